Source: an optimization exercise on an open RTL-to-GDS flow (aim: small area, a short achievable clock period and few clock cycles per item). Production flows keep margins and buffers that such runs may drop. The RTL was checked by simulation tests, not by an equivalence proof against the original design. The runs stand in the order in which they began. Some may have run side by side, so a run need not build on the results above it, and the first need not be the original design. The series may have gaps, and a smaller design here may also do less where the tests do not look. Power and IR drop assume default switching activity.

$ cat config.mk
export PLATFORM = sky130hd
export DESIGN_NAME = aq_exec
export DESIGN_NICKNAME = aq_exec
export VERILOG_FILES = /design/flow/design.v
export SDC_FILE = /design/flow/constraint.sdc
export NUM_CORES = 4
export LEC_CHECK = 0
export CAP_MARGIN = 20
export CORE_MARGIN = 2
export CORE_UTILIZATION = 40
export SLEW_MARGIN = 20
$ cat constraint.sdc
create_clock -name core_clock -period 10.0 [get_ports {clk}]
set_input_delay 2.0000 -clock core_clock [delete_from_list [all_inputs] [get_ports {clk}]]
set_output_delay 2.0000 -clock core_clock [all_outputs]
set_load 0.01 [all_outputs]
$ cat design.v
module aq_exec (
    input  wire        clk,
    input  wire        rst,
    input  wire        in_valid,
    output wire        in_ready,
    input  wire [31:0] in_insn,
    input  wire [31:0] in_a,       
    input  wire [31:0] in_b,       
    output wire        out_valid,
    input  wire        out_ready,
    output reg  [3:0]  out_rd,
    output reg         out_we,
    output reg  [31:0] out_result,
    output reg  [1:0]  out_fault   
);
    localparam OP_ADD  = 6'd2,  OP_SUB  = 6'd3,  OP_XOR  = 6'd4,  OP_OR   = 6'd5;
    localparam OP_AND  = 6'd6,  OP_SHR  = 6'd7,  OP_SHL  = 6'd8,  OP_ADDI = 6'd9;
    localparam OP_SUBI = 6'd10, OP_XORI = 6'd11, OP_ORI  = 6'd12, OP_ANDI = 6'd13;
    localparam OP_LUI  = 6'd26, OP_MUL  = 6'd30, OP_DIV  = 6'd31;
    localparam F_NONE = 2'd0, F_DBZ = 2'd1, F_ILL = 2'd2;
    localparam S_IDLE = 2'd0, S_EXEC = 2'd1, S_DIV = 2'd2, S_DONE = 2'd3;
    reg [1:0]  state;
    reg [31:0] insn_q, a_q, b_q;
    wire [5:0]  op   = insn_q[31:26];
    wire [4:0]  rs3  = insn_q[25:21];
    wire [4:0]  rs1  = insn_q[20:16];
    wire [4:0]  rs2  = insn_q[15:11];
    wire [31:0] imm  = {{16{insn_q[15]}}, insn_q[15:0]};
    wire is_rfmt = (op >= OP_ADD && op <= OP_SHL) || op == OP_MUL || op == OP_DIV;
    wire is_gfmt = (op >= OP_ADDI && op <= OP_ANDI);
    wire is_lui  = (op == OP_LUI);
    reg legal;
    always @(*) begin
        if (is_rfmt)      legal = !rs3[4] && !rs1[4] && !rs2[4];
        else if (is_gfmt) legal = !rs3[4] && !rs1[4];
        else if (is_lui)  legal = !rs3[4];
        else              legal = 1'b0;
    end
    wire [31:0] opb = is_gfmt ? imm : b_q;
    wire [31:0] product = a_q * b_q;
    reg [31:0] alu_res;
    always @(*) begin
        case (op)
            OP_ADD, OP_ADDI: alu_res = a_q + opb;
            OP_SUB, OP_SUBI: alu_res = a_q - opb;
            OP_XOR, OP_XORI: alu_res = a_q ^ opb;
            OP_OR,  OP_ORI:  alu_res = a_q | opb;
            OP_AND, OP_ANDI: alu_res = a_q & opb;
            OP_SHR:          alu_res = a_q >> b_q[4:0];
            OP_SHL:          alu_res = a_q << b_q[4:0];
            OP_LUI:          alu_res = imm << 12;
            OP_MUL:          alu_res = product;
            default:         alu_res = 32'd0;
        endcase
    end
    reg [31:0] div_rem, div_quo, div_den;
    reg [4:0]  div_cnt;
    reg        div_neg;
    wire [32:0] div_shift = {div_rem, div_quo[31]};
    wire [32:0] div_diff  = div_shift - {1'b0, div_den};
    wire [31:0] a_mag = a_q[31] ? -a_q : a_q;
    wire [31:0] b_mag = b_q[31] ? -b_q : b_q;
    wire [31:0] div_quo_next = {div_quo[30:0], !div_diff[32]};
    wire [31:0] div_rem_next = div_diff[32] ? div_shift[31:0] : div_diff[31:0];
    assign in_ready  = (state == S_IDLE) || (state == S_DONE && out_ready);
    assign out_valid = (state == S_DONE);
    always @(posedge clk) begin
        if (rst) begin
            state      <= S_IDLE;
            insn_q     <= 32'd0;
            a_q        <= 32'd0;
            b_q        <= 32'd0;
            div_rem    <= 32'd0;
            div_quo    <= 32'd0;
            div_den    <= 32'd0;
            div_cnt    <= 5'd0;
            div_neg    <= 1'b0;
            out_rd     <= 4'd0;
            out_we     <= 1'b0;
            out_result <= 32'd0;
            out_fault  <= F_NONE;
        end else begin
            case (state)
                S_IDLE, S_DONE: begin
                    if (in_valid && in_ready) begin
                        insn_q <= in_insn;
                        a_q    <= in_a;
                        b_q    <= in_b;
                        state  <= S_EXEC;
                    end else if (state == S_DONE && out_ready) begin
                        state  <= S_IDLE;
                    end
                end
                S_EXEC: begin
                    out_rd <= rs3[3:0];
                    if (!legal) begin
                        out_we     <= 1'b0;
                        out_result <= 32'd0;
                        out_fault  <= F_ILL;
                        state      <= S_DONE;
                    end else if (op == OP_DIV && b_q == 32'd0) begin
                        out_we     <= 1'b0;
                        out_result <= 32'd0;
                        out_fault  <= F_DBZ;
                        state      <= S_DONE;
                    end else if (op == OP_DIV) begin
                        div_rem <= 32'd0;
                        div_quo <= a_mag;
                        div_den <= b_mag;
                        div_neg <= a_q[31] ^ b_q[31];
                        div_cnt <= 5'd0;
                        state   <= S_DIV;
                    end else begin
                        out_we     <= (rs3[3:0] != 4'd0);
                        out_result <= alu_res;
                        out_fault  <= F_NONE;
                        state      <= S_DONE;
                    end
                end
                S_DIV: begin
                    div_rem <= div_rem_next;
                    div_quo <= div_quo_next;
                    div_cnt <= div_cnt + 5'd1;
                    if (div_cnt == 5'd31) begin
                        out_we     <= (out_rd != 4'd0);
                        out_result <= div_neg ? -div_quo_next : div_quo_next;
                        out_fault  <= F_NONE;
                        state      <= S_DONE;
                    end
                end
            endcase
        end
    end
endmodule
$ cat run.sh
#!/bin/bash
# synth_recipe.tcl (not shown) runs the flow's synth.tcl, then flattens the netlist and writes it again
# the make line also repeats each setting of config.mk as NAME=value (left out here)
make -C /OpenROAD-flow-scripts/flow DESIGN_CONFIG=/design/flow/config.mk WORK_HOME=/design/flow/orfs CLKGATE_MAP_FILE= SYNTH_SCRIPT=/design/flow/synth_recipe.tcl finish
==> results.yml, run 1 <==
grt:
  grt_overflow: 0
  antenna_found_initial: 7
  grt_pass1_vias: 34000
  grt_start_max_net_pins: 81
  grtUsageTotal_pct: 32.1
  grt_pass1_wl_um: 225000
clocking:
  postCtsSetupRepairBufs: 0
  cts_buffers: 31
  cts_sinks: 235
  cts_resized: 0
  hold_buffers: 0
  cts_buffer_depth: 3
  cts_tree: "done"
  clockRootBuffer: "clkbuf_16"
  htreeDepth: 1
  clk_pin_slew_ns: 0.06
  clk_latency_ns: 0.63
synth:
  syn_area_per_cell_um2: 7.85
  yosys_warnings: 1
  synth.distinct_cells: 81
  synth_edf_count: 0
  synthFlopType: "dfxtp_1"
  ys_async_sr_fraction_pct: 0
  synth_nets: 5447
  yosysSeqAreaShare_pct: 12.8
  synth_cells: 4676
  ys_ff_latch: 235
  syn_area_mm2: 0.0367
cells_and_area:
  nNetsFinal: 5403
  area_growth_syn_to_layout_pct: 10.0
  fin_util_pct: 44.2
  drive_above_1_share_pct: 6.44
worst_setup_path:
  critical_path_required_ns: 10.52
  cp_common_cell: "fa_1"
  path_buf_inv: 6
  r2r_end: "out_result[21]"
  max_stage_delay_ns: 1.05
  start_kind: "register"
  critPathKind: "reg -> reg"
  worstPathArrival_ns: 9.16
  r2r-start: "b_q[9]"
  crit_slowest_cell: "dfxtp_1"
  reg2reg_slack_ns: 1.35
  critical-path-top-delay-family: "adder cells"
  cp_max_fo: 18
  r2r_cells: 25
  cp-end-kind: "register"
power:
  peakVddDrop_uv: 771
  p_per_area_mw_per_mm2: 277
  p_leak_uw: 0.0174
  finalPower_uw: 11200
detailed_routing:
  wirelength_um: 152000
  drt_iter0_drc: 3589
  routed.top_layer: "met5"
  wl_met3_um: 15200
  num_vias: 34500
  wl_met2_um: 65100
  post_drt_wl_per_cell_um: 26.0
  drcViolationCount: 0
  wl_met1_um: 61700
  via_per_inst: 5.90
  drt_first_pass_iters: 8
  antenna_left: 0
floorplan:
  dieWidth_um: 307
  io_pins: 141
  initial_core_util_pct: 40.2
  core_mm2: 0.0912
  fp.dieH_um: 307
  dieArea_mm2: 0.0942
  rows: 111
timing:
  relSlewSlack_pct: 21.5
  setup_viol: 0
  fin_worst_skew_ns: 0.0193
  rsz0062_at_grt: "no"
  tightest_slew_ns: 1.17
  hold_slack_ns: 0.457
  hold_viol: 0
  fmax_ghz: 0.116
  min_period_over_period_pct: 86.5
  fin_crit_ns: 8.65
  drv_slew: 0
  tns_ns: 0
min_path:
  hold_end: "div_den[31]"
  hp-class: "reg -> reg"
  hold_depth: 2
  hp-start: "div_den[31]"
status:
  status: "no timing/DRC/antenna violations"
place:
  portBuffers: 136
  dpl.hpwl_um: 117000
  gp_congestion: 1.08
run:
  maxCapViolations: 0
==> Yosys cell counts, drive strengths merged (18+ instances only) <==
master    n  share of area (%)
dfxtp   235                 13
mux2     39                1.2
nand3    46               0.63
buf      54               0.60
xor2     53                1.3
ha      261                8.9
a221oi   21               0.50
inv     509                5.2
nor2    358                3.7
clkbuf  285                2.9
xnor2   185                4.4
a31oi    25               0.43
nand2b   22               0.37
and3     21               0.36
o211ai   38               0.78
nor3     51               0.70
a21o     37               0.76
nand2   679                6.9
fa      410                 22
nor2b    18               0.31
and2    247                4.2
mux4     27                1.7
or4      18               0.42
a22oi    52                1.1
or3      26               0.47
a211oi   80                1.6
a21oi   330                4.5
mux2i    82                2.2
o31ai    36               0.77
o21ai   190                2.6
==> cells in the final DEF (no fill, tap or decap), drive strengths merged, types with 25 or more instances in the layout <==
| cell | count |
|---|---|
| a22oi | 52 |
| clkbuf | 42 |
| nand2 | 679 |
| mux2 | 39 |
| nand3 | 46 |
| a21oi | 330 |
| xnor2 | 185 |
| xor2 | 53 |
| buf | 127 |
| and2 | 247 |
| mux2i | 82 |
| ha | 261 |
| nor2 | 358 |
| mux4 | 27 |
| a21o | 37 |
| o211ai | 38 |
| or3 | 26 |
| o21ai | 190 |
| o31ai | 36 |
| a211oi | 80 |
| dfxtp | 235 |
| clkdlybuf4s50 | 135 |
| nor3 | 51 |
| inv | 512 |
| a31oi | 25 |
| fa | 410 |
==> tightest hold or removal path, cell delays in order (launching register included) <==
cell and delay (ns):
dfxtp_1 0.31, nand2_1 0.05, a21oi_1 0.05
==> flip-flops by register name, indices dropped and copies added (netlist names), 2 cells and up <==
register / flops
a_q: 32
state: 2
div_quo: 32
div_den: 32
out_fault: 2
insn_q: 28
div_cnt: 5
out_result: 32
out_rd: 4
b_q: 32
div_rem: 32
==> per-stage QoR <==
step	std cells	setup WS [ns]	cell area [um2]
after floorplan	4676	2.20	36700
after global placement	5785	1.54	39300
after detailed placement	5785	1.51	39300
after CTS	5841	1.48	40400
after global routing	5841	0.930	40400
final	5844	1.35	40400
==> layer usage <==
metal  vias to the layer above  track usage, %
met5                         -               0
met1                     17000            42.0
met3                       418            7.79
li1                      15400               -
met2                      1634            49.0
met4                         8            16.9
==> worst max-delay path by stage <==
stage                       from        endpoint  slack (ns)  cells past startpoint
final                     b_q[9]  out_result[21]        1.35                     25
after global routing      b_q[9]  out_result[21]        0.93                     25
after CTS                 b_q[9]  out_result[21]        1.48                     25
after detailed placement  b_q[9]  out_result[21]        1.51                     25
after global placement    b_q[9]  out_result[21]        1.54                     25
after floorplan           b_q[2]  out_result[23]        2.20                     28
==> power by group <==
| part | switching, uW | internal (uW) | leakage, uW |
|---|---|---|---|
| Combinational | 5520 | 2910 | 0.0149 |
| Clock | 497 | 688 | 0.000511 |
| Sequential | 455 | 1120 | 0.00192 |
==> area by class of cell <==
cell class	instances	area, um2
clock inverters	14	165
flip-flops and latches	235	4720
repair buffers	262	2320
clock buffers	42	877
well taps	1186	1480
inverters	514	1930
diodes	3	7.51
fillers	9361	50900
multi-input cells	3588	28900
==> logic make-up after synthesis <==
group | count (synthesis) | share of synthesized area, %
simple gates | 1553 | 19.4
compound gates | 978 | 16.9
buf+inv | 853 | 8.78
fa+ha+maj | 671 | 31.3
xor+xnor | 238 | 5.68
flops | 235 | 12.8
mux | 148 | 5.09
Testbench counts, summed over its fixed seeds: cycles 57,576, items 16,000.
==> inputs of run 2 (changes only) <==
==> design.v (replaced) <==
module aq_exec (
    input  wire        clk,
    input  wire        rst,
    input  wire        in_valid,
    output wire        in_ready,
    input  wire [31:0] in_insn,
    input  wire [31:0] in_a,       
    input  wire [31:0] in_b,       
    output reg         out_valid,
    input  wire        out_ready,
    output reg  [3:0]  out_rd,
    output reg         out_we,
    output reg  [31:0] out_result,
    output reg  [1:0]  out_fault   
);
    localparam K_ADD = 0, K_SUB = 1, K_XOR = 2, K_OR = 3, K_AND = 4, K_SHR = 5,
               K_SHL = 6, K_LUI = 7, K_MUL = 8, K_DIV = 9;
    wire [5:0]  op   = in_insn[31:26];
    wire [4:0]  rs3  = in_insn[25:21];
    wire [4:0]  rs1  = in_insn[20:16];
    wire [4:0]  rs2  = in_insn[15:11];
    wire [31:0] imm  = {{16{in_insn[15]}}, in_insn[15:0]};
    wire is_rfmt = (op >= 6'd2 && op <= 6'd8) || op == 6'd30 || op == 6'd31;
    wire is_gfmt = (op >= 6'd9 && op <= 6'd13);
    wire is_lui  = (op == 6'd26);
    reg legal;
    always @(*) begin
        if (is_rfmt)      legal = !rs3[4] && !rs1[4] && !rs2[4];
        else if (is_gfmt) legal = !rs3[4] && !rs1[4];
        else if (is_lui)  legal = !rs3[4];
        else              legal = 1'b0;
    end
    wire is_div = (op == 6'd31);
    wire b_zero = (in_b == 32'd0);
    wire [1:0] fault_in = !legal ? 2'd2 : (is_div && b_zero) ? 2'd1 : 2'd0;
    wire [31:0] sa = in_a ^ {32{in_a[31]}};
    wire [31:0] sb = in_b ^ {32{in_b[31]}};
    reg  [5:0]  clz_a, clz_b;
    integer i;
    always @(*) begin
        clz_a = 6'd32;
        for (i = 0; i < 32; i = i + 1) if (sa[i]) clz_a = 6'd31 - i;
        clz_b = 6'd32;
        for (i = 0; i < 32; i = i + 1) if (sb[i]) clz_b = 6'd31 - i;
    end
    wire [6:0]  t_div  = {1'b0, clz_b} + {6'd0, in_a[31]} + 7'd1;
    wire [6:0]  n_div  = t_div - {1'b0, clz_a};
    wire        q_zero = (t_div <= {1'b0, clz_a});
    wire [5:0]  n_cl   = (n_div > 7'd32) ? 6'd32 : n_div[5:0];
    wire [4:0]  k_in   = n_cl[5:1] + {4'd0, n_cl[0]};         
    reg [9:0] kind_in;
    always @(*) begin
        kind_in = 10'd0;
        if (fault_in == 2'd0) begin
            case (op)
                6'd2, 6'd9:   kind_in[K_ADD] = 1'b1;
                6'd3, 6'd10:  kind_in[K_SUB] = 1'b1;
                6'd4, 6'd11:  kind_in[K_XOR] = 1'b1;
                6'd5, 6'd12:  kind_in[K_OR]  = 1'b1;
                6'd6, 6'd13:  kind_in[K_AND] = 1'b1;
                6'd7:         kind_in[K_SHR] = 1'b1;
                6'd8:         kind_in[K_SHL] = 1'b1;
                6'd26:        kind_in[K_LUI] = 1'b1;
                6'd30:        kind_in[K_MUL] = 1'b1;
                6'd31:        if (!q_zero) kind_in[K_DIV] = 1'b1;  
                default: ;
            endcase
        end
    end
    wire [31:0] b_in = is_gfmt ? imm : is_lui ? {imm[19:0], 12'd0} : in_b;
    reg        v1;
    reg [9:0]  k1;
    reg [3:0]  rd1;
    reg        we1;
    reg [1:0]  f1;
    reg [31:0] a1;           
    reg [33:0] b1;           
    reg [31:0] q1;           
    reg [4:0]  cnt1;         
    reg        dph1;         
    reg        neg1;         
    reg        blk1;         
    wire stall = out_valid && !out_ready;
    wire s1_last = k1[K_DIV] ? (dph1 && cnt1 == 5'd1) : 1'b1;
    assign in_ready = !stall && !blk1;
    wire [31:0] a_mag = a1[31] ? -a1 : a1;
    wire [31:0] b_mag = b1[31] ? -b1[31:0] : b1[31:0];
    wire [4:0]  dsh   = {cnt1[3:0], 1'b0} - 5'd1;            
    wire [63:0] b_al  = {32'd0, b_mag} << dsh;
    wire [34:0] dd1  = {3'b0, a1} - {1'b0, b1};
    wire        qb1  = !dd1[34];
    wire [31:0] r1   = qb1 ? dd1[31:0] : a1;
    wire [34:0] dd2  = {3'b0, r1} - {2'b0, b1[33:1]};
    wire        qb0  = !dd2[34];
    wire [31:0] r2   = qb0 ? dd2[31:0] : r1;
    wire [31:0] q_nx = {q1[29:0], qb1, qb0};
    reg  [511:0] ppf;
    reg  [31:0] ppr;
    reg  [15:0] bneg;
    reg  [2:0]  bg;
    reg  [32:0] am;
    integer j;
    always @(*) begin
        for (j = 0; j < 16; j = j + 1) begin
            bg = {b1[2*j+1], b1[2*j], (j == 0) ? 1'b0 : b1[2*j-1]};
            case (bg)
                3'b001, 3'b010: am = {1'b0, a1};
                3'b011:         am = {a1, 1'b0};
                3'b100:         am = ~{a1, 1'b0};
                3'b101, 3'b110: am = ~{1'b0, a1};
                3'b111:         am = ~33'd0;
                default:        am = 33'd0;
            endcase
            bneg[j] = bg[2];
            ppr = am[31:0] << (2 * j);
            if (j == 15) begin
                case (bg)
                    3'b001, 3'b010: ppr[31:30] = a1[1:0];
                    3'b011, 3'b100: ppr[31:30] = {a1[0], 1'b0};
                    3'b101, 3'b110: ppr[31:30] = {a1[1] ^ a1[0], a1[0]};
                    default:        ppr[31:30] = 2'b00;
                endcase
            end
            if (j > 0) ppr[2*j-2] = bneg[j-1];
            ppf[32*j +: 32] = ppr;
        end
    end
    function [63:0] csa(input [31:0] x, input [31:0] y, input [31:0] z);
        reg [31:0] s, c;
        begin
            s = x ^ y ^ z;
            c = (x & y) | (x & z) | (y & z);
            csa = {c[30:0], 1'b0, s};
        end
    endfunction
    wire [63:0] l1a = csa(ppf[31:0],  ppf[63:32],  ppf[95:64]);
    wire [63:0] l1b = csa(ppf[127:96],  ppf[159:128],  ppf[191:160]);
    wire [63:0] l1c = csa(ppf[223:192],  ppf[255:224],  ppf[287:256]);
    wire [63:0] l1d = csa(ppf[319:288],  ppf[351:320], ppf[383:352]);
    wire [63:0] l1e = csa(ppf[415:384], ppf[447:416], ppf[479:448]);
    wire [63:0] l2a = csa(l1a[31:0],  l1a[63:32], l1b[31:0]);
    wire [63:0] l2b = csa(l1b[63:32], l1c[31:0],  l1c[63:32]);
    wire [63:0] l2c = csa(l1d[31:0],  l1d[63:32], l1e[31:0]);
    wire [63:0] l3a = csa(l2a[31:0],  l2a[63:32], l2b[31:0]);
    wire [63:0] l3b = csa(l2b[63:32], l2c[31:0],  l2c[63:32]);
    wire [63:0] l4a = csa(l3a[31:0],  l3a[63:32], l3b[31:0]);
    wire [63:0] l4b = csa(l3b[63:32], l1e[63:32], ppf[511:480]);
    wire [63:0] l5a = csa(l4a[31:0],  l4a[63:32], l4b[31:0]);
    wire [63:0] l6a = csa(l5a[31:0],  l5a[63:32], l4b[63:32]);
    reg [31:0] x_nx, y_nx;
    reg        c_nx;
    always @(*) begin
        x_nx = 32'd0; y_nx = 32'd0; c_nx = 1'b0;
        if (k1[K_ADD]) begin x_nx = a1; y_nx = b1[31:0]; end
        if (k1[K_SUB]) begin x_nx = a1; y_nx = ~b1[31:0]; c_nx = 1'b1; end
        if (k1[K_XOR]) x_nx = a1 ^ b1[31:0];
        if (k1[K_OR])  x_nx = a1 | b1[31:0];
        if (k1[K_AND]) x_nx = a1 & b1[31:0];
        if (k1[K_SHR]) x_nx = a1 >> b1[4:0];
        if (k1[K_SHL]) x_nx = a1 << b1[4:0];
        if (k1[K_LUI]) x_nx = b1[31:0];
        if (k1[K_MUL]) begin x_nx = l6a[31:0]; y_nx = l6a[63:32]; end
        if (k1[K_DIV]) begin x_nx = q_nx ^ {32{neg1}}; c_nx = neg1; end
    end
    reg        v2;
    reg [31:0] x2, y2;
    reg        c2;
    reg [3:0]  rd2;
    reg        we2;
    reg [1:0]  f2;
    wire [32:0] sum = {x2, 1'b1} + {y2, c2};
    always @(posedge clk) begin
        if (rst) begin
            v1 <= 1'b0; blk1 <= 1'b0;
            v2 <= 1'b0;
            out_valid <= 1'b0;
        end else if (!stall) begin
            out_valid <= v2;
            v2 <= v1 && s1_last;
            if (in_valid && in_ready) begin
                v1   <= 1'b1;
                blk1 <= kind_in[K_DIV];
            end else if (v1 && s1_last) begin
                v1   <= 1'b0;
                blk1 <= 1'b0;
            end else if (v1 && k1[K_DIV]) begin
                blk1 <= !(dph1 ? cnt1 == 5'd2 : cnt1 == 5'd1);
            end
        end
    end
    always @(posedge clk) begin
        if (!stall) begin
            out_result <= sum[32:1];
            out_rd     <= rd2;
            out_we     <= we2;
            out_fault  <= f2;
            if (v1 && s1_last) begin
                x2 <= x_nx; y2 <= y_nx; c2 <= c_nx;
                rd2 <= rd1; we2 <= we1; f2 <= f1;
            end
            if (in_valid && in_ready) begin
                k1   <= kind_in;
                rd1  <= rs3[3:0];
                we1  <= (fault_in == 2'd0) && (rs3[3:0] != 4'd0);
                f1   <= fault_in;
                a1   <= in_a;
                b1   <= {2'b0, b_in};
                cnt1 <= k_in;
                dph1 <= 1'b0;
                neg1 <= in_a[31] ^ in_b[31];
            end else if (v1 && k1[K_DIV] && !dph1) begin
                a1   <= a_mag;
                b1   <= b_al[33:0];
                q1   <= 32'd0;
                dph1 <= 1'b1;
            end else if (v1 && k1[K_DIV]) begin
                a1   <= r2;
                b1   <= {2'b0, b1[33:2]};
                q1   <= q_nx;
                cnt1 <= cnt1 - 5'd1;
            end
        end
    end
endmodule
==> run 2 against run 1 <==
Net effect: synthesized cell count up 24%; wire length increased by 23%; still clean on timing, DRC and antenna; utilization decreased by 0.93 points; critical path depth increased by 4; non-clock buffer count increased by 59; count of clock-buffer cells in the layout is 13 lower; global-route usage rose by 1.2 points; largest cell class unchanged; synthesized area rose by 16%; flip-flop and latch count unchanged; worst setup slack improved by 0.29 ns; die area grew 15%.
==> results.yml, run 2 <==
worst_setup_path:
  critPathLaunch: "b1[23]"
  max_stage_delay_ns: 0.88
  r2r_end: "a1[25]"
  r2r_cells: 29
  r2r-start: "b1[23]"
  start_kind: "register"
  cp_max_fo: 14
  worstPathArrival_ns: 8.69
  critPathKind: "reg -> reg"
  reg2reg_slack_ns: 1.64
  cp-end-kind: "register"
  cp_common_cell: "a21oi_1"
  crit_slowest_cell: "edfxtp_1"
  critical_path_required_ns: 10.33
clocking:
  cts_tree: "done"
  postCtsSetupRepairBufs: 0
  clockRootBuffer: "clkbuf_16"
  cts_resized: 0
  htreeDepth: 1
  cts_buffer_depth: 3
  hold_buffers: 0
  cts_sinks: 235
  clk_pin_slew_ns: 0.06
  cts_buffers: 28
  clk_latency_ns: 0.61
synth:
  yosysSeqAreaShare_pct: 16.5
  synth_comb_area_leader: "compound AO/OA/AOI/OAI gates"
  synth.distinct_cells: 84
  syn_area_mm2: 0.0425
  netlist.area_leader.share_pct: 16.3
  synth_cells: 5782
  synthMuxAreaShare_pct: 7.09
  yosysMostFrequentCell: "a21oi_1"
  yosys_warnings: 1
  synth_xor_area_share_pct: 4.78
  yosysTopAreaCell: "edfxtp_1"
  syn_area_per_cell_um2: 7.34
  yosys.area_share.adder_pct: 17.1
  synth.top_cells.by_area: "edfxtp_1 (16%), fa_1 (9.7%), a21oi_1 (9.1%)"
  ys_ff_latch: 235
  synth_nets: 6340
  synth_compound_area_share_pct: 29.6
  synthFlopType: "edfxtp_1"
  ys_async_sr_fraction_pct: 0
  yosys.area_share.simple_pct: 16.1
  synth_common_cells: "a21oi_1 (776), nor2_1 (543), nand2_1 (529), o21ai_0 (492), clkbuf_1 (439)"
  synth_edf_count: 231
place:
  gp_congestion: 1.04
  dpl.hpwl_um: 130000
  portBuffers: 136
cells_and_area:
  nNetsFinal: 6084
  largest_reg_flops: 34
  fill_cells: 10700
  seq_area_mm2: 0.00702
  layout_commonest_cell: "a21oi_1"
  multi_input_area_mm2: 0.0318
  fin_util_pct: 43.3
  mostFrequentLayoutCells: "a21oi_1 (776), nor2_1 (537), nand2_1 (529)"
  regMostFlops: "b1"
  drive_above_1_share_pct: 6.22
  area_growth_syn_to_layout_pct: 7.38
run:
  maxCapViolations: 0
floorplan:
  dieArea_mm2: 0.109
  rows: 119
  fp.dieH_um: 330
  io_pins: 141
  core_mm2: 0.105
  dieWidth_um: 330
  initial_core_util_pct: 40.3
grt:
  antenna_found_initial: 13
  grt_overflow: 0
  grt_start_max_net_pins: 138
  grtUsageTotal_pct: 33.3
  grt_pass1_wl_um: 273000
  grt_pass1_vias: 41300
detailed_routing:
  via_per_inst: 6.54
  post_drt_wl_per_cell_um: 27.0
  num_vias: 45400
  drcViolationCount: 0
  antenna_left: 0
  drt_iter0_drc: 6764
  wirelength_um: 187000
  drt_first_pass_iters: 9
timing:
  fin_worst_skew_ns: 0.0155
  hold_viol: 0
  setup_viol: 0
  hold_slack_ns: 0.419
  relSlewSlack_pct: 22.3
  fmax_ghz: 0.120
  fin_crit_ns: 8.36
  tns_ns: 0
  tightest_slew_ns: 1.16
  rsz0062_at_grt: "no"
  min_period_over_period_pct: 83.6
  drv_slew: 0
min_path:
  hold_end: "out_rd[0]"
  hold_depth: 0
  hp-start: "rd2[0]"
  hp-class: "reg -> reg"
status:
  status: "no timing/DRC/antenna violations"
## run 2: changes by cell type after synthesis, moves of 150 or more
| cell | before | now |
|---|---|---|
| and2_1 | 247 | 42 |
| clkbuf_1 | 285 | 439 |
| nand2_1 | 679 | 529 |
| dfxtp_1 | 235 | 4 |
| o21ai_0 | 189 | 492 |
| inv_1 | 506 | 350 |
| fa_1 | 410 | 206 |
| a21oi_1 | 329 | 776 |
| edfxtp_1 | 0 | 231 |
| nor2_1 | 358 | 543 |
| o22ai_1 | 17 | 217 |
## run 2: worst max-delay path by stage
| stage | to |
|---|---|
| 2_1_floorplan | a1[26] |
| 3_3_place_gp | cnt1[4] |
| 3_5_place_dp | cnt1[2] |
| 4_1_cts | a1[25] |
| 5_1_grt | a1[9] |
| 6_report | a1[25] |
## run 2: cell families after synthesis
group           Yosys count
simple gates           1562
fa+ha+maj               458
buf+inv                 982
compound gates         2081
flops                   235
xor+xnor                232
mux                     232
## run 2: worst max-delay path, delay by kind of cell, from the launching register on
kind / cells / cell delay [ns]
compound gates: 17 / 3.89
fa+ha+maj: 2 / 0.91
buf+inv: 6 / 1.61
flops: 1 / 0.88
mux: 1 / 0.39
simple gates: 3 / 0.35
## run 2: layout make-up
cell class | count | share of cell area, %
clock buffer | 29 | 1.54
sequential | 235 | 15.4
antenna | 2 | 0.0110
multi-input combinational | 4565 | 69.7
tap | 1391 | 3.82
clock inverter | 20 | 0.406
timing repair buffer | 321 | 6.06
inverter | 375 | 3.09
## run 2: metrics by stage
stage / area (um2) / instances / setup slack [ns]
floorplan: 42500 / 5782 / 2.86
finish: 45600 / 6938 / 1.64
CTS: 45600 / 6936 / 2.05
global placement: 44700 / 6887 / 1.89
global route: 45600 / 6936 / 1.32
detailed placement: 44700 / 6887 / 1.93
## run 2: per-layer routing
| metal | vias to the layer above | share of wire, % | GRT usage, % |
|---|---|---|---|
| li1 | 20300 | - | - |
| met1 | 21600 | 39 | 44.4 |
| met2 | 2908 | 41 | 48.2 |
| met3 | 631 | 13 | 9.55 |
| met4 | 8 | 6.9 | 18.9 |
| met5 | - | 0.027 | 0 |
Testbench counts for the RTL of run 2, summed over its fixed seeds: cycles 18,984, items 16,000.
Power of run 2 is left out: the tool's default activity adds up to more than one toggle a clock period on the data nets, which glitch-free logic cannot reach.
==> inputs of run 3 (changes only) <==
==> design.v (replaced) <==
module aq_exec (
    input  wire        clk,
    input  wire        rst,
    input  wire        in_valid,
    output reg         in_ready,
    input  wire [31:0] in_insn,
    input  wire [31:0] in_a,       
    input  wire [31:0] in_b,       
    output reg         out_valid,
    input  wire        out_ready,
    output reg  [3:0]  out_rd,
    output reg         out_we,
    output reg  [31:0] out_result,
    output reg  [1:0]  out_fault   
);
    localparam K_ADD = 0, K_SUB = 1, K_XOR = 2, K_OR = 3, K_AND = 4, K_SHR = 5,
               K_SHL = 6, K_LUI = 7, K_MUL = 8, K_DIV = 9;
    integer i;
    wire [5:0]  op   = in_insn[31:26];
    wire [4:0]  rs3  = in_insn[25:21];
    wire [4:0]  rs1  = in_insn[20:16];
    wire [4:0]  rs2  = in_insn[15:11];
    wire [31:0] imm  = {{16{in_insn[15]}}, in_insn[15:0]};
    wire is_rfmt = (op >= 6'd2 && op <= 6'd8) || op == 6'd30 || op == 6'd31;
    wire is_gfmt = (op >= 6'd9 && op <= 6'd13);
    wire is_lui  = (op == 6'd26);
    reg legal;
    always @(*) begin
        if (is_rfmt)      legal = !rs3[4] && !rs1[4] && !rs2[4];
        else if (is_gfmt) legal = !rs3[4] && !rs1[4];
        else if (is_lui)  legal = !rs3[4];
        else              legal = 1'b0;
    end
    wire is_div = (op == 6'd31);
    wire is_mul = (op == 6'd30);
    wire b_zero = (in_b == 32'd0);
    wire [1:0] fault_in = !legal ? 2'd2 : (is_div && b_zero) ? 2'd1 : 2'd0;
    wire [31:0] sa = in_a ^ {32{in_a[31]}};
    wire [31:0] sb = in_b ^ {32{in_b[31]}};
    reg  [5:0]  clz_a, clz_b;
    always @(*) begin
        clz_a = 6'd32;
        for (i = 0; i < 32; i = i + 1) if (sa[i]) clz_a = 6'd31 - i;
        clz_b = 6'd32;
        for (i = 0; i < 32; i = i + 1) if (sb[i]) clz_b = 6'd31 - i;
    end
    reg  [31:0] sm_a;
    always @(*) begin
        sm_a = sa;
        for (i = 30; i >= 0; i = i - 1) sm_a[i] = sm_a[i] | sm_a[i+1];
    end
    wire [31:0] lim_a  = in_a[31] ? {sm_a[30:0], 1'b1} : sm_a;
    wire        q_zero = |(sb & ~lim_a);
    wire a7  = (sa[30:7]  == 24'd0), b7  = (sb[30:7]  == 24'd0);
    wire a15 = (sa[30:15] == 16'd0), b15 = (sb[30:15] == 16'd0);
    wire a23 = (sa[30:23] == 8'd0),  b23 = (sb[30:23] == 8'd0);
    wire swap = is_mul && ((a7 && !b7) || (a15 && !b15) || (a23 && !b23));
    wire m_one = swap ? a7 : b7;        
    reg [9:0] kind_in;
    always @(*) begin
        kind_in = 10'd0;
        if (fault_in == 2'd0) begin
            case (op)
                6'd2, 6'd9:   kind_in[K_ADD] = 1'b1;
                6'd3, 6'd10:  kind_in[K_SUB] = 1'b1;
                6'd4, 6'd11:  kind_in[K_XOR] = 1'b1;
                6'd5, 6'd12:  kind_in[K_OR]  = 1'b1;
                6'd6, 6'd13:  kind_in[K_AND] = 1'b1;
                6'd7:         kind_in[K_SHR] = 1'b1;
                6'd8:         kind_in[K_SHL] = 1'b1;
                6'd26:        kind_in[K_LUI] = 1'b1;
                6'd30:        kind_in[K_MUL] = 1'b1;
                6'd31:        if (!q_zero) kind_in[K_DIV] = 1'b1;  
                default: ;
            endcase
        end
    end
    wire [31:0] a_in = swap ? in_b : in_a;
    wire [31:0] b_in = swap ? in_a : is_gfmt ? imm : is_lui ? {imm[19:0], 12'd0} : in_b;
    reg        v1;
    reg [9:0]  k1;
    reg [3:0]  rd1;
    reg        we1;
    reg [1:0]  f1;
    reg [31:0] a1;           
    reg [33:0] b1;           
    reg [5:0]  ca1, cb1;     
    reg [4:0]  cnt1;         
    reg        ph1;          
    reg        bm1;          
    reg        neg1;         
    reg        bn1;          
    reg        blk1;         
    reg        v2;
    reg [31:0] x2, y2;
    reg        c2;
    reg [3:0]  rd2;
    reg        we2;
    reg [1:0]  f2;
    reg        vk;           
    reg [31:0] rk;
    reg [3:0]  rdk;
    reg        wek;
    reg [1:0]  fk;
    wire head_free = !out_valid || out_ready;
    wire s2_go     = v2 && (!vk || head_free);
    wire s2_free   = !v2 || s2_go;
    wire s1_go     = v1 && s2_free;
    wire accept    = in_valid && in_ready;
    wire d_last  = (cnt1 == 5'd0);
    wire m_last  = (b1[31:7] == {25{b1[31]}});
    wire s1_last = k1[K_DIV] ? (ph1 && d_last) : k1[K_MUL] ? m_last : 1'b1;
    wire [31:0] a_mag = (a1 ^ {32{a1[31]}}) + {31'd0, a1[31]};
    wire [6:0]  s_raw = {1'b0, cb1} - {1'b0, ca1} + {6'd0, a1[31]};
    wire [4:0]  dsh   = s_raw[5] ? 5'd31 : s_raw[4:0];       
    reg  [31:0] a_rev;
    always @(*) for (i = 0; i < 32; i = i + 1) a_rev[i] = a1[31-i];
    wire        sh_div = k1[K_DIV];
    wire [33:0] sh_src = sh_div ? b1 : {2'b0, k1[K_SHR] ? a_rev : a1};
    wire [4:0]  sh_amt = sh_div ? dsh : b1[4:0];
    wire [33:0] sh_out = sh_src << sh_amt;
    reg  [31:0] sh_rev;
    always @(*) for (i = 0; i < 32; i = i + 1) sh_rev[i] = sh_out[31-i];
    wire [33:0] dd   = {2'b0, a1} + b1 + {33'd0, !bn1};
    wire        qb   = !dd[33];
    wire [31:0] rr   = qb ? dd[31:0] : a1;
    wire [31:0] q_nx = {x2[30:0], qb};
    reg  [127:0] ppf;
    reg  [31:0]  ppr;
    reg  [3:0]   bneg;
    reg  [2:0]   bg;
    reg  [32:0]  am;
    always @(*) begin
        for (i = 0; i < 4; i = i + 1) begin
            bg = {b1[2*i+1], b1[2*i], (i == 0) ? bm1 : b1[2*i-1]};
            case (bg)
                3'b001, 3'b010: am = {1'b0, a1};
                3'b011:         am = {a1, 1'b0};
                3'b100:         am = ~{a1, 1'b0};
                3'b101, 3'b110: am = ~{1'b0, a1};
                3'b111:         am = ~33'd0;
                default:        am = 33'd0;
            endcase
            bneg[i] = bg[2];
            ppr = am[31:0] << (2 * i);
            if (i > 0) ppr[2*i-2] = bneg[i-1];
            ppf[32*i +: 32] = ppr;
        end
    end
    function [63:0] csa(input [31:0] x, input [31:0] y, input [31:0] z);
        reg [31:0] s, c;
        begin
            s = x ^ y ^ z;
            c = (x & y) | (x & z) | (y & z);
            csa = {c[30:0], 1'b0, s};
        end
    endfunction
    wire [31:0] xa = ph1 ? x2 : 32'd0;
    wire [31:0] ya = ph1 ? y2 : 32'd0;
    wire [63:0] m1a = csa(ppf[31:0], ppf[63:32], ppf[95:64]);
    wire [63:0] m1b = csa(ppf[127:96], xa, ya);
    wire [63:0] m2a = csa(m1a[31:0], m1a[63:32], m1b[31:0]);
    wire [63:0] m3a = csa(m2a[31:0], m2a[63:32], m1b[63:32]);
    wire [63:0] m4a = csa(m3a[31:0], m3a[63:32], {25'd0, bneg[3], 6'd0});
    reg [31:0] x_nx, y_nx;
    reg        c_nx;
    always @(*) begin
        x_nx = 32'd0; y_nx = 32'd0; c_nx = 1'b0;
        if (k1[K_ADD]) begin x_nx = a1; y_nx = b1[31:0]; end
        if (k1[K_SUB]) begin x_nx = a1; y_nx = ~b1[31:0]; c_nx = 1'b1; end
        if (k1[K_XOR]) x_nx = a1 ^ b1[31:0];
        if (k1[K_OR])  x_nx = a1 | b1[31:0];
        if (k1[K_AND]) x_nx = a1 & b1[31:0];
        if (k1[K_SHR]) x_nx = sh_rev;
        if (k1[K_SHL]) x_nx = sh_out[31:0];
        if (k1[K_LUI]) x_nx = b1[31:0];
        if (k1[K_MUL]) begin x_nx = m4a[31:0]; y_nx = m4a[63:32]; end
        if (k1[K_DIV]) begin
            x_nx = ph1 ? q_nx ^ {32{neg1 & d_last}} : 32'd0;
            c_nx = neg1;
        end
    end
    wire [32:0] sum = {x2, 1'b1} + {y2, c2};
    wire v1_n   = accept || (v1 && !(s1_go && s1_last));
    wire v2_n   = s1_go ? s1_last : (v2 && !s2_go);
    wire v3_n   = head_free ? (vk || s2_go) : 1'b1;
    wire vk_n   = head_free ? (vk && s2_go) : (vk || s2_go);
    reg  blk1_n;
    always @(*) begin
        blk1_n = blk1;
        if (accept)
            blk1_n = kind_in[K_DIV] || (kind_in[K_MUL] && !m_one);
        else if (s1_go && s1_last)
            blk1_n = 1'b0;
        else if (s1_go && k1[K_DIV])
            blk1_n = ph1 ? (cnt1 != 5'd1) : (dsh != 5'd0);
        else if (s1_go && k1[K_MUL])
            blk1_n = !(b1[31:15] == {17{b1[31]}});
    end
    always @(posedge clk) begin
        if (rst) begin
            v1 <= 1'b0; blk1 <= 1'b0;
            v2 <= 1'b0;
            vk <= 1'b0;
            out_valid <= 1'b0;
            in_ready  <= 1'b1;
        end else begin
            v1 <= v1_n;
            v2 <= v2_n;
            vk <= vk_n;
            out_valid <= v3_n;
            blk1 <= blk1_n;
            in_ready <= !(v1_n && v2_n && v3_n && vk_n) && !blk1_n;
        end
    end
    always @(posedge clk) begin
        if (head_free) begin
            if (vk) begin
                out_result <= rk; out_rd <= rdk; out_we <= wek; out_fault <= fk;
            end else if (s2_go) begin
                out_result <= sum[32:1]; out_rd <= rd2; out_we <= we2; out_fault <= f2;
            end
        end
        if (s2_go && (vk || !head_free)) begin
            rk <= sum[32:1]; rdk <= rd2; wek <= we2; fk <= f2;
        end
        if (s1_go) begin
            x2 <= x_nx; y2 <= y_nx; c2 <= c_nx;
            rd2 <= rd1; we2 <= we1; f2 <= f1;
        end
        if (accept) begin
            k1   <= kind_in;
            rd1  <= rs3[3:0];
            we1  <= (fault_in == 2'd0) && (rs3[3:0] != 4'd0);
            f1   <= fault_in;
            a1   <= a_in;
            b1   <= {{2{b_in[31]}}, b_in};
            ca1  <= clz_a;
            cb1  <= clz_b;
            ph1  <= 1'b0;
            bm1  <= 1'b0;
            neg1 <= in_a[31] ^ in_b[31];
            bn1  <= in_b[31];
        end else if (s1_go && k1[K_DIV] && !ph1) begin
            a1   <= a_mag;
            b1   <= sh_out ^ {34{!bn1}};
            cnt1 <= dsh;
            ph1  <= 1'b1;
        end else if (s1_go && k1[K_DIV]) begin
            a1   <= rr;
            b1   <= {1'b1, b1[33:1]};
            cnt1 <= cnt1 - 5'd1;
        end else if (s1_go && k1[K_MUL]) begin
            a1   <= {a1[23:0], 8'd0};
            b1   <= {{8{b1[33]}}, b1[33:8]};
            bm1  <= b1[7];
            ph1  <= 1'b1;
        end
    end
endmodule
==> run 3 against run 2 <==
Net effect: still clean on timing, DRC and antenna; count of clock-buffer cells in the layout up 7; sequential share of layout area up 5.0 points; fmax grew 34%; highest routed layer unchanged; synthesized area fell by 18%; first-iteration DRC count down 23%.
==> results.yml, run 3 <==
floorplan:
  fp.dieH_um: 300
  core_mm2: 0.0868
  initial_core_util_pct: 40.3
  dieWidth_um: 300
  io_pins: 141
  rows: 108
  dieArea_mm2: 0.0898
worst_setup_path:
  critPathKind: "reg -> reg"
  critical-path-top-delay-family: "adder cells"
  worstPathArrival_ns: 6.41
  cp-end-kind: "register"
  cp_max_fo: 25
  start_kind: "register"
  path_buf_inv: 4
  worstPathCellList: "buf_4 -> clkinv_1 -> nor2_2 -> buf_4 -> a21oi_1 -> o22ai_1 -> a21oi_1 -> fa_1 -> inv_1 -> fa_1 -> fa_1 -> xnor2_1 -> xnor2_1 -> xnor2_1 -> xnor2_1 -> xnor2_1 -> a22oi_1 -> o311ai_0"
  max_stage_delay_ns: 0.62
  cp_common_cell: "xnor2_1"
  critical_path_required_ns: 10.19
  crit_slowest_cell: "edfxtp_1"
detailed_routing:
  drt_first_pass_iters: 9
  drt_iter0_drc: 5209
  drcViolationCount: 0
  wl_met2_um: 67100
  wl_met3_um: 17000
  wl_met1_um: 62500
  num_vias: 36900
  routed.top_layer: "met5"
  wirelength_um: 160000
  post_drt_wl_per_cell_um: 28.6
  antenna_left: 0
  via_per_inst: 6.61
synth:
  synth_edf_count: 252
  synth_compound_area_share_pct: 31.0
  synth_nets: 4953
  ys_ff_latch: 260
  synth_xor_area_share_pct: 4.93
  yosysTopAreaCell: "edfxtp_1"
  synthMuxAreaShare_pct: 5.14
  netlist.area_leader.share_pct: 21.6
  synth_comb_area_leader: "compound AO/OA/AOI/OAI gates"
  yosys.area_share.adder_pct: 12.0
  yosys_warnings: 1
  synthFlopType: "edfxtp_1"
  syn_area_per_cell_um2: 7.62
  synth.distinct_cells: 104
  yosysSeqAreaShare_pct: 22.1
  syn_area_mm2: 0.0350
  ys_async_sr_fraction_pct: 0
  yosysMostFrequentCell: "a21oi_1"
  synth.top_cells.by_area: "edfxtp_1 (22%), a21oi_1 (8.3%), fa_1 (6.8%)"
  synth_cells: 4588
  yosys.area_share.simple_pct: 16.5
  synth_common_cells: "a21oi_1 (582), nand2_1 (402), clkbuf_1 (383), o21ai_0 (336), nor2_1 (333)"
timing:
  drv_slew: 0
  hold_viol: 0
  setup_viol: 0
  relSlewSlack_pct: 18.4
  tightest_slew_ns: 1.22
  rsz0062_at_grt: "no"
  fmax_ghz: 0.161
  min_period_over_period_pct: 62.2
  tns_ns: 0
  fin_worst_skew_ns: 0.0350
  hold_slack_ns: 0.418
  fin_crit_ns: 6.22
cells_and_area:
  fill_cells: 8946
  layout_commonest_cell: "a21oi_1"
  area_growth_syn_to_layout_pct: 8.32
  drive_above_1_share_pct: 6.70
  fin_util_pct: 43.7
  mostFrequentLayoutCells: "a21oi_1 (581), nand2_1 (400), o21ai_0 (335)"
  nNetsFinal: 4762
  regMostFlops: "b1"
  largest_reg_flops: 34
clocking:
  cts_tree: "done"
  cts_buffer_depth: 3
  clk_latency_ns: 0.59
  clockRootBuffer: "clkbuf_16"
  cts_resized: 0
  htreeDepth: 2
  clk_pin_slew_ns: 0.06
  cts_sinks: 260
  cts_buffers: 34
  hold_buffers: 0
  postCtsSetupRepairBufs: 0
run:
  maxCapViolations: 0
grt:
  grt_pass1_vias: 33800
  grt_start_max_net_pins: 119
  grt_pass1_wl_um: 231000
  grtUsageTotal_pct: 34.5
  grt_overflow: 0
  antenna_found_initial: 4
power:
  p_leak_uw: 0.0142
  p_per_area_mw_per_mm2: 230
  finalPower_uw: 8720
  peakVddDrop_uv: 175
place:
  dpl.hpwl_um: 114000
  portBuffers: 136
  gp_congestion: 1.04
status:
  status: "no timing/DRC/antenna violations"
min_path:
  hp-class: "reg -> reg"
[run 3: cell count changes after synthesis, moves of 101 or more]
cell | previous run | this run
a21oi_1 | 776 | 582
ha_1 | 252 | 147
inv_1 | 350 | 249
nand2_1 | 529 | 402
nor2_1 | 543 | 333
o21ai_0 | 492 | 336
[run 3: routing by layer]
metal	GRT usage, %	vias up
met5	0	-
met4	23.5	4
met3	7.55	531
met2	51.0	2258
met1	45.1	17600
li1	-	16500
[run 3: final timing paths]
path | start | endpoint | slack, ns | depth (start not counted)
min | rd1[1] | rd2[1] | 0.42 | 0
min reg2reg | rd1[1] | rd2[1] | 0.42 | 0
max reg2reg | b1[1] | x2[31] | 3.78 | 18
max | b1[1] | x2[31] | 3.78 | 18
[run 3: per-stage QoR]
step / std cells / cell area (um2) / setup slack [ns]
2_1_floorplan: 4588 / 35000 / 3.81
3_3_place_gp: 5515 / 36800 / 3.40
3_5_place_dp: 5515 / 36800 / 3.35
4_1_cts: 5574 / 37800 / 3.91
5_1_grt: 5575 / 37900 / 3.53
6_report: 5577 / 37900 / 3.78
[run 3: cell type report]
class	instances	area, um2	share of cell area, %
Antenna cell	2	5.00	0.0132
Clock buffer	36	858	2.27
Clock inverter	23	216	0.572
Inverter	272	1020	2.71
Multi-Input combinational cell	3582	24400	64.4
Sequential cell	260	7730	20.4
Tap cell	1155	1450	3.82
Timing Repair Buffer	247	2200	5.80
[run 3: logic make-up after synthesis]
family                     count (synthesis)
DFF                                      260
AOI/OAI and AO/OA                       1714
adders and majority gates                265
and+or+nand+nor                         1239
buffers and inverters                    746
muxes                                    172
xor gates and xnor gates                 192
[run 3: report_power, final]
group	internal [uW]	switching (uW)
sequential	1470	194
clock	705	532
combinational	2140	3680
total	4320	4410
Testbench counts for the RTL of run 3, summed over its fixed seeds: cycles 24,381, items 16,000.
==> inputs of run 4 (changes only) <==
--- a/config.mk
+++ b/config.mk
@@ -8,4 +8,5 @@
 export CAP_MARGIN = 20
 export CORE_MARGIN = 2
 export CORE_UTILIZATION = 40
+export SETUP_SLACK_MARGIN = 4
 export SLEW_MARGIN = 20
==> run 4 against run 3 <==
Net effect: flip-flop and latch count did not move; total power decreased by 0.23%; combinational power hardly changed; critical path depth decreased by 1; die area did not move.
==> results.yml, run 4 <==
status:
  status: "no timing/DRC/antenna violations"
synth:
  ys_async_sr_fraction_pct: 0
  syn_area_mm2: 0.0350
  syn_area_per_cell_um2: 7.62
  yosysTopAreaCell: "edfxtp_1"
  yosys_warnings: 1
  yosysSeqAreaShare_pct: 22.1
  synthFlopType: "edfxtp_1"
  synth_nets: 4953
  ys_ff_latch: 260
  synth_cells: 4588
  synth.distinct_cells: 104
  yosysMostFrequentCell: "a21oi_1"
  synth_edf_count: 252
  synth_common_cells: "a21oi_1 (582), nand2_1 (402), clkbuf_1 (383), o21ai_0 (336), nor2_1 (333)"
  netlist.area_leader.share_pct: 21.6
  synth.top_cells.by_area: "edfxtp_1 (22%), a21oi_1 (8.3%), fa_1 (6.8%)"
timing:
  drv_slew: 0
  hold_viol: 0
  rsz0062_at_grt: "no"
  min_period_over_period_pct: 58.1
  fin_crit_ns: 5.81
  fmax_ghz: 0.172
  final.setup.worst_slack_ns: 4.19
  tightest_slew_ns: 1.10
  hold_slack_ns: 0.417
  setup_viol: 0
  tns_ns: 0
  relSlewSlack_pct: 24.8
  fin_worst_skew_ns: 0.0279
power:
  p_per_area_mw_per_mm2: 229
  finalPower_uw: 8700
  p_leak_uw: 0.0143
  swShare_pct: 50.7
  peakVddDrop_uv: 122
  p_switching_uw: 4410
  clkPwrFrac_pct: 14.1
  combPwrFrac_pct: 66.8
  power_frac_seq_pct: 19.1
  p_int_uw: 4290
floorplan:
  core_mm2: 0.0868
  initial_core_util_pct: 40.3
  rows: 108
  dieArea_mm2: 0.0898
  dieWidth_um: 300
  fp.dieH_um: 300
  io_pins: 141
detailed_routing:
  drcViolationCount: 0
  wirelength_um: 161000
  via_per_inst: 6.62
  post_drt_wl_per_cell_um: 28.9
  num_vias: 37000
  drt_first_pass_iters: 10
  drt_iter0_drc: 5175
  antenna_left: 0
cells_and_area:
  nNetsFinal: 4764
  largest_reg_flops: 34
  fill_cells: 8902
  area_growth_syn_to_layout_pct: 8.69
  multi_input_area_mm2: 0.0244
  seq_area_mm2: 0.00773
  mostFrequentLayoutCells: "a21oi_1 (580), nand2_1 (400), o21ai_0 (335)"
  layout.cells.non_filler: 5586
  regMostFlops: "b1"
  drive_above_1_share_pct: 6.80
  layout_commonest_cell: "a21oi_1"
min_path:
  hold_depth: 0
  hp-class: "reg -> reg"
  hold_end: "rd2[2]"
  hp-start: "rd1[2]"
grt:
  grt_pass1_vias: 33400
  grt_overflow: 0
  grtUsageTotal_pct: 34.8
  grt_pass1_wl_um: 233000
  grt_start_max_net_pins: 223
  antenna_found_initial: 4
clocking:
  cts_buffer_depth: 3
  postCtsSetupRepairBufs: 0
  clk_latency_ns: 0.58
  cts_sinks: 260
  clockRootBuffer: "clkbuf_16"
  cts_tree: "done"
  htreeDepth: 2
  cts_buffers: 34
  clk_pin_slew_ns: 0.06
place:
  portBuffers: 136
  dpl.hpwl_um: 114000
  gp_congestion: 1.01
  placed_cells: 5514
  place_ws_ns: 3.41
worst_setup_path:
  path_buf_inv: 3
  worstPathCellList: "ha_1 -> inv_1 -> ha_1 -> inv_1 -> fa_1 -> xor2_1 -> nand2_1 -> a2111oi_4 -> or3_1 -> buf_4 -> mux2_2 -> mux2i_1 -> o211ai_1 -> a31oi_1 -> a211o_1 -> o21ai_0 -> a31o_2"
  max_stage_delay_ns: 0.82
  critPathKind: "reg -> reg"
  critical_path_required_ns: 10.31
  start_kind: "register"
  r2r_cells: 17
  critical-path-top-delay-family: "compound AO/OA/AOI/OAI gates"
  r2r-start: "ca1[0]"
  r2r_end: "x2[6]"
  crit_slowest_cell: "a31oi_1"
  cp_max_fo: 38
  worstPathArrival_ns: 6.13
  reg2reg_slack_ns: 4.19
  cp-end-kind: "register"
run:
  maxCapViolations: 0
-- run 4: cell counts after synthesis --
Identical to the previous run, type by type.
-- run 4: worst max path at each step --
stage | to | cells after the start | startpoint | slack [ns]
2_1_floorplan | a1[0] | 8 | out_ready | 4.57
3_3_place_gp | a1[27] | 12 | in_b[28] | 3.48
3_5_place_dp | a1[27] | 12 | in_b[28] | 3.41
4_1_cts | b1[18] | 16 | ca1[0] | 4.10
5_1_grt | a1[27] | 12 | in_b[29] | 4.04
6_report | x2[6] | 17 | ca1[0] | 4.19
-- run 4: final cells by class --
class / count / area share (%)
flip-flops and latches: 260 / 20.3
inverters: 272 / 2.71
repair buffers: 248 / 6.00
clock inverters: 23 / 0.576
well taps: 1155 / 3.80
diodes: 7 / 0.0461
clock buffers: 38 / 2.28
multi-input cells: 3583 / 64.2
-- run 4: per-stage QoR --
| step | cell area [um2] | utilization, % |
|---|---|---|
| 6_report | 38000 | 43.8 |
| 5_1_grt | 38000 | 43.8 |
| 4_1_cts | 37900 | 43.7 |
| 3_5_place_dp | 36800 | 42.4 |
| 3_3_place_gp | 36800 | 42.4 |
| 2_1_floorplan | 35000 | - |
-- run 4: power by group through the flow --
stage | logic [uW] | registers (uW) | clock network, uW
6_report | 5810 | 1660 | 1230
2_1_floorplan | 3750 | 1560 | 0
3_3_place_gp | 5550 | 1670 | 0
4_1_cts | 5620 | 1650 | 1250
5_1_grt | 6340 | 1660 | 1290
3_5_place_dp | 5570 | 1670 | 0
-- run 4: metal layers --
layer | up-vias | share of wire [%] | GRT usage, %
met4 | 2 | 7.5 | 22.4
met5 | - | 0.0093 | 0.159
li1 | 16500 | - | -
met3 | 493 | 11 | 8.44
met2 | 2355 | 43 | 51.4
met1 | 17700 | 39 | 45.5
-- run 4: kinds of logic (layout without fill, tap and decap cells) --
logic type	Yosys count	after routing	share of synthesized area [%]
AOI/OAI and AO/OA	1714	1715	31.0
xor gates and xnor gates	192	192	4.93
adders and majority gates	265	265	12.0
buffers and inverters	746	581	8.37
DFF	260	260	22.1
muxes	172	172	5.14
other	0	7	0
and+or+nand+nor	1239	1239	16.5
-- run 4: timing repair --
action	CTS	global route
gates cloned	0	1
hold buffers	0	0
gates resized for setup	1	8
pin swaps	0	2
setup endpoints to repair	1	27
-- run 4: worst reg2reg max path: cells and delay by family (launching register included) --
kind            cells  cell delay (ns)
mux                 2             0.66
simple gates        2             0.40
flops               1             0.37
xor+xnor            1             0.32
compound gates      6             2.31
buf+inv             3             0.54
fa+ha+maj           3             0.96
==> inputs of run 5 (changes only) <==
--- a/design.v
+++ b/design.v
@@ -87,10 +87,12 @@
     reg [5:0]  ca1, cb1;     
     reg [4:0]  cnt1;         
     reg        ph1;          
+    reg        al1;          
     reg        bm1;          
     reg        neg1;         
     reg        bn1;          
     reg        blk1;         
+    reg        q2f;          
     reg        v2;
     reg [31:0] x2, y2;
     reg        c2;
@@ -104,12 +106,12 @@
     reg [1:0]  fk;
     wire head_free = !out_valid || out_ready;
     wire s2_go     = v2 && (!vk || head_free);
-    wire s2_free   = !v2 || s2_go;
+    wire s2_free   = q2f || out_ready;
     wire s1_go     = v1 && s2_free;
     wire accept    = in_valid && in_ready;
     wire d_last  = (cnt1 == 5'd0);
     wire m_last  = (b1[31:7] == {25{b1[31]}});
-    wire s1_last = k1[K_DIV] ? (ph1 && d_last) : k1[K_MUL] ? m_last : 1'b1;
+    wire s1_last = k1[K_DIV] ? (al1 && d_last) : k1[K_MUL] ? m_last : 1'b1;
     wire [31:0] a_mag = (a1 ^ {32{a1[31]}}) + {31'd0, a1[31]};
     wire [6:0]  s_raw = {1'b0, cb1} - {1'b0, ca1} + {6'd0, a1[31]};
     wire [4:0]  dsh   = s_raw[5] ? 5'd31 : s_raw[4:0];       
@@ -117,7 +119,7 @@
     always @(*) for (i = 0; i < 32; i = i + 1) a_rev[i] = a1[31-i];
     wire        sh_div = k1[K_DIV];
     wire [33:0] sh_src = sh_div ? b1 : {2'b0, k1[K_SHR] ? a_rev : a1};
-    wire [4:0]  sh_amt = sh_div ? dsh : b1[4:0];
+    wire [4:0]  sh_amt = sh_div ? cnt1 : b1[4:0];
     wire [33:0] sh_out = sh_src << sh_amt;
     reg  [31:0] sh_rev;
     always @(*) for (i = 0; i < 32; i = i + 1) sh_rev[i] = sh_out[31-i];
@@ -176,7 +178,7 @@
         if (k1[K_LUI]) x_nx = b1[31:0];
         if (k1[K_MUL]) begin x_nx = m4a[31:0]; y_nx = m4a[63:32]; end
         if (k1[K_DIV]) begin
-            x_nx = ph1 ? q_nx ^ {32{neg1 & d_last}} : 32'd0;
+            x_nx = al1 ? q_nx ^ {32{neg1 & d_last}} : 32'd0;
             c_nx = neg1;
         end
     end
@@ -193,13 +195,13 @@
         else if (s1_go && s1_last)
             blk1_n = 1'b0;
         else if (s1_go && k1[K_DIV])
-            blk1_n = ph1 ? (cnt1 != 5'd1) : (dsh != 5'd0);
+            blk1_n = !ph1 || (al1 ? (cnt1 != 5'd1) : (cnt1 != 5'd0));
         else if (s1_go && k1[K_MUL])
             blk1_n = !(b1[31:15] == {17{b1[31]}});
     end
     always @(posedge clk) begin
         if (rst) begin
-            v1 <= 1'b0; blk1 <= 1'b0;
+            v1 <= 1'b0; blk1 <= 1'b0; q2f <= 1'b1;
             v2 <= 1'b0;
             vk <= 1'b0;
             out_valid <= 1'b0;
@@ -210,6 +212,7 @@
             vk <= vk_n;
             out_valid <= v3_n;
             blk1 <= blk1_n;
+            q2f  <= !v2_n || !vk_n || !v3_n;
             in_ready <= !(v1_n && v2_n && v3_n && vk_n) && !blk1_n;
         end
     end
@@ -238,14 +241,17 @@
             ca1  <= clz_a;
             cb1  <= clz_b;
             ph1  <= 1'b0;
+            al1  <= 1'b0;
             bm1  <= 1'b0;
             neg1 <= in_a[31] ^ in_b[31];
             bn1  <= in_b[31];
         end else if (s1_go && k1[K_DIV] && !ph1) begin
             a1   <= a_mag;
-            b1   <= sh_out ^ {34{!bn1}};
             cnt1 <= dsh;
             ph1  <= 1'b1;
+        end else if (s1_go && k1[K_DIV] && !al1) begin
+            b1   <= sh_out ^ {34{!bn1}};
+            al1  <= 1'b1;
         end else if (s1_go && k1[K_DIV]) begin
             a1   <= rr;
             b1   <= {1'b1, b1[33:1]};
--- a/config.mk
+++ b/config.mk
@@ -8,5 +8,4 @@
 export CAP_MARGIN = 20
 export CORE_MARGIN = 2
 export CORE_UTILIZATION = 40
-export SETUP_SLACK_MARGIN = 4
 export SLEW_MARGIN = 20
==> run 5 against run 4 <==
Net effect: total power down 46%; clock skew increased by 0.022 ns; design area is 0.93% lower; synthesized cell count is 2.0% lower; highest routed layer unchanged.
==> results.yml, run 5 <==
clocking:
  clk_pin_slew_ns: 0.06
  cts_sinks: 262
  cts_buffers: 36
  cts_tree: "done"
  cts_buffer_depth: 3
  postCtsSetupRepairBufs: 0
  htreeDepth: 2
  cts_resized: 0
  clockRootBuffer: "clkbuf_16"
  clk_latency_ns: 0.59
  hold_buffers: 0
grt:
  antenna_found_initial: 10
  grt_start_max_net_pins: 245
  grt_overflow: 0
  grt_pass1_vias: 32800
  grtUsageTotal_pct: 33.2
  grt_pass1_wl_um: 222000
worst_setup_path:
  worstPathArrival_ns: 6.11
  max_stage_delay_ns: 0.51
  path_buf_inv: 3
  critPathKind: "in -> reg"
  r2r-start: "b1[3]"
  r2r_end: "a1[22]"
  r2r_cells: 14
  reg2reg_slack_ns: 4.37
  critical-path-top-delay-family: "compound AO/OA/AOI/OAI gates"
  critical_path_required_ns: 10.29
  crit_slowest_cell: "clkinv_1"
  start_kind: "primary input"
  cp-end-kind: "register"
  worstPathCellList: "buf_2 -> clkinv_1 -> ha_1 -> nand3b_1 -> or2_2 -> o21bai_1 -> a21o_2 -> buf_4 -> o311ai_0 -> o211ai_1 -> o21ai_0"
  cp_max_fo: 50
timing:
  hold_viol: 0
  fin_crit_ns: 5.82
  fin_worst_skew_ns: 0.0503
  hold_slack_ns: 0.417
  tns_ns: 0
  min_period_over_period_pct: 58.2
  setup_viol: 0
  tightest_slew_ns: 1.25
  fmax_ghz: 0.172
  relSlewSlack_pct: 16.3
  drv_slew: 0
  rsz0062_at_grt: "no"
synth:
  synth_cells: 4497
  ys_async_sr_fraction_pct: 0
  yosysSeqAreaShare_pct: 22.6
  syn_area_mm2: 0.0344
  synthFlopType: "edfxtp_1"
  yosysMostFrequentCell: "a21oi_1"
  syn_area_per_cell_um2: 7.64
  synth_edf_count: 252
  synth.distinct_cells: 91
  netlist.area_leader.share_pct: 22.0
  ys_ff_latch: 262
  synth.top_cells.by_area: "edfxtp_1 (22%), a21oi_1 (8.0%), fa_1 (6.9%)"
  synth_common_cells: "a21oi_1 (552), nand2_1 (442), clkbuf_1 (353), o21ai_0 (342), nor2_1 (295)"
  synth_nets: 4862
  yosysTopAreaCell: "edfxtp_1"
  yosys_warnings: 1
place:
  gp_congestion: 0.987
  dpl.hpwl_um: 109000
  portBuffers: 136
power:
  p_per_area_mw_per_mm2: 124
  peakVddDrop_uv: 103
  p_leak_uw: 0.0144
cells_and_area:
  regMostFlops: "b1"
  area_growth_syn_to_layout_pct: 9.52
  fill_cells: 8729
  nNetsFinal: 4716
  drive_above_1_share_pct: 6.90
  mostFrequentLayoutCells: "a21oi_1 (551), nand2_1 (441), o21ai_0 (342)"
  layout_commonest_cell: "a21oi_1"
  largest_reg_flops: 34
detailed_routing:
  via_per_inst: 6.52
  antenna_left: 0
  drt_first_pass_iters: 6
  wirelength_um: 153000
  drt_iter0_drc: 5027
  drcViolationCount: 0
  num_vias: 36000
  post_drt_wl_per_cell_um: 27.6
floorplan:
  io_pins: 141
  initial_core_util_pct: 40.4
  dieWidth_um: 297
  core_mm2: 0.0851
  dieArea_mm2: 0.0883
  rows: 107
  fp.dieH_um: 297
status:
  status: "no timing/DRC/antenna violations"
min_path:
  hp-start: "f1[1]"
  hold_depth: 0
  hp-class: "reg -> reg"
  hold_end: "f2[1]"
run:
  maxCapViolations: 0
[run 5: cell types whose count changed after synthesis, sizes merged, moves of 8 or more]
cell,change
a221oi,-19
nor2,-38
nand3,-30
mux4,+8
xor2,+13
clkbuf,-30
o2111ai,-12
o221ai,-8
a31o,-9
a2bb2oi,-8
nand2,+39
mux2i,+13
a21oi,-30
[run 5: routing by layer]
layer / wire (um) / GRT usage (%) / vias up / share of wire, %
li1: - / - / 16100 / -
met4: 11000 / 19.8 / 10 / 7.2
met2: 64800 / 49.8 / 2249 / 42
met3: 16500 / 6.98 / 487 / 11
met1: 60300 / 43.9 / 17200 / 40
met5: 69 / 0 / - / 0.045
[run 5: logic make-up (layout without fill, tap and decap cells)]
| group | count (synthesis) | in the layout | share of synthesized area [%] |
|---|---|---|---|
| multiplexers | 198 | 198 | 6.34 |
| other | 0 | 1 | 0 |
| adder cells (fa/ha/maj) | 266 | 266 | 12.3 |
| flip-flops | 262 | 262 | 22.6 |
| XOR/XNOR | 204 | 204 | 5.20 |
| AO/OA/AOI/OAI | 1631 | 1631 | 29.3 |
| AND/OR/NAND/NOR | 1209 | 1209 | 16.2 |
| buffers and inverters | 727 | 607 | 8.17 |
[run 5: per-stage QoR]
step           utilization, %  cell area (um2)  std cells  power, uW  setup WS, ns
6_report                 44.2            37600       5522       4670          4.18
5_1_grt                  44.2            37600       5521       4930          4.05
3_5_place_dp             42.8            36400       5455       3300          3.70
2_1_floorplan               -            34400       4497       2640          3.85
3_3_place_gp             42.8            36400       5455       3290          3.70
4_1_cts                  44.2            37600       5519       4630          4.29
[run 5: worst reg2reg max path, delay by kind of cell, from the launching register on]
family | cells | cell delay, ns
DFF | 1 | 0.42
AOI/OAI and AO/OA | 6 | 1.56
and+or+nand+nor | 1 | 0.21
buffers and inverters | 5 | 2.26
adders and majority gates | 1 | 0.36
muxes | 1 | 0.42
[run 5: power breakdown]
group | switching (uW) | internal (uW) | total [uW]
clock | 547 | 792 | 1340
sequential | 50.8 | 1270 | 1320
combinational | 1270 | 744 | 2010
total | 1870 | 2800 | 4670
[run 5: how the worst max path moves through the flow]
stage	from	end	slack, ns	cells past startpoint
global placement	in_b[31]	b1[33]	3.70	11
floorplan	out_ready	a1[0]	3.85	8
finish	in_b[31]	b1[31]	4.18	11
CTS	in_b[31]	b1[31]	4.29	11
global route	in_b[31]	b1[31]	4.05	11
detailed placement	in_b[31]	b1[31]	3.70	11
[run 5: final cells by class]
cell class                      instances  area (um2)  share of cell area [%]
Sequential cell                       262        7770                    20.6
Antenna cell                            1        2.50                 0.00665
Clock inverter                         24         269                   0.714
Multi-Input combinational cell       3508       23900                    63.4
Clock buffer                           40         916                    2.43
Tap cell                             1144        1430                    3.80
Timing Repair Buffer                  266        2360                    6.28
Inverter                              277        1040                    2.77
Testbench counts for the RTL of run 5, summed over its fixed seeds: cycles 24,843, items 16,000.
==> inputs of run 6 (changes only) <==
--- a/design.v
+++ b/design.v
@@ -216,51 +216,57 @@
             in_ready <= !(v1_n && v2_n && v3_n && vk_n) && !blk1_n;
         end
     end
+    wire en1 = !v1 || s2_free;                  
+    wire en3 = head_free;
+    wire enk = !vk || head_free;
+    wire it1 = v1 && !s1_last;                  
     always @(posedge clk) begin
-        if (head_free) begin
+        if (en3) begin
             if (vk) begin
                 out_result <= rk; out_rd <= rdk; out_we <= wek; out_fault <= fk;
-            end else if (s2_go) begin
+            end else begin
                 out_result <= sum[32:1]; out_rd <= rd2; out_we <= we2; out_fault <= f2;
             end
         end
-        if (s2_go && (vk || !head_free)) begin
+        if (enk) begin
             rk <= sum[32:1]; rdk <= rd2; wek <= we2; fk <= f2;
         end
-        if (s1_go) begin
+        if (s2_free) begin
             x2 <= x_nx; y2 <= y_nx; c2 <= c_nx;
             rd2 <= rd1; we2 <= we1; f2 <= f1;
         end
-        if (accept) begin
-            k1   <= kind_in;
-            rd1  <= rs3[3:0];
-            we1  <= (fault_in == 2'd0) && (rs3[3:0] != 4'd0);
-            f1   <= fault_in;
-            a1   <= a_in;
-            b1   <= {{2{b_in[31]}}, b_in};
-            ca1  <= clz_a;
-            cb1  <= clz_b;
-            ph1  <= 1'b0;
-            al1  <= 1'b0;
-            bm1  <= 1'b0;
-            neg1 <= in_a[31] ^ in_b[31];
-            bn1  <= in_b[31];
-        end else if (s1_go && k1[K_DIV] && !ph1) begin
-            a1   <= a_mag;
-            cnt1 <= dsh;
-            ph1  <= 1'b1;
-        end else if (s1_go && k1[K_DIV] && !al1) begin
-            b1   <= sh_out ^ {34{!bn1}};
-            al1  <= 1'b1;
-        end else if (s1_go && k1[K_DIV]) begin
-            a1   <= rr;
-            b1   <= {1'b1, b1[33:1]};
-            cnt1 <= cnt1 - 5'd1;
-        end else if (s1_go && k1[K_MUL]) begin
-            a1   <= {a1[23:0], 8'd0};
-            b1   <= {{8{b1[33]}}, b1[33:8]};
-            bm1  <= b1[7];
-            ph1  <= 1'b1;
+        if (en1) begin
+            if (!it1) begin
+                k1   <= kind_in;
+                rd1  <= rs3[3:0];
+                we1  <= (fault_in == 2'd0) && (rs3[3:0] != 4'd0);
+                f1   <= fault_in;
+                a1   <= a_in;
+                b1   <= {{2{b_in[31]}}, b_in};
+                ca1  <= clz_a;
+                cb1  <= clz_b;
+                ph1  <= 1'b0;
+                al1  <= 1'b0;
+                bm1  <= 1'b0;
+                neg1 <= in_a[31] ^ in_b[31];
+                bn1  <= in_b[31];
+            end else if (k1[K_DIV] && !ph1) begin
+                a1   <= a_mag;
+                cnt1 <= dsh;
+                ph1  <= 1'b1;
+            end else if (k1[K_DIV] && !al1) begin
+                b1   <= sh_out ^ {34{!bn1}};
+                al1  <= 1'b1;
+            end else if (k1[K_DIV]) begin
+                a1   <= rr;
+                b1   <= {1'b1, b1[33:1]};
+                cnt1 <= cnt1 - 5'd1;
+            end else begin
+                a1   <= {a1[23:0], 8'd0};
+                b1   <= {{8{b1[33]}}, b1[33:8]};
+                bm1  <= b1[7];
+                ph1  <= 1'b1;
+            end
         end
     end
 endmodule
--- a/config.mk
+++ b/config.mk
@@ -5,7 +5,9 @@
 export SDC_FILE = /design/flow/constraint.sdc
 export NUM_CORES = 4
 export LEC_CHECK = 0
+export ABC_AREA = 1
 export CAP_MARGIN = 20
 export CORE_MARGIN = 2
 export CORE_UTILIZATION = 40
+export SETUP_SLACK_MARGIN = 5
 export SLEW_MARGIN = 20
==> run 6 against run 5 <==
Net effect: combinational power is 150% higher; non-clock buffer count is 37 lower; design area is 3.9% lower; global-route usage is 1.8 points higher; worst setup slack better by 0.78 ns; sequential power is 53% higher; synthesized area is 5.2% lower; flip-flop and latch count stayed put.
==> results.yml, run 6 <==
place:
  dpl.hpwl_um: 113000
  place_ws_ns: 3.90
  gp_congestion: 1.04
  portBuffers: 136
worst_setup_path:
  worstPathArrival_ns: 5.54
  r2r_end: "a1[23]"
  critical_path_required_ns: 10.50
  max_stage_delay_ns: 0.76
  worstPathCellList: "clkdlybuf4s50_1 -> xnor2_2 -> inv_2 -> nor2_2 -> inv_2 -> nor3_1 -> nand3_1 -> nor3_1 -> nand3_1 -> a21oi_1 -> a21oi_1 -> nand4_1 -> nor2_2 -> nand3_1 -> o21ai_1 -> nand2_1 -> nand3_1 -> nand2_1"
  crit_slowest_cell: "clkdlybuf4s50_1"
  critPathLaunch: "in_a[13]"
  path_buf_inv: 3
  cp-end-kind: "register"
  reg2reg_slack_ns: 5.07
  critPathKind: "in -> reg"
  start_kind: "primary input"
  cp_common_cell: "nand3_1"
  r2r-start: "b1[13]"
  cp.depth: 18
  r2r_cells: 13
  cp_max_fo: 5
  critical-path-top-delay-family: "simple AND/OR/NAND/NOR gates"
  endpoint: "in_ready"
power:
  finalPower_uw: 8240
  p_leak_uw: 0.0165
  combPwrFrac_pct: 60.2
  clkPwrFrac_pct: 15.2
  p_per_area_mw_per_mm2: 228
  swShare_pct: 49.5
  p_int_uw: 4160
  peakVddDrop_uv: 119
  power_frac_seq_pct: 24.5
  p_switching_uw: 4080
cells_and_area:
  antenna_cells: 0
  drive_above_1_share_pct: 6.36
  mostFrequentLayoutCells: "nand2_1 (1,039), inv_1 (650), o21ai_0 (535)"
  regMostFlops: "b1"
  layout_commonest_cell: "nand2_1"
  fin_util_pct: 44.9
  nNetsFinal: 5135
  largest_reg_flops: 34
  area_growth_syn_to_layout_pct: 11.1
synth:
  yosysMostFrequentCell: "nand2_1"
  yosysTopAreaCell: "edfxtp_1"
  synth_edf_count: 255
  synth_nets: 5146
  yosysSeqAreaShare_pct: 23.9
  synth_common_cells: "nand2_1 (1,046), inv_1 (657), o21ai_0 (547), nor2_1 (400), a21oi_1 (319)"
  synth.top_cells.by_area: "edfxtp_1 (24%), nand2_1 (12%), o21ai_0 (8.4%)"
  syn_area_mm2: 0.0326
  netlist.area_leader.share_pct: 23.5
  syn_area_per_cell_um2: 6.81
  synth.distinct_cells: 76
  ys_ff_latch: 262
  synth_cells: 4781
  ys_async_sr_fraction_pct: 0
  synthFlopType: "edfxtp_1"
  yosys_warnings: 1
clocking:
  htreeDepth: 2
  hold_buffers: 0
  clk_pin_slew_ns: 0.05
  cts_buffers: 34
  cts_tree: "done"
  clockRootBuffer: "clkbuf_16"
  cts_sinks: 262
  cts_buffer_depth: 3
  clk_latency_ns: 0.58
grt:
  grt_pass1_vias: 32700
  antenna_found_initial: 4
  grtUsageTotal_pct: 35.0
  grt_overflow: 0
  grt_pass1_wl_um: 216000
  grt_start_max_net_pins: 73
floorplan:
  dieWidth_um: 289
  initial_core_util_pct: 40.4
  fp.dieH_um: 289
  io_pins: 141
  rows: 104
  core_mm2: 0.0805
  dieArea_mm2: 0.0837
detailed_routing:
  drt_iter0_drc: 4054
  post_drt_wl_per_cell_um: 25.3
  via_per_inst: 5.89
  num_vias: 34500
  wirelength_um: 148000
  antenna_left: 0
  drcViolationCount: 0
  drt_first_pass_iters: 6
timing:
  min_period_over_period_pct: 50.4
  final.setup.worst_slack_ns: 4.96
  fin_crit_ns: 5.04
  relSlewSlack_pct: 20.3
  tightest_slew_ns: 1.18
  fmax_ghz: 0.198
  setup_viol: 0
  tns_ns: 0
  hold_viol: 0
  fin_worst_skew_ns: 0.0318
  drv_slew: 0
  rsz0062_at_grt: "yes"
min_path:
  hp-class: "reg -> reg"
status:
  status: "no timing/DRC/antenna violations"
run:
  maxCapViolations: 0
[run 6: kinds of logic (layout without fill, tap and decap cells)]
group / count (synthesis) / in the layout / share of synthesized area (%)
buffers and inverters: 973 / 983 / 11.8
AOI/OAI and AO/OA: 1303 / 1303 / 23.0
DFF: 262 / 262 / 23.9
xor gates and xnor gates: 181 / 181 / 5.15
and+or+nand+nor: 1787 / 1789 / 23.0
muxes: 10 / 10 / 0.307
adders and majority gates: 265 / 265 / 12.9
[run 6: worst register-to-register path: stages, from the launching register on]
cell,delay (ns)
edfxtp_1,0.66
inv_1,0.34
o41ai_1,1.13
nand2_1,0.20
o21ai_1,0.38
nor2_4,0.04
buf_4,0.23
inv_2,0.12
buf_4,0.55
nor2_1,0.28
inv_1,0.27
a21oi_1,0.08
o21ai_0,0.24
nand3_1,0.14
[run 6: layout make-up]
type,instances,area [um2]
Multi-Input combinational cell,3548,21200
Timing Repair Buffer,229,2120
Inverter,694,2660
Timing Repair inverter,1,11.3
Fill cell,8417,44400
Clock inverter,16,209
Clock buffer,43,905
Sequential cell,262,7800
Tap cell,1060,1330
[run 6: power by group through the flow]
stage | clock (uW) | sequential [uW] | combinational, uW
floorplan | 0 | 1860 | 3250
global placement | 0 | 2030 | 4790
detailed placement | 0 | 2030 | 4830
CTS | 1280 | 2010 | 4880
global route | 1310 | 2040 | 5600
finish | 1260 | 2020 | 4960
[run 6: metal layers]
layer	wire, um	vias to the layer above	track usage (%)
met5	39	-	0
met4	11800	6	22.9
met3	14900	466	7.54
met2	64300	2024	54.2
met1	57200	16000	44.1
li1	-	15900	-
[run 6: worst min-delay path by stage]
stage | start | to | cells after the start | slack, ns
floorplan | f1[0] | f2[0] | 0 | 0.40
global placement | rd1[1] | rd2[1] | 0 | 0.40
detailed placement | f1[1] | f2[1] | 0 | 0.40
CTS | rd1[3] | rd2[3] | 0 | 0.42
global route | rd1[3] | rd2[3] | 0 | 0.42
finish | rd1[3] | rd2[3] | 0 | 0.42
[run 6: metrics by stage]
step / hold WS [ns] / instance area (um2) / instances
4_1_cts: 0.419 / 35900 / 5843
3_5_place_dp: 0.405 / 34700 / 5776
6_report: 0.417 / 36200 / 5853
5_1_grt: 0.421 / 36200 / 5853
2_1_floorplan: 0.400 / 32600 / 4781
3_3_place_gp: 0.402 / 34700 / 5776
[run 6: what timing repair did]
item,4_1_cts,5_1_grt
resized for setup,16,58
pin swaps,2,6
setup buffers,6,8
setup endpoints to repair,109,123
cloned,2,1
Testbench counts for the RTL of run 6, summed over its fixed seeds: cycles 24,843, items 16,000.
==> inputs of run 7 (changes only) <==
--- a/design.v
+++ b/design.v
@@ -59,24 +59,26 @@
     reg [9:0] kind_in;
     always @(*) begin
         kind_in = 10'd0;
-        if (fault_in == 2'd0) begin
-            case (op)
-                6'd2, 6'd9:   kind_in[K_ADD] = 1'b1;
-                6'd3, 6'd10:  kind_in[K_SUB] = 1'b1;
-                6'd4, 6'd11:  kind_in[K_XOR] = 1'b1;
-                6'd5, 6'd12:  kind_in[K_OR]  = 1'b1;
-                6'd6, 6'd13:  kind_in[K_AND] = 1'b1;
-                6'd7:         kind_in[K_SHR] = 1'b1;
-                6'd8:         kind_in[K_SHL] = 1'b1;
-                6'd26:        kind_in[K_LUI] = 1'b1;
-                6'd30:        kind_in[K_MUL] = 1'b1;
-                6'd31:        if (!q_zero) kind_in[K_DIV] = 1'b1;  
-                default: ;
-            endcase
-        end
-    end
-    wire [31:0] a_in = swap ? in_b : in_a;
-    wire [31:0] b_in = swap ? in_a : is_gfmt ? imm : is_lui ? {imm[19:0], 12'd0} : in_b;
+        case (op)
+            6'd2, 6'd9:   kind_in[K_ADD] = 1'b1;
+            6'd3, 6'd10:  kind_in[K_SUB] = 1'b1;
+            6'd4, 6'd11:  kind_in[K_XOR] = 1'b1;
+            6'd5, 6'd12:  kind_in[K_OR]  = 1'b1;
+            6'd6, 6'd13:  kind_in[K_AND] = 1'b1;
+            6'd7:         kind_in[K_SHR] = 1'b1;
+            6'd8:         kind_in[K_SHL] = 1'b1;
+            6'd26:        kind_in[K_LUI] = 1'b1;
+            6'd30:        kind_in[K_MUL] = 1'b1;
+            6'd31:        if (!q_zero) kind_in[K_DIV] = 1'b1;  
+            default: ;
+        endcase
+    end
+    wire sel_i = is_gfmt;
+    wire sel_l = is_lui;
+    wire sel_b = !swap && !is_gfmt && !is_lui;
+    wire [31:0] a_in = ({32{swap}} & in_b) | ({32{!swap}} & in_a);
+    wire [31:0] b_in = ({32{swap}} & in_a) | ({32{sel_i}} & imm) |
+                       ({32{sel_l}} & {imm[19:0], 12'd0}) | ({32{sel_b}} & in_b);
     reg        v1;
     reg [9:0]  k1;
     reg [3:0]  rd1;
@@ -191,7 +193,7 @@
     always @(*) begin
         blk1_n = blk1;
         if (accept)
-            blk1_n = kind_in[K_DIV] || (kind_in[K_MUL] && !m_one);
+            blk1_n = kind_in[K_DIV] || (kind_in[K_MUL] && !(a7 || b7));
         else if (s1_go && s1_last)
             blk1_n = 1'b0;
         else if (s1_go && k1[K_DIV])
==> run 7 against run 6 <==
Net effect: worst hold slack better by 0.0030 ns; first-iteration DRC count increased by 3.3%; critical path depth fell by 4; sequential power barely moved; clock power decreased by 5%; global-route usage up 0.82 points; worst setup slack improved by 0.073 ns; die area fell by 0.23%; cell count is 0.92% lower; via count increased by 0.24%; critical path type is now reg -> reg.
==> results.yml, run 7 <==
clocking:
  cts_tree: "done"
  cts_buffers: 34
  cts_buffer_depth: 3
  clk_pin_slew_ns: 0.06
  clk_latency_ns: 0.57
  clockRootBuffer: "clkbuf_16"
  cts_sinks: 262
  htreeDepth: 2
synth:
  syn_area_per_cell_um2: 6.90
  ys_async_sr_fraction_pct: 0
  synth_cells: 4708
  yosysTopAreaCell: "edfxtp_1"
  syn_area_mm2: 0.0325
  yosysSeqAreaShare_pct: 24.0
  synth_edf_count: 255
  synth_common_cells: "nand2_1 (1,050), inv_1 (615), o21ai_0 (515), nor2_1 (416), a21oi_1 (301)"
  netlist.area_leader.share_pct: 23.6
  ys_ff_latch: 262
  synth_nets: 5073
  synth.distinct_cells: 76
  synth.top_cells.by_area: "edfxtp_1 (24%), nand2_1 (12%), o21ai_0 (7.9%)"
  synthFlopType: "edfxtp_1"
  yosysMostFrequentCell: "nand2_1"
  yosys_warnings: 1
detailed_routing:
  drt_iter0_drc: 4188
  wirelength_um: 152000
  drcViolationCount: 0
  post_drt_wl_per_cell_um: 26.3
  via_per_inst: 5.96
  drt_first_pass_iters: 6
  antenna_left: 0
  num_vias: 34500
timing:
  min_period_over_period_pct: 49.7
  fmax_ghz: 0.201
  fin_crit_ns: 4.97
  drv_slew: 0
  tightest_slew_ns: 1.12
  setup_viol: 0
  fin_worst_skew_ns: 0.0202
  relSlewSlack_pct: 24.3
  tns_ns: 0
  hold_viol: 0
  rsz0062_at_grt: "no"
grt:
  grt_overflow: 0
  antenna_found_initial: 2
  grtUsageTotal_pct: 35.9
  grt_pass1_wl_um: 218000
  grt_pass1_vias: 32300
  grt_start_max_net_pins: 80
worst_setup_path:
  r2r_end: "x2[16]"
  cp-end-kind: "register"
  critical_path_required_ns: 10.37
  cp_common_cell: "o21ai_0"
  crit_slowest_cell: "a22oi_1"
  r2r_cells: 14
  reg2reg_slack_ns: 5.03
  worstPathArrival_ns: 5.34
  path_buf_inv: 2
  cp_max_fo: 45
  critPathKind: "reg -> reg"
  start_kind: "register"
  r2r-start: "k1[5]"
  max_stage_delay_ns: 0.78
  critical-path-top-delay-family: "compound AO/OA/AOI/OAI gates"
  worstPathCellList: "clkinvlp_4 -> buf_4 -> nand2_1 -> a22oi_1 -> nand2_1 -> o21ai_0 -> mux2i_1 -> mux2i_1 -> o21ai_0 -> o21ai_1 -> o21ai_0 -> a21oi_1 -> o221ai_1 -> o31ai_1"
place:
  placed_cells: 5705
  portBuffers: 136
  gp_congestion: 1.05
  dpl.hpwl_um: 117000
  place_area_mm2: 0.0346
cells_and_area:
  layout.cells.non_filler: 5799
  fin_area_mm2: 0.0362
  mostFrequentLayoutCells: "nand2_1 (1,047), inv_1 (610), o21ai_0 (500)"
  drive_above_1_share_pct: 6.29
  nNetsFinal: 5077
  fin_util_pct: 45.0
  largest_reg_flops: 34
  regMostFlops: "b1"
  fill_cells: 8368
  area_growth_syn_to_layout_pct: 11.5
  layout_commonest_cell: "nand2_1"
floorplan:
  dieWidth_um: 289
  initial_core_util_pct: 40.3
  core_mm2: 0.0805
  io_pins: 141
  fp.dieH_um: 289
  rows: 104
  dieArea_mm2: 0.0835
power:
  peakVddDrop_uv: 109
  p_per_area_mw_per_mm2: 231
  p_leak_uw: 0.0163
min_path:
  hp-class: "reg -> reg"
  hp-start: "f1[0]"
  hold_end: "f2[0]"
  hold_depth: 0
run:
  maxCapViolations: 0
status:
  status: "no timing/DRC/antenna violations"
-- run 7: changes by cell type after synthesis, sizes merged, moves of 19 or more --
| cell | change |
|---|---|
| a21oi | -19 |
| a221oi | +19 |
| inv | -49 |
| nand3b | +44 |
| o21ai | -81 |
| o31ai | +23 |
-- run 7: cells by family after synthesis --
family / after synthesis / share of synthesized area, %
AO/OA/AOI/OAI: 1227 / 22.4
XOR/XNOR: 187 / 5.33
adder cells (fa/ha/maj): 265 / 12.9
buffers and inverters: 926 / 11.3
flip-flops: 262 / 24.0
multiplexers: 9 / 0.277
AND/OR/NAND/NOR: 1832 / 23.8
-- run 7: timing repair --
action,4_1_cts,5_1_grt
cloned,1,0
setup buffers,6,21
pin swaps,1,5
endpoints found under the setup margin,61,115
hold buffers,0,0
gates resized for setup,35,51
-- run 7: final cells by class --
type | instances | area (um2) | area share, %
multi-input cells | 3521 | 21300 | 58.8
flip-flops and latches | 262 | 7800 | 21.5
inverters | 650 | 2480 | 6.85
repair buffers | 243 | 2240 | 6.19
well taps | 1060 | 1330 | 3.66
clock buffers | 40 | 915 | 2.52
clock inverters | 21 | 164 | 0.452
diodes | 2 | 5.00 | 0.0138
-- run 7: worst max-delay path by stage --
stage              start     end  slack [ns]  depth (start not counted)
5_1_grt         in_b[31]   b1[3]        4.99                         21
3_5_place_dp    in_a[31]  a1[18]        3.72                         17
2_1_floorplan  out_ready   a1[0]        5.22                          7
6_report           k1[5]  x2[16]        5.03                         14
3_3_place_gp    in_a[31]  a1[18]        3.64                         17
4_1_cts            b1[3]  x2[31]        4.91                         23
-- run 7: through the flow --
stage,setup WS [ns],hold slack (ns),total power (uW)
CTS,4.91,0.419,8260
finish,5.03,0.420,8360
global placement,3.64,0.404,6990
floorplan,5.22,0.400,5200
detailed placement,3.72,0.405,7030
global route,4.99,0.431,9050
-- run 7: report_power, final --
part           internal, uW  switching (uW)  total, uW  leakage (uW)
sequential             1680             344       2020       0.00281
clock                   666             533       1200      0.000524
combinational          1820            3320       5140        0.0130
total                  4160            4200       8360        0.0163
-- run 7: routing by layer --
metal | vias to the layer above | wire, um | track usage, %
met4 | 4 | 12800 | 26.1
met3 | 482 | 15100 | 7.31
met2 | 2032 | 65800 | 54.5
li1 | 15800 | - | -
met5 | - | 31 | 0
met1 | 16200 | 58600 | 45.3
Testbench counts for the RTL of run 7, summed over its fixed seeds: cycles 24,843, items 16,000.
==> inputs of run 8 (changes only) <==
--- a/design.v
+++ b/design.v
@@ -44,6 +44,8 @@
         clz_b = 6'd32;
         for (i = 0; i < 32; i = i + 1) if (sb[i]) clz_b = 6'd31 - i;
     end
+    wire [6:0]  s_raw = {1'b0, clz_b} - {1'b0, clz_a} + {6'd0, in_a[31]};
+    wire [4:0]  dsh   = s_raw[5] ? 5'd31 : s_raw[4:0];
     reg  [31:0] sm_a;
     always @(*) begin
         sm_a = sa;
@@ -86,10 +88,8 @@
     reg [1:0]  f1;
     reg [31:0] a1;           
     reg [33:0] b1;           
-    reg [5:0]  ca1, cb1;     
     reg [4:0]  cnt1;         
     reg        ph1;          
-    reg        al1;          
     reg        bm1;          
     reg        neg1;         
     reg        bn1;          
@@ -113,10 +113,8 @@
     wire accept    = in_valid && in_ready;
     wire d_last  = (cnt1 == 5'd0);
     wire m_last  = (b1[31:7] == {25{b1[31]}});
-    wire s1_last = k1[K_DIV] ? (al1 && d_last) : k1[K_MUL] ? m_last : 1'b1;
+    wire s1_last = k1[K_DIV] ? (ph1 && d_last) : k1[K_MUL] ? m_last : 1'b1;
     wire [31:0] a_mag = (a1 ^ {32{a1[31]}}) + {31'd0, a1[31]};
-    wire [6:0]  s_raw = {1'b0, cb1} - {1'b0, ca1} + {6'd0, a1[31]};
-    wire [4:0]  dsh   = s_raw[5] ? 5'd31 : s_raw[4:0];       
     reg  [31:0] a_rev;
     always @(*) for (i = 0; i < 32; i = i + 1) a_rev[i] = a1[31-i];
     wire        sh_div = k1[K_DIV];
@@ -180,7 +178,7 @@
         if (k1[K_LUI]) x_nx = b1[31:0];
         if (k1[K_MUL]) begin x_nx = m4a[31:0]; y_nx = m4a[63:32]; end
         if (k1[K_DIV]) begin
-            x_nx = al1 ? q_nx ^ {32{neg1 & d_last}} : 32'd0;
+            x_nx = ph1 ? q_nx ^ {32{neg1 & d_last}} : 32'd0;
             c_nx = neg1;
         end
     end
@@ -197,7 +195,7 @@
         else if (s1_go && s1_last)
             blk1_n = 1'b0;
         else if (s1_go && k1[K_DIV])
-            blk1_n = !ph1 || (al1 ? (cnt1 != 5'd1) : (cnt1 != 5'd0));
+            blk1_n = ph1 ? (cnt1 != 5'd1) : (cnt1 != 5'd0);
         else if (s1_go && k1[K_MUL])
             blk1_n = !(b1[31:15] == {17{b1[31]}});
     end
@@ -245,20 +243,15 @@
                 f1   <= fault_in;
                 a1   <= a_in;
                 b1   <= {{2{b_in[31]}}, b_in};
-                ca1  <= clz_a;
-                cb1  <= clz_b;
+                cnt1 <= dsh;
                 ph1  <= 1'b0;
-                al1  <= 1'b0;
                 bm1  <= 1'b0;
                 neg1 <= in_a[31] ^ in_b[31];
                 bn1  <= in_b[31];
             end else if (k1[K_DIV] && !ph1) begin
                 a1   <= a_mag;
-                cnt1 <= dsh;
+                b1   <= sh_out ^ {34{!bn1}};
                 ph1  <= 1'b1;
-            end else if (k1[K_DIV] && !al1) begin
-                b1   <= sh_out ^ {34{!bn1}};
-                al1  <= 1'b1;
             end else if (k1[K_DIV]) begin
                 a1   <= rr;
                 b1   <= {1'b1, b1[33:1]};
==> run 8 against run 7 <==
Net effect: wire length is 2.9% lower; clock skew increased by 0.0022 ns; worst hold slack about the same; synthesized cell count down 2.9%; die area is 3.7% lower; register-to-register slack hardly changed; sequential share of layout area fell by 0.50 points; total power fell by 1.5%; largest cell class unchanged; largest power group unchanged.
==> results.yml, run 8 <==
power:
  swShare_pct: 51.0
  clkPwrFrac_pct: 13.6
  peakVddDrop_uv: 176
  p_switching_uw: 4200
  p_leak_uw: 0.0160
  combPwrFrac_pct: 63.3
  p_per_area_mw_per_mm2: 234
  power_frac_seq_pct: 23.1
  p_int_uw: 4030
worst_setup_path:
  path_buf_inv: 4
  cp_common_cell: "nand2_1"
  cp_max_fo: 8
  critical-path-top-delay-family: "simple AND/OR/NAND/NOR gates"
  r2r_end: "a1[12]"
  start_kind: "primary input"
  crit_slowest_cell: "ha_4"
  cp-end-kind: "register"
  critPathKind: "in -> reg"
  r2r_cells: 16
  worstPathArrival_ns: 5.78
  max_stage_delay_ns: 0.20
  reg2reg_slack_ns: 5.02
  r2r-start: "b1[7]"
  critical_path_required_ns: 10.38
timing:
  fin_worst_skew_ns: 0.0224
  setup_viol: 0
  hold_viol: 0
  rsz0062_at_grt: "yes"
  fin_crit_ns: 5.40
  drv_slew: 0
  fmax_ghz: 0.185
  min_period_over_period_pct: 54.0
  relSlewSlack_pct: 22.1
  tightest_slew_ns: 1.17
  tns_ns: 0
cells_and_area:
  fill_cells: 8188
  fin_util_pct: 45.5
  regMostFlops: "b1"
  drive_above_1_share_pct: 7.46
  largest_reg_flops: 34
  layout_commonest_cell: "nand2_1"
  nNetsFinal: 4941
  area_growth_syn_to_layout_pct: 12.7
  mostFrequentLayoutCells: "nand2_1 (1,036), inv_1 (589), o21ai_0 (482)"
place:
  portBuffers: 136
  dpl.hpwl_um: 112000
  gp_congestion: 1.05
clocking:
  htreeDepth: 1
  clk_pin_slew_ns: 0.06
  cts_buffers: 30
  clk_latency_ns: 0.64
  cts_sinks: 249
  cts_buffer_depth: 3
  cts_tree: "done"
  clockRootBuffer: "clkbuf_16"
  hold_buffers: 0
synth:
  yosysMostFrequentCell: "nand2_1"
  synth.top_cells.by_area: "edfxtp_1 (23%), nand2_1 (13%), o21ai_0 (8.0%)"
  yosys_warnings: 1
  synthFlopType: "edfxtp_1"
  synth_nets: 4938
  ys_ff_latch: 249
  synth_common_cells: "nand2_1 (1,055), inv_1 (601), o21ai_0 (503), nor2_1 (431), a21oi_1 (273)"
  syn_area_mm2: 0.0313
  yosysTopAreaCell: "edfxtp_1"
  yosysSeqAreaShare_pct: 23.7
  synth_cells: 4573
  netlist.area_leader.share_pct: 23.2
  ys_async_sr_fraction_pct: 0
  syn_area_per_cell_um2: 6.84
  synth_edf_count: 242
  synth.distinct_cells: 78
detailed_routing:
  drt_first_pass_iters: 6
  post_drt_wl_per_cell_um: 26.2
  antenna_left: 0
  drcViolationCount: 0
  num_vias: 33200
  wirelength_um: 148000
  via_per_inst: 5.89
  drt_iter0_drc: 3859
floorplan:
  initial_core_util_pct: 40.4
  core_mm2: 0.0775
  dieArea_mm2: 0.0805
  fp.dieH_um: 284
  io_pins: 141
  dieWidth_um: 284
  rows: 102
grt:
  grt_start_max_net_pins: 77
  grtUsageTotal_pct: 35.8
  grt_pass1_wl_um: 213000
  grt_overflow: 0
  antenna_found_initial: 4
  grt_pass1_vias: 31500
status:
  status: "no timing/DRC/antenna violations"
min_path:
  hp-start: "we1"
  hold_end: "we2"
  hp-class: "reg -> reg"
  hold_depth: 0
run:
  maxCapViolations: 0
-- run 8: changes by cell type after synthesis, moves of 12 or more --
cell	change
nand3_1	-12
o21ai_0	-12
o31ai_1	-17
inv_1	-14
a21oi_1	-28
a31oi_1	+12
o21ai_1	-15
nor2_1	+15
clkbuf_1	-15
nand3b_1	-19
a221oi_1	-14
edfxtp_1	-13
-- run 8: per-stage QoR --
stage	power, uW	hold slack [ns]	instances	instance area (um2)	worst slack (ns)
after CTS	8110	0.419	5630	34800	4.55
after floorplan	5080	0.400	4573	31400	4.31
final	8230	0.419	5642	35300	4.60
after global routing	8890	0.432	5640	35300	4.23
after global placement	6870	0.403	5554	33400	3.19
after detailed placement	6920	0.405	5554	33400	3.16
-- run 8: how the worst max path moves through the flow --
stage / startpoint / to / slack, ns / depth (start not counted)
after floorplan: in_b[31] / cnt1[0] / 4.31 / 46
after global placement: in_a[31] / cnt1[0] / 3.19 / 27
after detailed placement: in_a[31] / cnt1[0] / 3.16 / 27
after CTS: in_b[31] / cnt1[0] / 4.55 / 44
after global routing: in_b[1] / cnt1[0] / 4.23 / 46
final: in_b[31] / cnt1[0] / 4.60 / 46
-- run 8: layout make-up --
cell class                      instances  area (um2)  area share, %
Multi-Input combinational cell       3422       20800           58.9
Sequential cell                       249        7410           21.0
Timing Repair Buffer                  241        2350           6.67
Tap cell                             1040        1300           3.69
Antenna cell                            2        5.00         0.0142
Clock inverter                         26         218          0.618
Inverter                              632        2440           6.92
Clock buffer                           30         751           2.13
-- run 8: timing repair --
action / in CTS / in global routing
setup endpoints to repair: 105 / 107
pin swaps: 17 / 20
setup buffers: 18 / 8
gates cloned: 2 / 2
resized for setup: 109 / 82
-- run 8: cell families after synthesis --
logic type | after synthesis | share of synthesized area (%)
adders and majority gates | 265 | 13.4
buffers and inverters | 903 | 11.5
AOI/OAI and AO/OA | 1156 | 21.6
DFF | 249 | 23.7
muxes | 9 | 0.288
xor gates and xnor gates | 182 | 5.41
and+or+nand+nor | 1809 | 24.1
-- run 8: power by group through the flow --
stage	Combinational, uW	Sequential [uW]	Clock [uW]
after global placement	4960	1910	0
after detailed placement	5010	1920	0
after CTS	5080	1890	1130
after global routing	5790	1930	1170
after floorplan	3270	1800	0
final	5210	1900	1120
-- run 8: layer usage --
metal	wire, um	vias up	global-route usage (%)	part of all wire, %
met3	14600	471	7.29	9.9
met1	56500	15700	44.6	38
met2	64700	1857	56.3	44
li1	-	15300	-	-
met4	12100	4	23.7	8.2
met5	23	-	0	0.016
Testbench counts for the RTL of run 8, summed over its fixed seeds: cycles 24,381, items 16,000.
==> inputs of run 9 (changes only) <==
--- a/design.v
+++ b/design.v
@@ -2,7 +2,7 @@
     input  wire        clk,
     input  wire        rst,
     input  wire        in_valid,
-    output reg         in_ready,
+    output wire        in_ready,
     input  wire [31:0] in_insn,
     input  wire [31:0] in_a,       
     input  wire [31:0] in_b,       
@@ -101,15 +101,11 @@
     reg [3:0]  rd2;
     reg        we2;
     reg [1:0]  f2;
-    reg        vk;           
-    reg [31:0] rk;
-    reg [3:0]  rdk;
-    reg        wek;
-    reg [1:0]  fk;
     wire head_free = !out_valid || out_ready;
-    wire s2_go     = v2 && (!vk || head_free);
+    wire s2_go     = v2 && head_free;
     wire s2_free   = q2f || out_ready;
     wire s1_go     = v1 && s2_free;
+    assign in_ready = !v1 || (!blk1 && s2_free);
     wire accept    = in_valid && in_ready;
     wire d_last  = (cnt1 == 5'd0);
     wire m_last  = (b1[31:7] == {25{b1[31]}});
@@ -185,8 +181,7 @@
     wire [32:0] sum = {x2, 1'b1} + {y2, c2};
     wire v1_n   = accept || (v1 && !(s1_go && s1_last));
     wire v2_n   = s1_go ? s1_last : (v2 && !s2_go);
-    wire v3_n   = head_free ? (vk || s2_go) : 1'b1;
-    wire vk_n   = head_free ? (vk && s2_go) : (vk || s2_go);
+    wire v3_n   = head_free ? s2_go : 1'b1;
     reg  blk1_n;
     always @(*) begin
         blk1_n = blk1;
@@ -203,33 +198,21 @@
         if (rst) begin
             v1 <= 1'b0; blk1 <= 1'b0; q2f <= 1'b1;
             v2 <= 1'b0;
-            vk <= 1'b0;
             out_valid <= 1'b0;
-            in_ready  <= 1'b1;
         end else begin
             v1 <= v1_n;
             v2 <= v2_n;
-            vk <= vk_n;
             out_valid <= v3_n;
             blk1 <= blk1_n;
-            q2f  <= !v2_n || !vk_n || !v3_n;
-            in_ready <= !(v1_n && v2_n && v3_n && vk_n) && !blk1_n;
+            q2f  <= !v2_n || !v3_n;
         end
     end
     wire en1 = !v1 || s2_free;                  
     wire en3 = head_free;
-    wire enk = !vk || head_free;
     wire it1 = v1 && !s1_last;                  
     always @(posedge clk) begin
         if (en3) begin
-            if (vk) begin
-                out_result <= rk; out_rd <= rdk; out_we <= wek; out_fault <= fk;
-            end else begin
-                out_result <= sum[32:1]; out_rd <= rd2; out_we <= we2; out_fault <= f2;
-            end
-        end
-        if (enk) begin
-            rk <= sum[32:1]; rdk <= rd2; wek <= we2; fk <= f2;
+            out_result <= sum[32:1]; out_rd <= rd2; out_we <= we2; out_fault <= f2;
         end
         if (s2_free) begin
             x2 <= x_nx; y2 <= y_nx; c2 <= c_nx;
==> run 9 against run 8 <==
Net effect: still clean; combinational power down 2%; clock power shrank 4%; worst setup slack improved by 0.11 ns; fmax is 2.1% higher; total power shrank 5.8%; first-iteration DRC count increased by 8.8%; global-route usage is 0.22 points higher; non-clock buffer count is 12 higher; critical path type unchanged.
==> results.yml, run 9 <==
status:
  status: "no timing/DRC/antenna violations"
grt:
  antenna_found_initial: 4
  grt_overflow: 0
  grtUsageTotal_pct: 36.0
  grt_pass1_vias: 30200
  grt_start_max_net_pins: 81
  grt_pass1_wl_um: 200000
worst_setup_path:
  cp-end-kind: "register"
  r2r-start: "b1[28]"
  critical_path_required_ns: 10.31
  start_kind: "primary input"
  cp_max_fo: 4
  critPathLaunch: "in_a[15]"
  critPathKind: "in -> reg"
  worstPathArrival_ns: 5.60
cells_and_area:
  area_growth_syn_to_layout_pct: 13.2
  fin_util_pct: 45.7
  multi_input_area_mm2: 0.0202
  layout_commonest_cell: "nand2_1"
  largest_reg_flops: 34
  nNetsFinal: 4727
  mostFrequentLayoutCells: "nand2_1 (897), inv_1 (577), o21ai_0 (487)"
  fill_cells: 7653
  regMostFlops: "b1"
  drive_above_1_share_pct: 7.94
  seq_area_mm2: 0.00620
synth:
  synth.top_cells.by_area: "edfxtp_1 (21%), nand2_1 (12%), o21ai_0 (8.5%)"
  synth.distinct_cells: 81
  syn_area_mm2: 0.0294
  yosys_warnings: 1
  netlist.area_leader.share_pct: 20.7
  ys_async_sr_fraction_pct: 0
  yosysTopAreaCell: "edfxtp_1"
  ys_ff_latch: 208
  synth_nets: 4707
  synth_cells: 4342
  synth_edf_count: 203
  syn_area_per_cell_um2: 6.78
  synthFlopType: "edfxtp_1"
  yosysMostFrequentCell: "nand2_1"
  synth_common_cells: "nand2_1 (902), inv_1 (591), o21ai_0 (502), nor2_1 (375), a21oi_1 (281)"
  yosysSeqAreaShare_pct: 21.1
min_path:
  hp-class: "reg -> reg"
  hp-start: "we1"
place:
  dpl.hpwl_um: 105000
  portBuffers: 136
  gp_congestion: 1.05
floorplan:
  io_pins: 141
  fp.dieH_um: 275
  rows: 99
  core_mm2: 0.0730
  dieArea_mm2: 0.0758
  dieWidth_um: 275
  initial_core_util_pct: 40.3
timing:
  hold_viol: 0
  rsz0062_at_grt: "yes"
  fin_crit_ns: 5.29
  hold_slack_ns: 0.417
  relSlewSlack_pct: 25.9
  tightest_slew_ns: 1.10
  fmax_ghz: 0.189
  drv_slew: 0
  min_period_over_period_pct: 52.9
  setup_viol: 0
  fin_worst_skew_ns: 0.0255
  tns_ns: 0
detailed_routing:
  drt_first_pass_iters: 6
  drcViolationCount: 0
  drt_iter0_drc: 4198
  post_drt_wl_per_cell_um: 26.1
  wirelength_um: 139000
  antenna_left: 0
  num_vias: 31800
  via_per_inst: 5.95
power:
  p_per_area_mw_per_mm2: 233
  peakVddDrop_uv: 183
  p_leak_uw: 0.0151
clocking:
  cts_tree: "done"
  clockRootBuffer: "clkbuf_16"
  cts_sinks: 208
  cts_buffer_depth: 3
  clk_pin_slew_ns: 0.06
  clk_latency_ns: 0.60
  htreeDepth: 1
  cts_buffers: 28
run:
  maxCapViolations: 0
==> run 9: per-stage QoR <==
stage / std cells / total power, uW / cell area, um2 / worst slack, ns
after floorplan: 4342 / 4720 / 29500 / 4.41
after global placement: 5241 / 6450 / 31400 / 3.24
after detailed placement: 5241 / 6490 / 31400 / 3.31
after CTS: 5322 / 7660 / 32900 / 4.71
after global routing: 5342 / 8380 / 33300 / 4.30
final: 5344 / 7760 / 33300 / 4.71
==> run 9: critical path: stages <==
cell and delay (ns):
clkdlybuf4s50_1 0.71, xnor2_2 0.18, inv_1 0.13, nor2_1 0.24, a21oi_1 0.14, o31ai_1 0.24, nand2_1 0.11, nand2_1 0.07
nand2_1 0.04, nand3_1 0.06, nand2_1 0.05, ha_1 0.34, ha_4 0.26, nand3_2 0.07, nand3_2 0.07, nand2_1 0.06
nand2_1 0.06, a21oi_2 0.12, xnor2_1 0.14, xnor2_1 0.18, buf_4 0.16, nand2_1 0.04, nand2_1 0.06, o21ai_1 0.08
==> run 9: layer usage <==
| metal | share of wire [%] | wire length, um | vias to the layer above | track usage, % |
|---|---|---|---|---|
| li1 | - | - | 14600 | - |
| met1 | 38 | 52600 | 14900 | 44.9 |
| met2 | 44 | 60900 | 1926 | 57.2 |
| met3 | 10 | 13900 | 455 | 5.90 |
| met4 | 8.6 | 12000 | 2 | 25.1 |
| met5 | 0.0057 | 8 | - | 0 |
==> run 9: final timing paths <==
path | slack, ns | end | depth (start not counted)
hold / removal | 0.42 | we2 | 0
setup / recovery | 4.71 | cnt1[1] | 24
setup reg to reg | 5.04 | b1[19] | 14
hold reg to reg | 0.42 | we2 | 0
==> run 9: layout make-up <==
type / instances / share of cell area [%]
clock buffers: 30 / 2.19
diodes: 2 / 0.0150
repair inverters: 3 / 0.0563
well taps: 959 / 3.60
multi-input cells: 3238 / 60.5
flip-flops and latches: 208 / 18.6
repair buffers: 253 / 7.07
clock inverters: 21 / 0.695
inverters: 630 / 7.30
==> run 9: cell families after synthesis <==
family | count (synthesis) | synth area share, %
mux | 18 | 0.612
fa+ha+maj | 265 | 14.3
xor+xnor | 188 | 5.65
flops | 208 | 21.1
buf+inv | 899 | 12.1
compound gates | 1162 | 23.1
simple gates | 1602 | 23.2
==> run 9: power breakdown <==
part           total, uW  switching (uW)  internal [uW]  leakage (uW)
Sequential          1560             255           1310       0.00224
Combinational       5120            3280           1840        0.0124
Clock               1080             447            633      0.000466
Total               7760            3980           3780        0.0151
==> run 9: timing repair <==
| item | CTS | global route |
|---|---|---|
| resized for setup | 102 | 52 |
| gates cloned | 3 | 4 |
| setup buffers | 27 | 15 |
| endpoints found under the setup margin | 127 | 107 |
| pin swaps | 23 | 30 |
| hold buffers | 0 | 0 |
Testbench counts for the RTL of run 9, summed over its fixed seeds: cycles 24,381, items 16,000.
==> inputs of run 10 (changes only) <==
--- a/design.v
+++ b/design.v
@@ -6,12 +6,12 @@
     input  wire [31:0] in_insn,
     input  wire [31:0] in_a,       
     input  wire [31:0] in_b,       
-    output reg         out_valid,
+    output wire        out_valid,
     input  wire        out_ready,
-    output reg  [3:0]  out_rd,
-    output reg         out_we,
-    output reg  [31:0] out_result,
-    output reg  [1:0]  out_fault   
+    output wire [3:0]  out_rd,
+    output wire        out_we,
+    output wire [31:0] out_result,
+    output wire [1:0]  out_fault   
 );
     localparam K_ADD = 0, K_SUB = 1, K_XOR = 2, K_OR = 3, K_AND = 4, K_SHR = 5,
                K_SHL = 6, K_LUI = 7, K_MUL = 8, K_DIV = 9;
@@ -44,8 +44,6 @@
         clz_b = 6'd32;
         for (i = 0; i < 32; i = i + 1) if (sb[i]) clz_b = 6'd31 - i;
     end
-    wire [6:0]  s_raw = {1'b0, clz_b} - {1'b0, clz_a} + {6'd0, in_a[31]};
-    wire [4:0]  dsh   = s_raw[5] ? 5'd31 : s_raw[4:0];
     reg  [31:0] sm_a;
     always @(*) begin
         sm_a = sa;
@@ -89,7 +87,9 @@
     reg [31:0] a1;           
     reg [33:0] b1;           
     reg [4:0]  cnt1;         
+    reg [5:0]  ca1, cb1;     
     reg        ph1;          
+    reg        al1;          
     reg        bm1;          
     reg        neg1;         
     reg        bn1;          
@@ -101,16 +101,17 @@
     reg [3:0]  rd2;
     reg        we2;
     reg [1:0]  f2;
-    wire head_free = !out_valid || out_ready;
-    wire s2_go     = v2 && head_free;
+    wire s2_go     = v2 && out_ready;
     wire s2_free   = q2f || out_ready;
     wire s1_go     = v1 && s2_free;
     assign in_ready = !v1 || (!blk1 && s2_free);
     wire accept    = in_valid && in_ready;
     wire d_last  = (cnt1 == 5'd0);
     wire m_last  = (b1[31:7] == {25{b1[31]}});
-    wire s1_last = k1[K_DIV] ? (ph1 && d_last) : k1[K_MUL] ? m_last : 1'b1;
+    wire s1_last = k1[K_DIV] ? (al1 && d_last) : k1[K_MUL] ? m_last : 1'b1;
     wire [31:0] a_mag = (a1 ^ {32{a1[31]}}) + {31'd0, a1[31]};
+    wire [6:0]  s_raw = {1'b0, cb1} - {1'b0, ca1} + {6'd0, a1[31]};
+    wire [4:0]  dsh   = s_raw[5] ? 5'd31 : s_raw[4:0];       
     reg  [31:0] a_rev;
     always @(*) for (i = 0; i < 32; i = i + 1) a_rev[i] = a1[31-i];
     wire        sh_div = k1[K_DIV];
@@ -174,14 +175,18 @@
         if (k1[K_LUI]) x_nx = b1[31:0];
         if (k1[K_MUL]) begin x_nx = m4a[31:0]; y_nx = m4a[63:32]; end
         if (k1[K_DIV]) begin
-            x_nx = ph1 ? q_nx ^ {32{neg1 & d_last}} : 32'd0;
+            x_nx = al1 ? q_nx ^ {32{neg1 & d_last}} : 32'd0;
             c_nx = neg1;
         end
     end
     wire [32:0] sum = {x2, 1'b1} + {y2, c2};
+    assign out_valid  = v2;
+    assign out_result = sum[32:1];
+    assign out_rd     = rd2;
+    assign out_we     = we2;
+    assign out_fault  = f2;
     wire v1_n   = accept || (v1 && !(s1_go && s1_last));
     wire v2_n   = s1_go ? s1_last : (v2 && !s2_go);
-    wire v3_n   = head_free ? s2_go : 1'b1;
     reg  blk1_n;
     always @(*) begin
         blk1_n = blk1;
@@ -190,7 +195,7 @@
         else if (s1_go && s1_last)
             blk1_n = 1'b0;
         else if (s1_go && k1[K_DIV])
-            blk1_n = ph1 ? (cnt1 != 5'd1) : (cnt1 != 5'd0);
+            blk1_n = !ph1 || (al1 ? (cnt1 != 5'd1) : (cnt1 != 5'd0));
         else if (s1_go && k1[K_MUL])
             blk1_n = !(b1[31:15] == {17{b1[31]}});
     end
@@ -198,22 +203,16 @@
         if (rst) begin
             v1 <= 1'b0; blk1 <= 1'b0; q2f <= 1'b1;
             v2 <= 1'b0;
-            out_valid <= 1'b0;
         end else begin
             v1 <= v1_n;
             v2 <= v2_n;
-            out_valid <= v3_n;
             blk1 <= blk1_n;
-            q2f  <= !v2_n || !v3_n;
+            q2f  <= !v2_n;
         end
     end
     wire en1 = !v1 || s2_free;                  
-    wire en3 = head_free;
     wire it1 = v1 && !s1_last;                  
     always @(posedge clk) begin
-        if (en3) begin
-            out_result <= sum[32:1]; out_rd <= rd2; out_we <= we2; out_fault <= f2;
-        end
         if (s2_free) begin
             x2 <= x_nx; y2 <= y_nx; c2 <= c_nx;
             rd2 <= rd1; we2 <= we1; f2 <= f1;
@@ -226,15 +225,20 @@
                 f1   <= fault_in;
                 a1   <= a_in;
                 b1   <= {{2{b_in[31]}}, b_in};
-                cnt1 <= dsh;
+                ca1  <= clz_a;
+                cb1  <= clz_b;
                 ph1  <= 1'b0;
+                al1  <= 1'b0;
                 bm1  <= 1'b0;
                 neg1 <= in_a[31] ^ in_b[31];
                 bn1  <= in_b[31];
             end else if (k1[K_DIV] && !ph1) begin
                 a1   <= a_mag;
+                cnt1 <= dsh;
+                ph1  <= 1'b1;
+            end else if (k1[K_DIV] && !al1) begin
                 b1   <= sh_out ^ {34{!bn1}};
-                ph1  <= 1'b1;
+                al1  <= 1'b1;
             end else if (k1[K_DIV]) begin
                 a1   <= rr;
                 b1   <= {1'b1, b1[33:1]};
==> run 10 against run 9 <==
Net effect: critical endpoint is now out_result[25]; global-route usage is 0.48 points higher; worst hold slack improved by 0.0057 ns; clock skew rose by 0.0064 ns; utilization barely moved; die area is 2.0% lower; still clean on timing, DRC and antenna; synthesized cell count rose by 2.0%; fmax fell by 3.6%; worst setup slack got worse by 0.20 ns.
==> results.yml, run 10 <==
status:
  status: "no timing/DRC/antenna violations"
worst_setup_path:
  cp_max_fo: 3
  reg2reg_slack_ns: 5.01
  start_kind: "register"
  cp.depth: 17
  crit_slowest_cell: "fa_2"
  critical-path-top-delay-family: "compound AO/OA/AOI/OAI gates"
  worstPathArrival_ns: 3.48
  critPathLaunch: "y2[0]"
  max_stage_delay_ns: 0.42
  endpoint: "out_result[25]"
  r2r-start: "k1[5]"
  r2r_end: "x2[12]"
  cp-end-kind: "output port"
  critical_path_required_ns: 8.00
  critPathKind: "reg -> out"
  r2r_cells: 13
  path_buf_inv: 4
  cp_common_cell: "o21ai_2"
  worstPathCellList: "inv_2 -> fa_2 -> o21ai_4 -> a21boi_4 -> o21ai_2 -> a21boi_2 -> o21ai_2 -> a21boi_2 -> o21ai_2 -> a21oi_2 -> o21ai_2 -> buf_4 -> inv_2 -> o21ai_2 -> a21oi_2 -> xnor2_2 -> buf_2"
synth:
  syn_area_per_cell_um2: 6.51
  syn_area_mm2: 0.0288
  ys_async_sr_fraction_pct: 0
  synth_common_cells: "nand2_1 (884), inv_1 (657), o21ai_0 (590), nor2_1 (441), a21oi_1 (265)"
  synth_cells: 4430
  synthFlopType: "edfxtp_1"
  yosysSeqAreaShare_pct: 18.7
  synth_edf_count: 177
  synth.distinct_cells: 78
  synth.top_cells.by_area: "edfxtp_1 (18%), nand2_1 (12%), o21ai_0 (10%)"
  yosysMostFrequentCell: "nand2_1"
  ys_ff_latch: 181
  netlist.area_leader.share_pct: 18.4
  yosysTopAreaCell: "edfxtp_1"
  yosys_warnings: 1
  synth_nets: 4795
floorplan:
  fp.dieH_um: 273
  dieArea_mm2: 0.0743
  dieWidth_um: 273
  core_mm2: 0.0715
  rows: 98
  initial_core_util_pct: 40.3
  io_pins: 141
clocking:
  cts_sinks: 181
  clockRootBuffer: "clkbuf_16"
  clk_pin_slew_ns: 0.08
  htreeDepth: 4
  cts_tree: "done"
  clk_latency_ns: 0.53
  cts_buffers: 17
  cts_buffer_depth: 2
detailed_routing:
  drt_first_pass_iters: 8
  drt_iter0_drc: 4231
  antenna_left: 0
  num_vias: 32600
  via_per_inst: 6.00
  drcViolationCount: 0
  post_drt_wl_per_cell_um: 25.6
  wirelength_um: 139000
cells_and_area:
  area_growth_syn_to_layout_pct: 13.2
  layout_commonest_cell: "nand2_1"
  nNetsFinal: 4831
  mostFrequentLayoutCells: "nand2_1 (877), inv_1 (647), o21ai_0 (582)"
  largest_reg_flops: 34
  drive_above_1_share_pct: 8.04
  regMostFlops: "b1"
  fill_cells: 7475
place:
  gp_congestion: 1.09
  dpl.hpwl_um: 104000
  place_ws_ns: 3.52
  portBuffers: 136
timing:
  fmax_ghz: 0.182
  min_period_over_period_pct: 54.8
  relSlewSlack_pct: 26.5
  setup_viol: 0
  final.setup.worst_slack_ns: 4.52
  hold_viol: 0
  fin_worst_skew_ns: 0.0318
  drv_slew: 0
  tightest_slew_ns: 1.09
  tns_ns: 0
  rsz0062_at_grt: "yes"
  fin_crit_ns: 5.48
grt:
  grt_pass1_wl_um: 199000
  grt_start_max_net_pins: 73
  grtUsageTotal_pct: 36.5
  antenna_found_initial: 2
  grt_pass1_vias: 30100
  grt_overflow: 0
run:
  maxCapViolations: 0
power:
  peakVddDrop_uv: 255
  p_leak_uw: 0.0150
  p_per_area_mw_per_mm2: 242
min_path:
  hp-class: "reg -> reg"
run 10: logic make-up (layout without fill, tap and decap cells):
group | Yosys count | in the layout | synth area share [%]
buf+inv | 946 | 990 | 12.9
xor+xnor | 186 | 186 | 5.81
mux | 11 | 11 | 0.382
flops | 181 | 181 | 18.7
simple gates | 1644 | 1648 | 23.8
compound gates | 1197 | 1198 | 23.8
other cells | 0 | 4 | 0
fa+ha+maj | 265 | 265 | 14.6
run 10: worst min path at each step:
stage	from	end	slack, ns	cells after the start
2_1_floorplan	f1[0]	f2[0]	0.40	0
3_3_place_gp	rd1[0]	rd2[0]	0.40	0
3_5_place_dp	we1	we2	0.40	0
4_1_cts	we1	we2	0.42	0
5_1_grt	f1[0]	f2[0]	0.43	0
6_report	we1	we2	0.42	0
run 10: final cells by class:
cell class,count,area (um2),area share (%)
multi-input combinational,3308,20400,62.5
sequential,181,5400,16.5
inverter,683,2620,8.02
timing repair buffer,274,2430,7.43
tap,950,1190,3.64
clock buffer,18,439,1.34
clock inverter,14,171,0.525
antenna,4,10.0,0.0307
timing repair inverter,1,7.51,0.0230
run 10: where the power goes:
group	switching [uW]	internal, uW
logic	3640	2200
clock network	396	346
registers	271	1070
run 10: worst register-to-register path: stages, from the launching register on:
cell and delay, ns:
edfxtp_1 0.36, buf_4 0.25, buf_4 0.37, o21ai_0 0.90
o21ai_0 0.29, nand2_1 0.12, o21ai_1 0.14, nand2_1 0.13
nand4_1 0.11, o21ai_0 0.86, nand2_1 0.11, a221oi_1 0.83
o221ai_1 0.24, o21ai_0 0.13
run 10: routing by layer:
layer	vias up	track usage, %	routed length (um)
li1	14800	-	-
met4	2	25.0	11700
met3	548	9.33	16300
met5	-	0	16
met1	15200	44.7	51100
met2	2111	56.5	60200
run 10: timing repair:
action	4_1_cts	5_1_grt
cloned	4	3
setup buffers	35	24
gates resized for setup	170	67
hold buffers	0	0
setup endpoints to repair	166	159
pin swaps	36	41
run 10: stage by stage:
step	utilization, %	std cells	total power (uW)	hold WS, ns	cell area (um2)
2_1_floorplan	-	4430	4770	0.400	28800
3_3_place_gp	43.2	5331	6740	0.403	30900
3_5_place_dp	43.2	5331	6800	0.405	30900
4_1_cts	45.0	5402	7680	0.424	32100
5_1_grt	45.7	5429	8620	0.430	32600
6_report	45.7	5433	7920	0.422	32700
Testbench counts for the RTL of run 10, summed over its fixed seeds: cycles 24,835, items 16,000.
==> inputs of run 11 (changes only) <==
==> flow/run.sh (new file) <==
#!/bin/bash
set -euo pipefail
MARGIN=${MARGIN:-5.6}
bash standard.sh SETUP_SLACK_MARGIN=$MARGIN finish > flow_standard.log 2>&1
==> standard.sh (new file) <==
#!/bin/bash
# synth_recipe.tcl (not shown) runs the flow's synth.tcl, then flattens the netlist and writes it again
# the make line also repeats each setting of config.mk as NAME=value (left out here)
make -C /OpenROAD-flow-scripts/flow DESIGN_CONFIG=/design/flow/config.mk WORK_HOME=/design/flow/orfs CLKGATE_MAP_FILE= SYNTH_SCRIPT=/design/flow/synth_recipe.tcl "${@:-finish}"
removed: run.sh
==> run 11 against run 10 <==
Net effect: still clean on timing, DRC and antenna; wire length grew 7.7%; utilization rose by 3.0 points; fmax grew 1.3%; count of clock-buffer cells in the layout unchanged; total power rose by 5.6%; sequential power about the same; via count is 3.2% higher; clock power is 0.8% higher; cell count is 2.4% higher; largest cell class unchanged.
==> results.yml, run 11 <==
timing:
  fmax_ghz: 0.185
  fin_crit_ns: 5.42
  hold_viol: 0
  drv_slew: 0
  relSlewSlack_pct: 25.4
  tns_ns: 0
  min_period_over_period_pct: 54.2
  fin_worst_skew_ns: 0.0266
  tightest_slew_ns: 1.11
  setup_viol: 0
  rsz0062_at_grt: "yes"
power:
  p_per_area_mw_per_mm2: 240
  p_leak_uw: 0.0161
  peakVddDrop_uv: 199
worst_setup_path:
  r2r_cells: 15
  r2r_end: "a1[9]"
  max_stage_delay_ns: 0.42
  critical_path_required_ns: 8.00
  worstPathCellList: "inv_2 -> fa_2 -> o21ai_4 -> a21boi_4 -> o21ai_2 -> a21boi_2 -> o21ai_4 -> a21boi_4 -> o21ai_2 -> a21oi_2 -> o21ai_2 -> a21boi_2 -> buf_4 -> o21ai_2 -> xor2_1 -> buf_2"
  cp_common_cell: "o21ai_2"
  r2r-start: "a1[20]"
  worstPathArrival_ns: 3.42
  crit_slowest_cell: "fa_2"
  start_kind: "register"
  critPathKind: "reg -> out"
  cp-end-kind: "output port"
  cp_max_fo: 3
  reg2reg_slack_ns: 5.57
synth:
  netlist.area_leader.share_pct: 18.4
  ys_ff_latch: 181
  synth.distinct_cells: 78
  synthFlopType: "edfxtp_1"
  synth_xor_area_share_pct: 5.81
  synth_nets: 4795
  synthMuxAreaShare_pct: 0.382
  yosys.area_share.adder_pct: 14.6
  synth_comb_area_leader: "simple AND/OR/NAND/NOR gates"
  synth_compound_area_share_pct: 23.8
  yosys_warnings: 1
  synth_edf_count: 177
  synth_cells: 4430
  syn_area_mm2: 0.0288
  yosys.area_share.simple_pct: 23.8
  synth.top_cells.by_area: "edfxtp_1 (18%), nand2_1 (12%), o21ai_0 (10%)"
  ys_async_sr_fraction_pct: 0
  yosysMostFrequentCell: "nand2_1"
  syn_area_per_cell_um2: 6.51
  yosysSeqAreaShare_pct: 18.7
  synth_common_cells: "nand2_1 (884), inv_1 (657), o21ai_0 (590), nor2_1 (441), a21oi_1 (265)"
  yosysTopAreaCell: "edfxtp_1"
cells_and_area:
  regMostFlops: "b1"
  area_growth_syn_to_layout_pct: 20.7
  layout.cells.non_filler: 5564
  drive_above_1_share_pct: 13.2
  layout_commonest_cell: "nand2_1"
  largest_reg_flops: 34
  nNetsFinal: 4963
  mostFrequentLayoutCells: "nand2_1 (866), inv_1 (632), o21ai_0 (558)"
  fin_util_pct: 48.7
grt:
  grt_start_max_net_pins: 81
  grt_pass1_wl_um: 207000
  grt_pass1_vias: 30900
  antenna_found_initial: 4
  grtUsageTotal_pct: 38.3
  grt_overflow: 0
floorplan:
  core_mm2: 0.0715
  dieArea_mm2: 0.0743
  initial_core_util_pct: 40.3
  io_pins: 141
  dieWidth_um: 273
  rows: 98
  fp.dieH_um: 273
clocking:
  cts_buffer_depth: 2
  cts_buffers: 17
  clk_pin_slew_ns: 0.08
  hold_buffers: 0
  clk_latency_ns: 0.51
  cts_tree: "done"
  htreeDepth: 4
  clockRootBuffer: "clkbuf_16"
  cts_sinks: 181
detailed_routing:
  via_per_inst: 6.04
  post_drt_wl_per_cell_um: 27.0
  drt_iter0_drc: 4495
  antenna_left: 0
  wirelength_um: 150000
  drcViolationCount: 0
  drt_first_pass_iters: 8
  num_vias: 33600
run:
  maxCapViolations: 0
min_path:
  hold_depth: 0
  hp-class: "reg -> reg"
  hold_end: "rd2[1]"
  hp-start: "rd1[1]"
place:
  portBuffers: 136
  dpl.hpwl_um: 107000
  gp_congestion: 1.05
  placed_cells: 5335
status:
  status: "no timing/DRC/antenna violations"
## run 11: layout make-up
cell class | instances | area, um2
fillers | 7373 | 36700
multi-input cells | 3306 | 21000
flip-flops and latches | 181 | 5400
repair buffers | 405 | 3910
inverters | 683 | 2680
well taps | 950 | 1190
clock buffers | 18 | 429
clock inverters | 14 | 179
repair inverters | 4 | 32.5
diodes | 3 | 7.51
## run 11: per-layer routing
layer | up-vias | part of all wire, % | GRT usage [%]
met2 | 2273 | 43 | 59.4
li1 | 15000 | - | -
met5 | - | 0 | 0
met3 | 616 | 12 | 9.41
met1 | 15700 | 36 | 45.8
met4 | 0 | 9.5 | 28.9
## run 11: timing repair
| item | 4_1_cts | 5_1_grt |
|---|---|---|
| gates cloned | 10 | 15 |
| pin swaps | 59 | 67 |
| gates resized for setup | 288 | 201 |
| setup buffers | 85 | 84 |
| endpoints found under the setup margin | 221 | 195 |
## run 11: per-stage QoR
stage          worst slack (ns)  total power (uW)  area [um2]  hold slack (ns)
5_1_grt                    4.41              9000       34800            0.426
4_1_cts                    4.51              7870       33100            0.423
3_3_place_gp               3.57              6880       31100            0.401
6_report                   4.58              8360       34800            0.424
3_5_place_dp               3.52              6910       31100            0.405
2_1_floorplan              5.34              4830       29100            0.400
## run 11: kinds of logic after synthesis
logic type,count (synthesis)
simple gates,1644
xor+xnor,186
compound gates,1197
buf+inv,946
fa+ha+maj,265
mux,11
flops,181
## run 11: worst max-delay path by stage
stage / cells after the start / startpoint / slack [ns] / to
4_1_cts: 18 / x2[0] / 4.51 / out_result[26]
2_1_floorplan: 15 / x2[1] / 5.34 / out_result[31]
3_5_place_dp: 13 / in_a[31] / 3.52 / a1[19]
3_3_place_gp: 15 / in_a[31] / 3.57 / a1[19]
6_report: 16 / x2[0] / 4.58 / out_result[27]
5_1_grt: 18 / x2[0] / 4.41 / out_result[26]
## run 11: worst max-delay path: cells and delay by family, from the launching register on
kind / cells / cell delay [ns]
AO/OA/AOI/OAI: 11 / 1.56
adder cells (fa/ha/maj): 1 / 0.42
flip-flops: 1 / 0.41
buffers and inverters: 3 / 0.37
XOR/XNOR: 1 / 0.16
## run 11: where the power goes
| part | internal (uW) | total, uW | switching [uW] |
|---|---|---|---|
| Sequential | 1070 | 1350 | 278 |
| Combinational | 2400 | 6260 | 3860 |
| Clock | 362 | 747 | 385 |
==> inputs of run 12 (changes only) <==
--- a/design.v
+++ b/design.v
@@ -6,12 +6,12 @@
     input  wire [31:0] in_insn,
     input  wire [31:0] in_a,       
     input  wire [31:0] in_b,       
-    output wire        out_valid,
+    output reg         out_valid,
     input  wire        out_ready,
-    output wire [3:0]  out_rd,
-    output wire        out_we,
-    output wire [31:0] out_result,
-    output wire [1:0]  out_fault   
+    output reg  [3:0]  out_rd,
+    output reg         out_we,
+    output reg  [31:0] out_result,
+    output reg  [1:0]  out_fault   
 );
     localparam K_ADD = 0, K_SUB = 1, K_XOR = 2, K_OR = 3, K_AND = 4, K_SHR = 5,
                K_SHL = 6, K_LUI = 7, K_MUL = 8, K_DIV = 9;
@@ -101,7 +101,8 @@
     reg [3:0]  rd2;
     reg        we2;
     reg [1:0]  f2;
-    wire s2_go     = v2 && out_ready;
+    wire head_free = !out_valid || out_ready;
+    wire s2_go     = v2 && head_free;
     wire s2_free   = q2f || out_ready;
     wire s1_go     = v1 && s2_free;
     assign in_ready = !v1 || (!blk1 && s2_free);
@@ -180,13 +181,9 @@
         end
     end
     wire [32:0] sum = {x2, 1'b1} + {y2, c2};
-    assign out_valid  = v2;
-    assign out_result = sum[32:1];
-    assign out_rd     = rd2;
-    assign out_we     = we2;
-    assign out_fault  = f2;
     wire v1_n   = accept || (v1 && !(s1_go && s1_last));
     wire v2_n   = s1_go ? s1_last : (v2 && !s2_go);
+    wire v3_n   = head_free ? s2_go : 1'b1;
     reg  blk1_n;
     always @(*) begin
         blk1_n = blk1;
@@ -203,16 +200,22 @@
         if (rst) begin
             v1 <= 1'b0; blk1 <= 1'b0; q2f <= 1'b1;
             v2 <= 1'b0;
+            out_valid <= 1'b0;
         end else begin
             v1 <= v1_n;
             v2 <= v2_n;
+            out_valid <= v3_n;
             blk1 <= blk1_n;
-            q2f  <= !v2_n;
+            q2f  <= !v2_n || !v3_n;
         end
     end
     wire en1 = !v1 || s2_free;                  
+    wire en3 = head_free;
     wire it1 = v1 && !s1_last;                  
     always @(posedge clk) begin
+        if (en3) begin
+            out_result <= sum[32:1]; out_rd <= rd2; out_we <= we2; out_fault <= f2;
+        end
         if (s2_free) begin
             x2 <= x_nx; y2 <= y_nx; c2 <= c_nx;
             rd2 <= rd1; we2 <= we1; f2 <= f1;
==> run.sh (new file) <==
#!/bin/bash
# synth_recipe.tcl (not shown) runs the flow's synth.tcl, then flattens the netlist and writes it again
# the make line also repeats each setting of config.mk as NAME=value (left out here)
make -C /OpenROAD-flow-scripts/flow DESIGN_CONFIG=/design/flow/config.mk WORK_HOME=/design/flow/orfs CLKGATE_MAP_FILE= SYNTH_SCRIPT=/design/flow/synth_recipe.tcl finish
removed: flow/run.sh
removed: standard.sh
==> run 12 against run 11 <==
Net effect: still clean; global-route usage fell by 4.0 points; die area grew 4.3%; clock skew grew 0.0059 ns; combinational power shrank 19%; non-clock buffer count fell by 175; clock power rose by 31%; synthesized area rose by 4.4%; utilization down 4.0 points; sequential share of layout area increased by 4.3 points; via count shrank 3.6%; flip-flop and latch count rose by 40; largest cell class unchanged.
==> results.yml, run 12 <==
timing:
  hold_viol: 0
  tightest_slew_ns: 1.33
  setup_viol: 0
  min_period_over_period_pct: 51.3
  drv_slew: 0
  tns_ns: 0
  hold_slack_ns: 0.416
  relSlewSlack_pct: 10.6
  fin_crit_ns: 5.13
  rsz0062_at_grt: "yes"
  fin_worst_skew_ns: 0.0326
  fmax_ghz: 0.195
place:
  dpl.hpwl_um: 103000
  placed_cells: 5346
  portBuffers: 136
  gp_congestion: 1.06
worst_setup_path:
  cp_max_fo: 126
  cp-end-kind: "register"
  r2r-start: "k1[9]"
  critical-path-top-delay-family: "compound AO/OA/AOI/OAI gates"
  start_kind: "register"
  r2r_end: "x2[6]"
  critPathKind: "reg -> reg"
  critical_path_required_ns: 10.43
  reg2reg_slack_ns: 4.87
  path_buf_inv: 3
  critPathLaunch: "k1[9]"
  crit_slowest_cell: "o21ai_0"
  worstPathArrival_ns: 5.55
  r2r_cells: 15
  max_stage_delay_ns: 1.10
  worstPathCellList: "buf_4 -> clkinv_2 -> buf_12 -> nand2_1 -> o21ai_0 -> nand2_1 -> o21ai_1 -> nand2_1 -> a31oi_1 -> o21ai_1 -> o21ai_1 -> o21ai_1 -> a21oi_1 -> o221ai_1 -> o21ai_0"
  cp_common_cell: "o21ai_1"
clocking:
  htreeDepth: 1
  cts_buffers: 28
  clk_pin_slew_ns: 0.06
  clockRootBuffer: "clkbuf_16"
  hold_buffers: 0
  cts_sinks: 221
  cts_tree: "done"
  clk_latency_ns: 0.60
  cts_buffer_depth: 3
synth:
  synth.top_cells.by_area: "edfxtp_1 (22%), nand2_1 (11%), o21ai_0 (8.7%)"
  syn_area_mm2: 0.0301
  synth_edf_count: 216
  synth_common_cells: "nand2_1 (883), inv_1 (622), o21ai_0 (522), nor2_1 (403), a21oi_1 (290)"
  netlist.area_leader.share_pct: 21.5
  yosysTopAreaCell: "edfxtp_1"
  yosys_warnings: 1
  synth_nets: 4814
  ys_async_sr_fraction_pct: 0
  synthFlopType: "edfxtp_1"
  ys_ff_latch: 221
  syn_area_per_cell_um2: 6.77
  yosysMostFrequentCell: "nand2_1"
  yosysSeqAreaShare_pct: 21.9
  synth.distinct_cells: 74
  synth_cells: 4449
min_path:
  hold_end: "out_rd[3]"
  hp-start: "rd2[3]"
  hp-class: "reg -> reg"
  hold_depth: 0
grt:
  grt_overflow: 0
  antenna_found_initial: 3
  grtUsageTotal_pct: 34.2
  grt_pass1_wl_um: 197000
  grt_pass1_vias: 30300
  grt_start_max_net_pins: 126
run:
  maxCapViolations: 0
detailed_routing:
  wirelength_um: 136000
  drt_first_pass_iters: 7
  drt_iter0_drc: 3927
  num_vias: 32400
  drcViolationCount: 0
  post_drt_wl_per_cell_um: 25.0
  via_per_inst: 5.97
  antenna_left: 0
power:
  p_switching_uw: 3960
  peakVddDrop_uv: 154
  clkPwrFrac_pct: 12.8
  power_frac_seq_pct: 21.4
  p_int_uw: 3710
  combPwrFrac_pct: 65.9
  p_per_area_mw_per_mm2: 230
  swShare_pct: 51.6
  finalPower_uw: 7670
  p_leak_uw: 0.0150
cells_and_area:
  layout_commonest_cell: "nand2_1"
  regMostFlops: "b1"
  area_growth_syn_to_layout_pct: 10.6
  mostFrequentLayoutCells: "nand2_1 (882), inv_1 (619), o21ai_0 (510)"
  fin_util_pct: 44.7
  nNetsFinal: 4801
  fill_cells: 7804
  largest_reg_flops: 34
  drive_above_1_share_pct: 5.68
  layout.cells.non_filler: 5427
floorplan:
  fp.dieH_um: 278
  rows: 100
  dieArea_mm2: 0.0775
  initial_core_util_pct: 40.4
  io_pins: 141
  dieWidth_um: 278
  core_mm2: 0.0744
status:
  status: "no timing/DRC/antenna violations"
==> run 12: metal layers <==
layer	up-vias	track usage, %	wire, um
met5	-	0	20
met4	2	23.3	11600
met3	484	6.76	13600
met2	1880	52.6	57700
met1	15200	43.5	52800
li1	14800	-	-
==> run 12: layout make-up <==
| type | count | area, um2 | share of cell area [%] |
|---|---|---|---|
| repair buffers | 230 | 2130 | 6.41 |
| flip-flops and latches | 221 | 6590 | 19.8 |
| inverters | 659 | 2490 | 7.49 |
| clock inverters | 18 | 139 | 0.417 |
| diodes | 1 | 2.50 | 0.00752 |
| multi-input cells | 3296 | 20000 | 60.1 |
| clock buffers | 33 | 719 | 2.16 |
| well taps | 969 | 1210 | 3.64 |
==> run 12: worst max-delay path by stage <==
| stage | to | slack [ns] | cells past startpoint |
|---|---|---|---|
| final | x2[6] | 4.87 | 15 |
| after detailed placement | a1[19] | 3.63 | 17 |
| after floorplan | a1[0] | 5.48 | 5 |
| after global placement | a1[19] | 3.72 | 17 |
| after CTS | x2[31] | 4.96 | 20 |
| after global routing | b1[19] | 4.97 | 17 |
==> run 12: cells by family after synthesis <==
group	synth area share, %
adders and majority gates	14.0
and+or+nand+nor	22.5
AOI/OAI and AO/OA	23.3
xor gates and xnor gates	5.86
DFF	21.9
muxes	0.299
buffers and inverters	12.2
==> run 12: stage by stage <==
step | setup slack [ns] | cell area, um2
3_5_place_dp | 3.63 | 32000
5_1_grt | 4.97 | 33300
4_1_cts | 4.96 | 33000
2_1_floorplan | 5.48 | 30100
6_report | 4.87 | 33300
3_3_place_gp | 3.72 | 32000
==> run 12: timing repair <==
| item | 4_1_cts | 5_1_grt |
|---|---|---|
| hold endpoints to repair | 0 | 0 |
| pin swaps | 0 | 1 |
| setup buffers | 2 | 23 |
| cloned | 0 | 2 |
| gates resized for setup | 27 | 23 |
| endpoints found under the setup margin | 171 | 118 |
==> run 12: power by group through the flow <==
| stage | clock, uW | combinational [uW] | sequential, uW |
|---|---|---|---|
| after floorplan | 0 | 3240 | 1550 |
| after global placement | 0 | 4830 | 1660 |
| after detailed placement | 0 | 4880 | 1660 |
| after CTS | 989 | 4930 | 1640 |
| after global routing | 1020 | 5630 | 1650 |
| final | 978 | 5050 | 1640 |
==> run 12: worst reg2reg max path: cells and delay by family, from the launching register on <==
kind                   cells  cell delay (ns)
AOI/OAI and AO/OA          9             3.22
buffers and inverters      3             0.72
and+or+nand+nor            3             0.66
DFF                        1             0.36
Testbench counts for the RTL of run 12, summed over its fixed seeds: cycles 24,843, items 16,000.
==> inputs of run 13 (changes only) <==
==> flow/run.sh (new file) <==
#!/bin/bash
set -euo pipefail
bash standard.sh "BUFFER_PORTS_ARGS=-buffer_cell sky130_fd_sc_hd__buf_2" finish > flow_standard.log 2>&1
==> standard.sh (new file) <==
#!/bin/bash
# synth_recipe.tcl (not shown) runs the flow's synth.tcl, then flattens the netlist and writes it again
# the make line also repeats each setting of config.mk as NAME=value (left out here)
make -C /OpenROAD-flow-scripts/flow DESIGN_CONFIG=/design/flow/config.mk WORK_HOME=/design/flow/orfs CLKGATE_MAP_FILE= SYNTH_SCRIPT=/design/flow/synth_recipe.tcl "${@:-finish}"
removed: run.sh
==> run 13 against run 12 <==
Net effect: critical path depth is 5 higher; register-to-register slack better by 0.17 ns; utilization is 0.52 points lower; count of clock-buffer cells in the layout is 1 lower; global-route usage is 0.28 points higher; clock skew is 0.0016 ns higher; sequential share of layout area is 0.23 points higher; total power is 0.24% higher; synthesized cell count stayed put; die area stayed put; synthesized area stayed put; largest power group unchanged.
==> results.yml, run 13 <==
worst_setup_path:
  start_kind: "register"
  worstPathArrival_ns: 5.17
  critical_path_required_ns: 10.22
  critPathKind: "reg -> reg"
  cp_max_fo: 16
  cp-end-kind: "register"
detailed_routing:
  via_per_inst: 5.93
  drt_iter0_drc: 3855
  post_drt_wl_per_cell_um: 25.5
  drt_first_pass_iters: 7
  antenna_left: 0
  drcViolationCount: 0
  wirelength_um: 139000
  num_vias: 32300
grt:
  antenna_found_initial: 3
  grt_pass1_wl_um: 198000
  grtUsageTotal_pct: 34.5
  grt_pass1_vias: 30000
  grt_start_max_net_pins: 79
  grt_overflow: 0
cells_and_area:
  nNetsFinal: 4818
  regMostFlops: "b1"
  fin_area_mm2: 0.0329
  layout_commonest_cell: "nand2_1"
  drive_above_1_share_pct: 9.13
  layout.cells.non_filler: 5441
  mostFrequentLayoutCells: "nand2_1 (882), inv_1 (615), o21ai_0 (511)"
  area_growth_syn_to_layout_pct: 9.28
  largest_reg_flops: 34
floorplan:
  io_pins: 141
  core_mm2: 0.0744
  fp.dieH_um: 278
  initial_core_util_pct: 40.4
  dieArea_mm2: 0.0775
  dieWidth_um: 278
  rows: 100
power:
  finalPower_uw: 7680
  clkPwrFrac_pct: 13.4
  p_int_uw: 3710
  combPwrFrac_pct: 65.6
  peakVddDrop_uv: 113
  swShare_pct: 51.7
  p_switching_uw: 3970
  p_leak_uw: 0.0152
  p_per_area_mw_per_mm2: 234
  power_frac_seq_pct: 21.0
clocking:
  clk_pin_slew_ns: 0.07
  clockRootBuffer: "clkbuf_16"
  cts_buffers: 28
  cts_buffer_depth: 3
  clk_latency_ns: 0.60
  cts_tree: "done"
  htreeDepth: 1
  cts_sinks: 221
synth:
  synthFlopType: "edfxtp_1"
  yosysTopAreaCell: "edfxtp_1"
  ys_ff_latch: 221
  synth_cells: 4449
  yosysSeqAreaShare_pct: 21.9
  syn_area_mm2: 0.0301
  synth.top_cells.by_area: "edfxtp_1 (22%), nand2_1 (11%), o21ai_0 (8.7%)"
  netlist.area_leader.share_pct: 21.5
  ys_async_sr_fraction_pct: 0
  syn_area_per_cell_um2: 6.77
  synth_edf_count: 216
  synth_nets: 4814
  synth.distinct_cells: 74
  yosysMostFrequentCell: "nand2_1"
  synth_common_cells: "nand2_1 (883), inv_1 (622), o21ai_0 (522), nor2_1 (403), a21oi_1 (290)"
  yosys_warnings: 1
timing:
  relSlewSlack_pct: 18.0
  drv_slew: 0
  fin_crit_ns: 4.96
  fmax_ghz: 0.202
  tightest_slew_ns: 1.22
  min_period_over_period_pct: 49.6
  rsz0062_at_grt: "yes"
  tns_ns: 0
  hold_viol: 0
  setup_viol: 0
  fin_worst_skew_ns: 0.0342
  hold_slack_ns: 0.417
place:
  dpl.hpwl_um: 105000
  gp_congestion: 1.07
  placed_cells: 5362
  place_area_mm2: 0.0315
  portBuffers: 136
status:
  status: "no timing/DRC/antenna violations"
min_path:
  hp-class: "reg -> reg"
run:
  maxCapViolations: 0
-- run 13: cell counts after synthesis --
No cell type changed its count.
-- run 13: timing repair --
| item | 4_1_cts | 5_1_grt |
|---|---|---|
| gates cloned | 1 | 5 |
| gates resized for setup | 32 | 45 |
| hold buffers | 0 | 0 |
| endpoints found under the setup margin | 146 | 130 |
| pin swaps | 2 | 2 |
| setup buffers | 4 | 19 |
-- run 13: power groups by stage --
stage / Sequential [uW] / Clock [uW] / Combinational [uW]
3_5_place_dp: 1620 / 0 / 4850
4_1_cts: 1610 / 1040 / 4900
5_1_grt: 1630 / 1070 / 5630
3_3_place_gp: 1620 / 0 / 4820
6_report: 1610 / 1030 / 5040
2_1_floorplan: 1550 / 0 / 3240
-- run 13: layout make-up --
type	count	area (um2)
diodes	2	5.00
clock buffers	32	737
clock inverters	15	154
fillers	7763	41500
inverters	659	2520
multi-input cells	3297	20000
flip-flops and latches	221	6590
well taps	969	1210
repair buffers	246	1650
-- run 13: cells by family (layout without fill, tap and decap cells) --
family	Yosys count	in the layout	share of synthesized area [%]
AO/OA/AOI/OAI	1218	1220	23.3
adder cells (fa/ha/maj)	265	265	14.0
AND/OR/NAND/NOR	1604	1605	22.5
other	0	2	0
flip-flops	221	221	21.9
buffers and inverters	934	952	12.2
XOR/XNOR	198	198	5.86
multiplexers	9	9	0.299
-- run 13: metrics by stage --
step	setup slack, ns	util (%)
floorplan	5.48	-
global placement	3.57	42.3
detailed placement	3.53	42.3
CTS	5.00	43.7
global route	4.94	44.2
finish	5.04	44.2
-- run 13: path summary, 6_finish.rpt --
path / from / end / slack, ns / cells after the start
setup / recovery: b1[0] / a1[30] / 5.04 / 20
setup reg to reg: b1[0] / a1[30] / 5.04 / 20
hold reg to reg: f1[1] / f2[1] / 0.42 / 0
hold / removal: f1[1] / f2[1] / 0.42 / 0
-- run 13: worst max-delay path: stages, from the launching register on --
cell	delay, ns
edfxtp_1	0.34
buf_4	0.21
inv_1	0.27
fa_1	0.57
nand3b_1	0.19
nand2_1	0.13
nand2_1	0.08
nand2_1	0.07
a21oi_1	0.09
o21ai_1	0.27
a21boi_2	0.16
o21bai_2	0.30
nand3_1	0.12
nand2_1	0.31
nand3_1	0.12
o211ai_1	0.25
nand2_1	0.15
nand2_1	0.10
nand2_1	0.07
nand2_1	0.22
a31o_2	0.52
-- run 13: layer usage --
layer | GRT usage [%] | up-vias | routed length, um | part of all wire, %
met3 | 6.46 | 464 | 15000 | 11
met4 | 23.8 | 4 | 11600 | 8.4
met1 | 43.8 | 15000 | 52600 | 38
met5 | 0 | - | 27 | 0.019
li1 | - | 14900 | - | -
met2 | 53.2 | 1968 | 59400 | 43
==> inputs of run 14 (changes only) <==
==> flow/run.sh (replaced) <==
#!/bin/bash
set -euo pipefail
bash standard.sh "BUFFER_PORTS_ARGS=-buffer_cell sky130_fd_sc_hd__buf_2" SETUP_SLACK_MARGIN=5.4 finish > flow_standard.log 2>&1
==> run 14 against run 13 <==
Net effect: non-clock buffer count grew 63; sequential power is essentially flat; worst setup slack gained 0.36 ns; global-route usage grew 1.1 points; wire length grew 3.3%; critical path type unchanged; combinational power grew 4%; synthesized area is the same; design area grew 3.3%; clock skew shrank 0.012 ns; critical endpoint is now x2[9].
==> results.yml, run 14 <==
clocking:
  clk_pin_slew_ns: 0.07
  clk_latency_ns: 0.59
  cts_buffers: 28
  cts_sinks: 221
  cts_buffer_depth: 3
  clockRootBuffer: "clkbuf_16"
  htreeDepth: 1
  cts_tree: "done"
detailed_routing:
  routed.top_layer: "met5"
  antenna_left: 0
  wl_met2_um: 60700
  drcViolationCount: 0
  num_vias: 32900
  drt_first_pass_iters: 6
  via_per_inst: 5.98
  wirelength_um: 143000
  wl_met1_um: 53400
  drt_iter0_drc: 4230
  wl_met3_um: 16200
  post_drt_wl_per_cell_um: 26.0
synth:
  synth_nets: 4814
  synth.top_cells.by_area: "edfxtp_1 (22%), nand2_1 (11%), o21ai_0 (8.7%)"
  yosysMostFrequentCell: "nand2_1"
  synth_edf_count: 216
  yosysSeqAreaShare_pct: 21.9
  syn_area_mm2: 0.0301
  yosysTopAreaCell: "edfxtp_1"
  synth_cells: 4449
  synth.distinct_cells: 74
  synthFlopType: "edfxtp_1"
  yosys_warnings: 1
  synth_common_cells: "nand2_1 (883), inv_1 (622), o21ai_0 (522), nor2_1 (403), a21oi_1 (290)"
  netlist.area_leader.share_pct: 21.5
  ys_ff_latch: 221
  syn_area_per_cell_um2: 6.77
  ys_async_sr_fraction_pct: 0
worst_setup_path:
  worstPathCellList: "buf_4 -> inv_1 -> o21ai_0 -> o21ai_0 -> inv_1 -> fa_1 -> fa_1 -> inv_1 -> fa_1 -> inv_1 -> ha_1 -> o221ai_2 -> o21ai_0"
  worstPathArrival_ns: 4.91
  cp_max_fo: 19
  critical-path-top-delay-family: "adder cells"
  critical_path_required_ns: 10.31
  start_kind: "register"
  critPathKind: "reg -> reg"
  r2r_cells: 13
  crit_slowest_cell: "edfxtp_1"
  cp_common_cell: "inv_1"
  path_buf_inv: 5
  cp-end-kind: "register"
  max_stage_delay_ns: 0.54
  cp.depth: 13
  reg2reg_slack_ns: 5.40
cells_and_area:
  area_growth_syn_to_layout_pct: 12.8
  seq_area_mm2: 0.00659
  fill_cells: 7660
  mostFrequentLayoutCells: "nand2_1 (880), inv_1 (611), o21ai_0 (502)"
  largest_reg_flops: 34
  multi_input_area_mm2: 0.0203
  layout.cells.non_filler: 5505
  drive_above_1_share_pct: 11.4
  regMostFlops: "b1"
  antenna_cells: 0
  nNetsFinal: 4884
  layout_commonest_cell: "nand2_1"
power:
  power_frac_seq_pct: 20.4
  swShare_pct: 51.6
  peakVddDrop_uv: 115
  p_per_area_mw_per_mm2: 232
  p_switching_uw: 4060
  finalPower_uw: 7870
  p_int_uw: 3810
  combPwrFrac_pct: 66.6
  p_leak_uw: 0.0156
  clkPwrFrac_pct: 13.0
floorplan:
  io_pins: 141
  fp.dieH_um: 278
  rows: 100
  initial_core_util_pct: 40.4
  core_mm2: 0.0744
  dieArea_mm2: 0.0775
  dieWidth_um: 278
place:
  placed_cells: 5362
  portBuffers: 136
  gp_congestion: 1.07
  dpl.hpwl_um: 105000
  place_ws_ns: 3.53
grt:
  grt_overflow: 0
  grtUsageTotal_pct: 35.6
  grt_pass1_vias: 30500
  antenna_found_initial: 2
  grt_pass1_wl_um: 203000
  grt_start_max_net_pins: 79
status:
  status: "no timing/DRC/antenna violations"
min_path:
  hp-class: "reg -> reg"
  hold_depth: 0
timing:
  relSlewSlack_pct: 28.4
  fin_worst_skew_ns: 0.0220
  final.setup.worst_slack_ns: 5.40
  drv_slew: 0
  setup_viol: 0
  hold_viol: 0
  rsz0062_at_grt: "yes"
  tns_ns: 0
  hold_slack_ns: 0.415
  fin_crit_ns: 4.60
  min_period_over_period_pct: 46.0
  tightest_slew_ns: 1.07
  fmax_ghz: 0.217
run:
  maxCapViolations: 0
## run 14: final timing paths
| check | end | startpoint |
|---|---|---|
| min reg2reg | f2[1] | f1[1] |
| max reg2reg | x2[9] | bm1 |
| max | x2[9] | bm1 |
| min | f2[1] | f1[1] |
## run 14: logic make-up after synthesis
family                     after synthesis  synth area share (%)
buffers and inverters                  934                  12.2
xor gates and xnor gates               198                  5.86
adders and majority gates              265                  14.0
AOI/OAI and AO/OA                     1218                  23.3
muxes                                    9                 0.299
and+or+nand+nor                       1604                  22.5
DFF                                    221                  21.9
## run 14: per-layer routing
metal	GRT usage, %	vias up
met5	0	-
met4	24.4	2
met3	7.21	535
met2	54.9	2061
met1	44.8	15300
li1	-	15000
## run 14: cell type report
cell class,count,share of cell area [%]
clock buffers,32,2.17
clock inverters,15,0.453
inverters,659,7.53
multi-input cells,3300,59.7
flip-flops and latches,221,19.4
well taps,969,3.57
repair buffers,309,7.14
## run 14: repair_timing
| item | CTS | global route |
|---|---|---|
| cloned | 11 | 8 |
| hold buffers | 0 | 0 |
| setup buffers | 22 | 54 |
| setup endpoints to repair | 180 | 143 |
| hold endpoints to repair | 0 | 0 |
| pin swaps | 9 | 21 |
| resized for setup | 81 | 76 |
## run 14: stage by stage
| step | utilization, % | instance area, um2 |
|---|---|---|
| 6_report | 45.6 | 34000 |
| 3_5_place_dp | 42.3 | 31500 |
| 4_1_cts | 44.4 | 33100 |
| 3_3_place_gp | 42.3 | 31500 |
| 2_1_floorplan | - | 30100 |
| 5_1_grt | 45.6 | 34000 |
## run 14: power by group through the flow
| stage | clock network [uW] | registers [uW] | logic [uW] |
|---|---|---|---|
| 2_1_floorplan | 0 | 1550 | 3240 |
| 3_3_place_gp | 0 | 1620 | 4820 |
| 3_5_place_dp | 0 | 1620 | 4850 |
| 4_1_cts | 1040 | 1610 | 4990 |
| 5_1_grt | 1060 | 1620 | 5810 |
| 6_report | 1030 | 1610 | 5240 |
==> inputs of run 15 (changes only) <==
--- a/design.v
+++ b/design.v
@@ -90,6 +90,7 @@
     reg [5:0]  ca1, cb1;     
     reg        ph1;          
     reg        al1;          
+    reg        shd1;         
     reg        bm1;          
     reg        neg1;         
     reg        bn1;          
@@ -115,7 +116,7 @@
     wire [4:0]  dsh   = s_raw[5] ? 5'd31 : s_raw[4:0];       
     reg  [31:0] a_rev;
     always @(*) for (i = 0; i < 32; i = i + 1) a_rev[i] = a1[31-i];
-    wire        sh_div = k1[K_DIV];
+    wire        sh_div = shd1;
     wire [33:0] sh_src = sh_div ? b1 : {2'b0, k1[K_SHR] ? a_rev : a1};
     wire [4:0]  sh_amt = sh_div ? cnt1 : b1[4:0];
     wire [33:0] sh_out = sh_src << sh_amt;
@@ -232,6 +233,7 @@
                 cb1  <= clz_b;
                 ph1  <= 1'b0;
                 al1  <= 1'b0;
+                shd1 <= 1'b0;
                 bm1  <= 1'b0;
                 neg1 <= in_a[31] ^ in_b[31];
                 bn1  <= in_b[31];
@@ -239,9 +241,11 @@
                 a1   <= a_mag;
                 cnt1 <= dsh;
                 ph1  <= 1'b1;
+                shd1 <= 1'b1;
             end else if (k1[K_DIV] && !al1) begin
                 b1   <= sh_out ^ {34{!bn1}};
                 al1  <= 1'b1;
+                shd1 <= 1'b0;
             end else if (k1[K_DIV]) begin
                 a1   <= rr;
                 b1   <= {1'b1, b1[33:1]};
==> flow/run.sh (replaced) <==
#!/bin/bash
set -euo pipefail
MARGIN=5.8
bash standard.sh "BUFFER_PORTS_ARGS=-buffer_cell sky130_fd_sc_hd__buf_2" \
    SETUP_SLACK_MARGIN=$MARGIN finish > flow_standard.log 2>&1
==> run 15 against run 14 <==
Net effect: count of clock-buffer cells in the layout shrank 3; combinational power grew 5.0%; register-to-register slack gained 0.22 ns; fmax grew 4.2%; critical path depth grew 1; critical path type is now in -> reg; sequential share of layout area shrank 1.4 points; first-iteration DRC count grew 7.1%; total power grew 2.8%; synthesized cell count shrank 0.36%; largest power group unchanged; critical endpoint is now a1[21].
==> results.yml, run 15 <==
status:
  status: "no timing/DRC/antenna violations"
worst_setup_path:
  r2r_cells: 23
  max_stage_delay_ns: 0.43
  cp-end-kind: "register"
  critPathKind: "in -> reg"
  worstPathCellList: "buf_12 -> bufbuf_16 -> xnor2_1 -> nand4_1 -> nor2_2 -> inv_2 -> nor2_1 -> inv_1 -> o21ai_2 -> or2_4 -> buf_12 -> nand2_8 -> o211ai_1 -> nand3_1"
  r2r-start: "b1[3]"
  critPathLaunch: "in_b[31]"
  cp_common_cell: "buf_12"
  cp_max_fo: 17
  critical_path_required_ns: 10.30
  endpoint: "a1[21]"
  reg2reg_slack_ns: 5.62
  start_kind: "primary input"
  worstPathArrival_ns: 4.71
  r2r_end: "x2[31]"
  crit_slowest_cell: "xnor2_1"
synth:
  synth.distinct_cells: 80
  synth_common_cells: "nand2_1 (908), inv_1 (616), o21ai_0 (500), nor2_1 (388), a21oi_1 (271)"
  ys_async_sr_fraction_pct: 0
  yosys_warnings: 1
  synth_nets: 4798
  syn_area_per_cell_um2: 6.82
  ys_ff_latch: 222
  syn_area_mm2: 0.0302
  yosysTopAreaCell: "edfxtp_1"
  synth_cells: 4433
  synth.top_cells.by_area: "edfxtp_1 (22%), nand2_1 (11%), o21ai_0 (8.3%)"
  synthFlopType: "edfxtp_1"
  yosysSeqAreaShare_pct: 21.9
  netlist.area_leader.share_pct: 21.6
  yosysMostFrequentCell: "nand2_1"
  synth_edf_count: 217
grt:
  antenna_found_initial: 6
  grt_pass1_wl_um: 209000
  grt_start_max_net_pins: 77
  grt_pass1_vias: 31100
  grt_overflow: 0
  grtUsageTotal_pct: 36.7
cells_and_area:
  multi_input_area_mm2: 0.0218
  nNetsFinal: 5003
  largest_reg_flops: 34
  area_growth_syn_to_layout_pct: 21.6
  regMostFlops: "b1"
  fill_cells: 7368
  seq_area_mm2: 0.00662
  layout_commonest_cell: "nand2_1"
  drive_above_1_share_pct: 18.2
  layout.cells.non_filler: 5630
  fin_util_pct: 49.3
  mostFrequentLayoutCells: "nand2_1 (862), inv_1 (594), o21ai_0 (456)"
timing:
  min_period_over_period_pct: 44.1
  tightest_slew_ns: 1.10
  fin_worst_skew_ns: 0.0134
  fmax_ghz: 0.227
  setup_viol: 0
  hold_slack_ns: 0.417
  final.setup.worst_slack_ns: 5.59
  fin_crit_ns: 4.41
  relSlewSlack_pct: 26.3
  rsz0062_at_grt: "yes"
  hold_viol: 0
  tns_ns: 0
  drv_slew: 0
run:
  maxCapViolations: 0
floorplan:
  rows: 100
  dieArea_mm2: 0.0778
  fp.dieH_um: 279
  core_mm2: 0.0746
  initial_core_util_pct: 40.5
  dieWidth_um: 279
  io_pins: 141
min_path:
  hp-class: "reg -> reg"
place:
  placed_cells: 5352
  gp_congestion: 1.09
  place_ws_ns: 3.76
  portBuffers: 136
  dpl.hpwl_um: 107000
detailed_routing:
  post_drt_wl_per_cell_um: 26.6
  drt_iter0_drc: 4531
  via_per_inst: 6.05
  drcViolationCount: 0
  num_vias: 34100
  antenna_left: 0
  drt_first_pass_iters: 9
  wirelength_um: 150000
power:
  p_leak_uw: 0.0169
  p_per_area_mw_per_mm2: 220
  peakVddDrop_uv: 125
clocking:
  clk_latency_ns: 0.57
  cts_tree: "done"
  clk_pin_slew_ns: 0.06
  cts_buffers: 27
  hold_buffers: 0
  htreeDepth: 1
  clockRootBuffer: "clkbuf_16"
  cts_buffer_depth: 3
  cts_sinks: 222
==> run 15: kinds of logic after synthesis <==
group / after synthesis / share of synthesized area (%)
buf+inv: 921 / 12.0
flops: 222 / 21.9
compound gates: 1174 / 22.6
mux: 18 / 0.596
simple gates: 1640 / 23.2
xor+xnor: 193 / 5.82
fa+ha+maj: 265 / 13.9
==> run 15: worst max-delay path: cells and delay by family <==
family                 cells  cell delay (ns)
AND/OR/NAND/NOR            6             0.92
buffers and inverters      5             0.75
AO/OA/AOI/OAI              2             0.57
XOR/XNOR                   1             0.43
==> run 15: what timing repair did <==
item,in CTS,in global routing
pin swaps,69,71
gates cloned,19,6
setup buffers,134,67
resized for setup,208,255
endpoints found under the setup margin,199,153
==> run 15: cell type report <==
class	instances	share of cell area, %
multi-input combinational	3302	59.4
tap	969	3.30
clock buffer	29	1.86
sequential	222	18.0
inverter	656	6.99
timing repair buffer	428	9.92
antenna	3	0.0204
timing repair inverter	1	0.0238
clock inverter	20	0.449
==> run 15: power by group <==
part,switching [uW],internal (uW)
logic,3520,1980
clock network,436,546
registers,230,1380
==> run 15: worst min-delay path by stage <==
stage	startpoint	to	depth (start not counted)
2_1_floorplan	f1[0]	f2[0]	0
3_3_place_gp	rd1[1]	rd2[1]	0
3_5_place_dp	we2	out_we	0
4_1_cts	we2	out_we	0
5_1_grt	f1[1]	f2[1]	0
6_report	we2	out_we	0
==> run 15: metal layers <==
layer | vias to the layer above | GRT usage [%] | wire length (um)
met5 | - | 0.750 | 54
li1 | 15300 | - | -
met3 | 627 | 8.23 | 16500
met1 | 16000 | 46.2 | 56400
met4 | 4 | 24.4 | 12700
met2 | 2179 | 56.3 | 64100
==> run 15: per-stage QoR <==
stage	total power (uW)	cell area [um2]
floorplan	4870	30500
global placement	6500	31800
detailed placement	6550	31800
CTS	7780	35100
global route	8690	36700
finish	8090	36800
Testbench counts for the RTL of run 15, summed over its fixed seeds: cycles 24,843, items 16,000.
==> inputs of run 16 (changes only) <==
--- a/design.v
+++ b/design.v
@@ -44,13 +44,6 @@
         clz_b = 6'd32;
         for (i = 0; i < 32; i = i + 1) if (sb[i]) clz_b = 6'd31 - i;
     end
-    reg  [31:0] sm_a;
-    always @(*) begin
-        sm_a = sa;
-        for (i = 30; i >= 0; i = i - 1) sm_a[i] = sm_a[i] | sm_a[i+1];
-    end
-    wire [31:0] lim_a  = in_a[31] ? {sm_a[30:0], 1'b1} : sm_a;
-    wire        q_zero = |(sb & ~lim_a);
     wire a7  = (sa[30:7]  == 24'd0), b7  = (sb[30:7]  == 24'd0);
     wire a15 = (sa[30:15] == 16'd0), b15 = (sb[30:15] == 16'd0);
     wire a23 = (sa[30:23] == 8'd0),  b23 = (sb[30:23] == 8'd0);
@@ -69,7 +62,7 @@
             6'd8:         kind_in[K_SHL] = 1'b1;
             6'd26:        kind_in[K_LUI] = 1'b1;
             6'd30:        kind_in[K_MUL] = 1'b1;
-            6'd31:        if (!q_zero) kind_in[K_DIV] = 1'b1;  
+            6'd31:        kind_in[K_DIV] = 1'b1;
             default: ;
         endcase
     end
@@ -106,11 +99,13 @@
     wire s2_go     = v2 && head_free;
     wire s2_free   = q2f || out_ready;
     wire s1_go     = v1 && s2_free;
+    wire [6:0]  n_one = {1'b0, cb1} + {6'd0, a1[31]} + 7'd1;
+    wire        qz1   = !ph1 && (n_one <= {1'b0, ca1});
     assign in_ready = !v1 || (!blk1 && s2_free);
     wire accept    = in_valid && in_ready;
     wire d_last  = (cnt1 == 5'd0);
     wire m_last  = (b1[31:7] == {25{b1[31]}});
-    wire s1_last = k1[K_DIV] ? (al1 && d_last) : k1[K_MUL] ? m_last : 1'b1;
+    wire s1_last = k1[K_DIV] ? ((al1 && d_last) || qz1) : k1[K_MUL] ? m_last : 1'b1;
     wire [31:0] a_mag = (a1 ^ {32{a1[31]}}) + {31'd0, a1[31]};
     wire [6:0]  s_raw = {1'b0, cb1} - {1'b0, ca1} + {6'd0, a1[31]};
     wire [4:0]  dsh   = s_raw[5] ? 5'd31 : s_raw[4:0];       
@@ -178,7 +173,7 @@
         if (k1[K_MUL]) begin x_nx = m4a[31:0]; y_nx = m4a[63:32]; end
         if (k1[K_DIV]) begin
             x_nx = al1 ? q_nx ^ {32{neg1 & d_last}} : 32'd0;
-            c_nx = neg1;
+            c_nx = al1 && neg1;
         end
     end
     wire [32:0] sum = {x2, 1'b1} + {y2, c2};
==> flow/run.sh (replaced) <==
#!/bin/bash
set -euo pipefail
MARGIN=5.7
bash standard.sh "BUFFER_PORTS_ARGS=-buffer_cell sky130_fd_sc_hd__buf_2" \
    SETUP_SLACK_MARGIN=$MARGIN finish > flow_standard.log 2>&1
==> run 16 against run 15 <==
Net effect: still clean on timing, DRC and antenna; flip-flop and latch count is the same; die area shrank 2.6%; worst setup slack gained 0.0083 ns; critical endpoint is now in_ready; largest cell class unchanged; largest power group unchanged.
==> results.yml, run 16 <==
place:
  place_ws_ns: 3.88
  gp_congestion: 1.04
  dpl.hpwl_um: 104000
  portBuffers: 136
synth:
  synth_common_cells: "nand2_1 (897), inv_1 (578), o21ai_0 (507), nor2_1 (334), a21oi_1 (279)"
  synth_cells: 4276
  synth.distinct_cells: 69
  netlist.area_leader.share_pct: 22.2
  yosysSeqAreaShare_pct: 22.5
  synth.top_cells.by_area: "edfxtp_1 (22%), nand2_1 (11%), o21ai_0 (8.6%)"
  synthMuxAreaShare_pct: 0.885
  ys_async_sr_fraction_pct: 0
  yosys_warnings: 1
  yosysMostFrequentCell: "nand2_1"
  synth_edf_count: 217
  synth_comb_area_leader: "compound AO/OA/AOI/OAI gates"
  synth_nets: 4649
  synth_compound_area_share_pct: 22.5
  yosysTopAreaCell: "edfxtp_1"
  syn_area_mm2: 0.0294
  syn_area_per_cell_um2: 6.88
  synthFlopType: "edfxtp_1"
  yosys.area_share.simple_pct: 21.4
  synth_xor_area_share_pct: 6.66
  yosys.area_share.adder_pct: 14.6
  ys_ff_latch: 222
power:
  p_per_area_mw_per_mm2: 237
  peakVddDrop_uv: 170
  p_leak_uw: 0.0154
clocking:
  clk_pin_slew_ns: 0.06
  htreeDepth: 1
  clk_latency_ns: 0.60
  cts_buffer_depth: 3
  clockRootBuffer: "clkbuf_16"
  cts_sinks: 222
  cts_buffers: 28
  cts_tree: "done"
timing:
  final.setup.worst_slack_ns: 5.59
  fmax_ghz: 0.227
  min_period_over_period_pct: 44.1
  tns_ns: 0
  relSlewSlack_pct: 22.4
  hold_viol: 0
  fin_worst_skew_ns: 0.0187
  fin_crit_ns: 4.41
  drv_slew: 0
  rsz0062_at_grt: "yes"
  tightest_slew_ns: 1.16
  setup_viol: 0
status:
  status: "no timing/DRC/antenna violations"
cells_and_area:
  mostFrequentLayoutCells: "nand2_1 (892), inv_1 (569), o21ai_0 (487)"
  largest_reg_flops: 34
  nNetsFinal: 4725
  layout_commonest_cell: "nand2_1"
  regMostFlops: "b1"
  area_growth_syn_to_layout_pct: 14.0
  fill_cells: 7629
  antenna_cells: 0
  drive_above_1_share_pct: 11.7
floorplan:
  rows: 99
  io_pins: 141
  core_mm2: 0.0728
  dieArea_mm2: 0.0757
  dieWidth_um: 275
  fp.dieH_um: 275
  initial_core_util_pct: 40.4
worst_setup_path:
  r2r_end: "x2[22]"
  critical_path_required_ns: 8.00
  critPathLaunch: "out_ready"
  endpoint: "in_ready"
  reg2reg_slack_ns: 5.68
  cp_max_fo: 2
  r2r_cells: 14
  worstPathArrival_ns: 2.41
  start_kind: "primary input"
  r2r-start: "b1[5]"
  cp-end-kind: "output port"
  critPathKind: "in -> out"
min_path:
  hp-class: "reg -> reg"
detailed_routing:
  antenna_left: 0
  via_per_inst: 5.99
  drcViolationCount: 0
  num_vias: 32000
  wirelength_um: 141000
  drt_first_pass_iters: 8
  post_drt_wl_per_cell_um: 26.4
  drt_iter0_drc: 4191
grt:
  grt_pass1_wl_um: 199000
  grt_pass1_vias: 29900
  antenna_found_initial: 7
  grt_overflow: 0
  grtUsageTotal_pct: 35.9
  grt_start_max_net_pins: 78
run:
  maxCapViolations: 0
run 16: cell types whose count changed after synthesis, moves of 9 or more:
| cell | delta |
|---|---|
| clkbuf_1 | +14 |
| nand2_1 | -11 |
| nand4_1 | -9 |
| xnor2_1 | +39 |
| nor2_1 | -54 |
| o211ai_1 | -14 |
| inv_2 | -12 |
| a221oi_1 | +10 |
| o21ai_1 | -21 |
| nand3b_1 | -27 |
| inv_1 | -38 |
run 16: stage by stage:
step	util (%)	cells	power, uW	hold slack, ns	instance area, um2
finish	46.0	5332	7950	0.416	33500
global placement	42.3	5182	6480	0.401	30800
CTS	44.7	5271	7680	0.417	32500
floorplan	-	4276	4770	0.400	29500
detailed placement	42.3	5182	6520	0.405	30800
global route	46.0	5332	8560	0.420	33500
run 16: worst min path at each step:
stage	slack [ns]	depth (start not counted)	from	endpoint
3_5_place_dp	0.40	0	f1[1]	f2[1]
2_1_floorplan	0.40	0	f1[0]	f2[0]
6_report	0.42	0	f1[1]	f2[1]
5_1_grt	0.42	0	rd2[1]	out_rd[1]
3_3_place_gp	0.40	0	rd2[1]	out_rd[1]
4_1_cts	0.42	0	we2	out_we
run 16: layer usage:
metal / global-route usage [%] / part of all wire [%] / vias up
met5: 0 / 0.076 / -
met1: 45.2 / 38 / 14900
met3: 8.20 / 11 / 544
met2: 55.8 / 43 / 2057
li1: - / - / 14500
met4: 22.3 / 8.2 / 6
run 16: layout make-up:
class	instances	area [um2]	area share, %
clock buffer	31	712	2.12
timing repair inverter	3	23.8	0.0709
inverter	603	2350	7.01
tap	959	1200	3.58
clock inverter	20	226	0.675
multi-input combinational	3197	20100	60.0
timing repair buffer	297	2270	6.76
sequential	222	6620	19.7
run 16: where the power goes:
group | switching, uW | leakage [uW] | total [uW] | internal (uW)
combinational | 3450 | 0.0126 | 5270 | 1820
clock | 449 | 0.000456 | 1070 | 619
sequential | 246 | 0.00239 | 1620 | 1370
run 16: kinds of logic after synthesis:
kind of cell,Yosys count
mux,26
buf+inv,864
compound gates,1150
fa+ha+maj,273
xor+xnor,221
simple gates,1520
flops,222
run 16: worst max-delay path, stage by stage:
cell and delay [ns]:
buf_8 0.10, nor2_4 0.09, o21ai_2 0.07, buf_2 0.14
run 16: what timing repair did:
item	CTS	global route
pin swaps	8	20
hold buffers	0	0
setup endpoints to repair	197	163
gates resized for setup	101	103
setup buffers	29	54
gates cloned	9	7
Testbench counts for the RTL of run 16, summed over its fixed seeds: cycles 25,180, items 16,000.

re-timing with driven ports:
In the flow no input, the clock included, has a driving cell. The finished layouts below were timed again as built, in two steps. Step 1 assumes that a clkbuf_16 drives the clock port and a buf_2 every other input. Step 2, shift: input delay + t, output delay - t, t = (earliest + latest rising clock arrival at the registers) / 2. This alone moves slack from input paths to output paths. a / b / c = ideal ports / drivers / drivers and shift; a / b = the first two.
run | t (ns) | setup slack, ns | worst hold slack (ns)
run 1 | 0.690 | 1.352 / 1.352 / 1.352 | 0.457 / 0.457 / 0.457
run 2 | 0.671 | 1.639 / 1.639 / 1.639 | 0.419 / 0.419 / 0.419
run 3 | 0.645 | 3.778 / 3.778 / 3.229 | 0.418 / 0.418 / 0.418
run 4 | 0.629 | 4.187 / 4.187 / 3.607 | 0.417 / 0.417 / 0.417
run 5 | 0.635 | 4.181 / 4.228 / 3.592 | 0.417 / 0.417 / 0.417
run 6 | 0.637 | 4.960 / 5.004 / 4.367 | 0.417 / 0.417 / 0.417
run 7 | 0.635 | 5.032 / 5.032 / 4.538 | 0.420 / 0.420 / 0.420
run 8 | 0.697 | 4.597 / 4.617 / 3.920 | 0.419 / 0.419 / 0.419
run 9 | 0.649 | 4.710 / 4.748 / 4.099 | 0.417 / 0.417 / 0.417
run 10 | 0.577 | 4.515 / 4.450 / 4.541 | 0.422 / 0.422 / 0.422
run 11 | 0.565 | 4.583 / 4.519 / 5.064 | 0.424 / 0.424 / 0.424
run 12 | 0.656 | 4.873 / 4.873 / 4.482 | 0.416 / 0.416 / 0.416
run 13 | 0.651 | 5.044 / 5.044 / 4.590 | 0.417 / 0.417 / 0.417
run 14 | 0.649 | 5.400 / 5.400 / 4.897 | 0.415 / 0.415 / 0.415
run 15 | 0.629 | 5.586 / 5.536 / 4.974 | 0.417 / 0.417 / 0.417
run 16 | 0.665 | 5.594 / 5.556 / 5.100 | 0.416 / 0.416 / 0.416
After both steps setup and hold are still met in every run listed. For run 8, which loses most, drivers alone change the setup slack by +0.020 ns; drivers and shift together by -0.677 ns.
